This design comes from an exercise in tuning for small area, a short achievable clock period and few clock cycles on the open sky130 flow, not from production work.
In this exercise RTL edits were held to simulation tests only and were not proved equivalent to the original.
The runs stand in the order in which they began. Some may have run side by side, so a run need not build on the results above it, and the first need not be the original design.
Not every run is shown, and edits may drop behaviour that the tests do not exercise.
No activity file was given, so power comes from the tool's default toggle rates.

==> flow/design.v <==
module fp_round_pack (
    input  wire               sign,
    input  wire signed [11:0] exp,
    input  wire        [26:0] sig,
    input  wire               sticky,
    output reg         [31:0] result
);
    reg [11:0] sh;
    reg [26:0] sig_s;
    reg        st;
    reg [11:0] er;
    reg [23:0] mant;
    reg        g, s, rnd;
    reg [24:0] mant_r;
    integer    i;
    always @(*) begin
        sh    = 12'd0;
        sig_s = sig;
        st    = sticky;
        er    = exp;
        if (exp < 12'sd1) begin
            sh = 12'sd1 - exp;
            for (i = 0; i < 27; i = i + 1)
                if (i < sh) st = st | sig[i];
            if (sh > 12'd26) sig_s = 27'd0;
            else             sig_s = sig >> sh;
            er = 12'd1;
        end
        mant   = sig_s[26:3];
        g      = sig_s[2];
        s      = sig_s[1] | sig_s[0] | st;
        rnd    = g & (s | mant[0]);
        mant_r = {1'b0, mant} + {24'd0, rnd};
        if (mant_r[24]) begin
            mant_r = mant_r >> 1;
            er     = er + 12'd1;
        end
        if ($signed(er) >= 12'sd255)
            result = {sign, 8'hFF, 23'd0};
        else if (mant_r[23])
            result = {sign, er[7:0], mant_r[22:0]};
        else
            result = {sign, 8'h00, mant_r[22:0]};
    end
endmodule
module fp_add (
    input  wire [31:0] a,
    input  wire [31:0] b,
    output reg  [31:0] y
);
    wire a_nan = (a[30:23] == 8'hFF) && (a[22:0] != 0);
    wire b_nan = (b[30:23] == 8'hFF) && (b[22:0] != 0);
    wire a_inf = (a[30:23] == 8'hFF) && (a[22:0] == 0);
    wire b_inf = (b[30:23] == 8'hFF) && (b[22:0] == 0);
    wire        swap = b[30:0] > a[30:0];
    wire [31:0] x    = swap ? b : a;
    wire [31:0] z    = swap ? a : b;
    wire [7:0]  ex  = (x[30:23] == 0) ? 8'd1 : x[30:23];
    wire [7:0]  ez  = (z[30:23] == 0) ? 8'd1 : z[30:23];
    wire [23:0] mx  = {x[30:23] != 0, x[22:0]};
    wire [23:0] mz  = {z[30:23] != 0, z[22:0]};
    wire [7:0]  d   = ex - ez;
    wire        sub = x[31] ^ z[31];
    reg  [26:0] zs;
    reg         zst;
    reg  [27:0] r;
    reg  [4:0]  lz;
    reg  [26:0] sig;
    reg         st;
    reg  signed [11:0] e;
    integer     i;
    wire [31:0] packed_y;
    always @(*) begin
        zst = 1'b0;
        for (i = 3; i < 27; i = i + 1)
            if (i < d) zst = zst | mz[i - 3];
        if (d > 8'd26) zs = 27'd0;
        else           zs = {mz, 3'b000} >> d;
        zs[0] = zs[0] | zst;
        if (sub) r = {1'b0, mx, 3'b000} - {1'b0, zs};
        else     r = {1'b0, mx, 3'b000} + {1'b0, zs};
        lz = 5'd0;
        for (i = 0; i <= 26; i = i + 1)
            if (r[i]) lz = 5'd26 - i[4:0];
        if (r[27]) begin
            sig = r[27:1];
            st  = r[0];
            e   = {4'd0, ex} + 12'sd1;
        end else begin
            sig = r[26:0] << lz;
            st  = 1'b0;
            e   = {4'd0, ex} - {7'd0, lz};
        end
    end
    fp_round_pack u_rp (.sign(x[31]), .exp(e), .sig(sig), .sticky(st), .result(packed_y));
    always @(*) begin
        if (a_nan || b_nan || (a_inf && b_inf && (a[31] != b[31])))
            y = 32'h7FC00000;
        else if (a_inf)
            y = a;
        else if (b_inf)
            y = b;
        else if (r == 28'd0)
            y = sub ? 32'h00000000 : {x[31], 31'd0};
        else
            y = packed_y;
    end
endmodule
module fp_mul (
    input  wire [31:0] a,
    input  wire [31:0] b,
    output reg  [31:0] y
);
    wire a_nan  = (a[30:23] == 8'hFF) && (a[22:0] != 0);
    wire b_nan  = (b[30:23] == 8'hFF) && (b[22:0] != 0);
    wire a_inf  = (a[30:23] == 8'hFF) && (a[22:0] == 0);
    wire b_inf  = (b[30:23] == 8'hFF) && (b[22:0] == 0);
    wire a_zero = (a[30:0] == 0);
    wire b_zero = (b[30:0] == 0);
    wire sign   = a[31] ^ b[31];
    wire [7:0]  ea = (a[30:23] == 0) ? 8'd1 : a[30:23];
    wire [7:0]  eb = (b[30:23] == 0) ? 8'd1 : b[30:23];
    wire [23:0] ma = {a[30:23] != 0, a[22:0]};
    wire [23:0] mb = {b[30:23] != 0, b[22:0]};
    wire [47:0] p  = ma * mb;
    reg  [5:0]  lz;
    reg  [47:0] pn;
    reg  signed [11:0] e;
    integer     i;
    wire [31:0] packed_y;
    always @(*) begin
        lz = 6'd0;
        for (i = 0; i <= 47; i = i + 1)
            if (p[i]) lz = 6'd47 - i[5:0];
        pn = p << lz;
        e  = {4'd0, ea} + {4'd0, eb} - 12'sd126 - {6'd0, lz};
    end
    fp_round_pack u_rp (.sign(sign), .exp(e), .sig(pn[47:21]), .sticky(|pn[20:0]),
                        .result(packed_y));
    always @(*) begin
        if (a_nan || b_nan || (a_inf && b_zero) || (b_inf && a_zero))
            y = 32'h7FC00000;
        else if (a_inf || b_inf)
            y = {sign, 8'hFF, 23'd0};
        else if (a_zero || b_zero)
            y = {sign, 31'd0};
        else
            y = packed_y;
    end
endmodule
module fp_div (
    input  wire        clk,
    input  wire        rst,
    input  wire        start,
    input  wire [31:0] a,
    input  wire [31:0] b,
    output reg         done,
    output wire [31:0] y
);
    wire a_nan  = (a[30:23] == 8'hFF) && (a[22:0] != 0);
    wire b_nan  = (b[30:23] == 8'hFF) && (b[22:0] != 0);
    wire a_inf  = (a[30:23] == 8'hFF) && (a[22:0] == 0);
    wire b_inf  = (b[30:23] == 8'hFF) && (b[22:0] == 0);
    wire a_zero = (a[30:0] == 0);
    wire b_zero = (b[30:0] == 0);
    wire sign   = a[31] ^ b[31];
    wire [7:0]  ea = (a[30:23] == 0) ? 8'd1 : a[30:23];
    wire [7:0]  eb = (b[30:23] == 0) ? 8'd1 : b[30:23];
    wire [23:0] ma = {a[30:23] != 0, a[22:0]};
    wire [23:0] mb = {b[30:23] != 0, b[22:0]};
    reg  [4:0]  lza, lzb;
    reg  [23:0] na, nb;
    integer     i;
    always @(*) begin
        lza = 5'd0;
        lzb = 5'd0;
        for (i = 0; i <= 23; i = i + 1) begin
            if (ma[i]) lza = 5'd23 - i[4:0];
            if (mb[i]) lzb = 5'd23 - i[4:0];
        end
        na = ma << lza;
        nb = mb << lzb;
    end
    reg         busy;
    reg  [4:0]  count;
    reg  [24:0] rem;
    reg  [23:0] dvs;
    reg  [25:0] q;
    reg  signed [11:0] e;
    reg         s_sign;
    reg  [1:0]  special;      
    wire [24:0] diff = rem - {1'b0, dvs};
    wire [31:0] packed_y;
    always @(posedge clk) begin
        if (rst) begin
            busy <= 1'b0;
            done <= 1'b0;
        end else begin
            done <= 1'b0;
            if (start) begin
                busy    <= 1'b1;
                count   <= 5'd0;
                s_sign  <= sign;
                dvs     <= nb;
                q       <= 26'd0;
                if (na < nb) begin
                    rem <= {na, 1'b0};
                    e   <= {4'd0, ea} - {7'd0, lza} - {4'd0, eb} + {7'd0, lzb} + 12'sd126;
                end else begin
                    rem <= {1'b0, na};
                    e   <= {4'd0, ea} - {7'd0, lza} - {4'd0, eb} + {7'd0, lzb} + 12'sd127;
                end
                if (a_nan || b_nan || (a_inf && b_inf) || (a_zero && b_zero))
                    special <= 2'd1;
                else if (a_inf || b_zero)
                    special <= 2'd2;
                else if (a_zero || b_inf)
                    special <= 2'd3;
                else
                    special <= 2'd0;
            end else if (busy) begin
                if (!diff[24]) begin
                    q   <= {q[24:0], 1'b1};
                    rem <= {diff[23:0], 1'b0};
                end else begin
                    q   <= {q[24:0], 1'b0};
                    rem <= {rem[23:0], 1'b0};
                end
                count <= count + 5'd1;
                if (count == 5'd25) begin
                    busy <= 1'b0;
                    done <= 1'b1;
                end
            end
        end
    end
    fp_round_pack u_rp (.sign(s_sign), .exp(e), .sig({q, 1'b0}), .sticky(rem != 0),
                        .result(packed_y));
    assign y = (special == 2'd1) ? 32'h7FC00000 :
               (special == 2'd2) ? {s_sign, 8'hFF, 23'd0} :
               (special == 2'd3) ? {s_sign, 31'd0} : packed_y;
endmodule
module fp_lt (
    input  wire [31:0] a,
    input  wire [31:0] b,
    output wire        y
);
    wire a_nan = (a[30:23] == 8'hFF) && (a[22:0] != 0);
    wire b_nan = (b[30:23] == 8'hFF) && (b[22:0] != 0);
    wire [31:0] ka = a[31] ? ~a : (a | 32'h80000000);
    wire [31:0] kb = b[31] ? ~b : (b | 32'h80000000);
    wire both_zero = (a[30:0] == 0) && (b[30:0] == 0);
    assign y = !a_nan && !b_nan && !both_zero && (ka < kb);
endmodule
module pid_engine (
    input  wire        clk,
    input  wire        rst,           
    input  wire        in_valid,
    output wire        in_ready,
    input  wire [31:0] in_word,       
    input  wire [31:0] in_a,          
    input  wire [31:0] in_b,          
    input  wire [31:0] in_c,          
    input  wire [31:0] in_d,          
    input  wire [31:0] in_e,          
    input  wire [31:0] in_f,          
    output reg         out_valid,
    output reg  [1:0]  out_status,    
    output reg  [31:0] out_result     
);
    localparam N = 7;
    localparam [1:0] ST_OK = 2'd0, ST_FAULT = 2'd2, ST_HALTED = 2'd3;
    localparam [3:0] C_ILLEGAL_OP = 4'd1, C_BAD_ID = 4'd2, C_PARAMS_UNINIT = 4'd4,
                     C_NAN_OPERAND = 4'd5, C_DT_NONPOSITIVE = 4'd6, C_NAN_RESULT = 4'd8;
    localparam [31:0] TWO = 32'h40000000;
    localparam [3:0] S_IDLE = 4'd0,  S_ERR = 4'd1,  S_SUM = 4'd2,  S_HALF = 4'd3,
                     S_MULDT = 4'd4, S_ACC = 4'd5,  S_CLI = 4'd6,  S_DNUM = 4'd7,
                     S_DDIV = 4'd8,  S_M1 = 4'd9,   S_M2 = 4'd10,  S_S1 = 4'd11,
                     S_M3 = 4'd12,   S_U = 4'd13,   S_CLO = 4'd14;
    reg [31:0] kp   [1:N];
    reg [31:0] ki   [1:N];
    reg [31:0] kd   [1:N];
    reg [31:0] ilim [1:N];
    reg [31:0] olim [1:N];
    reg [31:0] sthr [1:N];
    reg        sep_en [1:N];
    reg        dmeas  [1:N];
    reg        pvalid [1:N];
    reg [31:0] integ  [1:N];
    reg [31:0] lerr   [1:N];
    reg [31:0] lfb    [1:N];
    reg        halt;
    function is_nan(input [31:0] x);
        is_nan = (x[30:23] == 8'hFF) && (x[22:0] != 23'd0);
    endfunction
    wire [7:0]  opc = in_word[31:24];
    wire [7:0]  id  = in_word[23:16];
    wire [15:0] aux = in_word[15:0];
    wire op_pid  = (opc == 8'h20) && (aux == 16'd0);
    wire op_prst = (opc == 8'h21) && (aux == 16'd0);
    wire op_wrp  = (opc == 8'h40) && (aux[15:2] == 14'd0);
    wire id_ok   = (id >= 8'd1) && (id <= N);
    wire [2:0] idx = id[2:0];
    wire pid_nan = is_nan(in_a) || is_nan(in_b) || is_nan(in_c);
    wire wrp_nan = pid_nan || is_nan(in_d) || is_nan(in_e) || is_nan(in_f);
    wire dt_le0  = (in_c[30:0] == 31'd0) || in_c[31];
    reg  [3:0] chk_cause;
    always @(*) begin
        chk_cause = 4'd0;
        if (!(op_pid || op_prst || op_wrp))
            chk_cause = C_ILLEGAL_OP;
        else if (!id_ok)
            chk_cause = C_BAD_ID;
        else if (op_pid && !pvalid[idx])
            chk_cause = C_PARAMS_UNINIT;
        else if ((op_pid && pid_nan) || (op_wrp && wrp_nan))
            chk_cause = C_NAN_OPERAND;
        else if (op_pid && dt_le0)
            chk_cause = C_DT_NONPOSITIVE;
    end
    function [31:0] sat_limit(input [31:0] x);
        sat_limit = (x[31] && (x[30:0] != 31'd0)) ? 32'd0 : x;
    endfunction
    reg  [3:0]  state;
    reg  [2:0]  w_id;
    reg  [31:0] w_ref, w_fb, w_dt;
    reg  [31:0] w_kp, w_ki, w_kd, w_ilim, w_olim, w_sthr;
    reg         w_sep, w_dmeas;
    reg  [31:0] w_int, w_lerr, w_lfb;
    reg  [31:0] t_err, t_x, t_acc, t_int, t_der, t_m1, t_u;
    reg         div_started;
    assign in_ready = (state == S_IDLE);
    wire accept = in_valid && in_ready;
    reg  [31:0] add_a, add_b, mul_a, mul_b, div_a, div_b;
    wire [31:0] add_y, mul_y, div_y;
    wire        div_done;
    reg         div_start;
    fp_add u_add (.a(add_a), .b(add_b), .y(add_y));
    fp_mul u_mul (.a(mul_a), .b(mul_b), .y(mul_y));
    fp_div u_div (.clk(clk), .rst(rst), .start(div_start), .a(div_a), .b(div_b),
                  .done(div_done), .y(div_y));
    reg  [31:0] cl_x, cl_lim;
    wire        cl_gt, cl_lt, sep_lt;
    fp_lt u_gt  (.a(cl_lim), .b(cl_x), .y(cl_gt));                    
    fp_lt u_lt  (.a(cl_x), .b({~cl_lim[31], cl_lim[30:0]}), .y(cl_lt));  
    fp_lt u_sep (.a({1'b0, t_err[30:0]}), .b(w_sthr), .y(sep_lt));    
    wire [31:0] cl_y = cl_gt ? cl_lim : cl_lt ? {~cl_lim[31], cl_lim[30:0]} : cl_x;
    always @(*) begin
        add_a = 32'd0; add_b = 32'd0;
        mul_a = 32'd0; mul_b = 32'd0;
        div_a = t_x;   div_b = TWO;
        div_start = 1'b0;
        cl_x = t_u; cl_lim = w_olim;
        case (state)
            S_ERR:   begin add_a = w_ref; add_b = {~w_fb[31], w_fb[30:0]}; end
            S_SUM:   begin add_a = t_err; add_b = w_lerr; end
            S_HALF:  begin div_a = t_x; div_b = TWO; div_start = !div_started; end
            S_MULDT: begin mul_a = t_x; mul_b = w_dt; end
            S_ACC:   begin add_a = w_int; add_b = t_x; end
            S_CLI:   begin cl_x = t_acc; cl_lim = w_ilim; end
            S_DNUM:  begin
                         if (w_dmeas) begin add_a = w_lfb; add_b = {~w_fb[31], w_fb[30:0]}; end
                         else         begin add_a = t_err; add_b = {~w_lerr[31], w_lerr[30:0]}; end
                     end
            S_DDIV:  begin div_a = t_x; div_b = w_dt; div_start = !div_started; end
            S_M1:    begin mul_a = w_kp; mul_b = t_err; end
            S_M2:    begin mul_a = w_ki; mul_b = t_int; end
            S_S1:    begin add_a = t_m1; add_b = t_x; end
            S_M3:    begin mul_a = w_kd; mul_b = t_der; end
            S_U:     begin add_a = t_m1; add_b = t_x; end
            S_CLO:   begin cl_x = t_u; cl_lim = w_olim; end
            default: ;
        endcase
    end
    integer k;
    always @(posedge clk) begin
        if (rst) begin
            state       <= S_IDLE;
            out_valid   <= 1'b0;
            out_status  <= 2'd0;
            out_result  <= 32'd0;
            halt        <= 1'b0;
            div_started <= 1'b0;
            for (k = 1; k <= N; k = k + 1) begin
                kp[k] <= 32'd0;  ki[k] <= 32'd0;  kd[k] <= 32'd0;
                ilim[k] <= 32'd0; olim[k] <= 32'd0; sthr[k] <= 32'd0;
                sep_en[k] <= 1'b0; dmeas[k] <= 1'b0; pvalid[k] <= 1'b0;
                integ[k] <= 32'd0; lerr[k] <= 32'd0; lfb[k] <= 32'd0;
            end
        end else begin
            out_valid <= 1'b0;
            case (state)
                S_IDLE: if (accept) begin
                    out_result <= 32'd0;
                    if (halt) begin
                        out_valid  <= 1'b1;
                        out_status <= ST_HALTED;
                    end else if (chk_cause != 4'd0) begin
                        out_valid  <= 1'b1;
                        out_status <= ST_FAULT;
                        out_result <= {28'd0, chk_cause};
                        halt       <= 1'b1;
                    end else if (op_prst) begin
                        out_valid  <= 1'b1;
                        out_status <= ST_OK;
                        integ[idx] <= 32'd0;
                        lerr[idx]  <= 32'd0;
                        lfb[idx]   <= 32'd0;
                    end else if (op_wrp) begin
                        out_valid  <= 1'b1;
                        out_status <= ST_OK;
                        kp[idx]     <= in_a;
                        ki[idx]     <= in_b;
                        kd[idx]     <= in_c;
                        ilim[idx]   <= sat_limit(in_d);
                        olim[idx]   <= sat_limit(in_e);
                        sthr[idx]   <= in_f;
                        sep_en[idx] <= aux[0];
                        dmeas[idx]  <= aux[1];
                        pvalid[idx] <= 1'b1;
                    end else begin
                        w_id    <= idx;
                        w_ref   <= in_a;
                        w_fb    <= in_b;
                        w_dt    <= in_c;
                        w_kp    <= kp[idx];
                        w_ki    <= ki[idx];
                        w_kd    <= kd[idx];
                        w_ilim  <= ilim[idx];
                        w_olim  <= olim[idx];
                        w_sthr  <= sthr[idx];
                        w_sep   <= sep_en[idx];
                        w_dmeas <= dmeas[idx];
                        w_int   <= integ[idx];
                        w_lerr  <= lerr[idx];
                        w_lfb   <= lfb[idx];
                        state   <= S_ERR;
                    end
                end
                S_ERR:   begin t_err <= add_y; state <= S_SUM; end
                S_SUM:   begin t_x <= add_y; state <= S_HALF; end
                S_HALF:  begin
                             div_started <= 1'b1;
                             if (div_done) begin
                                 t_x <= div_y; div_started <= 1'b0; state <= S_MULDT;
                             end
                         end
                S_MULDT: begin t_x <= mul_y; state <= S_ACC; end
                S_ACC:   begin
                             if (!w_sep || sep_lt) t_acc <= add_y;
                             else                  t_acc <= w_int;
                             state <= S_CLI;
                         end
                S_CLI:   begin t_int <= cl_y; state <= S_DNUM; end
                S_DNUM:  begin t_x <= add_y; state <= S_DDIV; end
                S_DDIV:  begin
                             div_started <= 1'b1;
                             if (div_done) begin
                                 t_der <= div_y; div_started <= 1'b0; state <= S_M1;
                             end
                         end
                S_M1:    begin t_m1 <= mul_y; state <= S_M2; end
                S_M2:    begin t_x <= mul_y; state <= S_S1; end
                S_S1:    begin t_m1 <= add_y; state <= S_M3; end
                S_M3:    begin t_x <= mul_y; state <= S_U; end
                S_U:     begin t_u <= add_y; state <= S_CLO; end
                S_CLO:   begin
                             out_valid <= 1'b1;
                             state     <= S_IDLE;
                             if (is_nan(t_err) || is_nan(t_int) || is_nan(cl_y)) begin
                                 out_status <= ST_FAULT;
                                 out_result <= {28'd0, C_NAN_RESULT};
                                 halt       <= 1'b1;
                             end else begin
                                 out_status    <= ST_OK;
                                 out_result    <= cl_y;
                                 integ[w_id]   <= t_int;
                                 lerr[w_id]    <= t_err;
                                 lfb[w_id]     <= w_fb;
                             end
                         end
                default: state <= S_IDLE;
            endcase
        end
    end
endmodule
==> flow/run.sh <==
#!/bin/bash
# synth_recipe.tcl (not shown) runs the flow's synth.tcl, then flattens the netlist and writes it again
# the make line also repeats each setting of config.mk as NAME=value (left out here)
make -C /OpenROAD-flow-scripts/flow DESIGN_CONFIG=/design/flow/config.mk WORK_HOME=/design/flow/orfs CLKGATE_MAP_FILE= SYNTH_SCRIPT=/design/flow/synth_recipe.tcl finish
==> flow/config.mk <==
export PLATFORM = sky130hd
export DESIGN_NAME = pid_engine
export DESIGN_NICKNAME = pid_engine
export VERILOG_FILES = /design/flow/design.v
export SDC_FILE = /design/flow/constraint.sdc
export NUM_CORES = 4
export LEC_CHECK = 0
export CAP_MARGIN = 20
export CORE_MARGIN = 2
export CORE_UTILIZATION = 30
export SLEW_MARGIN = 20
==> flow/constraint.sdc <==
create_clock -name core_clock -period 20.0 [get_ports {clk}]
set_input_delay 4.0000 -clock core_clock [delete_from_list [all_inputs] [get_ports {clk}]]
set_output_delay 4.0000 -clock core_clock [all_outputs]
set_load 0.01 [all_outputs]
==> flow_summary_export.csv, run 1 <==
group,metric,value,unit
status,outcome,"complete, no violations",
critical_path,critPathMaxFanout,31,
logic_synthesis,synth_edf_count,3028,
routing,ant_nets,0,
placed_design,place_ws,0.0805,ns
clocking,cts_root_buf,"clkbuf_16",
critical_path,crit_path_end_kind,"flip-flop",
logic_synthesis,ys_seq_area_share,50.1,%
sta,finalWorstSetupSlack,0.837,ns
clocking,clk_latency,0.94,ns
critical_path,r2r_cells,70,
routing,viasPerCell,5.66,
sta,setup_viol,0,
logic_synthesis,synth-simple-area-share,14.9,%
critical_path,required,20.64,ns
routing,dr.pass1.iters,9,
logic_synthesis,synth_warnings,5,
logic_synthesis,synthTopCellsByCount,"edfxtp_1, nor2_1, nand2_1",
cells_and_area,final-seq-area,92000,um2
cells_and_area,layout.nets,17500,
logic_synthesis,synth_ff_type,"edfxtp_1",
logic_synthesis,netlist_area,183000,um2
routing,drc,0,
floorplanning,num_rows,287,
grt,grt_remaining_overflow,0,
critical_path,regToRegStartpoint,"state[3]$_SDFFE_PP0P_",
hold_path,min_from,"pvalid[0]$_DFF_P_",
floorplanning,io_pins,263,
critical_path,r2r_setup_slack,0.84,ns
routing,wl,719000,um
placed_design,gp_congestion,1.02,
clocking,cts_sinks,3079,
sta,hold_ws,0.360,ns
logic_synthesis,netlist_instances,15800,
sta,clock_skew,0.0587,ns
logic_synthesis,ys_seq_elements,3079,
clocking,ctsHoldBuffers,0,
logic_synthesis,synth_xor_area_share,1.65,%
sta,fmax,52.2,MHz
pwr,p_leak,75.8,nW
critical_path,r2r-end,"t_x[25]$_DFFE_PP_",
cells_and_area,drive_gt1_share,14.5,%
logic_synthesis,synth_area_per_cell,11.6,um2
sta,finalHoldViolations,0,
sta,finalMaxSlewViolations,0,
sta,final.period_utilization,95.8,%
critical_path,startpoint,"state[3]$_SDFFE_PP0P_",
clocking,clk_pin_slew,0.06,ns
logic_synthesis,synth-compound-area-share,9.74,%
logic_synthesis,synth.most_common_cell,"edfxtp_1",
logic_synthesis,muxShareOfSynthArea,11.3,%
logic_synthesis,yosysTopAreaCellShare,49.6,%
placed_design,placed_cell_area,199000,um2
hold_path,holdPathStages,0,
cells_and_area,syn2layout_area_growth,14.5,%
floorplanning,start_util,30.1,%
logic_synthesis,yosysTopAreaCell,"edfxtp_1",
sta,totalNegativeSetupSlack,0,ns
clocking,clock_path_buffers,4,
cells_and_area,instances_no_fill,24700,
clocking,cts_buffers,327,
routing,wl_per_cell,29.1,um
grt,grt_pass1_vias,134000,
logic_synthesis,async_flop_share,0,%
logic_synthesis,synth_area_leaders,"edfxtp_1, mux4_2, fa_1",
critical_path,critPathKind,"reg -> reg",
floorplanning,core,610000,um2
routing,via_count,140000,
critical_path,cpMaxStageDelayCell,"or4b_2",
hold_path,hold_class,"reg -> reg",
cells_and_area,multi_input_area,86100,um2
grt,antenna_found_initial,81,
clocking,cts_tree,"done",
cells_and_area,final_area,210000,um2
placed_design,io_buffers,262,
pwr,powerDensity,74.8,nW/um2
pwr,peakVddDrop,115,uV
cells_and_area,fillers,60000,
routing,drt-initial-drc-count,19300,
sta,worst_pin_slew,1.37,ns
critical_path,cp.arrival,19.80,ns
floorplanning,die_w,786,um
flow_run,cap_violations,0,
grt,grt_pass1_wl,1010000,um
logic_synthesis,synth_cell_types,128,
critical_path,crit_path_start_kind,"flip-flop",
critical_path,critical-path-max-stage-delay,0.71,ns
logic_synthesis,synth_comb_area_leader,"simple AND/OR/NAND/NOR gates",
placed_design,dp_cells,24100,
logic_synthesis,synth_adder_area_share,8.50,%
hold_path,min_to,"pvalid[0]$_DFF_P_",
sta,min_period,19.16,ns
floorplanning,die-area,618000,um2
grt,grt_max_degree,134,
sta,relSlewSlack,8.50,%
clocking,htree_levels,5,
floorplanning,die_h,786,um
grt,grtUsageTotal,22.4,%
placed_design,dp_hpwl,503000,um
## worst max-delay path by stage
| stage | endpoint | cells past startpoint |
|---|---|---|
| 3_3_place_gp | t_x[2]$_DFFE_PP_ | 72 |
| 2_1_floorplan | t_acc[18]$_DFFE_PP_ | 96 |
| 6_report | t_x[25]$_DFFE_PP_ | 70 |
| 4_1_cts | t_x[2]$_DFFE_PP_ | 70 |
| 5_1_grt | t_x[11]$_DFFE_PP_ | 75 |
| 3_5_place_dp | t_x[2]$_DFFE_PP_ | 70 |
## routing by layer
metal | global-route usage, % | wire [um] | up-vias
met5 | 0 | 358 | -
met4 | 10.2 | 39900 | 20
met3 | 4.90 | 73600 | 1486
met2 | 34.4 | 318000 | 8314
met1 | 30.2 | 287000 | 71000
li1 | - | - | 59100
## stage by stage
stage / utilization, % / power (mW)
final: 34.4 / 15.7
after CTS: 34.3 / 15.7
after global placement: 32.6 / 9.74
after global routing: 34.4 / 16.1
after floorplan: - / 8.67
after detailed placement: 32.6 / 9.70
## sequential cells by signal, summed over array words and instances, names as in the netlist, 256 cells and up
| signal | cells |
|---|---|
| integ | 256 |
| lfb | 256 |
| ilim | 256 |
| lerr | 256 |
| olim | 256 |
| kd | 256 |
| kp | 256 |
| ki | 256 |
| sthr | 256 |
## what timing repair did
item	4_1_cts	5_1_grt
resized for setup	1	60
pin swaps	1	5
setup endpoints to repair	6	155
setup buffers	0	9
cloned	1	2
## worst max-delay path, delay by kind of cell (launching register included)
family / cells / cell delay (ns)
mux: 3 / 0.40
compound gates: 20 / 5.07
fa+ha+maj: 11 / 4.38
buf+inv: 12 / 1.90
simple gates: 22 / 6.19
xor+xnor: 2 / 0.46
flops: 1 / 0.41
## placed cells by master, fill, tap and decap left out, types with 258 or more instances in the layout
cell type and count:
and2_1 912, mux2_2 366, a21oi_1 654, edfxtp_1 3028
ha_1 456, mux2i_1 291, clkbuf_16 335, buf_4 653
o21ai_0 395, inv_1 810, mux4_2 609, nor2_1 1888
fa_1 493, clkdlybuf4s50_1 258, nand2_1 1388, nand3_1 258
## kinds of logic (layout without fill, tap and decap cells)
kind of cell    after synthesis  in the layout
fa+ha+maj                   951            951
xor+xnor                    343            343
mux                        1269           1269
other cells                   2            239
compound gates             2634           2635
buf+inv                    1808           2360
simple gates               5731           5732
flops                      3079           3079
## area by class of cell
type | instances | share of cell area, %
diodes | 44 | 0.0524
clock buffers | 386 | 4.08
clock inverters | 201 | 0.880
inverters | 826 | 1.48
repair buffers | 947 | 3.88
flip-flops and latches | 3079 | 43.8
well taps | 8092 | 4.82
multi-input cells | 11100 | 41.0
## power by group
group          switching [mW]  internal [mW]  total, mW
Combinational            1.59          0.786       2.38
Clock                    2.64           3.40       6.04
Sequential             0.0435           7.25       7.29
Testbench counts, summed over its fixed seeds: cycles 579,832.
==> run 2: changes to the inputs <==
==> flow/design.v (replaced) <==
module fadd_p1 (
    input  wire [31:0] a,
    input  wire [31:0] b,
    output wire        sign,      
    output wire [7:0]  ex,        
    output wire [23:0] mx,
    output wire [23:0] mz,
    output wire [4:0]  d,         
    output wire        sub,
    output wire [1:0]  spc,       
    output wire        spc_s
);
    wire a_max = &a[30:23], b_max = &b[30:23];
    wire a_nan = a_max && (a[22:0] != 0);
    wire b_nan = b_max && (b[22:0] != 0);
    wire a_inf = a_max && (a[22:0] == 0);
    wire b_inf = b_max && (b[22:0] == 0);
    wire an = a[30:23] != 0, bn = b[30:23] != 0;
    wire [7:0] ea = {a[30:24], a[23] | ~an};
    wire [7:0] eb = {b[30:24], b[23] | ~bn};
    wire [8:0] dab = {1'b0, ea} - {1'b0, eb};
    wire [8:0] dba = {1'b0, eb} - {1'b0, ea};
    wire swap = b[30:0] > a[30:0];
    wire [7:0] dd = swap ? dba[7:0] : dab[7:0];
    assign d    = (dd > 8'd27) ? 5'd27 : dd[4:0];
    assign mx   = swap ? {bn, b[22:0]} : {an, a[22:0]};
    assign mz   = swap ? {an, a[22:0]} : {bn, b[22:0]};
    assign ex   = swap ? eb : ea;
    assign sign = swap ? b[31] : a[31];
    assign sub  = a[31] ^ b[31];
    assign spc   = (a_nan || b_nan || (a_inf && b_inf && (a[31] != b[31]))) ? 2'd1 :
                   (a_inf || b_inf) ? 2'd2 : 2'd0;
    assign spc_s = a_inf ? a[31] : b[31];
endmodule
module fadd_p2 (
    input  wire [23:0] mx,
    input  wire [23:0] mz,
    input  wire [4:0]  d,
    input  wire        sub,
    output wire [27:0] r
);
    wire [50:0] zw  = {mz, 27'd0} >> d;
    wire        zst = |zw[23:0];
    wire [27:0] zs  = {1'b0, zw[50:25], zw[24] | zst};
    assign r = {1'b0, mx, 3'b000} + (zs ^ {28{sub}}) + {27'd0, sub};
endmodule
module clz28 (input wire [27:0] v, output reg [4:0] n);
    integer i;
    always @(*) begin
        n = 5'd28;
        for (i = 0; i < 28; i = i + 1)
            if (v[i]) n = 5'd27 - i[4:0];
    end
endmodule
module fadd_p3 (
    input  wire        sign,
    input  wire [7:0]  ex,
    input  wire [27:0] r,
    input  wire        sub,
    input  wire [1:0]  spc,
    input  wire        spc_s,
    output reg  [31:0] y
);
    wire [4:0]  lz;
    clz28 u_lz (.v(r), .n(lz));
    wire [4:0]  s   = ({3'd0, lz} > ex) ? ex[4:0] : lz;    
    wire [27:0] sig = r << s;
    wire [8:0]  e   = {1'b0, ex} + 9'd1 - {4'd0, s};
    wire        rnd = sig[3] & ((|sig[2:0]) | sig[4]);
    wire [30:0] pk  = {(sig[27] ? e[7:0] : 8'd0), sig[26:4]} + {30'd0, rnd};
    wire        ovf = sig[27] && (e >= 9'd255);
    always @(*) begin
        if (spc == 2'd1)      y = 32'h7FC00000;
        else if (spc == 2'd2) y = {spc_s, 8'hFF, 23'd0};
        else if (r == 28'd0)  y = {sign & ~sub, 31'd0};
        else if (ovf)         y = {sign, 8'hFF, 23'd0};
        else                  y = {sign, pk};
    end
endmodule
module fadd (input wire [31:0] a, input wire [31:0] b, output wire [31:0] y);
    wire s, sub, ss; wire [7:0] ex; wire [23:0] mx, mz; wire [4:0] d; wire [27:0] r; wire [1:0] spc;
    fadd_p1 u1 (.a(a), .b(b), .sign(s), .ex(ex), .mx(mx), .mz(mz), .d(d), .sub(sub), .spc(spc), .spc_s(ss));
    fadd_p2 u2 (.mx(mx), .mz(mz), .d(d), .sub(sub), .r(r));
    fadd_p3 u3 (.sign(s), .ex(ex), .r(r), .sub(sub), .spc(spc), .spc_s(ss), .y(y));
endmodule
module clz24 (input wire [23:0] v, output reg [4:0] n);
    integer i;
    always @(*) begin
        n = 5'd24;
        for (i = 0; i < 24; i = i + 1)
            if (v[i]) n = 5'd23 - i[4:0];
    end
endmodule
module ctz24 (input wire [23:0] v, output reg [4:0] n);
    integer i;
    always @(*) begin
        n = 5'd24;
        for (i = 23; i >= 0; i = i - 1)
            if (v[i]) n = i[4:0];
    end
endmodule
module fmul_p1 (
    input  wire [31:0] a,
    input  wire [31:0] b,
    output wire [47:0] p,
    output wire signed [10:0] k,      
    output wire signed [10:0] l0,     
    output wire        st0,           
    output wire        st1,           
    output wire        sign,
    output wire [1:0]  spc            
);
    wire a_max = &a[30:23], b_max = &b[30:23];
    wire a_nan  = a_max && (a[22:0] != 0);
    wire b_nan  = b_max && (b[22:0] != 0);
    wire a_inf  = a_max && (a[22:0] == 0);
    wire b_inf  = b_max && (b[22:0] == 0);
    wire a_zero = (a[30:0] == 0);
    wire b_zero = (b[30:0] == 0);
    assign sign = a[31] ^ b[31];
    wire an = a[30:23] != 0, bn = b[30:23] != 0;
    wire [23:0] ma = {an, a[22:0]};
    wire [23:0] mb = {bn, b[22:0]};
    assign p = ma * mb;
    assign k = $signed({3'd0, a[30:24], a[23] | ~an}) + $signed({3'd0, b[30:24], b[23] | ~bn}) - 11'sd126;
    wire [4:0] lza, lzb, tza, tzb;
    clz24 u_la (.v(ma), .n(lza));
    clz24 u_lb (.v(mb), .n(lzb));
    ctz24 u_ta (.v(ma), .n(tza));
    ctz24 u_tb (.v(mb), .n(tzb));
    wire signed [10:0] lzs = $signed({5'd0, {1'b0, lza} + {1'b0, lzb}});
    wire signed [10:0] km1 = k - 11'sd1;
    assign l0 = (km1 < lzs) ? km1 : lzs;
    wire signed [11:0] tz = $signed({6'd0, {1'b0, tza} + {1'b0, tzb}});
    assign st0 = tz < (12'sd23 - {l0[10], l0});
    assign st1 = tz < (12'sd22 - {l0[10], l0});
    assign spc = (a_nan || b_nan || (a_inf && b_zero) || (b_inf && a_zero)) ? 2'd1 :
                 (a_inf || b_inf) ? 2'd2 :
                 (a_zero || b_zero) ? 2'd3 : 2'd0;
endmodule
module fmul_p2 (
    input  wire [47:0] p,
    input  wire signed [10:0] k,
    input  wire signed [10:0] l0,
    input  wire        st0,
    input  wire        st1,
    input  wire        sign,
    input  wire [1:0]  spc,
    output reg  [31:0] y
);
    wire        rsh = l0[10];
    wire [10:0] nl  = -l0;
    wire [4:0]  rs  = (nl > 11'd26) ? 5'd26 : nl[4:0];
    wire [47:0] sh0 = rsh ? (p >> rs) : (p << l0[5:0]);
    wire signed [10:0] km1 = k - 11'sd1;
    wire        adj = !rsh && !sh0[47] && (l0 != km1);
    wire [47:0] sh  = adj ? {sh0[46:0], 1'b0} : sh0;
    wire        st  = adj ? st1 : st0;
    wire        rnd = sh[23] & (st | sh[24]);
    wire signed [11:0] e = {k[10], k} - {l0[10], l0} - {11'd0, adj};
    wire [30:0] pk  = {(sh[47] ? e[7:0] : 8'd0), sh[46:24]} + {30'd0, rnd};
    wire        ovf = sh[47] && (e >= 12'sd255);
    always @(*) begin
        if (spc == 2'd1)      y = 32'h7FC00000;
        else if (spc == 2'd2) y = {sign, 8'hFF, 23'd0};
        else if (spc == 2'd3) y = {sign, 31'd0};
        else if (ovf)         y = {sign, 8'hFF, 23'd0};
        else                  y = {sign, pk};
    end
endmodule
module fmul (input wire [31:0] a, input wire [31:0] b, output wire [31:0] y);
    wire [47:0] p; wire signed [10:0] k, l0; wire st0, st1, s; wire [1:0] spc;
    fmul_p1 u1 (.a(a), .b(b), .p(p), .k(k), .l0(l0), .st0(st0), .st1(st1), .sign(s), .spc(spc));
    fmul_p2 u2 (.p(p), .k(k), .l0(l0), .st0(st0), .st1(st1), .sign(s), .spc(spc), .y(y));
endmodule
module fdiv_pre (
    input  wire [31:0] a,
    input  wire [31:0] b,
    output wire [27:0] ws,         
    output wire [23:0] nb,         
    output wire signed [10:0] e,   
    output wire        sign,
    output wire [1:0]  spc         
);
    wire a_max = &a[30:23], b_max = &b[30:23];
    wire a_nan  = a_max && (a[22:0] != 0);
    wire b_nan  = b_max && (b[22:0] != 0);
    wire a_inf  = a_max && (a[22:0] == 0);
    wire b_inf  = b_max && (b[22:0] == 0);
    wire a_zero = (a[30:0] == 0);
    wire b_zero = (b[30:0] == 0);
    assign sign = a[31] ^ b[31];
    wire an = a[30:23] != 0, bn = b[30:23] != 0;
    wire [23:0] ma = {an, a[22:0]};
    wire [23:0] mb = {bn, b[22:0]};
    wire [4:0] lza, lzb;
    clz24 u_la (.v(ma), .n(lza));
    clz24 u_lb (.v(mb), .n(lzb));
    wire [23:0] na = ma << lza;
    assign nb = mb << lzb;
    assign ws = {4'd0, na};
    assign e = $signed({3'd0, a[30:24], a[23] | ~an}) - $signed({6'd0, lza})
             - $signed({3'd0, b[30:24], b[23] | ~bn}) + $signed({6'd0, lzb}) + 11'sd127;
    assign spc = (a_nan || b_nan || (a_inf && b_inf) || (a_zero && b_zero)) ? 2'd1 :
                 (a_inf || b_zero) ? 2'd2 :
                 (a_zero || b_inf) ? 2'd3 : 2'd0;
endmodule
module fdiv_iter #(parameter N = 1, parameter W = 1) (
    input  wire [27:0] ws_i,
    input  wire [27:0] wc_i,
    input  wire [23:0] nb,
    input  wire [W-1:0] q_i,        
    input  wire [W-1:0] qm_i,       
    output wire [27:0] ws_o,
    output wire [27:0] wc_o,
    output wire [W+N-1:0] q_o,
    output wire [W+N-1:0] qm_o
);
    wire [27:0] d2 = {3'd0, nb, 1'b0};
    wire [27:0] ws [0:N];
    wire [27:0] wc [0:N];
    wire [W+N-1:0] q  [0:N];
    wire [W+N-1:0] qm [0:N];
    assign ws[0] = ws_i;
    assign wc[0] = wc_i;
    assign q[0]  = {{N{1'b0}}, q_i};
    assign qm[0] = {{N{1'b0}}, qm_i};
    genvar j;
    generate
        for (j = 0; j < N; j = j + 1) begin : row
            wire [27:0] s2 = {ws[j][26:0], 1'b0};
            wire [27:0] c2 = {wc[j][26:0], 1'b0};
            wire [3:0]  y  = s2[27:24] + c2[27:24];
            wire        pos = !y[3];                     
            wire        neg = y[3] && (y != 4'b1111);    
            wire [27:0] m  = pos ? ~d2 : (neg ? d2 : 28'd0);
            wire [27:0] mj = (s2 & c2) | (s2 & m) | (c2 & m);
            assign ws[j+1] = s2 ^ c2 ^ m;
            assign wc[j+1] = {mj[26:0], pos};
            assign q[j+1]  = pos ? {q[j][W+N-2:0], 1'b1} : (neg ? {qm[j][W+N-2:0], 1'b1} : {q[j][W+N-2:0], 1'b0});
            assign qm[j+1] = pos ? {q[j][W+N-2:0], 1'b0} : (neg ? {qm[j][W+N-2:0], 1'b0} : {qm[j][W+N-2:0], 1'b1});
        end
    endgenerate
    assign ws_o = ws[N];
    assign wc_o = wc[N];
    assign q_o  = q[N];
    assign qm_o = qm[N];
endmodule
module fdiv_post (
    input  wire [27:0] ws,
    input  wire [27:0] wc,
    input  wire [23:0] nb,
    input  wire [25:0] qq,
    input  wire [25:0] qm,
    input  wire signed [10:0] e,
    input  wire        sign,
    input  wire [1:0]  spc,
    output reg  [31:0] y
);
    wire [27:0] d2  = {3'd0, nb, 1'b0};
    wire [27:0] w   = ws + wc;
    wire        neg = w[27];
    wire        z0  = (ws ^ wc) == {ws[26:0] | wc[26:0], 1'b0};
    wire [27:0] ts  = ws ^ wc ^ d2;
    wire [27:0] tm  = (ws & wc) | (ws & d2) | (wc & d2);
    wire [27:0] tc  = {tm[26:0], 1'b0};
    wire        z1  = (ts ^ tc) == {ts[26:0] | tc[26:0], 1'b0};
    wire        rnz = neg ? !z1 : !z0;
    wire [25:0] q   = neg ? qm : qq;
    wire [26:0] sig = q[25] ? {q, 1'b0} : {q[24:0], 2'b00};
    wire signed [10:0] ef = q[25] ? e : e - 11'sd1;
    wire signed [10:0] sh = 11'sd1 - ef;
    wire        den = !sh[10] && (sh != 11'sd0);
    wire [4:0]  rs  = (sh > 11'sd26) ? 5'd27 : sh[4:0];
    wire [53:0] dw  = {sig, 27'd0} >> (den ? rs : 5'd0);
    wire [26:0] sg  = dw[53:27];
    wire        st  = rnz | (|dw[26:0]);
    wire        rnd = sg[2] & (sg[1] | sg[0] | st | sg[3]);
    wire [30:0] pk  = {(sg[26] ? ef[7:0] : 8'd0), sg[25:3]} + {30'd0, rnd};
    wire        ovf = sg[26] && (ef >= 11'sd255);
    always @(*) begin
        if (spc == 2'd1)      y = 32'h7FC00000;
        else if (spc == 2'd2) y = {sign, 8'hFF, 23'd0};
        else if (spc == 2'd3) y = {sign, 31'd0};
        else if (ovf)         y = {sign, 8'hFF, 23'd0};
        else                  y = {sign, pk};
    end
endmodule
module fdiv (input wire [31:0] a, input wire [31:0] b, output wire [31:0] y);
    wire [27:0] ws0, ws1, wc1; wire [23:0] nb; wire signed [10:0] e; wire s; wire [1:0] spc;
    wire [26:0] qq, qm;
    fdiv_pre  u1 (.a(a), .b(b), .ws(ws0), .nb(nb), .e(e), .sign(s), .spc(spc));
    fdiv_iter #(26, 1) u2 (.ws_i(ws0), .wc_i(28'd0), .nb(nb), .q_i(1'b0), .qm_i(1'b1), .ws_o(ws1), .wc_o(wc1), .q_o(qq), .qm_o(qm));
    fdiv_post u3 (.ws(ws1), .wc(wc1), .nb(nb), .qq(qq[25:0]), .qm(qm[25:0]), .e(e), .sign(s), .spc(spc), .y(y));
endmodule
module pipe #(parameter W = 1, parameter N = 1) (
    input  wire         clk,
    input  wire [W-1:0] d,
    output wire [W-1:0] q
);
    reg [W*N-1:0] sr;
    generate
        if (N == 1) begin : one
            always @(posedge clk) sr <= d;
        end else begin : many
            always @(posedge clk) sr <= {sr[W*(N-1)-1:0], d};
        end
    endgenerate
    assign q = sr[W*N-1 -: W];
endmodule
module fp_lt (
    input  wire [31:0] a,
    input  wire [31:0] b,
    output wire        y
);
    wire a_nan = (&a[30:23]) && (a[22:0] != 0);
    wire b_nan = (&b[30:23]) && (b[22:0] != 0);
    wire [31:0] ka = a[31] ? ~a : (a | 32'h80000000);
    wire [31:0] kb = b[31] ? ~b : (b | 32'h80000000);
    wire both_zero = (a[30:0] == 0) && (b[30:0] == 0);
    assign y = !a_nan && !b_nan && !both_zero && (ka < kb);
endmodule
module fp_clamp (
    input  wire [31:0] x,
    input  wire [31:0] l,
    output wire [31:0] y
);
    wire gt, lt;
    wire [31:0] nl = {~l[31], l[30:0]};
    fp_lt u_gt (.a(l), .b(x), .y(gt));
    fp_lt u_lt (.a(x), .b(nl), .y(lt));
    assign y = gt ? l : (lt ? nl : x);
endmodule
module pid_engine (
    input  wire        clk,
    input  wire        rst,           
    input  wire        in_valid,
    output wire        in_ready,
    input  wire [31:0] in_word,       
    input  wire [31:0] in_a,          
    input  wire [31:0] in_b,          
    input  wire [31:0] in_c,          
    input  wire [31:0] in_d,          
    input  wire [31:0] in_e,          
    input  wire [31:0] in_f,          
    output reg         out_valid,
    output reg  [1:0]  out_status,    
    output reg  [31:0] out_result     
);
    localparam N = 7;
    localparam [1:0] ST_OK = 2'd0, ST_FAULT = 2'd2, ST_HALTED = 2'd3;
    localparam [3:0] C_ILLEGAL_OP = 4'd1, C_BAD_ID = 4'd2, C_PARAMS_UNINIT = 4'd4,
                     C_NAN_OPERAND = 4'd5, C_DT_NONPOSITIVE = 4'd6, C_NAN_RESULT = 4'd8;
    localparam L = 20;                
    function is_nan(input [31:0] x);
        is_nan = (x[30:23] == 8'hFF) && (x[22:0] != 23'd0);
    endfunction
    function [31:0] sat_limit(input [31:0] x);
        sat_limit = (x[31] && (x[30:0] != 31'd0)) ? 32'd0 : x;
    endfunction
    function [31:0] sel7(input [N:1] oh, input [32*N-1:0] w);
        integer j;
        begin
            sel7 = 32'd0;
            for (j = 1; j <= N; j = j + 1)
                sel7 = sel7 | (w[32*(j-1) +: 32] & {32{oh[j]}});
        end
    endfunction
    reg [31:0] kp   [1:N];
    reg [31:0] ki   [1:N];
    reg [31:0] kd   [1:N];
    reg [31:0] ilim [1:N];
    reg [31:0] olim [1:N];
    reg [31:0] sthr [1:N];
    reg [N:1]  sep_en;
    reg [N:1]  dmeas;
    reg [N:1]  pvalid;
    reg [31:0] integ  [1:N];
    reg [31:0] lerr   [1:N];
    reg [31:0] lfb    [1:N];
    reg [N:1]  zl;                    
    reg [N:1]  zi;                    
    reg        halt;
    wire [32*N-1:0] f_kp, f_ki, f_kd, f_ilim, f_olim, f_sthr, f_integ, f_lerr, f_lfb;
    genvar g;
    generate
        for (g = 1; g <= N; g = g + 1) begin : flat
            assign f_kp[32*(g-1) +: 32]    = kp[g];
            assign f_ki[32*(g-1) +: 32]    = ki[g];
            assign f_kd[32*(g-1) +: 32]    = kd[g];
            assign f_ilim[32*(g-1) +: 32]  = ilim[g];
            assign f_olim[32*(g-1) +: 32]  = olim[g];
            assign f_sthr[32*(g-1) +: 32]  = sthr[g];
            assign f_integ[32*(g-1) +: 32] = integ[g];
            assign f_lerr[32*(g-1) +: 32]  = lerr[g];
            assign f_lfb[32*(g-1) +: 32]   = lfb[g];
        end
    endgenerate
    reg        b_v;
    reg [31:0] b_a, b_b, b_c, b_d, b_e, b_f;
    reg        b_pid, b_prst, b_wrp, b_idok, b_aux0, b_aux1;
    reg [N:1]  b_oh;
    reg        b_pnan, b_wnan, b_dtle0;
    reg        hz;                    
    wire [7:0]  i_opc = in_word[31:24];
    wire [7:0]  i_id  = in_word[23:16];
    wire [15:0] i_aux = in_word[15:0];
    wire        i_pid  = (i_opc == 8'h20) && (i_aux == 16'd0);
    wire        i_prst = (i_opc == 8'h21) && (i_aux == 16'd0);
    wire        i_wrp  = (i_opc == 8'h40) && (i_aux[15:2] == 14'd0);
    wire        i_idok = (i_id >= 8'd1) && (i_id <= N);
    wire [N:1]  i_oh;
    generate
        for (g = 1; g <= N; g = g + 1) begin : dec
            assign i_oh[g] = (i_id == g);
        end
    endgenerate
    wire        i_pnan = is_nan(in_a) || is_nan(in_b) || is_nan(in_c);
    wire        i_wnan = is_nan(in_d) || is_nan(in_e) || is_nan(in_f);
    wire issue    = b_v && !hz;
    assign in_ready = !b_v || !hz;
    wire accept   = in_valid && in_ready;
    reg  [3:0] cause;
    always @(*) begin
        cause = 4'd0;
        if (!(b_pid || b_prst || b_wrp))
            cause = C_ILLEGAL_OP;
        else if (!b_idok)
            cause = C_BAD_ID;
        else if (b_pid && !(|(pvalid & b_oh)))
            cause = C_PARAMS_UNINIT;
        else if ((b_pid && b_pnan) || (b_wrp && (b_pnan || b_wnan)))
            cause = C_NAN_OPERAND;
        else if (b_pid && b_dtle0)
            cause = C_DT_NONPOSITIVE;
    end
    reg [L:2]  sv;                    
    reg [L:2]  sisp;                  
    reg [9:2]  spid;                  
    reg [9:2]  skill;                 
    reg [N:1]  soh  [2:9];            
    reg [3:0]  scz  [2:L];            
    wire        b_pidok = b_pid && b_idok;
    wire        do_wrp  = issue && b_wrp && b_idok;
    wire        do_prst = issue && b_prst && b_idok;
    integer k;
    reg [N:1] hA, hW, hP;
    always @(*) begin
        hA = (issue && b_pidok) ? b_oh : {N{1'b0}};
        for (k = 2; k <= 3; k = k + 1)
            if (sv[k] && spid[k]) hA = hA | soh[k];
        hW = hA;
        if (sv[4] && spid[4]) hW = hW | soh[4];
        hP = hW;
        if (sv[5] && spid[5]) hP = hP | soh[5];
    end
    wire n_pid  = accept ? i_pid  : b_pid;
    wire n_prst = accept ? i_prst : b_prst;
    wire n_wrp  = accept ? i_wrp  : b_wrp;
    wire [N:1] n_oh = accept ? i_oh : b_oh;
    wire hz_n = (n_pid && |(hA & n_oh)) || (n_wrp && |(hW & n_oh)) || (n_prst && |(hP & n_oh));
    always @(posedge clk) begin
        if (rst) begin
            b_v <= 1'b0;
            hz  <= 1'b0;
        end else begin
            b_v <= accept || (b_v && !issue);
            hz  <= hz_n;
        end
        if (accept) begin
            b_a <= in_a; b_b <= in_b; b_c <= in_c; b_d <= in_d; b_e <= in_e; b_f <= in_f;
            b_pid <= i_pid; b_prst <= i_prst; b_wrp <= i_wrp; b_idok <= i_idok;
            b_aux0 <= i_aux[0]; b_aux1 <= i_aux[1]; b_oh <= i_oh;
            b_pnan <= i_pnan; b_wnan <= i_wnan;
            b_dtle0 <= (in_c[30:0] == 31'd0) || in_c[31];
        end
    end
    always @(posedge clk) begin
        if (rst) sv <= 0;
        else     sv <= {sv[L-1:2], issue};
        sisp <= {sisp[L-1:2], b_pid};
        spid <= {spid[8:2], b_pidok};
        soh[2] <= b_oh;
        for (k = 3; k <= 9; k = k + 1) soh[k] <= soh[k-1];
        scz[2] <= cause;
        for (k = 3; k <= L; k = k + 1) scz[k] <= scz[k-1];
        skill[2] <= 1'b0;
        for (k = 3; k <= 9; k = k + 1)
            skill[k] <= skill[k-1] || (do_prst && |(soh[k-1] & b_oh));
    end
    wire        e1_s, e1_sub, e1_ss; wire [7:0] e1_ex; wire [23:0] e1_mx, e1_mz;
    wire [4:0]  e1_d; wire [1:0] e1_spc; wire [27:0] e1_r;
    fadd_p1 u_e1 (.a(b_a), .b({~b_b[31], b_b[30:0]}), .sign(e1_s), .ex(e1_ex), .mx(e1_mx),
                  .mz(e1_mz), .d(e1_d), .sub(e1_sub), .spc(e1_spc), .spc_s(e1_ss));
    fadd_p2 u_e2 (.mx(e1_mx), .mz(e1_mz), .d(e1_d), .sub(e1_sub), .r(e1_r));
    reg         c2_s, c2_sub, c2_ss; reg [7:0] c2_ex; reg [27:0] c2_r; reg [1:0] c2_spc;
    reg  [31:0] c2_fb, c2_dt;
    always @(posedge clk) begin
        c2_s <= e1_s; c2_sub <= e1_sub; c2_ss <= e1_ss; c2_ex <= e1_ex; c2_r <= e1_r; c2_spc <= e1_spc;
        c2_fb <= b_b; c2_dt <= b_c;
    end
    wire [31:0] err2;
    fadd_p3 u_e3 (.sign(c2_s), .ex(c2_ex), .r(c2_r), .sub(c2_sub), .spc(c2_spc), .spc_s(c2_ss), .y(err2));
    wire        z2 = |(zl & soh[2]);
    reg  [31:0] c3_err, c3_fb, c3_dt, c3_lerr, c3_kp, c3_sthr, c3_na, c3_nb;
    reg         c3_sp;
    wire [31:0] lerr2 = z2 ? 32'd0 : sel7(soh[2], f_lerr);
    wire [31:0] lfb2  = z2 ? 32'd0 : sel7(soh[2], f_lfb);
    wire        dm2   = |(dmeas & soh[2]);
    always @(posedge clk) begin
        c3_err <= err2; c3_fb <= c2_fb; c3_dt <= c2_dt;
        c3_lerr <= lerr2;
        c3_kp   <= sel7(soh[2], f_kp);
        c3_sthr <= sel7(soh[2], f_sthr);
        c3_sp   <= |(sep_en & soh[2]);
        c3_na   <= dm2 ? lfb2 : err2;
        c3_nb   <= dm2 ? {~c2_fb[31], c2_fb[30:0]} : {~lerr2[31], lerr2[30:0]};
    end
    wire        s3_s, s3_sub, s3_ss; wire [7:0] s3_ex; wire [23:0] s3_mx, s3_mz;
    wire [4:0]  s3_d; wire [1:0] s3_spc; wire [27:0] s3_r;
    fadd_p1 u_s1 (.a(c3_err), .b(c3_lerr), .sign(s3_s), .ex(s3_ex), .mx(s3_mx),
                  .mz(s3_mz), .d(s3_d), .sub(s3_sub), .spc(s3_spc), .spc_s(s3_ss));
    fadd_p2 u_s2 (.mx(s3_mx), .mz(s3_mz), .d(s3_d), .sub(s3_sub), .r(s3_r));
    wire        n3_s, n3_sub, n3_ss; wire [7:0] n3_ex; wire [23:0] n3_mx, n3_mz;
    wire [4:0]  n3_d; wire [1:0] n3_spc; wire [27:0] n3_r;
    fadd_p1 u_n1 (.a(c3_na), .b(c3_nb), .sign(n3_s), .ex(n3_ex), .mx(n3_mx),
                  .mz(n3_mz), .d(n3_d), .sub(n3_sub), .spc(n3_spc), .spc_s(n3_ss));
    fadd_p2 u_n2 (.mx(n3_mx), .mz(n3_mz), .d(n3_d), .sub(n3_sub), .r(n3_r));
    wire [47:0] m13_p; wire signed [10:0] m13_k, m13_l0; wire m13_st0, m13_st1, m13_s; wire [1:0] m13_spc;
    fmul_p1 u_m11 (.a(c3_kp), .b(c3_err), .p(m13_p), .k(m13_k), .l0(m13_l0), .st0(m13_st0),
                   .st1(m13_st1), .sign(m13_s), .spc(m13_spc));
    wire sep_lt3;
    fp_lt u_sep (.a({1'b0, c3_err[30:0]}), .b(c3_sthr), .y(sep_lt3));
    wire sep3 = !c3_sp || sep_lt3;
    reg         c4_ss_, c4_ssub, c4_sss; reg [7:0] c4_sex; reg [27:0] c4_sr; reg [1:0] c4_sspc;
    reg         c4_ns, c4_nsub, c4_nss; reg [7:0] c4_nex; reg [27:0] c4_nr; reg [1:0] c4_nspc;
    reg  [47:0] c4_mp; reg signed [10:0] c4_mk, c4_ml0; reg c4_mst0, c4_mst1, c4_ms; reg [1:0] c4_mspc;
    reg         c4_sep; reg [31:0] c4_dt;
    always @(posedge clk) begin
        c4_ss_ <= s3_s; c4_ssub <= s3_sub; c4_sss <= s3_ss; c4_sex <= s3_ex; c4_sr <= s3_r; c4_sspc <= s3_spc;
        c4_ns <= n3_s; c4_nsub <= n3_sub; c4_nss <= n3_ss; c4_nex <= n3_ex; c4_nr <= n3_r; c4_nspc <= n3_spc;
        c4_mp <= m13_p; c4_mk <= m13_k; c4_ml0 <= m13_l0; c4_mst0 <= m13_st0; c4_mst1 <= m13_st1;
        c4_ms <= m13_s; c4_mspc <= m13_spc;
        c4_sep <= sep3; c4_dt <= c3_dt;
    end
    wire en_l;    
    pipe #(1, L-3) p_en (.clk(clk), .d(is_nan(c3_err)), .q(en_l));
    wire [31:0] sum4, dn4, m14;
    fadd_p3 u_s3 (.sign(c4_ss_), .ex(c4_sex), .r(c4_sr), .sub(c4_ssub), .spc(c4_sspc), .spc_s(c4_sss), .y(sum4));
    fadd_p3 u_n3 (.sign(c4_ns), .ex(c4_nex), .r(c4_nr), .sub(c4_nsub), .spc(c4_nspc), .spc_s(c4_nss), .y(dn4));
    fmul_p2 u_m12 (.p(c4_mp), .k(c4_mk), .l0(c4_ml0), .st0(c4_mst0), .st1(c4_mst1), .sign(c4_ms),
                   .spc(c4_mspc), .y(m14));
    wire [23:0] hm4 = {sum4[23], sum4[22:0]};
    wire [31:0] hsub4 = {sum4[31], 8'd0, hm4[23:1]} + {31'd0, hm4[0] & hm4[1]};
    wire [31:0] half4 = (sum4[30:24] != 7'd0) ? ((&sum4[30:23]) ? sum4 : {sum4[31], sum4[30:23] - 8'd1, sum4[22:0]})
                                               : hsub4;
    reg  [31:0] c5_half, c5_dn, c5_dt; reg c5_sep;
    always @(posedge clk) begin
        c5_half <= half4; c5_dn <= dn4; c5_dt <= c4_dt; c5_sep <= c4_sep;
    end
    wire [31:0] m1_12;    
    pipe #(32, 8) p_m1 (.clk(clk), .d(m14), .q(m1_12));
    wire [47:0] x5_p; wire signed [10:0] x5_k, x5_l0; wire x5_st0, x5_st1, x5_s; wire [1:0] x5_spc;
    fmul_p1 u_x1 (.a(c5_half), .b(c5_dt), .p(x5_p), .k(x5_k), .l0(x5_l0), .st0(x5_st0),
                  .st1(x5_st1), .sign(x5_s), .spc(x5_spc));
    wire [27:0] dv5_ws; wire [23:0] dv5_nb; wire signed [10:0] dv5_e; wire dv5_s; wire [1:0] dv5_spc;
    fdiv_pre u_dpre (.a(c5_dn), .b(c5_dt), .ws(dv5_ws), .nb(dv5_nb), .e(dv5_e), .sign(dv5_s), .spc(dv5_spc));
    reg  [47:0] c6_xp; reg signed [10:0] c6_xk, c6_xl0; reg c6_xst0, c6_xst1, c6_xs; reg [1:0] c6_xspc;
    reg         c6_sep;
    always @(posedge clk) begin
        c6_xp <= x5_p; c6_xk <= x5_k; c6_xl0 <= x5_l0; c6_xst0 <= x5_st0; c6_xst1 <= x5_st1;
        c6_xs <= x5_s; c6_xspc <= x5_spc; c6_sep <= c5_sep;
    end
    reg  [27:0] dws [6:15];
    reg  [27:0] dwc [6:15];
    reg  [23:0] dnb [6:15];
    reg  signed [10:0] de [6:15];
    reg         ds  [6:15];
    reg  [1:0]  dspc [6:15];
    reg  [25:0] dq  [6:15];
    reg  [25:0] dqm [6:15];
    always @(posedge clk) begin
        dws[6] <= dv5_ws; dwc[6] <= 28'd0; dnb[6] <= dv5_nb; de[6] <= dv5_e; ds[6] <= dv5_s;
        dspc[6] <= dv5_spc; dq[6] <= 26'd0; dqm[6] <= 26'd0;
    end
    generate
        for (g = 6; g <= 14; g = g + 1) begin : dstage
            localparam NR = (g == 14) ? 2 : 3;
            wire [27:0] ws_o, wc_o; wire [25+NR:0] q_o, qm_o;
            fdiv_iter #(NR, 26) u_it (.ws_i(dws[g]), .wc_i(dwc[g]), .nb(dnb[g]), .q_i(dq[g]), .qm_i(dqm[g]),
                                      .ws_o(ws_o), .wc_o(wc_o), .q_o(q_o), .qm_o(qm_o));
            always @(posedge clk) begin
                dws[g+1] <= ws_o; dwc[g+1] <= wc_o; dnb[g+1] <= dnb[g]; de[g+1] <= de[g];
                ds[g+1] <= ds[g]; dspc[g+1] <= dspc[g]; dq[g+1] <= q_o[25:0]; dqm[g+1] <= qm_o[25:0];
            end
        end
    endgenerate
    wire [31:0] der15;
    fdiv_post u_dpost (.ws(dws[15]), .wc(dwc[15]), .nb(dnb[15]), .qq(dq[15]), .qm(dqm[15]),
                       .e(de[15]), .sign(ds[15]), .spc(dspc[15]), .y(der15));
    wire [31:0] x6;
    fmul_p2 u_x2 (.p(c6_xp), .k(c6_xk), .l0(c6_xl0), .st0(c6_xst0), .st1(c6_xst1), .sign(c6_xs),
                  .spc(c6_xspc), .y(x6));
    reg  [31:0] c7_x, c7_int; reg c7_sep;
    always @(posedge clk) begin
        c7_x <= x6; c7_sep <= c6_sep;
        c7_int <= (|(zi & soh[6])) ? 32'd0 : sel7(soh[6], f_integ);
    end
    wire [31:0] ilim9, ki10, kd16, olim20;
    pipe #(32, 3)  p_il (.clk(clk), .d(sel7(soh[6], f_ilim)), .q(ilim9));
    pipe #(32, 4)  p_ki (.clk(clk), .d(sel7(soh[6], f_ki)),   .q(ki10));
    pipe #(32, 10) p_kd (.clk(clk), .d(sel7(soh[6], f_kd)),   .q(kd16));
    pipe #(32, 14) p_ol (.clk(clk), .d(sel7(soh[6], f_olim)), .q(olim20));
    wire [31:0] inc7 = c7_sep ? c7_x : 32'h80000000;
    wire        a7_s, a7_sub, a7_ss; wire [7:0] a7_ex; wire [23:0] a7_mx, a7_mz;
    wire [4:0]  a7_d; wire [1:0] a7_spc; wire [27:0] a7_r;
    fadd_p1 u_a1 (.a(c7_int), .b(inc7), .sign(a7_s), .ex(a7_ex), .mx(a7_mx),
                  .mz(a7_mz), .d(a7_d), .sub(a7_sub), .spc(a7_spc), .spc_s(a7_ss));
    fadd_p2 u_a2 (.mx(a7_mx), .mz(a7_mz), .d(a7_d), .sub(a7_sub), .r(a7_r));
    reg         c8_s, c8_sub, c8_ss; reg [7:0] c8_ex; reg [27:0] c8_r; reg [1:0] c8_spc;
    always @(posedge clk) begin
        c8_s <= a7_s; c8_sub <= a7_sub; c8_ss <= a7_ss; c8_ex <= a7_ex; c8_r <= a7_r; c8_spc <= a7_spc;
    end
    wire [31:0] acc8;
    fadd_p3 u_a3 (.sign(c8_s), .ex(c8_ex), .r(c8_r), .sub(c8_sub), .spc(c8_spc), .spc_s(c8_ss), .y(acc8));
    reg  [31:0] c9_acc;
    always @(posedge clk) c9_acc <= acc8;
    wire [31:0] int9;
    fp_clamp u_cli (.x(c9_acc), .l(ilim9), .y(int9));
    reg  [31:0] c10_int;
    always @(posedge clk) c10_int <= int9;
    wire in_l;
    pipe #(1, L-9) p_in (.clk(clk), .d(is_nan(int9)), .q(in_l));
    wire [47:0] m2a_p; wire signed [10:0] m2a_k, m2a_l0; wire m2a_st0, m2a_st1, m2a_s; wire [1:0] m2a_spc;
    fmul_p1 u_m21 (.a(ki10), .b(c10_int), .p(m2a_p), .k(m2a_k), .l0(m2a_l0), .st0(m2a_st0),
                   .st1(m2a_st1), .sign(m2a_s), .spc(m2a_spc));
    reg  [47:0] c11_p; reg signed [10:0] c11_k, c11_l0; reg c11_st0, c11_st1, c11_s; reg [1:0] c11_spc;
    always @(posedge clk) begin
        c11_p <= m2a_p; c11_k <= m2a_k; c11_l0 <= m2a_l0; c11_st0 <= m2a_st0; c11_st1 <= m2a_st1;
        c11_s <= m2a_s; c11_spc <= m2a_spc;
    end
    wire [31:0] m2_11;
    fmul_p2 u_m22 (.p(c11_p), .k(c11_k), .l0(c11_l0), .st0(c11_st0), .st1(c11_st1), .sign(c11_s),
                   .spc(c11_spc), .y(m2_11));
    reg  [31:0] c12_m2;
    always @(posedge clk) c12_m2 <= m2_11;
    wire        t12_s, t12_sub, t12_ss; wire [7:0] t12_ex; wire [23:0] t12_mx, t12_mz;
    wire [4:0]  t12_d; wire [1:0] t12_spc; wire [27:0] t12_r;
    fadd_p1 u_t1 (.a(m1_12), .b(c12_m2), .sign(t12_s), .ex(t12_ex), .mx(t12_mx),
                  .mz(t12_mz), .d(t12_d), .sub(t12_sub), .spc(t12_spc), .spc_s(t12_ss));
    fadd_p2 u_t2 (.mx(t12_mx), .mz(t12_mz), .d(t12_d), .sub(t12_sub), .r(t12_r));
    reg         c13_s, c13_sub, c13_ss; reg [7:0] c13_ex; reg [27:0] c13_r; reg [1:0] c13_spc;
    always @(posedge clk) begin
        c13_s <= t12_s; c13_sub <= t12_sub; c13_ss <= t12_ss; c13_ex <= t12_ex; c13_r <= t12_r; c13_spc <= t12_spc;
    end
    wire [31:0] s1_13, s1_18;
    fadd_p3 u_t3 (.sign(c13_s), .ex(c13_ex), .r(c13_r), .sub(c13_sub), .spc(c13_spc), .spc_s(c13_ss), .y(s1_13));
    pipe #(32, 5) p_s1 (.clk(clk), .d(s1_13), .q(s1_18));
    reg  [31:0] c16_der;
    always @(posedge clk) c16_der <= der15;
    wire [47:0] m3a_p; wire signed [10:0] m3a_k, m3a_l0; wire m3a_st0, m3a_st1, m3a_s; wire [1:0] m3a_spc;
    fmul_p1 u_m31 (.a(kd16), .b(c16_der), .p(m3a_p), .k(m3a_k), .l0(m3a_l0), .st0(m3a_st0),
                   .st1(m3a_st1), .sign(m3a_s), .spc(m3a_spc));
    reg  [47:0] c17_p; reg signed [10:0] c17_k, c17_l0; reg c17_st0, c17_st1, c17_s; reg [1:0] c17_spc;
    always @(posedge clk) begin
        c17_p <= m3a_p; c17_k <= m3a_k; c17_l0 <= m3a_l0; c17_st0 <= m3a_st0; c17_st1 <= m3a_st1;
        c17_s <= m3a_s; c17_spc <= m3a_spc;
    end
    wire [31:0] m3_17;
    fmul_p2 u_m32 (.p(c17_p), .k(c17_k), .l0(c17_l0), .st0(c17_st0), .st1(c17_st1), .sign(c17_s),
                   .spc(c17_spc), .y(m3_17));
    reg  [31:0] c18_m3;
    always @(posedge clk) c18_m3 <= m3_17;
    wire        u18_s, u18_sub, u18_ss; wire [7:0] u18_ex; wire [23:0] u18_mx, u18_mz;
    wire [4:0]  u18_d; wire [1:0] u18_spc; wire [27:0] u18_r;
    fadd_p1 u_u1 (.a(s1_18), .b(c18_m3), .sign(u18_s), .ex(u18_ex), .mx(u18_mx),
                  .mz(u18_mz), .d(u18_d), .sub(u18_sub), .spc(u18_spc), .spc_s(u18_ss));
    fadd_p2 u_u2 (.mx(u18_mx), .mz(u18_mz), .d(u18_d), .sub(u18_sub), .r(u18_r));
    reg         c19_s, c19_sub, c19_ss; reg [7:0] c19_ex; reg [27:0] c19_r; reg [1:0] c19_spc;
    always @(posedge clk) begin
        c19_s <= u18_s; c19_sub <= u18_sub; c19_ss <= u18_ss; c19_ex <= u18_ex; c19_r <= u18_r; c19_spc <= u18_spc;
    end
    wire [31:0] u19;
    fadd_p3 u_u3 (.sign(c19_s), .ex(c19_ex), .r(c19_r), .sub(c19_sub), .spc(c19_spc), .spc_s(c19_ss), .y(u19));
    reg  [31:0] c20_u;
    always @(posedge clk) c20_u <= u19;
    wire [31:0] out20;
    fp_clamp u_clo (.x(c20_u), .l(olim20), .y(out20));
    wire nan20 = en_l || in_l || is_nan(out20);
    wire [3:0] cz20 = scz[L];
    wire       fault20 = (cz20 != 4'd0) || (sisp[L] && nan20);
    wire wr3 = sv[3] && spid[3];
    wire wr9 = sv[9] && spid[9] && !skill[9] && !(do_prst && |(soh[9] & b_oh));
    always @(posedge clk) begin
        for (k = 1; k <= N; k = k + 1) begin
            if (do_wrp && b_oh[k]) begin
                kp[k]     <= b_a;
                ki[k]     <= b_b;
                kd[k]     <= b_c;
                ilim[k]   <= sat_limit(b_d);
                olim[k]   <= sat_limit(b_e);
                sthr[k]   <= b_f;
                sep_en[k] <= b_aux0;
                dmeas[k]  <= b_aux1;
            end
            if (wr3 && soh[3][k]) begin
                lerr[k] <= c3_err;
                lfb[k]  <= c3_fb;
            end
            if (wr9 && soh[9][k])
                integ[k] <= int9;
        end
    end
    always @(posedge clk) begin
        if (rst) begin
            pvalid <= 0;
            zl     <= {N{1'b1}};
            zi     <= {N{1'b1}};
            halt   <= 1'b0;
            out_valid  <= 1'b0;
            out_status <= 2'd0;
            out_result <= 32'd0;
        end else begin
            if (do_wrp) pvalid <= pvalid | b_oh;
            if (wr3) zl <= zl & ~soh[3];
            if (wr9) zi <= zi & ~soh[9];
            if (do_prst) begin
                zl <= (wr3 ? (zl & ~soh[3]) : zl) | b_oh;
                zi <= (wr9 ? (zi & ~soh[9]) : zi) | b_oh;
            end
            out_valid <= sv[L];
            if (sv[L]) begin
                if (halt) begin
                    out_status <= ST_HALTED;
                    out_result <= 32'd0;
                end else if (cz20 != 4'd0) begin
                    out_status <= ST_FAULT;
                    out_result <= {28'd0, cz20};
                end else if (sisp[L] && nan20) begin
                    out_status <= ST_FAULT;
                    out_result <= {28'd0, C_NAN_RESULT};
                end else begin
                    out_status <= ST_OK;
                    out_result <= sisp[L] ? out20 : 32'd0;
                end
                if (fault20) halt <= 1'b1;
            end
        end
    end
endmodule
--- a/flow/config.mk
+++ b/flow/config.mk
@@ -6,6 +6,7 @@
 export NUM_CORES = 4
 export LEC_CHECK = 0
+export ABC_CLOCK_PERIOD_IN_PS = 7000
 export CAP_MARGIN = 20
 export CORE_MARGIN = 2
-export CORE_UTILIZATION = 30
+export CORE_UTILIZATION = 45
 export SLEW_MARGIN = 20
==> run 2 against run 1 <==
Critical endpoint is now c4_sr[24]$_DFF_P_. Critical path type unchanged. Design area increased by 91%. Largest cell class is now multi-input combinational cells. Wire length is 56% higher. Via count increased by 90%. Global-route usage increased by 4.4 points. Setup slack improved by 8.4 ns. Core utilization up 15 points. Synthesized cell count increased by 130%. Highest routed layer unchanged. Critical path depth decreased by 35.
==> flow_summary_export.csv, run 2 <==
group,metric,value,unit
critical_path,crit_path_start_kind,"flip-flop",
sta,hold_ws,0.256,ns
routing,wl,1120000,um
cells_and_area,largest_register_ffs,448,
critical_path,critPathTopFamily,"simple AND/OR/NAND/NOR gates",
grt,grt_max_degree,114,
floorplanning,start_util,45.1,%
grt,grt_pass1_wl,1690000,um
critical_path,worst-path-buf-inv,3,
placed_design,dp_hpwl,823000,um
clocking,ctsHoldBuffers,0,
logic_synthesis,synth_warnings,55,
sta,finalMaxSlewViolations,0,
clocking,clk_pin_slew,0.06,ns
placed_design,placed_cell_area,379000,um2
logic_synthesis,ys_seq_elements,6296,
logic_synthesis,async_flop_share,0,%
floorplanning,die_h,904,um
flow_run,cap_violations,0,
logic_synthesis,synth_cell_types,115,
clocking,cts_sinks,6296,
cells_and_area,final_area,401000,um2
routing,viasPerCell,5.64,
logic_synthesis,yosysTopAreaCell,"dfxtp_1",
clocking,clk_latency,1.14,ns
clocking,clock_path_buffers,4,
sta,rsz0062_at_grt,"no",
sta,fmax,93.3,MHz
clocking,cts_root_buf,"clkbuf_16",
grt,grt_pass1_vias,267000,
hold_path,min_from,"p_m1.sr[123]$_DFF_P_",
logic_synthesis,synth_area_leaders,"dfxtp_1, edfxtp_1, fa_1",
logic_synthesis,synth_ff_type,"dfxtp_1",
sta,relSlewSlack,17.1,%
floorplanning,die-area,817000,um2
routing,wl_per_cell,23.8,um
sta,final.period_utilization,53.6,%
cells_and_area,top_register,"p_ol.sr",
cells_and_area,largestRegisters,"p_ol.sr x448, p_kd.sr x320, dws x268",
sta,finalHoldViolations,0,
critical_path,regToRegStartpoint,"c3_err[19]$_DFF_P_",
clocking,cts_buffers,646,
sta,totalNegativeSetupSlack,0,ns
floorplanning,die_w,904,um
sta,min_period,10.72,ns
grt,grtUsageTotal,26.8,%
sta,clock_skew,0.111,ns
cells_and_area,final_util,49.7,%
critical_path,crit_top_cell,"a21oi_1",
cells_and_area,mostFrequentLayoutCells,"nand2_1, dfxtp_1, inv_1",
cells_and_area,syn2layout_area_growth,10.1,%
logic_synthesis,netlist_area,364000,um2
clocking,cts_setup_buffers,0,
floorplanning,io_pins,263,
floorplanning,num_rows,330,
floorplanning,core,807000,um2
logic_synthesis,synth.most_common_cell,"nand2_1",
routing,dr.pass1.iters,8,
clocking,cts_tree,"done",
hold_path,hold_class,"reg -> reg",
grt,antenna_found_initial,72,
critical_path,cp.arrival,11.78,ns
clocking,htree_levels,6,
clocking,cts_resized,0,
critical_path,critPathMaxFanout,45,
logic_synthesis,synth_area_per_cell,10.2,um2
critical_path,critical-path-max-stage-delay,0.82,ns
logic_synthesis,synth_edf_count,2228,
sta,setup_viol,0,
critical_path,crit_path_end_kind,"flip-flop",
critical_path,cpMaxStageDelayCell,"nand3_1",
logic_synthesis,netlist_instances,35900,
logic_synthesis,yosysTopAreaCellShare,22.3,%
logic_synthesis,ys_seq_area_share,40.7,%
routing,drc,0,
placed_design,gp_congestion,0.961,
grt,grt_remaining_overflow,0,
critical_path,startpoint,"c3_err[19]$_DFF_P_",
cells_and_area,mostFrequentLayoutCell,"nand2_1",
routing,via_count,265000,
placed_design,io_buffers,262,
status,outcome,"complete, no violations",
routing,ant_nets,0,
logic_synthesis,synthTopCellsByCount,"nand2_1, dfxtp_1, inv_1",
cells_and_area,layout.nets,40300,
cells_and_area,drive_gt1_share,7.19,%
critical_path,critPathKind,"reg -> reg",
critical_path,required,21.06,ns
routing,drt-initial-drc-count,24200,
sta,worst_pin_slew,1.23,ns
run 2: cell count changes in the layout (fill, tap and decap cells not counted), moves of 959 or more:
cell,change
inv_1,+3004
a21oi_1,+959
o21ai_0,+1025
ha_1,+1407
dfxtp_1,+3955
fa_1,+2098
nand2_1,+2735
run 2: worst register-to-register path: cells and delay by family, from the launching register on:
family,cells,cell delay [ns]
mux,3,1.13
flops,1,0.53
fa+ha+maj,3,0.97
simple gates,13,3.73
compound gates,13,2.95
buf+inv,3,1.35
run 2: cell families after synthesis:
family / after synthesis / synth area share, %
flops: 6296 / 40.7
buf+inv: 5612 / 5.81
fa+ha+maj: 4457 / 20.6
xor+xnor: 1466 / 3.53
other cells: 1 / 0.00103
mux: 1542 / 5.17
compound gates: 6320 / 11.3
simple gates: 10200 / 12.9
run 2: stage by stage:
| stage | cells | worst slack [ns] |
|---|---|---|
| 2_1_floorplan | 35900 | 11.22 |
| 3_3_place_gp | 45700 | 9.00 |
| 3_5_place_dp | 45700 | 8.90 |
| 4_1_cts | 46900 | 8.88 |
| 5_1_grt | 47000 | 8.44 |
| 6_report | 47000 | 9.28 |
run 2: final cells by class:
type	count	area (um2)
Multi-Input combinational cell	24000	196000
Clock inverter	295	3910
Sequential cell	6296	148000
Inverter	3848	14500
Tap cell	10800	13500
Fill cell	73300	406000
Antenna cell	52	130
Clock buffer	898	18300
Timing Repair Buffer	843	7020
run 2: path summary, 6_finish.rpt:
check | to | slack, ns | depth (start not counted)
min | p_m1.sr[155]$_DFF_P_ | 0.26 | 0
max reg2reg | c4_sr[24]$_DFF_P_ | 9.28 | 35
min reg2reg | p_m1.sr[155]$_DFF_P_ | 0.26 | 0
max | c4_sr[24]$_DFF_P_ | 9.28 | 35
run 2: per-layer routing:
| layer | track usage, % | up-vias | routed length [um] |
|---|---|---|---|
| li1 | - | 122000 | - |
| met1 | 35.6 | 132000 | 469000 |
| met2 | 44.3 | 9353 | 522000 |
| met3 | 4.09 | 1984 | 77300 |
| met5 | 0 | - | 144 |
| met4 | 10.4 | 22 | 50500 |
Testbench counts for the RTL of run 2, summed over its fixed seeds: cycles 8,792.
Power of run 2 is not shown: default switching activity piles up to over one toggle a cycle in this logic, so the estimate is an artifact.
==> run 3: changes to the inputs <==
--- a/flow/design.v
+++ b/flow/design.v
@@ -62,7 +62,7 @@
     output reg  [31:0] y
 );
-    wire [4:0]  lz;
-    clz28 u_lz (.v(r), .n(lz));
-    wire [4:0]  s   = ({3'd0, lz} > ex) ? ex[4:0] : lz;    
+    wire [27:0] sen = (ex > 8'd27) ? 28'd0 : (28'h8000000 >> ex[4:0]);
+    wire [4:0]  s;
+    clz28 u_lz (.v(r | sen), .n(s));
     wire [27:0] sig = r << s;
     wire [8:0]  e   = {1'b0, ex} + 9'd1 - {4'd0, s};
@@ -174,8 +174,46 @@
     fmul_p2 u2 (.p(p), .k(k), .l0(l0), .st0(st0), .st1(st1), .sign(s), .spc(spc), .y(y));
 endmodule
-module fdiv_pre (
+module add_ks #(parameter W = 8) (
+    input  wire [W-1:0] a,
+    input  wire [W-1:0] b,
+    input  wire         ci,
+    output wire [W-1:0] s,
+    output wire         co
+);
+    function integer lg2(input integer v);
+        integer t;
+        begin
+            lg2 = 0;
+            for (t = v - 1; t > 0; t = t >> 1) lg2 = lg2 + 1;
+        end
+    endfunction
+    localparam LV = lg2(W);
+    wire [W-1:0] p0 = a ^ b;
+    wire [W-1:0] g0 = a & b;
+    wire [W-1:0] gg [0:LV];
+    wire [W-1:0] pp [0:LV];
+    assign gg[0] = {g0[W-1:1], g0[0] | (p0[0] & ci)};
+    assign pp[0] = p0;
+    genvar l, i;
+    generate
+        for (l = 0; l < LV; l = l + 1) begin : lvl
+            for (i = 0; i < W; i = i + 1) begin : bt
+                if (i >= (1 << l)) begin : op
+                    assign gg[l+1][i] = gg[l][i] | (pp[l][i] & gg[l][i - (1 << l)]);
+                    assign pp[l+1][i] = pp[l][i] & pp[l][i - (1 << l)];
+                end else begin : pass
+                    assign gg[l+1][i] = gg[l][i];
+                    assign pp[l+1][i] = pp[l][i];
+                end
+            end
+        end
+    endgenerate
+    assign s  = p0 ^ {gg[LV][W-2:0], ci};
+    assign co = gg[LV][W-1];
+endmodule
+module fdiv4_pre (
     input  wire [31:0] a,
     input  wire [31:0] b,
-    output wire [27:0] ws,         
+    output wire [28:0] ws,         
     output wire [23:0] nb,         
     output wire signed [10:0] e,   
@@ -199,5 +237,5 @@
     wire [23:0] na = ma << lza;
     assign nb = mb << lzb;
-    assign ws = {4'd0, na};
+    assign ws = {5'd0, na};
     assign e = $signed({3'd0, a[30:24], a[23] | ~an}) - $signed({6'd0, lza})
              - $signed({3'd0, b[30:24], b[23] | ~bn}) + $signed({6'd0, lzb}) + 11'sd127;
@@ -206,51 +244,78 @@
                  (a_zero || b_inf) ? 2'd3 : 2'd0;
 endmodule
-module fdiv_iter #(parameter N = 1, parameter W = 1) (
-    input  wire [27:0] ws_i,
-    input  wire [27:0] wc_i,
+module fdiv4_sel (
+    input  wire [2:0] di,
+    output reg  signed [6:0] t2, t1, t0, tm
+);
+    always @(*) begin
+            case (di) 3'd0: t2 = 7'sd12; 3'd1: t2 = 7'sd14; 3'd2: t2 = 7'sd15; 3'd3: t2 = 7'sd16; 3'd4: t2 = 7'sd18; 3'd5: t2 = 7'sd19; 3'd6: t2 = 7'sd20; 3'd7: t2 = 7'sd22; endcase
+            case (di) 3'd0: t1 = 7'sd3; 3'd1: t1 = 7'sd4; 3'd2: t1 = 7'sd4; 3'd3: t1 = 7'sd4; 3'd4: t1 = 7'sd5; 3'd5: t1 = 7'sd5; 3'd6: t1 = 7'sd5; 3'd7: t1 = 7'sd6; endcase
+            case (di) 3'd0: t0 = -7'sd5; 3'd1: t0 = -7'sd6; 3'd2: t0 = -7'sd6; 3'd3: t0 = -7'sd7; 3'd4: t0 = -7'sd8; 3'd5: t0 = -7'sd8; 3'd6: t0 = -7'sd9; 3'd7: t0 = -7'sd10; endcase
+            case (di) 3'd0: tm = -7'sd13; 3'd1: tm = -7'sd15; 3'd2: tm = -7'sd16; 3'd3: tm = -7'sd18; 3'd4: tm = -7'sd20; 3'd5: tm = -7'sd21; 3'd6: tm = -7'sd23; 3'd7: tm = -7'sd25; endcase
+    end
+endmodule
+module fdiv4_iter #(parameter N = 1) (
+    input  wire [28:0] ws_i,
+    input  wire [28:0] wc_i,
     input  wire [23:0] nb,
-    input  wire [W-1:0] q_i,        
-    input  wire [W-1:0] qm_i,       
-    output wire [27:0] ws_o,
-    output wire [27:0] wc_o,
-    output wire [W+N-1:0] q_o,
-    output wire [W+N-1:0] qm_o
-);
-    wire [27:0] d2 = {3'd0, nb, 1'b0};
-    wire [27:0] ws [0:N];
-    wire [27:0] wc [0:N];
-    wire [W+N-1:0] q  [0:N];
-    wire [W+N-1:0] qm [0:N];
+    output wire [28:0] ws_o,
+    output wire [28:0] wc_o,
+    output wire [2*N-1:0] qp,       
+    output wire [2*N-1:0] qn        
+);
+    wire [28:0] d1 = {3'd0, nb, 2'b00};
+    wire [28:0] d2 = {2'd0, nb, 3'b000};
+    wire signed [6:0] t2, t1, t0, tm;
+    fdiv4_sel u_sel (.di(nb[22:20]), .t2(t2), .t1(t1), .t0(t0), .tm(tm));
+    wire [28:0] ws [0:N];
+    wire [28:0] wc [0:N];
     assign ws[0] = ws_i;
     assign wc[0] = wc_i;
-    assign q[0]  = {{N{1'b0}}, q_i};
-    assign qm[0] = {{N{1'b0}}, qm_i};
     genvar j;
     generate
         for (j = 0; j < N; j = j + 1) begin : row
-            wire [27:0] s2 = {ws[j][26:0], 1'b0};
-            wire [27:0] c2 = {wc[j][26:0], 1'b0};
-            wire [3:0]  y  = s2[27:24] + c2[27:24];
-            wire        pos = !y[3];                     
-            wire        neg = y[3] && (y != 4'b1111);    
-            wire [27:0] m  = pos ? ~d2 : (neg ? d2 : 28'd0);
-            wire [27:0] mj = (s2 & c2) | (s2 & m) | (c2 & m);
-            assign ws[j+1] = s2 ^ c2 ^ m;
-            assign wc[j+1] = {mj[26:0], pos};
-            assign q[j+1]  = pos ? {q[j][W+N-2:0], 1'b1} : (neg ? {qm[j][W+N-2:0], 1'b1} : {q[j][W+N-2:0], 1'b0});
-            assign qm[j+1] = pos ? {q[j][W+N-2:0], 1'b0} : (neg ? {qm[j][W+N-2:0], 1'b0} : {qm[j][W+N-2:0], 1'b1});
+            wire [28:0] s4 = {ws[j][26:0], 2'b00};
+            wire [28:0] c4 = {wc[j][26:0], 2'b00};
+            wire signed [6:0] y = s4[28:22] + c4[28:22];
+            wire p2 = (y >= t2);
+            wire p1 = !p2 && (y >= t1);
+            wire n2 = (y < tm);
+            wire n1 = !n2 && (y < t0);
+            wire [28:0] m = p2 ? ~d2 : p1 ? ~d1 : n1 ? d1 : n2 ? d2 : 29'd0;
+            wire [28:0] mj = (s4 & c4) | (s4 & m) | (c4 & m);
+            assign ws[j+1] = s4 ^ c4 ^ m;
+            assign wc[j+1] = {mj[27:0], p1 | p2};
+            assign qp[2*(N-1-j) +: 2] = {p2, p1};
+            assign qn[2*(N-1-j) +: 2] = {n2, n1};
         end
     endgenerate
     assign ws_o = ws[N];
     assign wc_o = wc[N];
-    assign q_o  = q[N];
-    assign qm_o = qm[N];
 endmodule
-module fdiv_post (
-    input  wire [27:0] ws,
-    input  wire [27:0] wc,
+module fdiv4_post1 (
+    input  wire [28:0] ws,
+    input  wire [28:0] wc,
     input  wire [23:0] nb,
-    input  wire [25:0] qq,
-    input  wire [25:0] qm,
+    input  wire [27:0] qp,
+    input  wire [27:0] qn,
+    output wire [27:0] q,          
+    output wire        rnz         
+);
+    wire [28:0] d1  = {3'd0, nb, 2'b00};
+    wire [28:0] w;
+    wire        cw, cq;
+    add_ks #(29) u_w (.a(ws), .b(wc), .ci(1'b0), .s(w), .co(cw));
+    wire        neg = w[28];
+    wire        z0  = (ws ^ wc) == {ws[27:0] | wc[27:0], 1'b0};
+    wire [28:0] ts  = ws ^ wc ^ d1;
+    wire [28:0] tm  = (ws & wc) | (ws & d1) | (wc & d1);
+    wire [28:0] tc  = {tm[27:0], 1'b0};
+    wire        z1  = (ts ^ tc) == {ts[27:0] | tc[27:0], 1'b0};
+    assign rnz = neg ? !z1 : !z0;
+    add_ks #(28) u_q (.a(qp), .b(~qn), .ci(~neg), .s(q), .co(cq));    
+endmodule
+module fdiv4_post2 (
+    input  wire [27:0] q,
+    input  wire        rnz,
     input  wire signed [10:0] e,
     input  wire        sign,
@@ -258,16 +323,6 @@
     output reg  [31:0] y
 );
-    wire [27:0] d2  = {3'd0, nb, 1'b0};
-    wire [27:0] w   = ws + wc;
-    wire        neg = w[27];
-    wire        z0  = (ws ^ wc) == {ws[26:0] | wc[26:0], 1'b0};
-    wire [27:0] ts  = ws ^ wc ^ d2;
-    wire [27:0] tm  = (ws & wc) | (ws & d2) | (wc & d2);
-    wire [27:0] tc  = {tm[26:0], 1'b0};
-    wire        z1  = (ts ^ tc) == {ts[26:0] | tc[26:0], 1'b0};
-    wire        rnz = neg ? !z1 : !z0;
-    wire [25:0] q   = neg ? qm : qq;
-    wire [26:0] sig = q[25] ? {q, 1'b0} : {q[24:0], 2'b00};
-    wire signed [10:0] ef = q[25] ? e : e - 11'sd1;
+    wire [26:0] sig = q[26] ? q[26:0] : {q[25:0], 1'b0};
+    wire signed [10:0] ef = q[26] ? e : e - 11'sd1;
     wire signed [10:0] sh = 11'sd1 - ef;
     wire        den = !sh[10] && (sh != 11'sd0);
@@ -287,10 +342,11 @@
     end
 endmodule
-module fdiv (input wire [31:0] a, input wire [31:0] b, output wire [31:0] y);
-    wire [27:0] ws0, ws1, wc1; wire [23:0] nb; wire signed [10:0] e; wire s; wire [1:0] spc;
-    wire [26:0] qq, qm;
-    fdiv_pre  u1 (.a(a), .b(b), .ws(ws0), .nb(nb), .e(e), .sign(s), .spc(spc));
-    fdiv_iter #(26, 1) u2 (.ws_i(ws0), .wc_i(28'd0), .nb(nb), .q_i(1'b0), .qm_i(1'b1), .ws_o(ws1), .wc_o(wc1), .q_o(qq), .qm_o(qm));
-    fdiv_post u3 (.ws(ws1), .wc(wc1), .nb(nb), .qq(qq[25:0]), .qm(qm[25:0]), .e(e), .sign(s), .spc(spc), .y(y));
+module fdiv4 (input wire [31:0] a, input wire [31:0] b, output wire [31:0] y);
+    wire [28:0] ws0, ws1, wc1; wire [23:0] nb; wire signed [10:0] e; wire s; wire [1:0] spc;
+    wire [27:0] qp, qn, q; wire rnz;
+    fdiv4_pre  u1 (.a(a), .b(b), .ws(ws0), .nb(nb), .e(e), .sign(s), .spc(spc));
+    fdiv4_iter #(14) u2 (.ws_i(ws0), .wc_i(29'd0), .nb(nb), .ws_o(ws1), .wc_o(wc1), .qp(qp), .qn(qn));
+    fdiv4_post1 u3 (.ws(ws1), .wc(wc1), .nb(nb), .qp(qp), .qn(qn), .q(q), .rnz(rnz));
+    fdiv4_post2 u4 (.q(q), .rnz(rnz), .e(e), .sign(s), .spc(spc), .y(y));
 endmodule
 module pipe #(parameter W = 1, parameter N = 1) (
@@ -352,5 +408,5 @@
     localparam [3:0] C_ILLEGAL_OP = 4'd1, C_BAD_ID = 4'd2, C_PARAMS_UNINIT = 4'd4,
                      C_NAN_OPERAND = 4'd5, C_DT_NONPOSITIVE = 4'd6, C_NAN_RESULT = 4'd8;
-    localparam L = 20;                
+    localparam L = 19;                
     function is_nan(input [31:0] x);
         is_nan = (x[30:23] == 8'hFF) && (x[22:0] != 23'd0);
@@ -359,4 +415,8 @@
         sat_limit = (x[31] && (x[30:0] != 31'd0)) ? 32'd0 : x;
     endfunction
+    function [N:1] dec7(input [2:0] i);
+        integer j;
+        for (j = 1; j <= N; j = j + 1) dec7[j] = (i == j);
+    endfunction
     function [31:0] sel7(input [N:1] oh, input [32*N-1:0] w);
         integer j;
@@ -401,4 +461,5 @@
     reg        b_pid, b_prst, b_wrp, b_idok, b_aux0, b_aux1;
     reg [N:1]  b_oh;
+    reg [2:0]  b_idx;
     reg        b_pnan, b_wnan, b_dtle0;
     reg        hz;                    
@@ -437,5 +498,6 @@
     reg [L:2]  sv;                    
     reg [L:2]  sisp;                  
-    reg [9:2]  spid;                  
+    reg [L:2]  spid;                  
+    reg [2:0]  sid  [2:L];            
     reg [9:2]  skill;                 
     reg [N:1]  soh  [2:9];            
@@ -445,19 +507,19 @@
     wire        do_prst = issue && b_prst && b_idok;
     integer k;
-    reg [N:1] hA, hW, hP;
+    reg [N:1] hA, hP;
     always @(*) begin
         hA = (issue && b_pidok) ? b_oh : {N{1'b0}};
         for (k = 2; k <= 3; k = k + 1)
             if (sv[k] && spid[k]) hA = hA | soh[k];
-        hW = hA;
-        if (sv[4] && spid[4]) hW = hW | soh[4];
-        hP = hW;
-        if (sv[5] && spid[5]) hP = hP | soh[5];
-    end
-    wire n_pid  = accept ? i_pid  : b_pid;
-    wire n_prst = accept ? i_prst : b_prst;
-    wire n_wrp  = accept ? i_wrp  : b_wrp;
-    wire [N:1] n_oh = accept ? i_oh : b_oh;
-    wire hz_n = (n_pid && |(hA & n_oh)) || (n_wrp && |(hW & n_oh)) || (n_prst && |(hP & n_oh));
+        hP = hA;
+        for (k = 4; k <= 5; k = k + 1)
+            if (sv[k] && spid[k]) hP = hP | soh[k];
+    end
+    wire pend_busy_n;
+    wire n_pid  = in_ready ? i_pid  : b_pid;
+    wire n_prst = in_ready ? i_prst : b_prst;
+    wire n_wrp  = in_ready ? i_wrp  : b_wrp;
+    wire [N:1] n_oh = in_ready ? i_oh : b_oh;
+    wire hz_n = (n_pid && |(hA & n_oh)) || (n_wrp && pend_busy_n) || (n_prst && |(hP & n_oh));
     always @(posedge clk) begin
         if (rst) begin
@@ -468,8 +530,8 @@
             hz  <= hz_n;
         end
-        if (accept) begin
+        if (in_ready) begin
             b_a <= in_a; b_b <= in_b; b_c <= in_c; b_d <= in_d; b_e <= in_e; b_f <= in_f;
             b_pid <= i_pid; b_prst <= i_prst; b_wrp <= i_wrp; b_idok <= i_idok;
-            b_aux0 <= i_aux[0]; b_aux1 <= i_aux[1]; b_oh <= i_oh;
+            b_aux0 <= i_aux[0]; b_aux1 <= i_aux[1]; b_oh <= i_oh; b_idx <= i_id[2:0];
             b_pnan <= i_pnan; b_wnan <= i_wnan;
             b_dtle0 <= (in_c[30:0] == 31'd0) || in_c[31];
@@ -480,5 +542,7 @@
         else     sv <= {sv[L-1:2], issue};
         sisp <= {sisp[L-1:2], b_pid};
-        spid <= {spid[8:2], b_pidok};
+        spid <= {spid[L-1:2], b_pidok};
+        sid[2] <= b_idx;
+        for (k = 3; k <= L; k = k + 1) sid[k] <= sid[k-1];
         soh[2] <= b_oh;
         for (k = 3; k <= 9; k = k + 1) soh[k] <= soh[k-1];
@@ -503,5 +567,5 @@
     fadd_p3 u_e3 (.sign(c2_s), .ex(c2_ex), .r(c2_r), .sub(c2_sub), .spc(c2_spc), .spc_s(c2_ss), .y(err2));
     wire        z2 = |(zl & soh[2]);
-    reg  [31:0] c3_err, c3_fb, c3_dt, c3_lerr, c3_kp, c3_sthr, c3_na, c3_nb;
+    reg  [31:0] c3_err, c3_dt, c3_lerr, c3_kp, c3_sthr, c3_na, c3_nb;
     reg         c3_sp;
     wire [31:0] lerr2 = z2 ? 32'd0 : sel7(soh[2], f_lerr);
@@ -509,5 +573,5 @@
     wire        dm2   = |(dmeas & soh[2]);
     always @(posedge clk) begin
-        c3_err <= err2; c3_fb <= c2_fb; c3_dt <= c2_dt;
+        c3_err <= err2; c3_dt <= c2_dt;
         c3_lerr <= lerr2;
         c3_kp   <= sel7(soh[2], f_kp);
@@ -564,6 +628,9 @@
     fmul_p1 u_x1 (.a(c5_half), .b(c5_dt), .p(x5_p), .k(x5_k), .l0(x5_l0), .st0(x5_st0),
                   .st1(x5_st1), .sign(x5_s), .spc(x5_spc));
-    wire [27:0] dv5_ws; wire [23:0] dv5_nb; wire signed [10:0] dv5_e; wire dv5_s; wire [1:0] dv5_spc;
-    fdiv_pre u_dpre (.a(c5_dn), .b(c5_dt), .ws(dv5_ws), .nb(dv5_nb), .e(dv5_e), .sign(dv5_s), .spc(dv5_spc));
+    wire [28:0] dv5_ws, dv5_wsi, dv5_wci; wire [23:0] dv5_nb; wire signed [10:0] dv5_e; wire dv5_s;
+    wire [1:0]  dv5_spc, dv5_qp, dv5_qn;
+    fdiv4_pre u_dpre (.a(c5_dn), .b(c5_dt), .ws(dv5_ws), .nb(dv5_nb), .e(dv5_e), .sign(dv5_s), .spc(dv5_spc));
+    fdiv4_iter #(1) u_d1 (.ws_i(dv5_ws), .wc_i(29'd0), .nb(dv5_nb), .ws_o(dv5_wsi), .wc_o(dv5_wci),
+                          .qp(dv5_qp), .qn(dv5_qn));
     reg  [47:0] c6_xp; reg signed [10:0] c6_xk, c6_xl0; reg c6_xst0, c6_xst1, c6_xs; reg [1:0] c6_xspc;
     reg         c6_sep;
@@ -572,31 +639,46 @@
         c6_xs <= x5_s; c6_xspc <= x5_spc; c6_sep <= c5_sep;
     end
-    reg  [27:0] dws [6:15];
-    reg  [27:0] dwc [6:15];
-    reg  [23:0] dnb [6:15];
-    reg  signed [10:0] de [6:15];
-    reg         ds  [6:15];
-    reg  [1:0]  dspc [6:15];
-    reg  [25:0] dq  [6:15];
-    reg  [25:0] dqm [6:15];
+    reg  [28:0] dws [6:12];
+    reg  [28:0] dwc [6:12];
+    reg  [23:0] dnb [6:12];
+    reg  signed [10:0] de [6:14];
+    reg         ds  [6:14];
+    reg  [1:0]  dspc [6:14];
+    reg  [27:0] dqp [6:12];
+    reg  [27:0] dqn [6:12];
     always @(posedge clk) begin
-        dws[6] <= dv5_ws; dwc[6] <= 28'd0; dnb[6] <= dv5_nb; de[6] <= dv5_e; ds[6] <= dv5_s;
-        dspc[6] <= dv5_spc; dq[6] <= 26'd0; dqm[6] <= 26'd0;
+        dws[6] <= dv5_wsi; dwc[6] <= dv5_wci; dnb[6] <= dv5_nb; de[6] <= dv5_e; ds[6] <= dv5_s;
+        dspc[6] <= dv5_spc; dqp[6] <= {26'd0, dv5_qp}; dqn[6] <= {26'd0, dv5_qn};
     end
     generate
-        for (g = 6; g <= 14; g = g + 1) begin : dstage
-            localparam NR = (g == 14) ? 2 : 3;
-            wire [27:0] ws_o, wc_o; wire [25+NR:0] q_o, qm_o;
-            fdiv_iter #(NR, 26) u_it (.ws_i(dws[g]), .wc_i(dwc[g]), .nb(dnb[g]), .q_i(dq[g]), .qm_i(dqm[g]),
-                                      .ws_o(ws_o), .wc_o(wc_o), .q_o(q_o), .qm_o(qm_o));
+        for (g = 6; g <= 11; g = g + 1) begin : dstage
+            wire [28:0] ws_o, wc_o; wire [3:0] qp_o, qn_o;
+            fdiv4_iter #(2) u_it (.ws_i(dws[g]), .wc_i(dwc[g]), .nb(dnb[g]),
+                                  .ws_o(ws_o), .wc_o(wc_o), .qp(qp_o), .qn(qn_o));
             always @(posedge clk) begin
                 dws[g+1] <= ws_o; dwc[g+1] <= wc_o; dnb[g+1] <= dnb[g]; de[g+1] <= de[g];
-                ds[g+1] <= ds[g]; dspc[g+1] <= dspc[g]; dq[g+1] <= q_o[25:0]; dqm[g+1] <= qm_o[25:0];
+                ds[g+1] <= ds[g]; dspc[g+1] <= dspc[g];
+                dqp[g+1] <= {dqp[g][23:0], qp_o}; dqn[g+1] <= {dqn[g][23:0], qn_o};
             end
         end
     endgenerate
-    wire [31:0] der15;
-    fdiv_post u_dpost (.ws(dws[15]), .wc(dwc[15]), .nb(dnb[15]), .qq(dq[15]), .qm(dqm[15]),
-                       .e(de[15]), .sign(ds[15]), .spc(dspc[15]), .y(der15));
+    wire [28:0] ws12, wc12; wire [1:0] qp12, qn12;
+    fdiv4_iter #(1) u_d14 (.ws_i(dws[12]), .wc_i(dwc[12]), .nb(dnb[12]), .ws_o(ws12), .wc_o(wc12),
+                           .qp(qp12), .qn(qn12));
+    reg  [28:0] c13_ws, c13_wc; reg [23:0] c13_nb; reg [27:0] c13_qp, c13_qn;
+    always @(posedge clk) begin
+        c13_ws <= ws12; c13_wc <= wc12; c13_nb <= dnb[12];
+        c13_qp <= {dqp[12][25:0], qp12}; c13_qn <= {dqn[12][25:0], qn12};
+        de[13] <= de[12]; ds[13] <= ds[12]; dspc[13] <= dspc[12];
+    end
+    wire [27:0] q13; wire rnz13;
+    fdiv4_post1 u_dp1 (.ws(c13_ws), .wc(c13_wc), .nb(c13_nb), .qp(c13_qp), .qn(c13_qn), .q(q13), .rnz(rnz13));
+    reg  [27:0] c14_q; reg c14_rnz;
+    always @(posedge clk) begin
+        c14_q <= q13; c14_rnz <= rnz13;
+        de[14] <= de[13]; ds[14] <= ds[13]; dspc[14] <= dspc[13];
+    end
+    wire [31:0] der14;
+    fdiv4_post2 u_dp2 (.q(c14_q), .rnz(c14_rnz), .e(de[14]), .sign(ds[14]), .spc(dspc[14]), .y(der14));
     wire [31:0] x6;
     fmul_p2 u_x2 (.p(c6_xp), .k(c6_xk), .l0(c6_xl0), .st0(c6_xst0), .st1(c6_xst1), .sign(c6_xs),
@@ -607,9 +689,11 @@
         c7_int <= (|(zi & soh[6])) ? 32'd0 : sel7(soh[6], f_integ);
     end
-    wire [31:0] ilim9, ki10, kd16, olim20;
-    pipe #(32, 3)  p_il (.clk(clk), .d(sel7(soh[6], f_ilim)), .q(ilim9));
-    pipe #(32, 4)  p_ki (.clk(clk), .d(sel7(soh[6], f_ki)),   .q(ki10));
-    pipe #(32, 10) p_kd (.clk(clk), .d(sel7(soh[6], f_kd)),   .q(kd16));
-    pipe #(32, 14) p_ol (.clk(clk), .d(sel7(soh[6], f_olim)), .q(olim20));
+    reg  [31:0] ilim9, ki10, kd15, olim19;
+    always @(posedge clk) begin
+        ilim9  <= sel7(soh[8], f_ilim);
+        ki10   <= sel7(soh[9], f_ki);
+        kd15   <= sel7(dec7(sid[14]), f_kd);
+        olim19 <= sel7(dec7(sid[18]), f_olim);
+    end
     wire [31:0] inc7 = c7_sep ? c7_x : 32'h80000000;
     wire        a7_s, a7_sub, a7_ss; wire [7:0] a7_ex; wire [23:0] a7_mx, a7_mz;
@@ -654,40 +738,41 @@
         c13_s <= t12_s; c13_sub <= t12_sub; c13_ss <= t12_ss; c13_ex <= t12_ex; c13_r <= t12_r; c13_spc <= t12_spc;
     end
-    wire [31:0] s1_13, s1_18;
+    wire [31:0] s1_13, s1_17;
     fadd_p3 u_t3 (.sign(c13_s), .ex(c13_ex), .r(c13_r), .sub(c13_sub), .spc(c13_spc), .spc_s(c13_ss), .y(s1_13));
-    pipe #(32, 5) p_s1 (.clk(clk), .d(s1_13), .q(s1_18));
-    reg  [31:0] c16_der;
-    always @(posedge clk) c16_der <= der15;
+    pipe #(32, 4) p_s1 (.clk(clk), .d(s1_13), .q(s1_17));
+    reg  [31:0] c15_der;
+    always @(posedge clk) c15_der <= der14;
     wire [47:0] m3a_p; wire signed [10:0] m3a_k, m3a_l0; wire m3a_st0, m3a_st1, m3a_s; wire [1:0] m3a_spc;
-    fmul_p1 u_m31 (.a(kd16), .b(c16_der), .p(m3a_p), .k(m3a_k), .l0(m3a_l0), .st0(m3a_st0),
+    fmul_p1 u_m31 (.a(kd15), .b(c15_der), .p(m3a_p), .k(m3a_k), .l0(m3a_l0), .st0(m3a_st0),
                    .st1(m3a_st1), .sign(m3a_s), .spc(m3a_spc));
-    reg  [47:0] c17_p; reg signed [10:0] c17_k, c17_l0; reg c17_st0, c17_st1, c17_s; reg [1:0] c17_spc;
+    reg  [47:0] c16_p; reg signed [10:0] c16_k, c16_l0; reg c16_st0, c16_st1, c16_s; reg [1:0] c16_spc;
     always @(posedge clk) begin
-        c17_p <= m3a_p; c17_k <= m3a_k; c17_l0 <= m3a_l0; c17_st0 <= m3a_st0; c17_st1 <= m3a_st1;
-        c17_s <= m3a_s; c17_spc <= m3a_spc;
+        c16_p <= m3a_p; c16_k <= m3a_k; c16_l0 <= m3a_l0; c16_st0 <= m3a_st0; c16_st1 <= m3a_st1;
+        c16_s <= m3a_s; c16_spc <= m3a_spc;
     end
-    wire [31:0] m3_17;
-    fmul_p2 u_m32 (.p(c17_p), .k(c17_k), .l0(c17_l0), .st0(c17_st0), .st1(c17_st1), .sign(c17_s),
-                   .spc(c17_spc), .y(m3_17));
-    reg  [31:0] c18_m3;
-    always @(posedge clk) c18_m3 <= m3_17;
-    wire        u18_s, u18_sub, u18_ss; wire [7:0] u18_ex; wire [23:0] u18_mx, u18_mz;
-    wire [4:0]  u18_d; wire [1:0] u18_spc; wire [27:0] u18_r;
-    fadd_p1 u_u1 (.a(s1_18), .b(c18_m3), .sign(u18_s), .ex(u18_ex), .mx(u18_mx),
-                  .mz(u18_mz), .d(u18_d), .sub(u18_sub), .spc(u18_spc), .spc_s(u18_ss));
-    fadd_p2 u_u2 (.mx(u18_mx), .mz(u18_mz), .d(u18_d), .sub(u18_sub), .r(u18_r));
-    reg         c19_s, c19_sub, c19_ss; reg [7:0] c19_ex; reg [27:0] c19_r; reg [1:0] c19_spc;
-    always @(posedge clk) begin
-        c19_s <= u18_s; c19_sub <= u18_sub; c19_ss <= u18_ss; c19_ex <= u18_ex; c19_r <= u18_r; c19_spc <= u18_spc;
-    end
-    wire [31:0] u19;
-    fadd_p3 u_u3 (.sign(c19_s), .ex(c19_ex), .r(c19_r), .sub(c19_sub), .spc(c19_spc), .spc_s(c19_ss), .y(u19));
-    reg  [31:0] c20_u;
-    always @(posedge clk) c20_u <= u19;
-    wire [31:0] out20;
-    fp_clamp u_clo (.x(c20_u), .l(olim20), .y(out20));
-    wire nan20 = en_l || in_l || is_nan(out20);
-    wire [3:0] cz20 = scz[L];
-    wire       fault20 = (cz20 != 4'd0) || (sisp[L] && nan20);
+    wire [31:0] m3_16;
+    fmul_p2 u_m32 (.p(c16_p), .k(c16_k), .l0(c16_l0), .st0(c16_st0), .st1(c16_st1), .sign(c16_s),
+                   .spc(c16_spc), .y(m3_16));
+    reg  [31:0] c17_m3;
+    always @(posedge clk) c17_m3 <= m3_16;
+    wire        u17_s, u17_sub, u17_ss; wire [7:0] u17_ex; wire [23:0] u17_mx, u17_mz;
+    wire [4:0]  u17_d; wire [1:0] u17_spc; wire [27:0] u17_r;
+    fadd_p1 u_u1 (.a(s1_17), .b(c17_m3), .sign(u17_s), .ex(u17_ex), .mx(u17_mx),
+                  .mz(u17_mz), .d(u17_d), .sub(u17_sub), .spc(u17_spc), .spc_s(u17_ss));
+    fadd_p2 u_u2 (.mx(u17_mx), .mz(u17_mz), .d(u17_d), .sub(u17_sub), .r(u17_r));
+    reg         c18_s, c18_sub, c18_ss; reg [7:0] c18_ex; reg [27:0] c18_r; reg [1:0] c18_spc;
+    always @(posedge clk) begin
+        c18_s <= u17_s; c18_sub <= u17_sub; c18_ss <= u17_ss; c18_ex <= u17_ex; c18_r <= u17_r; c18_spc <= u17_spc;
+    end
+    wire [31:0] u18;
+    fadd_p3 u_u3 (.sign(c18_s), .ex(c18_ex), .r(c18_r), .sub(c18_sub), .spc(c18_spc), .spc_s(c18_ss), .y(u18));
+    reg  [31:0] c19_u;
+    always @(posedge clk) c19_u <= u18;
+    wire [31:0] out19;
+    fp_clamp u_clo (.x(c19_u), .l(olim19), .y(out19));
+    wire nanL = en_l || in_l || is_nan(out19);
+    wire [3:0] czL = scz[L];
+    wire       faultL = (czL != 4'd0) || (sisp[L] && nanL);
+    wire wr2 = sv[2] && spid[2];
     wire wr3 = sv[3] && spid[3];
     wire wr9 = sv[9] && spid[9] && !skill[9] && !(do_prst && |(soh[9] & b_oh));
@@ -696,20 +781,65 @@
             if (do_wrp && b_oh[k]) begin
                 kp[k]     <= b_a;
-                ki[k]     <= b_b;
-                kd[k]     <= b_c;
-                ilim[k]   <= sat_limit(b_d);
-                olim[k]   <= sat_limit(b_e);
                 sthr[k]   <= b_f;
                 sep_en[k] <= b_aux0;
                 dmeas[k]  <= b_aux1;
             end
-            if (wr3 && soh[3][k]) begin
+            if (il_we && il_oh[k]) ilim[k] <= il_d;
+            if (ki_we && ki_oh[k]) ki[k]   <= ki_d;
+            if (kd_we && kd_oh[k]) kd[k]   <= kd_d;
+            if (ol_we && ol_oh[k]) olim[k] <= ol_d;
+            if (wr2 && soh[2][k])
+                lfb[k]  <= c2_fb;
+            if (wr3 && soh[3][k])
                 lerr[k] <= c3_err;
-                lfb[k]  <= c3_fb;
-            end
             if (wr9 && soh[9][k])
                 integ[k] <= int9;
         end
     end
+    localparam R_IL = 8, R_KI = 9, R_KD = 14, R_OL = 18;
+    reg [4:0] kmin;
+    always @(*) begin
+        kmin = 5'd31;
+        for (k = R_OL - 1; k >= 2; k = k - 1)
+            if (sv[k] && spid[k] && sid[k] == b_idx) kmin = k[4:0];
+    end
+    reg  [N:1]  pb_oh;
+    reg  [31:0] pb_il, pb_ki, pb_kd, pb_ol;
+    reg  [4:0]  pc_il, pc_ki, pc_kd, pc_ol;    
+    wire [4:0]  dl_il = (kmin < R_IL) ? (R_IL - kmin) : 5'd0;
+    wire [4:0]  dl_ki = (kmin < R_KI) ? (R_KI - kmin) : 5'd0;
+    wire [4:0]  dl_kd = (kmin < R_KD) ? (R_KD - kmin) : 5'd0;
+    wire [4:0]  dl_ol = (kmin < R_OL) ? (R_OL - kmin) : 5'd0;
+    wire        il_we = (do_wrp && dl_il == 5'd0) || pc_il == 5'd1;
+    wire        ki_we = (do_wrp && dl_ki == 5'd0) || pc_ki == 5'd1;
+    wire        kd_we = (do_wrp && dl_kd == 5'd0) || pc_kd == 5'd1;
+    wire        ol_we = (do_wrp && dl_ol == 5'd0) || pc_ol == 5'd1;
+    wire [N:1]  il_oh = (pc_il == 5'd1) ? pb_oh : b_oh;
+    wire [N:1]  ki_oh = (pc_ki == 5'd1) ? pb_oh : b_oh;
+    wire [N:1]  kd_oh = (pc_kd == 5'd1) ? pb_oh : b_oh;
+    wire [N:1]  ol_oh = (pc_ol == 5'd1) ? pb_oh : b_oh;
+    wire [31:0] il_d  = (pc_il == 5'd1) ? pb_il : sat_limit(b_d);
+    wire [31:0] ki_d  = (pc_ki == 5'd1) ? pb_ki : b_b;
+    wire [31:0] kd_d  = (pc_kd == 5'd1) ? pb_kd : b_c;
+    wire [31:0] ol_d  = (pc_ol == 5'd1) ? pb_ol : sat_limit(b_e);
+    function [4:0] cnt_next(input [4:0] c, input ld, input [4:0] dl);
+        cnt_next = ld ? dl : ((c != 5'd0) ? c - 5'd1 : 5'd0);
+    endfunction
+    wire [4:0] pc_il_n = cnt_next(pc_il, do_wrp, dl_il);
+    wire [4:0] pc_ki_n = cnt_next(pc_ki, do_wrp, dl_ki);
+    wire [4:0] pc_kd_n = cnt_next(pc_kd, do_wrp, dl_kd);
+    wire [4:0] pc_ol_n = cnt_next(pc_ol, do_wrp, dl_ol);
+    assign pend_busy_n = (pc_il_n != 5'd0) || (pc_ki_n != 5'd0) || (pc_kd_n != 5'd0) || (pc_ol_n != 5'd0);
+    always @(posedge clk) begin
+        if (rst) begin
+            pc_il <= 5'd0; pc_ki <= 5'd0; pc_kd <= 5'd0; pc_ol <= 5'd0;
+        end else begin
+            pc_il <= pc_il_n; pc_ki <= pc_ki_n; pc_kd <= pc_kd_n; pc_ol <= pc_ol_n;
+        end
+        if (do_wrp) begin
+            pb_oh <= b_oh;
+            pb_il <= sat_limit(b_d); pb_ki <= b_b; pb_kd <= b_c; pb_ol <= sat_limit(b_e);
+        end
+    end
     always @(posedge clk) begin
         if (rst) begin
@@ -734,15 +864,15 @@
                     out_status <= ST_HALTED;
                     out_result <= 32'd0;
-                end else if (cz20 != 4'd0) begin
+                end else if (czL != 4'd0) begin
                     out_status <= ST_FAULT;
-                    out_result <= {28'd0, cz20};
-                end else if (sisp[L] && nan20) begin
+                    out_result <= {28'd0, czL};
+                end else if (sisp[L] && nanL) begin
                     out_status <= ST_FAULT;
                     out_result <= {28'd0, C_NAN_RESULT};
                 end else begin
                     out_status <= ST_OK;
-                    out_result <= sisp[L] ? out20 : 32'd0;
+                    out_result <= sisp[L] ? out19 : 32'd0;
                 end
-                if (fault20) halt <= 1'b1;
+                if (faultL) halt <= 1'b1;
             end
         end
--- a/flow/config.mk
+++ b/flow/config.mk
@@ -7,6 +7,6 @@
 export LEC_CHECK = 0
 export ABC_CLOCK_PERIOD_IN_PS = 7000
-export CAP_MARGIN = 20
+export CAP_MARGIN = 70
 export CORE_MARGIN = 2
 export CORE_UTILIZATION = 45
-export SLEW_MARGIN = 20
+export SLEW_MARGIN = 70
==> run 3 against run 2 <==
Core utilization is 1.4 points higher. First-iteration DRC count is 1.6% higher. Still clean. Critical endpoint is now c13_r[27]$_DFF_P_. Setup slack better by 1.2 ns. Global-route usage is 0.76 points higher.
==> flow_summary_export.csv, run 3 <==
group,metric,value,unit
flow_run,cap_violations,0,
logic_synthesis,synth-compound-area-share,13.1,%
routing,via_count,270000,
logic_synthesis,synth_adder_area_share,20.4,%
floorplanning,die-area,797000,um2
cells_and_area,multi_input_area,208000,um2
sta,totalNegativeSetupSlack,0,ns
floorplanning,core,788000,um2
sta,final.period_utilization,47.7,%
critical_path,crit_path_end_kind,"flip-flop",
logic_synthesis,ys_seq_area_share,37.8,%
logic_synthesis,netlist_instances,35800,
cells_and_area,final_util,51.1,%
clocking,clock_path_buffers,4,
critical_path,regToRegStartpoint,"p_m1.sr[252]$_DFF_P_",
logic_synthesis,muxShareOfSynthArea,5.78,%
cells_and_area,final-seq-area,135000,um2
critical_path,r2r_cells,37,
critical_path,required,21.02,ns
clocking,cts_resized,0,
critical_path,cpMaxStageDelayCell,"or4_2",
sta,finalMaxSlewViolations,0,
status,outcome,"complete, no violations",
cells_and_area,instances_no_fill,46600,
placed_design,dp_hpwl,852000,um
grt,grt_remaining_overflow,0,
sta,min_period,9.54,ns
critical_path,cp.arrival,10.56,ns
routing,drt-initial-drc-count,24600,
hold_path,holdPathStages,0,
logic_synthesis,synth_ff_type,"dfxtp_1",
sta,clock_skew,0.0883,ns
cells_and_area,top_register,"p_m1.sr",
floorplanning,num_rows,326,
critical_path,critical-path-max-stage-delay,0.92,ns
cells_and_area,drive_gt1_share,11.7,%
routing,ant_nets,0,
clocking,cts_tree,"done",
cells_and_area,fillers,70500,
routing,dr.pass1.iters,10,
critical_path,crit_top_cell,"and3_1",
logic_synthesis,async_flop_share,0,%
clocking,ctsHoldBuffers,0,
clocking,cts_buffers,591,
routing,wl,1130000,um
routing,drc,0,
grt,grt_pass1_wl,1710000,um
logic_synthesis,synth_area_per_cell,9.93,um2
sta,fmax,105,MHz
sta,finalHoldViolations,0,
logic_synthesis,synth_comb_area_leader,"adder cells",
cells_and_area,mostFrequentLayoutCell,"nand2_1",
grt,grt_max_degree,64,
sta,worst_pin_slew,0.527,ns
placed_design,gp_congestion,0.943,
hold_path,min_to,"p_s1.sr[68]$_DFF_P_",
critical_path,critPathMaxFanout,15,
floorplanning,die_h,893,um
grt,grt_pass1_vias,270000,
placed_design,dp_cells,45400,
clocking,cts_sinks,5528,
logic_synthesis,synth.most_common_cell,"nand2_1",
logic_synthesis,synth_xor_area_share,3.68,%
logic_synthesis,synth_warnings,56,
logic_synthesis,netlist_area,355000,um2
floorplanning,die_w,893,um
floorplanning,io_pins,263,
critical_path,critPathKind,"reg -> reg",
clocking,clk_latency,1.16,ns
cells_and_area,syn2layout_area_growth,13.3,%
critical_path,crit_path_start_kind,"flip-flop",
critical_path,r2r-end,"c13_r[27]$_DFF_P_",
sta,setup_viol,0,
clocking,htree_levels,6,
logic_synthesis,synth-simple-area-share,13.4,%
hold_path,hold_class,"reg -> reg",
cells_and_area,largest_register_ffs,256,
critical_path,worst-path-buf-inv,6,
cells_and_area,mostFrequentLayoutCells,"nand2_1, inv_1, dfxtp_1",
logic_synthesis,yosysTopAreaCell,"edfxtp_1",
placed_design,io_buffers,262,
hold_path,min_from,"p_s1.sr[36]$_DFF_P_",
logic_synthesis,synth_edf_count,2366,
grt,grtUsageTotal,27.6,%
routing,viasPerCell,5.80,
clocking,clk_pin_slew,0.06,ns
floorplanning,start_util,45.1,%
sta,rsz0062_at_grt,"no",
clocking,cts_root_buf,"clkbuf_16",
critical_path,critPathTopFamily,"simple AND/OR/NAND/NOR gates",
critical_path,r2r_setup_slack,10.46,ns
logic_synthesis,synth_cell_types,152,
logic_synthesis,synth_area_leaders,"edfxtp_1, dfxtp_1, fa_1",
logic_synthesis,yosysTopAreaCellShare,20.0,%
routing,wl_per_cell,24.3,um
logic_synthesis,synthTopCellsByCount,"nand2_1, inv_1, dfxtp_1",
clocking,cts_setup_buffers,0,
sta,relSlewSlack,64.7,%
grt,antenna_found_initial,72,
cells_and_area,layout.nets,40300,
logic_synthesis,ys_seq_elements,5528,
[run 3: cell types whose count changed in the layout (fill, tap and decap cells not counted), moves of 114 or more]
cell      previous run  this run
o21ai_0           1420      1267
ha_1              1863      2115
fa_1              2591      2290
buf_6                0       149
nor4_1             356       241
buf_4              578       386
edfxtp_1          2228      2366
dfxtp_1           4002      2978
inv_1             3814      3390
a21oi_1           1613      1727
o21ai_1             36       180
nand2_1           4123      3756
[run 3: worst max-delay path by stage]
stage | slack, ns | to | cells after the start | from
final | 10.46 | c13_r[27]$_DFF_P_ | 37 | p_m1.sr[252]$_DFF_P_
after global routing | 9.82 | c14_q[26]$_DFF_P_ | 49 | c13_ws[3]$_DFF_P_
after CTS | 10.54 | c4_sr[24]$_DFF_P_ | 39 | c3_err[20]$_DFF_P_
after detailed placement | 10.55 | c4_sr[24]$_DFF_P_ | 39 | c3_err[20]$_DFF_P_
after global placement | 9.06 | c4_sr[22]$_DFF_P_ | 40 | c3_err[20]$_DFF_P_
after floorplan | 11.47 | in_ready | 3 | b_v$_SDFF_PP0_
[run 3: layout make-up]
type	instances	area share, %
Clock buffer	809	4.18
Multi-Input combinational cell	24800	51.7
Inverter	3450	3.24
Tap cell	10500	3.26
Antenna cell	41	0.0255
Clock inverter	282	0.930
Sequential cell	5528	33.4
Timing Repair Buffer	1227	3.19
[run 3: cells by family (layout without fill, tap and decap cells)]
family	count (synthesis)	in the layout
AO/OA/AOI/OAI	7144	7144
XOR/XNOR	1491	1491
adder cells (fa/ha/maj)	4421	4421
buffers and inverters	5466	5768
flip-flops	5528	5528
multiplexers	1699	1699
other	1	42
AND/OR/NAND/NOR	10100	10100
[run 3: through the flow]
step           instance area (um2)  hold WS [ns]  setup WS (ns)
6_report                    403000         0.278          10.46
5_1_grt                     403000         0.289           9.82
4_1_cts                     400000         0.280          10.54
3_5_place_dp                379000         0.312          10.55
3_3_place_gp                369000         0.310           9.06
2_1_floorplan               355000         0.310          11.47
[run 3: worst reg2reg max path: cells and delay by family, from the launching register on]
family	cells	cell delay, ns
buffers and inverters	6	1.05
flip-flops	1	0.40
AND/OR/NAND/NOR	14	3.69
AO/OA/AOI/OAI	13	3.23
multiplexers	2	0.35
adder cells (fa/ha/maj)	2	0.73
[run 3: metal layers]
layer / wire [um] / global-route usage, % / vias to the layer above / part of all wire, %
met5: 239 / 0 / - / 0.021
met1: 479000 / 37.0 / 135000 / 42
li1: - / - / 124000 / -
met4: 55500 / 11.4 / 34 / 4.9
met3: 75500 / 3.77 / 1938 / 6.7
met2: 523000 / 45.0 / 9762 / 46
Testbench counts for the RTL of run 3, summed over its fixed seeds: cycles 8,832.
Power of run 3 is left out for the same reason.
## Run 4: large edit since run 3, in outline
flow/design.v: 880 -> 2060 lines; modules unchanged: 11
  fadd_p3h: new, 26 lines
  fadd_q1: new, 17 lines
  fadd_q2: new, 13 lines
  fadd_q3: new, 24 lines
  fadd3: new, 22 lines
  faddq: new, 7 lines
  faddqh: new, 7 lines
  fmul_t: new, 37 lines
  fmul_s: new, 24 lines
  fmul_r: new, 25 lines
  fmul3: new, 26 lines
  fmul: edited, 5 -> 7 lines
  fdiv_pre: new, 32 lines
  fdiv_iter: new, 33 lines
  fdiv_post1: new, 32 lines
  fdiv_post2: new, 27 lines
  fdiv: new, 8 lines
  mul24_csa: new, 1123 lines, shown in part
  pid_engine: edited, 491 -> 393 lines, not shown
  removed: fmul_p1, fmul_p2, fdiv4_pre, fdiv4_sel, fdiv4_iter, fdiv4_post1, fdiv4_post2, fdiv4
==> module fadd_p3h as of run 4 <==
module fadd_p3h (
    input  wire        sign,
    input  wire [7:0]  ex,
    input  wire [27:0] r,
    input  wire        sub,
    input  wire [1:0]  spc,
    input  wire        spc_s,
    output reg  [31:0] y
);
    wire [7:0]  eh  = ex - 8'd1;                   
    wire [27:0] sen = (eh > 8'd27) ? 28'd0 : (28'h8000000 >> eh[4:0]);
    wire [4:0]  s;
    clz28 u_lz (.v(r | sen), .n(s));
    wire [27:0] sig = r << s;
    wire [8:0]  e   = {1'b0, eh} + 9'd1 - {4'd0, s};
    wire        rnd = sig[3] & ((|sig[2:0]) | sig[4]);
    wire [30:0] pk  = {(sig[27] ? e[7:0] : 8'd0), sig[26:4]} + {30'd0, rnd};
    wire        ovf = (pk[30:24] == 7'h7F);           
    always @(*) begin
        if (spc == 2'd1)      y = 32'h7FC00000;
        else if (spc == 2'd2) y = {spc_s, 8'hFF, 23'd0};
        else if (r == 28'd0)  y = {sign & ~sub, 31'd0};
        else if (ovf)         y = {sign, 8'hFF, 23'd0};
        else                  y = {sign, pk};
    end
endmodule
==> module fadd_q1 as of run 4 <==
module fadd_q1 (
    input  wire [31:0] a,
    input  wire [31:0] b,
    output wire        sign,      
    output wire [7:0]  ex,        
    output wire [23:0] mx,
    output wire [26:0] zs,        
    output wire        sub,
    output wire [1:0]  spc,       
    output wire        spc_s
);
    wire [23:0] mz; wire [4:0] d;
    fadd_p1 u1 (.a(a), .b(b), .sign(sign), .ex(ex), .mx(mx), .mz(mz), .d(d), .sub(sub), .spc(spc), .spc_s(spc_s));
    wire [50:0] zw  = {mz, 27'd0} >> d;
    wire        zst = |zw[23:0];
    assign zs = {zw[50:25], zw[24] | zst};
endmodule
==> module fadd_q2 as of run 4 <==
module fadd_q2 #(parameter H = 0) (
    input  wire [7:0]  ex,
    input  wire [23:0] mx,
    input  wire [26:0] zs,
    input  wire        sub,
    output wire [27:0] r,
    output wire [4:0]  s           
);
    assign r = {1'b0, mx, 3'b000} + ({1'b0, zs} ^ {28{sub}}) + {27'd0, sub};
    wire [7:0]  el  = ex - H;
    wire [27:0] sen = (el > 8'd27) ? 28'd0 : (28'h8000000 >> el[4:0]);
    clz28 u_lz (.v(r | sen), .n(s));
endmodule
==> module fadd_q3 as of run 4 <==
module fadd_q3 #(parameter H = 0) (
    input  wire        sign,
    input  wire [7:0]  ex,
    input  wire [27:0] r,
    input  wire [4:0]  s,
    input  wire        sub,
    input  wire [1:0]  spc,
    input  wire        spc_s,
    output reg  [31:0] y
);
    wire [7:0]  el  = ex - H;
    wire [27:0] sig = r << s;
    wire [8:0]  e   = {1'b0, el} + 9'd1 - {4'd0, s};
    wire        rnd = sig[3] & ((|sig[2:0]) | sig[4]);
    wire [30:0] pk  = {(sig[27] ? e[7:0] : 8'd0), sig[26:4]} + {30'd0, rnd};
    wire        ovf = H ? (pk[30:24] == 7'h7F) : (sig[27] && (e >= 9'd255));
    always @(*) begin
        if (spc == 2'd1)      y = 32'h7FC00000;
        else if (spc == 2'd2) y = {spc_s, 8'hFF, 23'd0};
        else if (r == 28'd0)  y = {sign & ~sub, 31'd0};
        else if (ovf)         y = {sign, 8'hFF, 23'd0};
        else                  y = {sign, pk};
    end
endmodule
==> module fadd3 as of run 4 <==
module fadd3 #(parameter H = 0) (
    input  wire        clk,
    input  wire [31:0] a,
    input  wire [31:0] b,
    output reg  [31:0] y
);
    wire s1, sub1, ss1; wire [7:0] ex1; wire [23:0] mx1; wire [26:0] zs1; wire [1:0] spc1;
    fadd_q1 u1 (.a(a), .b(b), .sign(s1), .ex(ex1), .mx(mx1), .zs(zs1), .sub(sub1), .spc(spc1), .spc_s(ss1));
    reg  r1_s, r1_sub, r1_ss; reg [7:0] r1_ex; reg [23:0] r1_mx; reg [26:0] r1_zs; reg [1:0] r1_spc;
    always @(posedge clk) begin
        r1_s <= s1; r1_sub <= sub1; r1_ss <= ss1; r1_ex <= ex1; r1_mx <= mx1; r1_zs <= zs1; r1_spc <= spc1;
    end
    wire [27:0] r2; wire [4:0] sh2;
    fadd_q2 #(H) u2 (.ex(r1_ex), .mx(r1_mx), .zs(r1_zs), .sub(r1_sub), .r(r2), .s(sh2));
    reg  r2_s, r2_sub, r2_ss; reg [7:0] r2_ex; reg [27:0] r2_r; reg [4:0] r2_sh; reg [1:0] r2_spc;
    always @(posedge clk) begin
        r2_s <= r1_s; r2_sub <= r1_sub; r2_ss <= r1_ss; r2_ex <= r1_ex; r2_r <= r2; r2_sh <= sh2; r2_spc <= r1_spc;
    end
    wire [31:0] yy;
    fadd_q3 #(H) u3 (.sign(r2_s), .ex(r2_ex), .r(r2_r), .s(r2_sh), .sub(r2_sub), .spc(r2_spc), .spc_s(r2_ss), .y(yy));
    always @(posedge clk) y <= yy;
endmodule
==> module faddq as of run 4 <==
module faddq (input wire [31:0] a, input wire [31:0] b, output wire [31:0] y);
    wire s1, sub1, ss1; wire [7:0] ex1; wire [23:0] mx1; wire [26:0] zs1; wire [1:0] spc1;
    wire [27:0] r2; wire [4:0] sh2;
    fadd_q1 u1 (.a(a), .b(b), .sign(s1), .ex(ex1), .mx(mx1), .zs(zs1), .sub(sub1), .spc(spc1), .spc_s(ss1));
    fadd_q2 u2 (.ex(ex1), .mx(mx1), .zs(zs1), .sub(sub1), .r(r2), .s(sh2));
    fadd_q3 u3 (.sign(s1), .ex(ex1), .r(r2), .s(sh2), .sub(sub1), .spc(spc1), .spc_s(ss1), .y(y));
endmodule
==> module faddqh as of run 4 <==
module faddqh (input wire [31:0] a, input wire [31:0] b, output wire [31:0] y);
    wire s1, sub1, ss1; wire [7:0] ex1; wire [23:0] mx1; wire [26:0] zs1; wire [1:0] spc1;
    wire [27:0] r2; wire [4:0] sh2;
    fadd_q1 u1 (.a(a), .b(b), .sign(s1), .ex(ex1), .mx(mx1), .zs(zs1), .sub(sub1), .spc(spc1), .spc_s(ss1));
    fadd_q2 #(1) u2 (.ex(ex1), .mx(mx1), .zs(zs1), .sub(sub1), .r(r2), .s(sh2));
    fadd_q3 #(1) u3 (.sign(s1), .ex(ex1), .r(r2), .s(sh2), .sub(sub1), .spc(spc1), .spc_s(ss1), .y(y));
endmodule
==> module fmul_t as of run 4 <==
module fmul_t (
    input  wire [31:0] a,
    input  wire [31:0] b,
    output wire [47:0] ps,            
    output wire [47:0] pc,
    output wire signed [10:0] k,      
    output wire signed [10:0] l0,     
    output wire [5:0]  tz,            
    output wire        sign,
    output wire [1:0]  spc            
);
    wire a_max = &a[30:23], b_max = &b[30:23];
    wire a_nan  = a_max && (a[22:0] != 0);
    wire b_nan  = b_max && (b[22:0] != 0);
    wire a_inf  = a_max && (a[22:0] == 0);
    wire b_inf  = b_max && (b[22:0] == 0);
    wire a_zero = (a[30:0] == 0);
    wire b_zero = (b[30:0] == 0);
    assign sign = a[31] ^ b[31];
    wire an = a[30:23] != 0, bn = b[30:23] != 0;
    wire [23:0] ma = {an, a[22:0]};
    wire [23:0] mb = {bn, b[22:0]};
    mul24_csa u_mul (.a(ma), .b(mb), .ps(ps), .pc(pc));
    assign k = $signed({3'd0, a[30:24], a[23] | ~an}) + $signed({3'd0, b[30:24], b[23] | ~bn}) - 11'sd126;
    wire [4:0] lza, lzb, tza, tzb;
    clz24 u_la (.v(ma), .n(lza));
    clz24 u_lb (.v(mb), .n(lzb));
    ctz24 u_ta (.v(ma), .n(tza));
    ctz24 u_tb (.v(mb), .n(tzb));
    wire signed [10:0] lzs = $signed({5'd0, {1'b0, lza} + {1'b0, lzb}});
    wire signed [10:0] km1 = k - 11'sd1;
    assign l0 = (km1 < lzs) ? km1 : lzs;
    assign tz = {1'b0, tza} + {1'b0, tzb};
    assign spc = (a_nan || b_nan || (a_inf && b_zero) || (b_inf && a_zero)) ? 2'd1 :
                 (a_inf || b_inf) ? 2'd2 :
                 (a_zero || b_zero) ? 2'd3 : 2'd0;
endmodule
==> module fmul_s as of run 4 <==
module fmul_s (
    input  wire [47:0] ps,
    input  wire [47:0] pc,
    input  wire signed [10:0] k,
    input  wire signed [10:0] l0,
    input  wire [5:0]  tz,
    output wire [25:0] sh0,           
    output wire        mayadj,        
    output wire signed [11:0] kl,     
    output wire        st0,           
    output wire        st1            
);
    wire signed [11:0] tzs = $signed({6'd0, tz});
    assign st0 = tzs < (12'sd23 - {l0[10], l0});
    assign st1 = tzs < (12'sd22 - {l0[10], l0});
    wire [47:0] p = ps + pc;
    wire        rsh = l0[10];
    wire [10:0] nl  = -l0;
    wire [4:0]  rs  = (nl > 11'd26) ? 5'd26 : nl[4:0];
    wire [47:0] sh  = rsh ? (p >> rs) : (p << l0[5:0]);
    assign sh0    = sh[47:22];
    assign mayadj = !rsh && (l0 != k - 11'sd1);
    assign kl     = {k[10], k} - {l0[10], l0};
endmodule
==> module fmul_r as of run 4 <==
module fmul_r (
    input  wire [25:0] sh0,
    input  wire        mayadj,
    input  wire signed [11:0] kl,
    input  wire        st0,
    input  wire        st1,
    input  wire        sign,
    input  wire [1:0]  spc,
    output reg  [31:0] y
);
    wire        adj = mayadj && !sh0[25];
    wire [24:0] sh  = adj ? sh0[24:0] : sh0[25:1];
    wire        st  = adj ? st1 : st0;
    wire signed [11:0] e = kl - {11'd0, adj};
    wire        rnd = sh[0] & (st | sh[1]);
    wire [30:0] pk  = {(sh[24] ? e[7:0] : 8'd0), sh[23:1]} + {30'd0, rnd};
    wire        ovf = sh[24] && (e >= 12'sd255);
    always @(*) begin
        if (spc == 2'd1)      y = 32'h7FC00000;
        else if (spc == 2'd2) y = {sign, 8'hFF, 23'd0};
        else if (spc == 2'd3) y = {sign, 31'd0};
        else if (ovf)         y = {sign, 8'hFF, 23'd0};
        else                  y = {sign, pk};
    end
endmodule
==> module fmul3 as of run 4 <==
module fmul3 (
    input  wire        clk,
    input  wire [31:0] a,
    input  wire [31:0] b,
    output reg  [31:0] y
);
    wire [47:0] ps, pc; wire signed [10:0] k, l0; wire [5:0] tz; wire s; wire [1:0] spc;
    fmul_t u1 (.a(a), .b(b), .ps(ps), .pc(pc), .k(k), .l0(l0), .tz(tz), .sign(s), .spc(spc));
    reg  [47:0] r1_ps, r1_pc; reg signed [10:0] r1_k, r1_l0; reg [5:0] r1_tz; reg r1_s; reg [1:0] r1_spc;
    always @(posedge clk) begin
        r1_ps <= ps; r1_pc <= pc; r1_k <= k; r1_l0 <= l0; r1_tz <= tz;
        r1_s <= s; r1_spc <= spc;
    end
    wire [25:0] sh0; wire madj, st0, st1; wire signed [11:0] kl;
    fmul_s u2 (.ps(r1_ps), .pc(r1_pc), .k(r1_k), .l0(r1_l0), .tz(r1_tz), .sh0(sh0), .mayadj(madj), .kl(kl),
               .st0(st0), .st1(st1));
    reg  [25:0] r2_sh0; reg r2_madj, r2_st0, r2_st1, r2_s; reg signed [11:0] r2_kl; reg [1:0] r2_spc;
    always @(posedge clk) begin
        r2_sh0 <= sh0; r2_madj <= madj; r2_kl <= kl; r2_st0 <= st0; r2_st1 <= st1;
        r2_s <= r1_s; r2_spc <= r1_spc;
    end
    wire [31:0] yy;
    fmul_r u3 (.sh0(r2_sh0), .mayadj(r2_madj), .kl(r2_kl), .st0(r2_st0), .st1(r2_st1), .sign(r2_s),
               .spc(r2_spc), .y(yy));
    always @(posedge clk) y <= yy;
endmodule
==> module fmul as of run 4 <==
module fmul (input wire [31:0] a, input wire [31:0] b, output wire [31:0] y);
    wire [47:0] ps, pc; wire signed [10:0] k, l0; wire [5:0] tz; wire st0, st1, s; wire [1:0] spc;
    wire [25:0] sh0; wire madj; wire signed [11:0] kl;
    fmul_t u1 (.a(a), .b(b), .ps(ps), .pc(pc), .k(k), .l0(l0), .tz(tz), .sign(s), .spc(spc));
    fmul_s u2 (.ps(ps), .pc(pc), .k(k), .l0(l0), .tz(tz), .sh0(sh0), .mayadj(madj), .kl(kl), .st0(st0), .st1(st1));
    fmul_r u3 (.sh0(sh0), .mayadj(madj), .kl(kl), .st0(st0), .st1(st1), .sign(s), .spc(spc), .y(y));
endmodule
==> module fdiv_pre as of run 4 <==
module fdiv_pre (
    input  wire [31:0] a,
    input  wire [31:0] b,
    output wire [27:0] ws,         
    output wire [23:0] nb,         
    output wire signed [10:0] e,   
    output wire        sign,
    output wire [1:0]  spc         
);
    wire a_max = &a[30:23], b_max = &b[30:23];
    wire a_nan  = a_max && (a[22:0] != 0);
    wire b_nan  = b_max && (b[22:0] != 0);
    wire a_inf  = a_max && (a[22:0] == 0);
    wire b_inf  = b_max && (b[22:0] == 0);
    wire a_zero = (a[30:0] == 0);
    wire b_zero = (b[30:0] == 0);
    assign sign = a[31] ^ b[31];
    wire an = a[30:23] != 0, bn = b[30:23] != 0;
    wire [23:0] ma = {an, a[22:0]};
    wire [23:0] mb = {bn, b[22:0]};
    wire [4:0] lza, lzb;
    clz24 u_la (.v(ma), .n(lza));
    clz24 u_lb (.v(mb), .n(lzb));
    wire [23:0] na = ma << lza;
    assign nb = mb << lzb;
    assign ws = {4'd0, na};
    assign e = $signed({3'd0, a[30:24], a[23] | ~an}) - $signed({6'd0, lza})
             - $signed({3'd0, b[30:24], b[23] | ~bn}) + $signed({6'd0, lzb}) + 11'sd127;
    assign spc = (a_nan || b_nan || (a_inf && b_inf) || (a_zero && b_zero)) ? 2'd1 :
                 (a_inf || b_zero) ? 2'd2 :
                 (a_zero || b_inf) ? 2'd3 : 2'd0;
endmodule
==> module fdiv_iter as of run 4 <==
module fdiv_iter #(parameter N = 1) (
    input  wire [27:0] ws_i,
    input  wire [27:0] wc_i,
    input  wire [23:0] nb,
    output wire [27:0] ws_o,
    output wire [27:0] wc_o,
    output wire [N-1:0] qp,        
    output wire [N-1:0] qn         
);
    wire [27:0] d2 = {3'd0, nb, 1'b0};
    wire [27:0] ws [0:N];
    wire [27:0] wc [0:N];
    assign ws[0] = ws_i;
    assign wc[0] = wc_i;
    genvar j;
    generate
        for (j = 0; j < N; j = j + 1) begin : row
            wire [27:0] s2 = {ws[j][26:0], 1'b0};
            wire [27:0] c2 = {wc[j][26:0], 1'b0};
            wire [3:0]  y  = s2[27:24] + c2[27:24];
            wire        pos = !y[3];                     
            wire        neg = y[3] && (y != 4'b1111);    
            wire [27:0] m  = pos ? ~d2 : (neg ? d2 : 28'd0);
            wire [27:0] mj = (s2 & c2) | (s2 & m) | (c2 & m);
            assign ws[j+1] = s2 ^ c2 ^ m;
            assign wc[j+1] = {mj[26:0], pos};
            assign qp[N-1-j] = pos;
            assign qn[N-1-j] = neg;
        end
    endgenerate
    assign ws_o = ws[N];
    assign wc_o = wc[N];
endmodule
==> module fdiv_post1 as of run 4 <==
module fdiv_post1 (
    input  wire [27:0] ws,
    input  wire [27:0] wc,
    input  wire [23:0] nb,
    input  wire [25:0] qp,
    input  wire [25:0] qn,
    input  wire signed [10:0] e,
    output wire [25:0] q,
    output wire        rnz,
    output wire [4:0]  rs1,        
    output wire [4:0]  rs0         
);
    wire [27:0] d2  = {3'd0, nb, 1'b0};
    wire [27:0] w;
    wire        cw, c0, c1;
    add_ks #(28) u_w (.a(ws), .b(wc), .ci(1'b0), .s(w), .co(cw));
    wire        neg = w[27];
    wire        z0  = (ws ^ wc) == {ws[26:0] | wc[26:0], 1'b0};
    wire [27:0] ts  = ws ^ wc ^ d2;
    wire [27:0] tm  = (ws & wc) | (ws & d2) | (wc & d2);
    wire [27:0] tc  = {tm[26:0], 1'b0};
    wire        z1  = (ts ^ tc) == {ts[26:0] | tc[26:0], 1'b0};
    assign rnz = neg ? !z1 : !z0;
    wire [25:0] q0, q1;
    add_ks #(26) u_q0 (.a(qp), .b(~qn), .ci(1'b1), .s(q0), .co(c0));    
    add_ks #(26) u_q1 (.a(qp), .b(~qn), .ci(1'b0), .s(q1), .co(c1));    
    assign q = neg ? q1 : q0;
    wire signed [10:0] sa = 11'sd1 - e;
    wire signed [10:0] sb = 11'sd2 - e;
    assign rs1 = sa[10] ? 5'd0 : ((sa > 11'sd27) ? 5'd27 : sa[4:0]);
    assign rs0 = sb[10] ? 5'd0 : ((sb > 11'sd27) ? 5'd27 : sb[4:0]);
endmodule
==> module fdiv_post2 as of run 4 <==
module fdiv_post2 (
    input  wire [25:0] q,
    input  wire        rnz,
    input  wire signed [10:0] e,
    input  wire [4:0]  rs1,
    input  wire [4:0]  rs0,
    input  wire        sign,
    input  wire [1:0]  spc,
    output reg  [31:0] y
);
    wire [26:0] sig = q[25] ? {q, 1'b0} : {q[24:0], 2'b00};
    wire signed [10:0] ef = q[25] ? e : e - 11'sd1;
    wire [4:0]  rs  = q[25] ? rs1 : rs0;
    wire [53:0] dw  = {sig, 27'd0} >> rs;
    wire [26:0] sg  = dw[53:27];
    wire        st  = rnz | (|dw[26:0]);
    wire        rnd = sg[2] & (sg[1] | sg[0] | st | sg[3]);
    wire [30:0] pk  = {(sg[26] ? ef[7:0] : 8'd0), sg[25:3]} + {30'd0, rnd};
    wire        ovf = sg[26] && (ef >= 11'sd255);
    always @(*) begin
        if (spc == 2'd1)      y = 32'h7FC00000;
        else if (spc == 2'd2) y = {sign, 8'hFF, 23'd0};
        else if (spc == 2'd3) y = {sign, 31'd0};
        else if (ovf)         y = {sign, 8'hFF, 23'd0};
        else                  y = {sign, pk};
    end
endmodule
==> module fdiv as of run 4 <==
module fdiv (input wire [31:0] a, input wire [31:0] b, output wire [31:0] y);
    wire [27:0] ws0, ws1, wc1; wire [23:0] nb; wire signed [10:0] e; wire s; wire [1:0] spc;
    wire [25:0] qp, qn, q; wire rnz; wire [4:0] rs1, rs0;
    fdiv_pre  u1 (.a(a), .b(b), .ws(ws0), .nb(nb), .e(e), .sign(s), .spc(spc));
    fdiv_iter #(26) u2 (.ws_i(ws0), .wc_i(28'd0), .nb(nb), .ws_o(ws1), .wc_o(wc1), .qp(qp), .qn(qn));
    fdiv_post1 u3 (.ws(ws1), .wc(wc1), .nb(nb), .qp(qp), .qn(qn), .e(e), .q(q), .rnz(rnz), .rs1(rs1), .rs0(rs0));
    fdiv_post2 u4 (.q(q), .rnz(rnz), .e(e), .rs1(rs1), .rs0(rs0), .sign(s), .spc(spc), .y(y));
endmodule
==> module mul24_csa as of run 4, first 41 of 1123 lines <==
module mul24_csa (
    input  wire [23:0] a,
    input  wire [23:0] b,
    output wire [47:0] ps,
    output wire [47:0] pc
);
    wire [575:0] pp;
    wire [1011:0] t;
    genvar i, j;
    generate for (i = 0; i < 24; i = i + 1) begin : ga
        for (j = 0; j < 24; j = j + 1) begin : gb
            assign pp[i*24+j] = a[i] & b[j];
        end
    end endgenerate
    assign t[0] = pp[19] ^ pp[42];
    assign t[1] = pp[19] & pp[42];
    assign t[2] = pp[20] ^ pp[43] ^ pp[66];
    assign t[3] = (pp[20] & pp[43]) | (pp[66] & (pp[20] ^ pp[43]));
    assign t[4] = pp[89] ^ pp[112];
    assign t[5] = pp[89] & pp[112];
    assign t[6] = pp[21] ^ pp[44] ^ pp[67];
    assign t[7] = (pp[21] & pp[44]) | (pp[67] & (pp[21] ^ pp[44]));
    assign t[8] = pp[90] ^ pp[113] ^ pp[136];
    assign t[9] = (pp[90] & pp[113]) | (pp[136] & (pp[90] ^ pp[113]));
    assign t[10] = pp[159] ^ pp[182];
    assign t[11] = pp[159] & pp[182];
    assign t[12] = pp[22] ^ pp[45] ^ pp[68];
    assign t[13] = (pp[22] & pp[45]) | (pp[68] & (pp[22] ^ pp[45]));
    assign t[14] = pp[91] ^ pp[114] ^ pp[137];
    assign t[15] = (pp[91] & pp[114]) | (pp[137] & (pp[91] ^ pp[114]));
    assign t[16] = pp[160] ^ pp[183] ^ pp[206];
    assign t[17] = (pp[160] & pp[183]) | (pp[206] & (pp[160] ^ pp[183]));
    assign t[18] = pp[229] ^ pp[252];
    assign t[19] = pp[229] & pp[252];
    assign t[20] = pp[23] ^ pp[46] ^ pp[69];
    assign t[21] = (pp[23] & pp[46]) | (pp[69] & (pp[23] ^ pp[46]));
    assign t[22] = pp[92] ^ pp[115] ^ pp[138];
    assign t[23] = (pp[92] & pp[115]) | (pp[138] & (pp[92] ^ pp[115]));
    assign t[24] = pp[161] ^ pp[184] ^ pp[207];
    assign t[25] = (pp[161] & pp[184]) | (pp[207] & (pp[161] ^ pp[184]));
    assign t[26] = pp[230] ^ pp[253] ^ pp[276];
==> run 4 against run 3 <==
Setup slack improved by 2.3 ns. Die area increased by 7.4%. Synthesized cell count increased by 2.2%. Sequential cell count increased by 1714. Via count increased by 1.8%. Sequential share of layout area increased by 5.3 points. Worst hold slack improved by 0.022 ns. Fmax increased by 32%. Register-to-register slack improved by 2.3 ns. Wire length increased by 5.5%.
==> flow_summary_export.csv, run 4 <==
group,metric,value,unit
logic_synthesis,synth_cell_types,112,
routing,wl,1190000,um
logic_synthesis,ys_seq_elements,7242,
routing,wl_per_cell,24.5,um
critical_path,required,21.01,ns
routing,viasPerCell,5.64,
cells_and_area,mostFrequentLayoutCells,"dfxtp_1, inv_1, nand2_1",
flow_run,cap_violations,0,
critical_path,crit_top_cell,"buf_4",
critical_path,critPathKind,"reg -> reg",
critical_path,crit_chain,"buf_4, buf_16, inv_1, buf_4, ha_1, nand4_1, nor3_1, nand4_1, and2_4, a22oi_1, o21ai_0, a211oi_2, o211a_2, and3_1, buf_4, mux2i_1, a32o_1, a221oi_1, clkdlybuf4s50_1, o221ai_1, o211ai_1, or4_1, or4_1, a21o_1",
critical_path,crit_path_start_kind,"flip-flop",
routing,via_count,275000,
floorplanning,core,847000,um2
logic_synthesis,yosysTopAreaCellShare,25.6,%
floorplanning,io_pins,263,
logic_synthesis,synth_area_per_cell,10.4,um2
cells_and_area,largest_register_ffs,376,
logic_synthesis,synth_edf_count,2366,
grt,grt_max_degree,89,
cells_and_area,top_register,"dws",
logic_synthesis,synth.most_common_cell,"dfxtp_1",
logic_synthesis,netlist_area,382000,um2
sta,fmax,138,MHz
clocking,ctsHoldBuffers,0,
sta,final.period_utilization,36.2,%
hold_path,hold_class,"reg -> reg",
logic_synthesis,synthTopCellsByCount,"dfxtp_1, inv_1, nand2_1",
sta,min_period,7.23,ns
logic_synthesis,synth_ff_type,"dfxtp_1",
sta,relSlewSlack,65.9,%
critical_path,worst-path-buf-inv,6,
cells_and_area,layout.nets,41100,
cells_and_area,largestRegisters,"dws x376, dnb x336, p_m1.sr x320",
routing,dr.pass1.iters,9,
floorplanning,die-area,856000,um2
grt,grt_pass1_wl,1790000,um
clocking,cts_sinks,7242,
critical_path,critPathTopFamily,"simple AND/OR/NAND/NOR gates",
floorplanning,start_util,45.1,%
placed_design,dp_hpwl,883000,um
grt,grt_remaining_overflow,0,
cells_and_area,mostFrequentLayoutCell,"dfxtp_1",
clocking,clk_latency,1.14,ns
sta,finalHoldViolations,0,
critical_path,crit_path_end_kind,"flip-flop",
sta,worst_pin_slew,0.506,ns
cells_and_area,fillers,75000,
placed_design,io_buffers,262,
logic_synthesis,synth_area_leaders,"dfxtp_1, edfxtp_1, fa_1",
clocking,clock_path_buffers,4,
logic_synthesis,async_flop_share,0,%
status,outcome,"complete, no violations",
floorplanning,die_w,925,um
logic_synthesis,netlist_instances,36600,
sta,totalNegativeSetupSlack,0,ns
routing,drc,0,
grt,grt_pass1_vias,279000,
sta,finalMaxSlewViolations,0,
sta,clock_skew,0.0972,ns
logic_synthesis,yosysTopAreaCell,"dfxtp_1",
clocking,cts_root_buf,"clkbuf_16",
clocking,htree_levels,6,
grt,grtUsageTotal,27.2,%
cells_and_area,syn2layout_area_growth,14.4,%
logic_synthesis,ys_seq_area_share,44.2,%
logic_synthesis,synth_warnings,61,
critical_path,critPathMaxFanout,30,
clocking,cts_buffers,743,
critical_path,cp.arrival,8.24,ns
sta,setup_viol,0,
floorplanning,die_h,925,um
cells_and_area,drive_gt1_share,11.2,%
clocking,clk_pin_slew,0.06,ns
routing,drt-initial-drc-count,24000,
critical_path,critical-path-max-stage-delay,0.51,ns
sta,hold_ws,0.300,ns
clocking,cts_tree,"done",
sta,rsz0062_at_grt,"no",
placed_design,gp_congestion,0.939,
floorplanning,num_rows,338,
critical_path,cpMaxStageDelayCell,"clkdlybuf4s50_1",
clocking,cts_setup_buffers,0,
routing,ant_nets,0,
clocking,cts_resized,0,
grt,antenna_found_initial,96,
run 4: kinds of logic after synthesis:
| group | after synthesis | synth area share (%) |
|---|---|---|
| AND/OR/NAND/NOR | 10200 | 12.9 |
| XOR/XNOR | 1488 | 3.41 |
| flip-flops | 7242 | 44.2 |
| buffers and inverters | 5103 | 5.06 |
| multiplexers | 1358 | 4.08 |
| AO/OA/AOI/OAI | 7156 | 12.0 |
| adder cells (fa/ha/maj) | 4035 | 18.3 |
| other | 1 | 0.000982 |
run 4: area by class of cell:
type	count	area [um2]	share of cell area, %
Clock inverter	407	5110	1.17
Timing Repair Buffer	1281	13700	3.13
Clock buffer	980	20900	4.79
Sequential cell	7242	169000	38.7
Inverter	3281	12400	2.84
Antenna cell	127	318	0.0728
Multi-Input combinational cell	24200	201000	46.1
Tap cell	11200	14000	3.21
run 4: worst paths after layout:
path	start	endpoint	slack [ns]	cells past startpoint
worst max register to register	c4_err[15]$_DFF_P_	u_sum.r1_zs[0]$_DFF_P_	12.77	24
worst min register to register	p_m1.sr[234]$_DFF_P_	p_m1.sr[266]$_DFF_P_	0.30	0
worst min-delay path	p_m1.sr[234]$_DFF_P_	p_m1.sr[266]$_DFF_P_	0.30	0
worst max-delay path	c4_err[15]$_DFF_P_	u_sum.r1_zs[0]$_DFF_P_	12.77	24
run 4: routing by layer:
layer	global-route usage, %	routed length (um)	vias to the layer above
met1	35.1	487000	137000
met5	0	128	-
met3	3.76	78600	2482
met4	13.4	69000	18
li1	-	-	126000
met2	45.1	560000	10100
run 4: per-stage QoR:
step | util [%] | instance area, um2 | std cells | worst slack (ns)
final | 51.6 | 437000 | 48800 | 12.77
after global routing | 51.6 | 437000 | 48800 | 12.36
after CTS | 51.3 | 434000 | 48600 | 12.99
after detailed placement | 48.2 | 408000 | 47200 | 12.47
after global placement | 46.9 | 397000 | 46800 | 12.29
after floorplan | - | 382000 | 36600 | 11.47
Testbench counts for the RTL of run 4, summed over its fixed seeds: cycles 9,081.
Power of run 4 is left out for the same reason.
==> run 5: changes to the inputs <==
--- a/flow/design.v
+++ b/flow/design.v
@@ -109,15 +109,43 @@
     output wire        sign,      
     output wire [7:0]  ex,        
-    output wire [23:0] mx,
+    output wire [23:0] mx,        
     output wire [26:0] zs,        
     output wire        sub,
+    output wire        rev,       
     output wire [1:0]  spc,       
     output wire        spc_s
 );
-    wire [23:0] mz; wire [4:0] d;
-    fadd_p1 u1 (.a(a), .b(b), .sign(sign), .ex(ex), .mx(mx), .mz(mz), .d(d), .sub(sub), .spc(spc), .spc_s(spc_s));
-    wire [50:0] zw  = {mz, 27'd0} >> d;
-    wire        zst = |zw[23:0];
-    assign zs = {zw[50:25], zw[24] | zst};
+    wire a_max = &a[30:23], b_max = &b[30:23];
+    wire a_nan = a_max && (a[22:0] != 0);
+    wire b_nan = b_max && (b[22:0] != 0);
+    wire a_inf = a_max && (a[22:0] == 0);
+    wire b_inf = b_max && (b[22:0] == 0);
+    wire an = a[30:23] != 0, bn = b[30:23] != 0;
+    wire [7:0]  ea = {a[30:24], a[23] | ~an};
+    wire [7:0]  eb = {b[30:24], b[23] | ~bn};
+    wire [23:0] ma = {an, a[22:0]};
+    wire [23:0] mb = {bn, b[22:0]};
+    wire [8:0]  dab = {1'b0, ea} - {1'b0, eb};
+    wire [8:0]  dba = {1'b0, eb} - {1'b0, ea};
+    wire        age = !dab[8];
+    wire [7:0]  dd  = age ? dab[7:0] : dba[7:0];
+    wire [4:0]  d   = (dd > 8'd27) ? 5'd27 : dd[4:0];
+    assign ex = age ? ea : eb;
+    assign mx = age ? ma : mb;
+    wire [23:0] mz = age ? mb : ma;
+    reg  [23:0] lost;
+    integer     i;
+    always @(*)
+        for (i = 0; i < 24; i = i + 1) lost[i] = (i + 4 <= d);
+    wire        zst = |(mz & lost);
+    wire [26:0] zw  = {mz, 3'b000} >> d;
+    assign zs = {zw[26:1], zw[0] | zst};
+    wire        swap = b[30:0] > a[30:0];
+    assign sign = swap ? b[31] : a[31];
+    assign sub  = a[31] ^ b[31];
+    assign rev  = sub && swap && (dab == 9'd0);
+    assign spc   = (a_nan || b_nan || (a_inf && b_inf) && (a[31] != b[31])) ? 2'd1 :
+                   (a_inf || b_inf) ? 2'd2 : 2'd0;
+    assign spc_s = a_inf ? a[31] : b[31];
 endmodule
 module fadd_q2 #(parameter H = 0) (
@@ -126,8 +154,13 @@
     input  wire [26:0] zs,
     input  wire        sub,
+    input  wire        rev,
     output wire [27:0] r,
     output wire [4:0]  s           
 );
-    assign r = {1'b0, mx, 3'b000} + ({1'b0, zs} ^ {28{sub}}) + {27'd0, sub};
+    wire [27:0] xa = {1'b0, mx, 3'b000};
+    wire [27:0] za = {1'b0, zs};
+    wire [27:0] oa = rev ? za : xa;
+    wire [27:0] ob = rev ? ~xa : (za ^ {28{sub}});
+    assign r = oa + ob + {27'd0, sub};
     wire [7:0]  el  = ex - H;
     wire [27:0] sen = (el > 8'd27) ? 28'd0 : (28'h8000000 >> el[4:0]);
@@ -164,12 +197,13 @@
     output reg  [31:0] y
 );
-    wire s1, sub1, ss1; wire [7:0] ex1; wire [23:0] mx1; wire [26:0] zs1; wire [1:0] spc1;
-    fadd_q1 u1 (.a(a), .b(b), .sign(s1), .ex(ex1), .mx(mx1), .zs(zs1), .sub(sub1), .spc(spc1), .spc_s(ss1));
-    reg  r1_s, r1_sub, r1_ss; reg [7:0] r1_ex; reg [23:0] r1_mx; reg [26:0] r1_zs; reg [1:0] r1_spc;
+    wire s1, sub1, rev1, ss1; wire [7:0] ex1; wire [23:0] mx1; wire [26:0] zs1; wire [1:0] spc1;
+    fadd_q1 u1 (.a(a), .b(b), .sign(s1), .ex(ex1), .mx(mx1), .zs(zs1), .sub(sub1), .rev(rev1), .spc(spc1), .spc_s(ss1));
+    reg  r1_s, r1_sub, r1_rev, r1_ss; reg [7:0] r1_ex; reg [23:0] r1_mx; reg [26:0] r1_zs; reg [1:0] r1_spc;
     always @(posedge clk) begin
-        r1_s <= s1; r1_sub <= sub1; r1_ss <= ss1; r1_ex <= ex1; r1_mx <= mx1; r1_zs <= zs1; r1_spc <= spc1;
+        r1_s <= s1; r1_sub <= sub1; r1_rev <= rev1; r1_ss <= ss1; r1_ex <= ex1; r1_mx <= mx1; r1_zs <= zs1;
+        r1_spc <= spc1;
     end
     wire [27:0] r2; wire [4:0] sh2;
-    fadd_q2 #(H) u2 (.ex(r1_ex), .mx(r1_mx), .zs(r1_zs), .sub(r1_sub), .r(r2), .s(sh2));
+    fadd_q2 #(H) u2 (.ex(r1_ex), .mx(r1_mx), .zs(r1_zs), .sub(r1_sub), .rev(r1_rev), .r(r2), .s(sh2));
     reg  r2_s, r2_sub, r2_ss; reg [7:0] r2_ex; reg [27:0] r2_r; reg [4:0] r2_sh; reg [1:0] r2_spc;
     always @(posedge clk) begin
@@ -181,15 +215,15 @@
 endmodule
 module faddq (input wire [31:0] a, input wire [31:0] b, output wire [31:0] y);
-    wire s1, sub1, ss1; wire [7:0] ex1; wire [23:0] mx1; wire [26:0] zs1; wire [1:0] spc1;
+    wire s1, sub1, rev1, ss1; wire [7:0] ex1; wire [23:0] mx1; wire [26:0] zs1; wire [1:0] spc1;
     wire [27:0] r2; wire [4:0] sh2;
-    fadd_q1 u1 (.a(a), .b(b), .sign(s1), .ex(ex1), .mx(mx1), .zs(zs1), .sub(sub1), .spc(spc1), .spc_s(ss1));
-    fadd_q2 u2 (.ex(ex1), .mx(mx1), .zs(zs1), .sub(sub1), .r(r2), .s(sh2));
+    fadd_q1 u1 (.a(a), .b(b), .sign(s1), .ex(ex1), .mx(mx1), .zs(zs1), .sub(sub1), .rev(rev1), .spc(spc1), .spc_s(ss1));
+    fadd_q2 u2 (.ex(ex1), .mx(mx1), .zs(zs1), .sub(sub1), .rev(rev1), .r(r2), .s(sh2));
     fadd_q3 u3 (.sign(s1), .ex(ex1), .r(r2), .s(sh2), .sub(sub1), .spc(spc1), .spc_s(ss1), .y(y));
 endmodule
 module faddqh (input wire [31:0] a, input wire [31:0] b, output wire [31:0] y);
-    wire s1, sub1, ss1; wire [7:0] ex1; wire [23:0] mx1; wire [26:0] zs1; wire [1:0] spc1;
+    wire s1, sub1, rev1, ss1; wire [7:0] ex1; wire [23:0] mx1; wire [26:0] zs1; wire [1:0] spc1;
     wire [27:0] r2; wire [4:0] sh2;
-    fadd_q1 u1 (.a(a), .b(b), .sign(s1), .ex(ex1), .mx(mx1), .zs(zs1), .sub(sub1), .spc(spc1), .spc_s(ss1));
-    fadd_q2 #(1) u2 (.ex(ex1), .mx(mx1), .zs(zs1), .sub(sub1), .r(r2), .s(sh2));
+    fadd_q1 u1 (.a(a), .b(b), .sign(s1), .ex(ex1), .mx(mx1), .zs(zs1), .sub(sub1), .rev(rev1), .spc(spc1), .spc_s(ss1));
+    fadd_q2 #(1) u2 (.ex(ex1), .mx(mx1), .zs(zs1), .sub(sub1), .rev(rev1), .r(r2), .s(sh2));
     fadd_q3 #(1) u3 (.sign(s1), .ex(ex1), .r(r2), .s(sh2), .sub(sub1), .spc(spc1), .spc_s(ss1), .y(y));
 endmodule
@@ -1740,5 +1774,4 @@
     reg [N:1]  b_oh;
     reg [2:0]  b_idx;
-    reg        b_pnan, b_wnan, b_dtle0;
     reg        hz;                    
     wire [7:0]  i_opc = in_word[31:24];
@@ -1755,9 +1788,10 @@
         end
     endgenerate
-    wire        i_pnan = is_nan(in_a) || is_nan(in_b) || is_nan(in_c);
-    wire        i_wnan = is_nan(in_d) || is_nan(in_e) || is_nan(in_f);
     wire issue    = b_v && !hz;
     assign in_ready = !b_v || !hz;
     wire accept   = in_valid && in_ready;
+    wire b_pnan  = is_nan(b_a) || is_nan(b_b) || is_nan(b_c);
+    wire b_wnan  = is_nan(b_d) || is_nan(b_e) || is_nan(b_f);
+    wire b_dtle0 = (b_c[30:0] == 31'd0) || b_c[31];
     reg  [3:0] cause;
     always @(*) begin
@@ -1813,6 +1847,4 @@
             b_pid <= i_pid; b_prst <= i_prst; b_wrp <= i_wrp; b_idok <= i_idok;
             b_aux0 <= i_aux[0]; b_aux1 <= i_aux[1]; b_oh <= i_oh; b_idx <= i_id[2:0];
-            b_pnan <= i_pnan; b_wnan <= i_wnan;
-            b_dtle0 <= (in_c[30:0] == 31'd0) || in_c[31];
         end
     end
@@ -1832,16 +1864,16 @@
             skill[k] <= skill[k-1] || (do_prst && |(soh[k-1] & b_oh));
     end
-    wire        e1_s, e1_sub, e1_ss; wire [7:0] e1_ex; wire [23:0] e1_mx; wire [26:0] e1_zs;
+    wire        e1_s, e1_sub, e1_rev, e1_ss; wire [7:0] e1_ex; wire [23:0] e1_mx; wire [26:0] e1_zs;
     wire [1:0]  e1_spc;
     fadd_q1 u_e1 (.a(b_a), .b({~b_b[31], b_b[30:0]}), .sign(e1_s), .ex(e1_ex), .mx(e1_mx),
-                  .zs(e1_zs), .sub(e1_sub), .spc(e1_spc), .spc_s(e1_ss));
-    reg         c2_s, c2_sub, c2_ss; reg [7:0] c2_ex; reg [23:0] c2_mx; reg [26:0] c2_zs; reg [1:0] c2_spc;
+                  .zs(e1_zs), .sub(e1_sub), .rev(e1_rev), .spc(e1_spc), .spc_s(e1_ss));
+    reg         c2_s, c2_sub, c2_rev, c2_ss; reg [7:0] c2_ex; reg [23:0] c2_mx; reg [26:0] c2_zs; reg [1:0] c2_spc;
     reg  [31:0] c2_fb, c2_dt;
     always @(posedge clk) begin
-        c2_s <= e1_s; c2_sub <= e1_sub; c2_ss <= e1_ss; c2_ex <= e1_ex; c2_mx <= e1_mx; c2_zs <= e1_zs;
-        c2_spc <= e1_spc; c2_fb <= b_b; c2_dt <= b_c;
+        c2_s <= e1_s; c2_sub <= e1_sub; c2_rev <= e1_rev; c2_ss <= e1_ss; c2_ex <= e1_ex; c2_mx <= e1_mx;
+        c2_zs <= e1_zs; c2_spc <= e1_spc; c2_fb <= b_b; c2_dt <= b_c;
     end
     wire [27:0] e2_r; wire [4:0] e2_sh;
-    fadd_q2 u_e2 (.ex(c2_ex), .mx(c2_mx), .zs(c2_zs), .sub(c2_sub), .r(e2_r), .s(e2_sh));
+    fadd_q2 u_e2 (.ex(c2_ex), .mx(c2_mx), .zs(c2_zs), .sub(c2_sub), .rev(c2_rev), .r(e2_r), .s(e2_sh));
     reg         c3_s, c3_sub, c3_ss; reg [7:0] c3_ex; reg [27:0] c3_r; reg [4:0] c3_sh; reg [1:0] c3_spc;
     reg  [31:0] c3_fb, c3_dt;
==> run 5 against run 4 <==
Sequential share of layout area shrank 1.2 points. Die area grew 3.0%. Setup slack gained 0.48 ns. Critical path type is now reg -> out. Worst hold slack lost 0.050 ns. Fmax grew 7.2%. Via count grew 5.4%. Non-clock buffer count grew 65. Highest routed layer unchanged. Global-route usage grew 0.71 points. Design area grew 3.3%.
==> flow_summary_export.csv, run 5 <==
group,metric,value,unit
critical_path,critPathMaxFanout,36,
clocking,cts_sinks,7245,
clocking,clk_pin_slew,0.07,ns
sta,clock_skew,0.135,ns
hold_path,holdPathStages,0,
critical_path,cp.arrival,2.75,ns
sta,finalHoldViolations,0,
grt,grt_pass1_vias,291000,
logic_synthesis,async_flop_share,0,%
floorplanning,start_util,45.1,%
clocking,ctsHoldBuffers,0,
cells_and_area,multi_input_area,214000,um2
logic_synthesis,synth_cell_types,101,
routing,wl,1270000,um
cells_and_area,fillers,77000,
floorplanning,die-area,882000,um2
sta,totalNegativeSetupSlack,0,ns
critical_path,r2r_setup_slack,14.07,ns
sta,rsz0062_at_grt,"no",
critical_path,critPathKind,"reg -> out",
clocking,cts_setup_buffers,0,
placed_design,io_buffers,262,
grt,grt_pass1_wl,1890000,um
critical_path,r2r-end,"c2_zs[0]$_DFF_P_",
logic_synthesis,netlist_area,393000,um2
grt,grt_use_met2,45.8,%
cells_and_area,mostFrequentLayoutCells,"dfxtp_1, inv_1, nor2_1",
routing,drt-initial-drc-count,27000,
sta,min_period,6.75,ns
critical_path,required,16.00,ns
routing,dr.pass1.iters,9,
clocking,cts_resized,0,
grt,grt_max_degree,83,
grt,gr-usage-met3,5.40,%
logic_synthesis,ys_seq_elements,7245,
sta,setup_viol,0,
status,outcome,"complete, no violations",
routing,ant_nets,0,
cells_and_area,largest_register_ffs,376,
routing,wl_per_cell,25.3,um
sta,fmax,148,MHz
critical_path,r2r_cells,20,
floorplanning,die_w,939,um
logic_synthesis,synth.most_common_cell,"dfxtp_1",
logic_synthesis,synth_edf_count,2363,
grt,busiest_layer,"met2",
floorplanning,die_h,939,um
logic_synthesis,ys_seq_area_share,42.9,%
logic_synthesis,synth_area_per_cell,10.4,um2
logic_synthesis,netlist_instances,37800,
hold_path,min_from,"p_en.sr[14]$_DFF_P_",
cells_and_area,drive_gt1_share,12.7,%
routing,via_count,290000,
grt,antenna_found_initial,126,
critical_path,crit_path_end_kind,"primary output",
critical_path,regToRegStartpoint,"b_a[23]$_DFFE_PN_",
cells_and_area,largestRegisters,"dws x376, dnb x336, dwc x325",
clocking,cts_root_buf,"clkbuf_16",
clocking,cts_tree,"done",
sta,relSlewSlack,65.2,%
logic_synthesis,synth_warnings,62,
floorplanning,num_rows,343,
grt,grtUsageTotal,27.9,%
placed_design,gp_congestion,0.962,
logic_synthesis,synth_area_leaders,"dfxtp_1, edfxtp_1, fa_1",
sta,worst_pin_slew,0.521,ns
routing,viasPerCell,5.77,
logic_synthesis,yosysTopAreaCell,"dfxtp_1",
floorplanning,core,872000,um2
routing,drc,0,
cells_and_area,mostFrequentLayoutCell,"dfxtp_1",
cells_and_area,final-seq-area,169000,um2
sta,final.period_utilization,33.7,%
logic_synthesis,synth_ff_type,"dfxtp_1",
grt,grt_remaining_overflow,0,
clocking,cts_buffers,751,
flow_run,cap_violations,0,
cells_and_area,layout.nets,42200,
grt,grtUsageMet1,36.5,%
hold_path,min_to,"p_en.sr[15]$_DFF_P_",
logic_synthesis,synthTopCellsByCount,"dfxtp_1, inv_1, nor2_1",
sta,finalMaxSlewViolations,0,
clocking,clock_path_buffers,4,
floorplanning,io_pins,263,
clocking,clk_latency,1.19,ns
hold_path,hold_class,"reg -> reg",
critical_path,crit_path_start_kind,"flip-flop",
cells_and_area,top_register,"dws",
logic_synthesis,yosysTopAreaCellShare,24.8,%
cells_and_area,syn2layout_area_growth,14.7,%
clocking,htree_levels,6,
placed_design,dp_hpwl,941000,um
## run 5: metrics by stage
stage / area [um2] / std cells / setup slack [ns] / utilization (%) / hold slack, ns
after detailed placement: 421000 / 48700 / 12.88 / 48.3 / 0.312
after global routing: 451000 / 50200 / 13.16 / 51.7 / 0.270
after floorplan: 393000 / 37800 / 11.53 / - / 0.310
after global placement: 409000 / 48300 / 12.57 / 46.9 / 0.310
final: 451000 / 50200 / 13.25 / 51.7 / 0.250
after CTS: 448000 / 50100 / 13.16 / 51.4 / 0.252
## run 5: critical path: stages (launching register included)
cell             delay, ns
dfxtp_1               0.31
and2_1                0.15
buf_4                 0.21
inv_12                0.25
clkdlybuf4s50_1       0.62
## run 5: routing by layer
layer	wire length, um	vias up
met2	592000	11400
li1	-	132000
met4	60800	56
met5	842	-
met3	102000	2606
met1	518000	145000
## run 5: worst max-delay path by stage
stage	startpoint	to	slack [ns]	cells after the start
after global placement	in_word[19]	hz$_SDFF_PP0_	12.57	13
after global routing	b_v$_SDFF_PP0_	in_ready	13.16	4
final	b_v$_SDFF_PP0_	in_ready	13.25	4
after floorplan	b_v$_SDFF_PP0_	in_ready	11.53	3
after detailed placement	in_word[21]	hz$_SDFF_PP0_	12.88	15
after CTS	b_v$_SDFF_PP0_	in_ready	13.16	4
## run 5: kinds of logic (layout without fill, tap and decap cells)
kind of cell / count (synthesis) / after routing / share of synthesized area [%]
and+or+nand+nor: 10500 / 10500 / 13.1
other: 1 / 93 / 0.000953
muxes: 1711 / 1711 / 5.34
AOI/OAI and AO/OA: 7553 / 7553 / 12.6
DFF: 7245 / 7245 / 42.9
xor gates and xnor gates: 1509 / 1509 / 3.36
buffers and inverters: 5209 / 6038 / 5.00
adders and majority gates: 4037 / 4037 / 17.8
## run 5: cell type report
cell class | count | share of cell area [%]
Multi-Input combinational cell | 25300 | 47.3
Timing Repair Buffer | 1346 | 3.25
Tap cell | 11600 | 3.21
Clock inverter | 382 | 1.21
Clock buffer | 1023 | 4.72
Antenna cell | 92 | 0.0510
Sequential cell | 7245 | 37.5
Inverter | 3287 | 2.76
Testbench counts for the RTL of run 5, summed over its fixed seeds: cycles 9,081.
Power of run 5 is left out for the same reason.
==> run 6: changes to the inputs <==
--- a/flow/design.v
+++ b/flow/design.v
@@ -2010,44 +2010,78 @@
     end
     localparam R_IL = 12, R_KI = 13, R_KD = 22, R_OL = 28;
-    reg [4:0] kmin;
+    reg  [4:0] ky [1:N];
+    reg  [4:0] kmin;
     always @(*) begin
-        kmin = 5'd31;
-        for (k = R_OL - 1; k >= 2; k = k - 1)
-            if (sv[k] && spid[k] && sid[k] == b_idx) kmin = k[4:0];
+        kmin = 5'd0;
+        for (k = 1; k <= N; k = k + 1)
+            kmin = kmin | (ky[k] & {5{b_oh[k]}});
+    end
+    always @(posedge clk) begin
+        for (k = 1; k <= N; k = k + 1) begin
+            if (rst)
+                ky[k] <= 5'd31;
+            else if (issue && b_pidok && b_oh[k])
+                ky[k] <= 5'd2;
+            else if (ky[k] >= R_OL - 1)
+                ky[k] <= 5'd31;
+            else
+                ky[k] <= ky[k] + 5'd1;
+        end
     end
-    reg  [N:1]  pb_oh;
-    reg  [31:0] pb_il, pb_ki, pb_kd, pb_ol;
-    reg  [4:0]  pc_il, pc_ki, pc_kd, pc_ol;    
     wire [4:0]  dl_il = (kmin < R_IL) ? (R_IL - kmin) : 5'd0;
     wire [4:0]  dl_ki = (kmin < R_KI) ? (R_KI - kmin) : 5'd0;
     wire [4:0]  dl_kd = (kmin < R_KD) ? (R_KD - kmin) : 5'd0;
     wire [4:0]  dl_ol = (kmin < R_OL) ? (R_OL - kmin) : 5'd0;
-    wire        il_we = (do_wrp && dl_il == 5'd0) || pc_il == 5'd1;
-    wire        ki_we = (do_wrp && dl_ki == 5'd0) || pc_ki == 5'd1;
-    wire        kd_we = (do_wrp && dl_kd == 5'd0) || pc_kd == 5'd1;
-    wire        ol_we = (do_wrp && dl_ol == 5'd0) || pc_ol == 5'd1;
-    wire [N:1]  il_oh = (pc_il == 5'd1) ? pb_oh : b_oh;
-    wire [N:1]  ki_oh = (pc_ki == 5'd1) ? pb_oh : b_oh;
-    wire [N:1]  kd_oh = (pc_kd == 5'd1) ? pb_oh : b_oh;
-    wire [N:1]  ol_oh = (pc_ol == 5'd1) ? pb_oh : b_oh;
-    wire [31:0] il_d  = (pc_il == 5'd1) ? pb_il : sat_limit(b_d);
-    wire [31:0] ki_d  = (pc_ki == 5'd1) ? pb_ki : b_b;
-    wire [31:0] kd_d  = (pc_kd == 5'd1) ? pb_kd : b_c;
-    wire [31:0] ol_d  = (pc_ol == 5'd1) ? pb_ol : sat_limit(b_e);
+    reg  [N:1]  pa_oh, pb_oh;
+    reg  [31:0] pa_il, pa_ki, pa_kd, pa_ol, pb_il, pb_ki, pb_kd, pb_ol;
+    reg  [4:0]  ca_il, ca_ki, ca_kd, ca_ol, cb_il, cb_ki, cb_kd, cb_ol;    
+    wire        a_free = (ca_il == 5'd0) && (ca_ki == 5'd0) && (ca_kd == 5'd0) && (ca_ol == 5'd0);
+    wire        ld_a = do_wrp && a_free;
+    wire        ld_b = do_wrp && !a_free;
+    function [4:0] dly(input [4:0] dl, input [4:0] other);
+        dly = (dl != 5'd0 && other == dl + 5'd1) ? dl + 5'd1 : dl;
+    endfunction
     function [4:0] cnt_next(input [4:0] c, input ld, input [4:0] dl);
         cnt_next = ld ? dl : ((c != 5'd0) ? c - 5'd1 : 5'd0);
     endfunction
-    wire [4:0] pc_il_n = cnt_next(pc_il, do_wrp, dl_il);
-    wire [4:0] pc_ki_n = cnt_next(pc_ki, do_wrp, dl_ki);
-    wire [4:0] pc_kd_n = cnt_next(pc_kd, do_wrp, dl_kd);
-    wire [4:0] pc_ol_n = cnt_next(pc_ol, do_wrp, dl_ol);
-    assign pend_busy_n = (pc_il_n != 5'd0) || (pc_ki_n != 5'd0) || (pc_kd_n != 5'd0) || (pc_ol_n != 5'd0);
+    wire [4:0] ca_il_n = cnt_next(ca_il, ld_a, dly(dl_il, cb_il));
+    wire [4:0] ca_ki_n = cnt_next(ca_ki, ld_a, dly(dl_ki, cb_ki));
+    wire [4:0] ca_kd_n = cnt_next(ca_kd, ld_a, dly(dl_kd, cb_kd));
+    wire [4:0] ca_ol_n = cnt_next(ca_ol, ld_a, dly(dl_ol, cb_ol));
+    wire [4:0] cb_il_n = cnt_next(cb_il, ld_b, dly(dl_il, ca_il));
+    wire [4:0] cb_ki_n = cnt_next(cb_ki, ld_b, dly(dl_ki, ca_ki));
+    wire [4:0] cb_kd_n = cnt_next(cb_kd, ld_b, dly(dl_kd, ca_kd));
+    wire [4:0] cb_ol_n = cnt_next(cb_ol, ld_b, dly(dl_ol, ca_ol));
+    wire        a_busy_n = (ca_il > 5'd1) || (ca_ki > 5'd1) || (ca_kd > 5'd1) || (ca_ol > 5'd1) || ld_a;
+    wire        b_busy_n = (cb_il > 5'd1) || (cb_ki > 5'd1) || (cb_kd > 5'd1) || (cb_ol > 5'd1) || ld_b;
+    wire        wr_n = (ca_il == 5'd2) || (ca_ki == 5'd2) || (ca_kd == 5'd2) || (ca_ol == 5'd2) ||
+                       (cb_il == 5'd2) || (cb_ki == 5'd2) || (cb_kd == 5'd2) || (cb_ol == 5'd2) ||
+                       (do_wrp && (kmin == R_IL - 1 || kmin == R_KI - 1 || kmin == R_KD - 1 || kmin == R_OL - 1));
+    assign pend_busy_n = (a_busy_n && b_busy_n) || wr_n;
+    wire        il_we = (do_wrp && dl_il == 5'd0) || ca_il == 5'd1 || cb_il == 5'd1;
+    wire        ki_we = (do_wrp && dl_ki == 5'd0) || ca_ki == 5'd1 || cb_ki == 5'd1;
+    wire        kd_we = (do_wrp && dl_kd == 5'd0) || ca_kd == 5'd1 || cb_kd == 5'd1;
+    wire        ol_we = (do_wrp && dl_ol == 5'd0) || ca_ol == 5'd1 || cb_ol == 5'd1;
+    wire [N:1]  il_oh = (ca_il == 5'd1) ? pa_oh : (cb_il == 5'd1) ? pb_oh : b_oh;
+    wire [N:1]  ki_oh = (ca_ki == 5'd1) ? pa_oh : (cb_ki == 5'd1) ? pb_oh : b_oh;
+    wire [N:1]  kd_oh = (ca_kd == 5'd1) ? pa_oh : (cb_kd == 5'd1) ? pb_oh : b_oh;
+    wire [N:1]  ol_oh = (ca_ol == 5'd1) ? pa_oh : (cb_ol == 5'd1) ? pb_oh : b_oh;
+    wire [31:0] il_d  = (ca_il == 5'd1) ? pa_il : (cb_il == 5'd1) ? pb_il : sat_limit(b_d);
+    wire [31:0] ki_d  = (ca_ki == 5'd1) ? pa_ki : (cb_ki == 5'd1) ? pb_ki : b_b;
+    wire [31:0] kd_d  = (ca_kd == 5'd1) ? pa_kd : (cb_kd == 5'd1) ? pb_kd : b_c;
+    wire [31:0] ol_d  = (ca_ol == 5'd1) ? pa_ol : (cb_ol == 5'd1) ? pb_ol : sat_limit(b_e);
     always @(posedge clk) begin
         if (rst) begin
-            pc_il <= 5'd0; pc_ki <= 5'd0; pc_kd <= 5'd0; pc_ol <= 5'd0;
+            ca_il <= 5'd0; ca_ki <= 5'd0; ca_kd <= 5'd0; ca_ol <= 5'd0;
+            cb_il <= 5'd0; cb_ki <= 5'd0; cb_kd <= 5'd0; cb_ol <= 5'd0;
         end else begin
-            pc_il <= pc_il_n; pc_ki <= pc_ki_n; pc_kd <= pc_kd_n; pc_ol <= pc_ol_n;
+            ca_il <= ca_il_n; ca_ki <= ca_ki_n; ca_kd <= ca_kd_n; ca_ol <= ca_ol_n;
+            cb_il <= cb_il_n; cb_ki <= cb_ki_n; cb_kd <= cb_kd_n; cb_ol <= cb_ol_n;
+        end
+        if (ld_a) begin
+            pa_oh <= b_oh;
+            pa_il <= sat_limit(b_d); pa_ki <= b_b; pa_kd <= b_c; pa_ol <= sat_limit(b_e);
         end
-        if (do_wrp) begin
+        if (ld_b) begin
             pb_oh <= b_oh;
             pb_il <= sat_limit(b_d); pb_ki <= b_b; pb_kd <= b_c; pb_ol <= sat_limit(b_e);
--- a/flow/config.mk
+++ b/flow/config.mk
@@ -9,4 +9,4 @@
 export CAP_MARGIN = 70
 export CORE_MARGIN = 2
-export CORE_UTILIZATION = 45
+export CORE_UTILIZATION = 55
 export SLEW_MARGIN = 70
==> run 6 against run 5 <==
Setup slack better by 0.13 ns. Global-route usage increased by 6.6 points. Still clean on timing, DRC and antenna. Clock skew down 0.0051 ns. Sequential cell count rose by 176. Largest cell class unchanged. First-iteration DRC count rose by 9.2%. Wire length grew 2.4%. Count of clock-buffer cells in the layout grew 13. Critical endpoint unchanged.
==> flow_summary_export.csv, run 6 <==
group,metric,value,unit
cells_and_area,syn2layout_area_growth,13.6,%
cells_and_area,mostFrequentLayoutCells,"dfxtp_1, inv_1, nand2_1",
clocking,cts_buffers,746,
clocking,clk_pin_slew,0.07,ns
placed_design,gp_congestion,0.991,
sta,finalHoldViolations,0,
grt,antenna_found_initial,72,
sta,final.period_utilization,33.1,%
grt,busiest_layer,"met2",
routing,drt-initial-drc-count,29500,
logic_synthesis,yosysTopAreaCellShare,24.6,%
sta,worst_pin_slew,0.506,ns
cells_and_area,largest_register_ffs,376,
floorplanning,start_util,55.2,%
logic_synthesis,synth_cell_types,108,
floorplanning,die-area,736000,um2
floorplanning,die_w,858,um
critical_path,crit_path_end_kind,"primary output",
routing,wl,1300000,um
clocking,cts_root_buf,"clkbuf_16",
logic_synthesis,synth_warnings,64,
critical_path,cpMaxStageDelayCell,"clkdlybuf4s50_1",
grt,grt_max_degree,84,
grt,grtUsageTotal,34.5,%
routing,wl_per_cell,26.6,um
sta,setup_viol,0,
cells_and_area,top_register,"dws",
logic_synthesis,synth_area_per_cell,10.4,um2
routing,ant_nets,0,
sta,fmax,151,MHz
clocking,cts_sinks,7421,
clocking,cts_resized,0,
clocking,ctsHoldBuffers,0,
logic_synthesis,ys_seq_area_share,43.3,%
logic_synthesis,async_flop_share,0,%
logic_synthesis,synth-simple-area-share,13.0,%
sta,relSlewSlack,65.3,%
grt,grt_use_met2,56.1,%
grt,gr-usage-met3,5.32,%
sta,totalNegativeSetupSlack,0,ns
clocking,cts_setup_buffers,0,
logic_synthesis,synth_xor_area_share,3.34,%
critical_path,critPathKind,"reg -> out",
logic_synthesis,muxShareOfSynthArea,5.33,%
hold_path,hold_class,"reg -> reg",
clocking,clk_latency,1.18,ns
sta,min_period,6.61,ns
routing,drc,0,
clocking,cts_tree,"done",
critical_path,crit_path_start_kind,"flip-flop",
flow_run,cap_violations,0,
critical_path,crit_chain,"and2_1, inv_8, clkdlybuf4s50_1",
logic_synthesis,yosysTopAreaCell,"dfxtp_1",
logic_synthesis,synth_comb_area_leader,"adder cells",
placed_design,dp_hpwl,961000,um
logic_synthesis,synthTopCellsByCount,"dfxtp_1, inv_1, nand2_1",
logic_synthesis,synth_ff_type,"dfxtp_1",
critical_path,worst-path-buf-inv,2,
critical_path,critPathMaxFanout,21,
critical_path,critPathTopFamily,"buffers and inverters",
logic_synthesis,synth_area_leaders,"dfxtp_1, edfxtp_1, fa_1",
cells_and_area,layout.nets,42900,
logic_synthesis,ys_seq_elements,7421,
clocking,htree_levels,6,
grt,grtUsageMet1,44.8,%
routing,viasPerCell,6.09,
floorplanning,die_h,858,um
floorplanning,io_pins,263,
grt,grt_pass1_wl,1930000,um
clocking,clock_path_buffers,4,
cells_and_area,largestRegisters,"dws x376, dnb x336, dwc x325",
cells_and_area,drive_gt1_share,12.3,%
logic_synthesis,synth.most_common_cell,"dfxtp_1",
floorplanning,core,727000,um2
critical_path,cp.arrival,2.61,ns
sta,clock_skew,0.130,ns
logic_synthesis,synth_edf_count,2498,
critical_path,critical-path-max-stage-delay,0.64,ns
cells_and_area,mostFrequentLayoutCell,"dfxtp_1",
routing,dr.pass1.iters,7,
placed_design,io_buffers,262,
logic_synthesis,synth_adder_area_share,17.6,%
logic_synthesis,synth-compound-area-share,12.6,%
grt,grt_pass1_vias,298000,
critical_path,required,16.00,ns
grt,grt_remaining_overflow,0,
status,outcome,"complete, no violations",
sta,finalMaxSlewViolations,0,
floorplanning,num_rows,313,
logic_synthesis,netlist_instances,38500,
logic_synthesis,netlist_area,401000,um2
routing,via_count,298000,
sta,rsz0062_at_grt,"no",
==> run 6: changes by cell type after synthesis, sizes merged, moves of 47 or more <==
| cell | delta |
|---|---|
| nor3 | -47 |
| a21oi | +165 |
| a21o | +75 |
| nand2 | +253 |
| o21ai | +89 |
| edfxtp | +135 |
| mux2 | -159 |
| mux2i | +218 |
==> run 6: stage by stage <==
stage / std cells / worst slack (ns) / cell area [um2] / hold slack (ns) / utilization, %
2_1_floorplan: 38500 / 11.53 / 401000 / 0.310 / -
3_3_place_gp: 47000 / 13.02 / 414000 / 0.309 / 57.0
3_5_place_dp: 47400 / 13.38 / 427000 / 0.312 / 58.7
4_1_cts: 48800 / 13.33 / 453000 / 0.269 / 62.3
5_1_grt: 48900 / 13.32 / 456000 / 0.281 / 62.7
6_report: 48900 / 13.39 / 456000 / 0.282 / 62.7
==> run 6: worst paths after layout <==
path / cells after the start / end / startpoint / slack (ns)
max reg2reg: 23 / u_acc.r1_zs[0]$_DFF_P_ / p_sep.sr[5]$_DFF_P_ / 13.92
max: 3 / in_ready / b_v$_SDFF_PP0_ / 13.39
min: 0 / p_sep.sr[5]$_DFF_P_ / p_sep.sr[4]$_DFF_P_ / 0.28
min reg2reg: 0 / p_sep.sr[5]$_DFF_P_ / p_sep.sr[4]$_DFF_P_ / 0.28
==> run 6: area by class of cell <==
type | instances | area, um2
multi-input combinational | 25900 | 217000
fill | 58500 | 271000
timing repair buffer | 1335 | 14400
tap | 9607 | 12000
antenna | 64 | 160
sequential | 7421 | 174000
inverter | 3250 | 12300
clock buffer | 1036 | 21300
clock inverter | 360 | 4970
==> run 6: routing by layer <==
metal / wire length, um / vias to the layer above
met5: 128 / -
met4: 85000 / 20
met3: 101000 / 3136
met2: 601000 / 13200
met1: 516000 / 148000
li1: - / 134000
==> run 6: cells by family after synthesis <==
family	Yosys count
buffers and inverters	5249
AO/OA/AOI/OAI	7773
multiplexers	1769
AND/OR/NAND/NOR	10700
other	1
flip-flops	7421
adder cells (fa/ha/maj)	4070
XOR/XNOR	1532
Testbench counts for the RTL of run 6, summed over its fixed seeds: cycles 8,948.
Power of run 6 is left out for the same reason.
==> run 7: changes to the inputs <==
--- a/flow/design.v
+++ b/flow/design.v
@@ -340,4 +340,5 @@
     input  wire [31:0] a,
     input  wire [31:0] b,
+    input  wire        keep,
     output reg  [31:0] y
 );
@@ -360,5 +361,5 @@
     fmul_r u3 (.sh0(r2_sh0), .mayadj(r2_madj), .kl(r2_kl), .st0(r2_st0), .st1(r2_st1), .sign(r2_s),
                .spc(r2_spc), .y(yy));
-    always @(posedge clk) y <= yy;
+    always @(posedge clk) y <= keep ? yy : 32'h80000000;
 endmodule
 module fmul (input wire [31:0] a, input wire [31:0] b, output wire [31:0] y);
@@ -1789,6 +1790,8 @@
     endgenerate
     wire issue    = b_v && !hz;
-    assign in_ready = !b_v || !hz;
-    wire accept   = in_valid && in_ready;
+    wire rdy      = !b_v || !hz;        
+    reg  rdy_o;                         
+    assign in_ready = rdy_o;
+    wire accept   = in_valid && rdy;
     wire b_pnan  = is_nan(b_a) || is_nan(b_b) || is_nan(b_c);
     wire b_wnan  = is_nan(b_d) || is_nan(b_e) || is_nan(b_f);
@@ -1830,8 +1833,8 @@
     end
     wire pend_busy_n;
-    wire n_pid  = in_ready ? i_pid  : b_pid;
-    wire n_prst = in_ready ? i_prst : b_prst;
-    wire n_wrp  = in_ready ? i_wrp  : b_wrp;
-    wire [N:1] n_oh = in_ready ? i_oh : b_oh;
+    wire n_pid  = rdy ? i_pid  : b_pid;
+    wire n_prst = rdy ? i_prst : b_prst;
+    wire n_wrp  = rdy ? i_wrp  : b_wrp;
+    wire [N:1] n_oh = rdy ? i_oh : b_oh;
     wire hz_n = (n_pid && |(hA & n_oh)) || (n_wrp && (pend_busy_n || |(hW & n_oh))) || (n_prst && |(hP & n_oh));
     always @(posedge clk) begin
@@ -1839,9 +1842,11 @@
             b_v <= 1'b0;
             hz  <= 1'b0;
+            rdy_o <= 1'b1;
         end else begin
             b_v <= accept || (b_v && !issue);
             hz  <= hz_n;
+            rdy_o <= !(accept || (b_v && !issue)) || !hz_n;
         end
-        if (in_ready) begin
+        if (rdy) begin
             b_a <= in_a; b_b <= in_b; b_c <= in_c; b_d <= in_d; b_e <= in_e; b_f <= in_f;
             b_pid <= i_pid; b_prst <= i_prst; b_wrp <= i_wrp; b_idok <= i_idok;
@@ -1905,14 +1910,14 @@
     wire sep_lt4;
     fp_lt u_sep (.a({1'b0, c4_err[30:0]}), .b(c4_sthr), .y(sep_lt4));
-    wire sep10;
-    pipe #(1, 6) p_sep (.clk(clk), .d(!c4_sp || sep_lt4), .q(sep10));
+    wire sep9;
+    pipe #(1, 5) p_sep (.clk(clk), .d(!c4_sp || sep_lt4), .q(sep9));
     wire [31:0] m1_7, m1_17;
-    fmul3 u_m1 (.clk(clk), .a(c4_kp), .b(c4_err), .y(m1_7));
+    fmul3 u_m1 (.clk(clk), .a(c4_kp), .b(c4_err), .keep(1'b1), .y(m1_7));
     pipe #(32, 10) p_m1 (.clk(clk), .d(m1_7), .q(m1_17));
     wire [31:0] c7_half, c7_dn;
     fadd3 #(1) u_sum (.clk(clk), .a(c4_err), .b(c4_lerr), .y(c7_half));
     fadd3      u_dn  (.clk(clk), .a(c4_na),  .b(c4_nb),   .y(c7_dn));
-    wire [31:0] x10;
-    fmul3 u_x (.clk(clk), .a(c7_half), .b(dt7), .y(x10));
+    wire [31:0] inc10;
+    fmul3 u_x (.clk(clk), .a(c7_half), .b(dt7), .keep(sep9), .y(inc10));
     wire [27:0] dv7_ws; wire [23:0] dv7_nb; wire signed [10:0] dv7_e; wire dv7_s; wire [1:0] dv7_spc;
     fdiv_pre u_dpre (.a(c7_dn), .b(dt7), .ws(dv7_ws), .nb(dv7_nb), .e(dv7_e), .sign(dv7_s), .spc(dv7_spc));
@@ -1956,5 +1961,4 @@
     reg  [31:0] c10_int;
     always @(posedge clk) c10_int <= (|(zi & soh[9])) ? 32'd0 : sel7(soh[9], f_integ);
-    wire [31:0] inc10 = sep10 ? x10 : 32'h80000000;
     wire [31:0] c13_acc;
     fadd3 u_acc (.clk(clk), .a(c10_int), .b(inc10), .y(c13_acc));
@@ -1973,10 +1977,10 @@
     pipe #(1, L-13) p_in (.clk(clk), .d(is_nan(int13)), .q(in_l));
     wire [31:0] m2_17;
-    fmul3 u_m2 (.clk(clk), .a(ki14), .b(c14_int), .y(m2_17));
+    fmul3 u_m2 (.clk(clk), .a(ki14), .b(c14_int), .keep(1'b1), .y(m2_17));
     wire [31:0] s1_20, s1_26;
     fadd3 u_s1 (.clk(clk), .a(m1_17), .b(m2_17), .y(s1_20));
     pipe #(32, 6) p_s1 (.clk(clk), .d(s1_20), .q(s1_26));
     wire [31:0] m3_26;
-    fmul3 u_m3 (.clk(clk), .a(kd23), .b(c23_der), .y(m3_26));
+    fmul3 u_m3 (.clk(clk), .a(kd23), .b(c23_der), .keep(1'b1), .y(m3_26));
     wire [31:0] c29_u;
     fadd3 u_u (.clk(clk), .a(s1_26), .b(m3_26), .y(c29_u));
==> run 7 against run 6 <==
First-iteration DRC count grew 2.7%. Non-clock buffer count is 52 higher. Register-to-register slack worse by 0.17 ns. Die area is essentially flat. Final cell count grew 0.16%. Critical path type is now reg -> reg. Largest cell class unchanged.
==> flow_summary_export.csv, run 7 <==
group,metric,value,unit
sta,finalMaxSlewViolations,0,
cells_and_area,final-seq-area,174000,um2
logic_synthesis,yosysTopAreaCellShare,24.6,%
logic_synthesis,synth_edf_count,2498,
cells_and_area,multi_input_area,217000,um2
critical_path,crit_path_start_kind,"flip-flop",
grt,grt_pass1_wl,1920000,um
logic_synthesis,synth.most_common_cell,"dfxtp_1",
placed_design,gp_congestion,0.988,
sta,min_period,6.25,ns
status,outcome,"complete, no violations",
sta,rsz0062_at_grt,"no",
cells_and_area,mostFrequentLayoutCell,"dfxtp_1",
cells_and_area,syn2layout_area_growth,13.6,%
hold_path,hold_class,"reg -> reg",
placed_design,dp_hpwl,956000,um
logic_synthesis,netlist_instances,38500,
grt,antenna_found_initial,99,
sta,worst_pin_slew,0.538,ns
flow_run,cap_violations,0,
sta,totalNegativeSetupSlack,0,ns
logic_synthesis,synth_area_leaders,"dfxtp_1, edfxtp_1, fa_1",
logic_synthesis,synth_cell_types,109,
floorplanning,die_h,858,um
routing,viasPerCell,6.08,
clocking,ctsHoldBuffers,0,
cells_and_area,fillers,58400,
floorplanning,core,727000,um2
logic_synthesis,ys_seq_area_share,43.2,%
clocking,cts_sinks,7421,
grt,grt_max_degree,83,
floorplanning,die_w,858,um
critical_path,crit_path_end_kind,"flip-flop",
logic_synthesis,synthTopCellsByCount,"dfxtp_1, inv_1, nor2_1",
logic_synthesis,synth_ff_type,"dfxtp_1",
clocking,cts_resized,0,
cells_and_area,drive_gt1_share,12.4,%
cells_and_area,mostFrequentLayoutCells,"dfxtp_1, inv_1, nand2_1",
floorplanning,num_rows,313,
clocking,cts_setup_buffers,0,
routing,ant_nets,0,
critical_path,critPathKind,"reg -> reg",
clocking,clock_path_buffers,4,
critical_path,critPathMaxFanout,29,
logic_synthesis,synth_area_per_cell,10.4,um2
logic_synthesis,synth_warnings,64,
cells_and_area,top_register,"dws",
sta,final.period_utilization,31.3,%
cells_and_area,largest_register_ffs,376,
logic_synthesis,async_flop_share,0,%
sta,finalHoldViolations,0,
floorplanning,io_pins,263,
clocking,htree_levels,6,
logic_synthesis,netlist_area,401000,um2
floorplanning,die-area,737000,um2
sta,setup_viol,0,
routing,wl,1290000,um
critical_path,required,21.11,ns
cells_and_area,largestRegisters,"dws x376, dnb x336, dwc x325",
clocking,cts_root_buf,"clkbuf_16",
grt,grt_remaining_overflow,0,
routing,wl_per_cell,26.4,um
grt,grt_pass1_vias,295000,
grt,grtUsageTotal,34.2,%
logic_synthesis,yosysTopAreaCell,"dfxtp_1",
floorplanning,start_util,55.2,%
critical_path,cp.arrival,7.37,ns
clocking,clk_pin_slew,0.07,ns
routing,dr.pass1.iters,10,
routing,drt-initial-drc-count,30300,
sta,fmax,160,MHz
clocking,cts_buffers,750,
clocking,clk_latency,1.20,ns
clocking,cts_tree,"done",
logic_synthesis,ys_seq_elements,7421,
routing,via_count,298000,
routing,drc,0,
sta,relSlewSlack,63.8,%
cells_and_area,layout.nets,42900,
sta,clock_skew,0.0796,ns
placed_design,io_buffers,262,
run 7: cell types whose count changed in the layout (fill, tap and decap cells not counted), sizes merged, moves of 41 or more:
cell	previous run	this run
a21o	479	419
a21oi	2159	2064
buf	1023	1069
diode	64	146
mux2	460	501
mux2i	1062	966
nand2	2841	2755
o21ai	1674	1770
run 7: kinds of logic (layout without fill, tap and decap cells):
kind of cell | Yosys count | count (layout) | share of synthesized area (%)
AO/OA/AOI/OAI | 7849 | 7849 | 12.7
adder cells (fa/ha/maj) | 4069 | 4069 | 17.5
multiplexers | 1740 | 1740 | 5.35
XOR/XNOR | 1520 | 1520 | 3.32
AND/OR/NAND/NOR | 10600 | 10600 | 12.9
flip-flops | 7421 | 7421 | 43.2
buffers and inverters | 5258 | 6038 | 4.95
other | 0 | 146 | 0
run 7: routing by layer:
metal	GRT usage (%)	vias up	wire length [um]	part of all wire (%)
met5	0	-	79	0.0061
met4	18.7	14	87100	6.7
met3	4.98	3043	99300	7.7
met2	54.0	13100	582000	45
met1	45.9	148000	526000	41
li1	-	134000	-	-
run 7: cell type report:
class                      instances  share of cell area, %
clock inverter                   386                  0.990
timing repair buffer            1387                   3.30
multi-input combinational      25800                   47.5
inverter                        3245                   2.70
sequential                      7421                   38.1
clock buffer                    1020                   4.64
antenna                          146                 0.0801
tap                             9607                   2.64
run 7: metrics by stage:
step           cell area [um2]  util, %  std cells  setup slack, ns  hold WS (ns)
3_5_place_dp            427000     58.7      47400            13.23         0.312
3_3_place_gp            414000     57.0      47000            13.11         0.310
5_1_grt                 456000     62.7      49000            13.42         0.271
6_report                456000     62.7      49000            13.75         0.281
2_1_floorplan           401000        -      38500            13.72         0.310
4_1_cts                 453000     62.3      48800            13.74         0.253
run 7: worst paths after layout:
check | from | slack [ns] | depth (start not counted) | endpoint
worst max-delay path | b_b[23]$_DFFE_PN_ | 13.75 | 22 | c2_zs[2]$_DFF_P_
worst min-delay path | p_s1.sr[34]$_DFF_P_ | 0.28 | 0 | p_s1.sr[66]$_DFF_P_
worst max register to register | b_b[23]$_DFFE_PN_ | 13.75 | 22 | c2_zs[2]$_DFF_P_
worst min register to register | p_s1.sr[34]$_DFF_P_ | 0.28 | 0 | p_s1.sr[66]$_DFF_P_
run 7: worst max-delay path, stage by stage (launching register included):
cell      delay (ns)
edfxtp_1        0.52
or4_1           0.55
nor2_1          0.22
nor2_1          0.10
inv_1           0.09
ha_1            0.16
inv_1           0.06
fa_1            0.41
a21o_1          0.21
a21oi_2         0.30
o221ai_4        0.16
buf_8           0.18
buf_12          0.18
or4_1           0.47
a211o_2         0.47
a22oi_1         0.22
buf_4           0.28
and2_1          0.27
buf_4           0.32
o21ai_0         0.19
mux2_2          0.31
a21oi_1         0.27
o221a_2         0.23
Testbench counts for the RTL of run 7, summed over its fixed seeds: cycles 8,948.
Power of run 7 is left out for the same reason.

-- port drivers added, routing unchanged --
How much do the figures lean on ideal ports? The routed layouts below were timed once more, with nothing changed but the port constraints.
Step 1 (the two cells are an assumption about what drives the block):
set clk [get_ports {clk}]
set_driving_cell -lib_cell sky130_fd_sc_hd__clkbuf_16 $clk
set_driving_cell -lib_cell sky130_fd_sc_hd__buf_2 [delete_from_list [all_inputs] $clk]
Step 2 also shifts input and output timing later by t, the mid clock arrival at the registers, as if the neighbouring blocks saw the same clock.
Three values: ideal ports, drivers, drivers and shift; two values: the first two.
run | t (ns) | setup WS [ns] | cell pins on the clock port's net
run 1 | 1.016 | 0.837 / 0.837 / 0.837 | 1
run 2 | 1.240 | 9.281 / 9.281 / 9.281 | 1
run 3 | 1.256 | 10.462 / 10.462 / 10.462 | 1
run 4 | 1.255 | 12.769 / 12.769 / 12.435 | 1
run 5 | 1.285 | 13.253 / 13.094 / 12.798 | 1
run 6 | 1.276 | 13.387 / 13.226 / 13.373 | 1
run 7 | 1.319 | 13.746 / 13.691 / 13.095 | 1
After both steps setup and hold are still met in every run listed. The setup slack of run 7, which loses most, moves by -0.055 ns with the drivers and by -0.651 ns with both steps.
